From an optimization exercise on the open Yosys and OpenROAD flow, aimed at small area, a short achievable clock period and few clock cycles; shortcuts taken in it are not production practice.
In this exercise RTL edits were held to simulation tests only and were not proved equivalent to the original.
The runs stand in the order in which they began. Some may have run side by side, so a run need not build on the results above it, and the first need not be the original design.
The series may have gaps, and a smaller design here may also do less where the tests do not look.

==> flow/design.v <==
module cmpsc_expand (
    input  wire        clk,
    input  wire        rst,
    input  wire        start,
    input  wire [3:0]  cdss,
    input  wire [18:0] origin_pg,      
    input  wire [2:0]  cbn_in,
    input  wire [30:0] src_addr_in,
    input  wire [31:0] src_len_in,
    input  wire [30:0] dst_addr_in,
    input  wire [31:0] dst_len_in,
    input  wire [31:0] budget,
    output wire        busy,
    output reg         done,
    output reg  [2:0]  status,
    output reg  [2:0]  cbn_out,
    output reg  [30:0] src_addr_out,
    output reg  [31:0] src_len_out,
    output reg  [30:0] dst_addr_out,
    output reg  [31:0] dst_len_out,
    output reg         mem_req,
    output reg         mem_we,
    output reg  [27:0] mem_addr,
    output reg  [63:0] mem_wdata,
    output reg  [7:0]  mem_wstrb,
    input  wire        mem_gnt,
    input  wire        mem_rvalid,
    input  wire [63:0] mem_rdata
);
    localparam [2:0] ST_CC0 = 3'd0, ST_CC1 = 3'd1, ST_CC3 = 3'd3,
                     ST_DATA = 3'd4, ST_PARAM = 3'd5;
    localparam MAX_HOPS = 127;
    localparam SYM_BYTES = 260;
    localparam [3:0] S_IDLE     = 4'd0,
                     S_BOUND    = 4'd1,
                     S_SRC0     = 4'd2,
                     S_SRC0_W   = 4'd3,
                     S_SRC1     = 4'd4,
                     S_SRC1_W   = 4'd5,
                     S_INDEX    = 4'd6,
                     S_ENT      = 4'd7,
                     S_ENT_W    = 4'd8,
                     S_DECODE   = 4'd9,
                     S_PLACE    = 4'd10,
                     S_DSTCHK   = 4'd11,
                     S_WRITE    = 4'd12,
                     S_COMMIT   = 4'd13;
    reg [3:0]  state;
    reg [3:0]  w;             
    reg [18:0] origin;
    reg [31:0] budget_r;
    reg [31:0] processed;
    reg [63:0] src_d0;
    reg [63:0] src_d1;
    reg [12:0] idx;
    reg [7:0]  sym [0:SYM_BYTES-1];
    reg [8:0]  sym_len;       
    reg        target;        
    reg [12:0] ent_idx;       
    reg [6:0]  hops;
    reg [63:0] ent;
    reg [55:0] pbytes;        
    reg [2:0]  pcnt;          
    reg [8:0]  ppos;          
    reg        last_entry;    
    reg [8:0]  wpos;
    wire [4:0]  cbn_w    = {2'b00, cbn_out} + {1'b0, w};
    wire [1:0]  need     = (cbn_w[2:0] != 3'd0) ? (cbn_w[4:3] + 2'd1) : cbn_w[4:3];
    wire [1:0]  adv      = cbn_w[4:3];
    wire [2:0]  next_cbn = cbn_w[2:0];
    wire [2:0]  lane     = src_addr_out[2:0];
    wire [3:0]  span     = {1'b0, lane} + {2'b00, need};
    wire        two_dw   = span > 4'd8;
    wire [127:0] src_pair = {src_d0, src_d1};
    wire [127:0] src_shl  = src_pair << {lane, 3'b000};
    wire [23:0]  src_win  = src_shl[127:104];
    wire [4:0]   rshift   = 5'd24 - cbn_w;
    wire [23:0]  src_sh   = src_win >> rshift;
    wire [12:0]  wmask    = (13'h1fff >> (4'd13 - w));
    wire [12:0]  idx_val  = src_sh[12:0] & wmask;
    wire [2:0]  e_psl    = ent[63:61];
    wire [1:0]  e_rsv    = ent[60:59];
    wire [2:0]  e_csl    = ent[58:56];
    wire [12:0] e_pptr   = ent[60:48];
    wire [7:0]  e_ofst   = ent[47:40];
    wire        pptr_bad = (e_pptr > wmask);
    wire        ece_bad  = (e_psl == 3'd0) ? ((e_rsv != 2'b00) || (e_csl == 3'd0))
                                           : ((e_psl > 3'd5) || pptr_bad);
    wire [27:0] ent_dw   = {origin, 9'b0} + {15'b0, ent_idx};
    wire [30:0] wr_addr  = dst_addr_out + {22'b0, wpos};
    assign busy = (state != S_IDLE);
    integer i;
    always @(posedge clk) begin
        if (rst) begin
            state     <= S_IDLE;
            done      <= 1'b0;
            mem_req   <= 1'b0;
            mem_we    <= 1'b0;
            mem_wstrb <= 8'h00;
        end else begin
            done <= 1'b0;
            case (state)
            S_IDLE: begin
                if (start) begin
                    w            <= 4'd8 + cdss;
                    origin       <= origin_pg;
                    budget_r     <= budget;
                    processed    <= 32'd0;
                    cbn_out      <= cbn_in;
                    src_addr_out <= src_addr_in;
                    src_len_out  <= src_len_in;
                    dst_addr_out <= dst_addr_in;
                    dst_len_out  <= dst_len_in;
                    if (cdss == 4'd0 || cdss > 4'd5) begin
                        status <= ST_PARAM;
                        done   <= 1'b1;
                    end else begin
                        state <= S_BOUND;
                    end
                end
            end
            S_BOUND: begin
                if (src_len_out < {30'b0, need}) begin
                    status <= ST_CC0;
                    done   <= 1'b1;
                    state  <= S_IDLE;
                end else if (processed != 32'd0 && processed >= budget_r) begin
                    status <= ST_CC3;
                    done   <= 1'b1;
                    state  <= S_IDLE;
                end else begin
                    state <= S_SRC0;
                end
            end
            S_SRC0: begin
                mem_req  <= 1'b1;
                mem_we   <= 1'b0;
                mem_addr <= src_addr_out[30:3];
                if (mem_req && mem_gnt) begin
                    mem_req <= 1'b0;
                    state   <= S_SRC0_W;
                end
            end
            S_SRC0_W: begin
                if (mem_rvalid) begin
                    src_d0 <= mem_rdata;
                    state  <= two_dw ? S_SRC1 : S_INDEX;
                end
            end
            S_SRC1: begin
                mem_req  <= 1'b1;
                mem_we   <= 1'b0;
                mem_addr <= src_addr_out[30:3] + 28'd1;
                if (mem_req && mem_gnt) begin
                    mem_req <= 1'b0;
                    state   <= S_SRC1_W;
                end
            end
            S_SRC1_W: begin
                if (mem_rvalid) begin
                    src_d1 <= mem_rdata;
                    state  <= S_INDEX;
                end
            end
            S_INDEX: begin
                idx <= idx_val;
                if (idx_val < 13'd256) begin
                    sym[0]  <= idx_val[7:0];
                    sym_len <= 9'd1;
                    state   <= S_DSTCHK;
                end else begin
                    ent_idx <= idx_val;
                    target  <= 1'b1;
                    hops    <= 7'd0;
                    state   <= S_ENT;
                end
            end
            S_ENT: begin
                mem_req  <= 1'b1;
                mem_we   <= 1'b0;
                mem_addr <= ent_dw;
                if (mem_req && mem_gnt) begin
                    mem_req <= 1'b0;
                    state   <= S_ENT_W;
                end
            end
            S_ENT_W: begin
                if (mem_rvalid) begin
                    ent   <= mem_rdata;
                    state <= S_DECODE;
                end
            end
            S_DECODE: begin
                if (ece_bad) begin
                    status <= ST_DATA;
                    done   <= 1'b1;
                    state  <= S_IDLE;
                end else begin
                    target <= 1'b0;
                    if (e_psl == 3'd0) begin
                        if (target)
                            sym_len <= {6'b0, e_csl};
                        pbytes     <= ent[55:0];
                        pcnt       <= e_csl;
                        ppos       <= 9'd0;
                        last_entry <= 1'b1;
                    end else begin
                        if (target)
                            sym_len <= {1'b0, e_ofst} + {6'b0, e_psl};
                        pbytes     <= {ent[39:0], 16'b0};
                        pcnt       <= e_psl;
                        ppos       <= {1'b0, e_ofst};
                        last_entry <= 1'b0;
                        ent_idx    <= e_pptr;
                    end
                    state <= S_PLACE;
                end
            end
            S_PLACE: begin
                if (pcnt != 3'd0) begin
                    if (ppos < sym_len)
                        sym[ppos] <= pbytes[55:48];
                    pbytes <= {pbytes[47:0], 8'b0};
                    ppos   <= ppos + 9'd1;
                    pcnt   <= pcnt - 3'd1;
                end else if (last_entry) begin
                    state <= S_DSTCHK;
                end else if (hops == MAX_HOPS) begin
                    status <= ST_DATA;
                    done   <= 1'b1;
                    state  <= S_IDLE;
                end else begin
                    hops  <= hops + 7'd1;
                    state <= S_ENT;
                end
            end
            S_DSTCHK: begin
                if (dst_len_out < {23'b0, sym_len}) begin
                    status <= ST_CC1;
                    done   <= 1'b1;
                    state  <= S_IDLE;
                end else begin
                    wpos  <= 9'd0;
                    state <= S_WRITE;
                end
            end
            S_WRITE: begin
                mem_req   <= 1'b1;
                mem_we    <= 1'b1;
                mem_addr  <= wr_addr[30:3];
                mem_wdata <= {8{sym[wpos]}};
                mem_wstrb <= 8'h80 >> wr_addr[2:0];
                if (mem_req && mem_gnt) begin
                    mem_req   <= 1'b0;
                    mem_we    <= 1'b0;
                    mem_wstrb <= 8'h00;
                    if (wpos + 9'd1 == sym_len)
                        state <= S_COMMIT;
                    else
                        wpos <= wpos + 9'd1;
                end
            end
            S_COMMIT: begin
                dst_addr_out <= dst_addr_out + {22'b0, sym_len};
                dst_len_out  <= dst_len_out - {23'b0, sym_len};
                src_addr_out <= src_addr_out + {29'b0, adv};
                src_len_out  <= src_len_out - {30'b0, adv};
                cbn_out      <= next_cbn;
                processed    <= processed + {30'b0, adv};
                state        <= S_BOUND;
            end
            default: state <= S_IDLE;
            endcase
        end
    end
endmodule
==> flow/run.sh <==
#!/bin/bash
# synth_recipe.tcl (not shown) runs the flow's synth.tcl, then flattens the netlist and writes it again
# the make line also repeats each setting of config.mk as NAME=value (left out here)
make -C /OpenROAD-flow-scripts/flow DESIGN_CONFIG=/design/flow/config.mk WORK_HOME=/design/flow/orfs CLKGATE_MAP_FILE= SYNTH_SCRIPT=/design/flow/synth_recipe.tcl finish
==> flow/config.mk <==
export PLATFORM = sky130hd
export DESIGN_NAME = cmpsc_expand
export DESIGN_NICKNAME = cmpsc_expand
export VERILOG_FILES = /design/flow/design.v
export SDC_FILE = /design/flow/constraint.sdc
export NUM_CORES = 4
export LEC_CHECK = 0
export CAP_MARGIN = 20
export CORE_MARGIN = 2
export CORE_UTILIZATION = 40
export PLACE_DENSITY = 0.6
export SLEW_MARGIN = 20
==> flow/constraint.sdc <==
create_clock -name core_clock -period 10.0 [get_ports {clk}]
set_input_delay 2.0000 -clock core_clock [delete_from_list [all_inputs] [get_ports {clk}]]
set_output_delay 2.0000 -clock core_clock [all_outputs]
set_load 0.01 [all_outputs]
==> results.py, run 1 <==
metrics = {
    "setup_path": {
        "cp.arrival_ns": 7.77,
        "crit_required_ns": 10.52,
        "critPathKind": "flip-flop to flip-flop",
        "critical_path.max_fanout": 151,
        "startpoint_type": "flip-flop",
        "end_kind": "flip-flop",
    },
    "yosys": {
        "netlist_area_um2": 112000,
        "synth_top_cell_area_share": 0.694,
        "netlist.top_cell.by_area": "edfxtp_1",
        "synth_warnings": 1,
        "syn-num-nets": 6688,
        "syn-instance-count": 6316,
        "seq_area_frac_synth": 0.699,
        "synth_area_leaders": "edfxtp_1 (69%), mux4_2 (14%), nor2_1 (1.7%), nand2_1 (1.5%), ha_1 (1.2%)",
        "syn_area_per_cell_um2": 17.7,
        "synth_cell_types": 90,
        "synth_seq_cells": 2611,
        "synth_edf_count": 2587,
        "async_reset_ff_frac": 0,
        "synthFlopType": "edfxtp_1",
    },
    "route": {
        "wl_per_cell_um": 29.3,
        "antenna_left": 0,
        "drtPass1Iterations": 6,
        "first_iter_violations": 7928,
        "drc_errors": 0,
        "via_per_inst": 5.80,
        "drt_wl_total_um": 314000,
        "num_vias": 62300,
    },
    "grt": {
        "grt_usage": 0.217,
        "antenna_found_initial": 22,
        "first_global_vias": 61700,
        "grt_start_max_net_pins": 163,
        "grt_pass1_wl_um": 452000,
        "grt.overflow.total": 0,
    },
    "cts": {
        "cts_resized": 0,
        "clkTransAtPathRegs_ns": 0.06,
        "root_buffer": "clkbuf_16",
        "htreeDepth": 5,
        "cts_setup_buffers": 0,
        "cts.sinks": 2611,
        "clock_latency_ns": 0.86,
        "ctsHoldBuffers": 0,
        "clockBufferDepth": 4,
        "cts_tree": "done",
        "cts_buffers": 280,
    },
    "run": {
        "cap_violations": 0,
    },
    "floorplanning": {
        "fp.dieH_um": 533,
        "initial_utilization": 0.401,
        "ios": 489,
        "core_area_um2": 279000,
        "die-area_um2": 284000,
        "die_x_um": 533,
        "rows": 194,
    },
    "min_path": {
        "hp-class": "flip-flop to flip-flop",
    },
    "timing": {
        "hold_violations": 0,
        "rsz0062_at_grt": "false",
        "setup_viol": 0,
        "worst_clock_skew_ns": 0.0810,
        "fmax_mhz": 138,
        "finalCritPeriodShare": 0.725,
        "slew_headroom": 0.199,
        "drv_slew": 0,
        "final.min_clock_period_ns": 7.25,
        "worst_pin_slew_ns": 1.20,
    },
    "final_layout": {
        "fin_util": 0.465,
        "nets": 7161,
        "layout-drive-gt1-share": 0.193,
        "syn_to_final_growth_pct": 15.8,
    },
    "place": {
        "port_buffers": 488,
        "gp_congestion": 0.930,
        "hpwl_um": 207000,
    },
    "status": {
        "status": "timing/DRC/antenna clean",
    },
}
## per-layer routing
layer | global-route usage | routed length [um]
met5 | 0 | 13
met4 | 0.0609 | 8810
met3 | 0.0339 | 23700
met2 | 0.342 | 148000
met1 | 0.313 | 133000
## synth_stat cells, types with 15 or more instances
cell type / instances
inv_1: 93
nand2_1: 460
edfxtp_1: 2587
o21ai_0: 229
buf_1: 71
nor2b_1: 52
o211ai_1: 20
ha_1: 109
xor2_1: 126
mux2_2: 62
nand4_1: 45
buf_2: 17
buf_4: 61
nor2_1: 514
a211oi_1: 19
or3_1: 17
nand3_1: 70
o22ai_1: 16
mux4_2: 706
dfxtp_1: 24
xnor2_1: 98
a21oi_1: 103
a21o_1: 24
mux2i_1: 91
a22oi_1: 21
nor3_1: 70
mux4_1: 15
nor4_1: 27
a31oi_1: 51
nand2b_1: 23
clkbuf_1: 232
or2_2: 15
and3_1: 39
## worst max-delay path: stages, from the launching register on
cell	delay (ns)
edfxtp_1	0.44
ha_1	0.96
inv_2	0.47
ha_2	0.88
buf_4	0.51
mux2i_1	0.21
mux4_2	0.50
mux2i_1	0.36
a21oi_1	0.16
a2111oi_0	0.43
a211oi_1	0.19
o21ai_4	0.21
buf_12	0.45
buf_4	0.70
## worst paths after layout
kind / cells past startpoint / start / slack [ns] / end
max: 13 / w[0] / 2.75 / sym[9][1]
min: 2 / mem_we / 0.48 / mem_we
max reg2reg: 13 / w[0] / 2.75 / sym[9][1]
min reg2reg: 2 / mem_we / 0.48 / mem_we
## final cells by class
cell class / instances / area, um^2
antenna: 9 / 22.5
clock buffer: 336 / 7360
multi-input combinational: 3207 / 31600
timing repair buffer: 594 / 5830
tap: 3724 / 4660
inverter: 95 / 357
sequential: 2611 / 78200
clock inverter: 149 / 1520
fill: 23400 / 149000
## flip-flops by register name, summed over array words and instances (netlist names), 4 cells and up, named ones only
| signal | count |
|---|---|
| mem_wstrb | 8 |
| ent | 64 |
| src_d1 | 16 |
| ppos | 9 |
| state | 4 |
| sym_len | 9 |
| origin | 19 |
| mem_wdata | 8 |
| src_d0 | 64 |
| w | 4 |
| src_addr_out | 31 |
| processed | 32 |
| mem_addr | 28 |
| sym | 2080 |
| budget_r | 32 |
| dst_addr_out | 31 |
| src_len_out | 32 |
| pbytes | 56 |
| ent_idx | 13 |
| wpos | 9 |
| hops | 7 |
| dst_len_out | 32 |
## stage by stage
step	worst slack, ns	setup TNS (ns)	cells	instance area (um^2)	hold slack (ns)
final	2.75	0	10700	130000	0.476
after global routing	2.27	0	10700	130000	0.505
after CTS	2.91	0	10700	130000	0.481
after detailed placement	2.93	0	10200	121000	0.472
after global placement	2.97	0	10200	121000	0.454
after floorplan	-1.21	-315.29	6316	112000	0.478
## cells by family after synthesis
family | share of synthesized area
and+or+nand+nor | 0.0541
xor gates and xnor gates | 0.0181
adders and majority gates | 0.0140
AOI/OAI and AO/OA | 0.0341
muxes | 0.160
buffers and inverters | 0.0209
DFF | 0.699
## placed cells by master (no fill, tap or decap), drive strengths merged, types with 19 or more instances in the layout
master and n:
a211oi 19, a21o 25, a21oi 104, a22oi 21, a31oi 51, and3 40, buf 104, bufinv 25
clkbuf 338, clkdlybuf4s50 488, clkinv 88, dfxtp 24, edfxtp 2587, ha 109, inv 114, mux2 63
mux2i 91, mux4 721, nand2 460, nand2b 23, nand3 70, nand4 45, nor2 514, nor2b 52
nor3 71, nor4 28, o211ai 20, o21ai 233, xnor2 98, xor2 126
Testbench counts, summed over its fixed seeds: cycles 120,881.
Power of run 1 is not shown: the default activity estimate is doubtful for this run.
==> run 2: changes to the inputs <==
==> flow/design.v (replaced) <==
module cmpsc_expand (
    input  wire        clk,
    input  wire        rst,
    input  wire        start,
    input  wire [3:0]  cdss,
    input  wire [18:0] origin_pg,      
    input  wire [2:0]  cbn_in,
    input  wire [30:0] src_addr_in,
    input  wire [31:0] src_len_in,
    input  wire [30:0] dst_addr_in,
    input  wire [31:0] dst_len_in,
    input  wire [31:0] budget,
    output wire        busy,
    output reg         done,
    output reg  [2:0]  status,
    output reg  [2:0]  cbn_out,
    output reg  [30:0] src_addr_out,
    output reg  [31:0] src_len_out,
    output reg  [30:0] dst_addr_out,
    output reg  [31:0] dst_len_out,
    output wire        mem_req,
    output wire        mem_we,
    output wire [27:0] mem_addr,
    output wire [63:0] mem_wdata,
    output wire [7:0]  mem_wstrb,
    input  wire        mem_gnt,
    input  wire        mem_rvalid,
    input  wire [63:0] mem_rdata
);
    localparam [2:0] ST_CC0 = 3'd0, ST_CC1 = 3'd1, ST_CC3 = 3'd3,
                     ST_DATA = 3'd4, ST_PARAM = 3'd5;
    localparam [2:0] S_IDLE  = 3'd0,
                     S_BOUND = 3'd1,    
                     S_SRC   = 3'd2,    
                     S_P1    = 3'd3,    
                     S_P1C   = 3'd4,    
                     S_P2    = 3'd5,    
                     S_P2C   = 3'd6,    
                     S_DRAIN = 3'd7;    
    reg [2:0]  state;
    reg [2:0]  c;             
    reg [18:0] origin;
    reg [14:0] ohi1;          
    reg [32:0] rem;           
    reg        committed;
    reg [63:0] sbuf;          
    reg [15:0] stail;         
    reg        sv;            
    reg        ahead;         
    reg [12:0] tidx;          
    reg [6:0]  hops;          
    reg [8:0]  sym_len;       
    reg [8:0]  lend;          
    reg [3:0]  pend;          
    reg [63:0] ent;
    reg        nxt;           
    reg [27:0] raddr;
    reg        rv;            
    reg        rw;            
    reg [27:0] waddr;
    reg [63:0] wdat;
    reg [7:0]  wstrb;
    reg [7:0]  ws2;           
    reg        wv;            
    reg        wnz;           
    reg        w2v;           
    assign mem_req   = rv | (wv & wnz);
    assign mem_we    = ~rv;
    assign mem_addr  = rv ? raddr : waddr;
    assign mem_wdata = wdat;
    assign mem_wstrb = wstrb;
    wire w_pres   = wv & wnz & ~rv;
    wire w_step   = wv & (~wnz | (~rv & mem_gnt));    
    wire free_nx  = ~wv | (~w2v & (~wnz | (~rv & mem_gnt)));
    wire [12:0] wmask    = 13'h1fff >> (3'd5 - c);
    wire [4:0]  cbn_w    = {2'b00, cbn_out} + {2'b01, c};
    wire [1:0]  need     = (cbn_w[2:0] != 3'd0) ? (cbn_w[4:3] + 2'd1) : cbn_w[4:3];
    wire [1:0]  adv      = cbn_w[4:3];
    wire [2:0]  lane     = src_addr_out[2:0];
    wire [3:0]  span     = {1'b0, lane} + {2'b00, need};
    wire        crossing = span > 4'd8;
    wire [79:0] sb_shl   = {sbuf, 16'b0} << {lane, 3'b000};
    wire [23:0] win      = ahead ? (lane[0] ? {stail[7:0], sbuf[63:48]} : {stail, sbuf[63:56]})
                                 : sb_shl[79:56];
    wire [4:0]  rshift   = 5'd24 - cbn_w;
    wire [23:0] win_sh   = win >> rshift;
    wire [12:0] idx_val  = win_sh[12:0] & wmask;
    wire        literal  = (idx_val[12:8] == 5'd0);
    wire [27:0] src_dw   = src_addr_out[30:3];
    wire        src_short = (src_len_out[31:2] == 30'd0) && (src_len_out[1:0] < need);
    wire        rem_out   = rem[32] || (rem == 33'd0);
    function [27:0] ent_dw;
        input [12:0] p;
        reg   [4:0]  s;
        begin
            s      = {1'b0, origin[3:0]} + {1'b0, p[12:9]};
            ent_dw = {s[4] ? ohi1 : origin[14+4:4], s[3:0], p[8:0]};
        end
    endfunction
    wire [2:0]  e_psl    = ent[63:61];
    wire [1:0]  e_rsv    = ent[60:59];
    wire [2:0]  e_csl    = ent[58:56];
    wire [12:0] e_pptr   = ent[60:48];
    wire [7:0]  e_ofst   = ent[47:40];
    wire        e_root   = (e_psl == 3'd0);
    wire        e_bad    = e_root ? ((e_rsv != 2'b00) || (e_csl == 3'd0))
                                  : ((e_psl > 3'd5) || ((e_pptr & ~wmask) != 13'd0));
    wire [8:0]  e_len0   = e_root ? {6'b0, e_csl} : ({1'b0, e_ofst} + {6'b0, e_psl});
    wire [2:0]  dl       = dst_addr_out[2:0];
    wire [27:0] dq       = dst_addr_out[30:3];
    wire [8:0]  r_len    = (hops == 7'd0) ? e_len0 : sym_len;
    wire [2:0]  r_cnt    = (r_len < {6'b0, e_csl}) ? r_len[2:0] : e_csl;
    wire [3:0]  r_endl   = {1'b0, dl} + {1'b0, r_cnt};
    reg  [7:0]  r_s1, r_s2;
    wire [8:0]  p_k0     = {6'b0, dl} + {1'b0, e_ofst};
    wire [8:0]  p_e      = p_k0 + {6'b0, e_psl};
    wire [5:0]  p_d      = p_k0[8:3];
    wire [5:0]  p_d1     = p_d + 6'd1;
    wire [5:0]  p_de     = p_e[8:3];
    wire        p_two    = (p_de != p_d);
    wire [5:0]  le_d     = lend[8:3];
    reg  [7:0]  p_s1, p_s2;
    function [7:0] clipm;      
        input [5:0] x;
        integer k;
        begin
            for (k = 0; k < 8; k = k + 1)
                clipm[7-k] = (x < le_d) || ((x == le_d) && (k < lend[2:0]));
        end
    endfunction
    function [7:0] protm;      
        input [5:0] x;
        integer k;
        begin
            for (k = 0; k < 8; k = k + 1)
                protm[7-k] = (x > {5'b0, pend[3]}) || ((x == {5'b0, pend[3]}) && (k >= pend[2:0]));
        end
    endfunction
    integer j;
    always @(*) begin
        for (j = 0; j < 8; j = j + 1) begin
            r_s1[7-j] = (j >= dl) && (j < r_endl);
            r_s2[7-j] = (j + 8 < r_endl);
            p_s1[7-j] = (j >= p_k0[2:0]) && (p_two || (j < p_e[2:0]));
            p_s2[7-j] = p_two && (j < p_e[2:0]);
        end
        p_s1 = p_s1 & clipm(p_d) & protm(p_d);
        p_s2 = p_s2 & clipm(p_d1) & protm(p_d1);
    end
    wire [2:0]  r_rot    = dl - 3'd1;
    wire [2:0]  p_rot    = p_k0[2:0] - 3'd3;
    wire [2:0]  e_rot    = (state == S_P1C) ? r_rot : p_rot;
    wire [63:0] e_dat    = {ent, ent} >> {e_rot, 3'b000};
    assign busy = (state != S_IDLE);
    task commit;
        input [8:0] l;
        begin
            dst_addr_out <= dst_addr_out + {22'b0, l};
            dst_len_out  <= dst_len_out - {23'b0, l};
            src_addr_out <= src_addr_out + {29'b0, adv};
            src_len_out  <= src_len_out - {30'b0, adv};
            cbn_out      <= cbn_w[2:0];
            rem          <= rem - {31'b0, adv};
            committed    <= 1'b1;
            if ({1'b0, lane} + {2'b0, adv} >= 4'd8) begin
                if (ahead) ahead <= 1'b0;
                else       sv    <= 1'b0;
            end
        end
    endtask
    task wload;
        input [27:0] a;
        input [63:0] d;
        input [7:0]  s1;
        input [7:0]  s2;
        begin
            waddr <= a;
            wdat  <= d;
            wstrb <= s1;
            ws2   <= s2;
            wv    <= (s1 != 8'd0) || (s2 != 8'd0);
            wnz   <= (s1 != 8'd0);
            w2v   <= (s2 != 8'd0);
        end
    endtask
    task finish;
        input [2:0] st;
        begin
            status <= st;
            done   <= 1'b1;
            state  <= S_IDLE;
        end
    endtask
    always @(posedge clk) begin
        ohi1 <= origin[18:4] + 15'd1;
        if (rst) begin
            state <= S_IDLE;
            done  <= 1'b0;
            rv    <= 1'b0;
            rw    <= 1'b0;
            wv    <= 1'b0;
        end else begin
            done <= 1'b0;
            if (rv && mem_gnt) begin
                rv <= 1'b0;
                rw <= 1'b1;
            end
            if (mem_rvalid) rw <= 1'b0;
            if (w_step) begin
                if (w2v) begin
                    waddr <= waddr + 28'd1;
                    wstrb <= ws2;
                    wnz   <= 1'b1;
                    w2v   <= 1'b0;
                end else begin
                    wv <= 1'b0;
                end
            end
            case (state)
            S_IDLE: begin
                if (start) begin
                    c            <= cdss[2:0];
                    origin       <= origin_pg;
                    rem          <= {1'b0, budget};
                    committed    <= 1'b0;
                    sv           <= 1'b0;
                    ahead        <= 1'b0;
                    cbn_out      <= cbn_in;
                    src_addr_out <= src_addr_in;
                    src_len_out  <= src_len_in;
                    dst_addr_out <= dst_addr_in;
                    dst_len_out  <= dst_len_in;
                    if (cdss == 4'd0 || cdss > 4'd5) begin
                        status <= ST_PARAM;
                        done   <= 1'b1;
                    end else begin
                        state <= S_BOUND;
                    end
                end
            end
            S_BOUND: begin
                if (src_short) begin
                    if (free_nx) finish(ST_CC0);
                end else if (committed && rem_out) begin
                    if (free_nx) finish(ST_CC3);
                end else if (!sv || (crossing && !ahead)) begin
                    if (free_nx) begin
                        raddr <= sv ? src_dw + 28'd1 : src_dw;
                        rv    <= 1'b1;
                        state <= S_SRC;
                    end
                end else if (literal) begin
                    if (dst_len_out == 32'd0) begin
                        if (free_nx) finish(ST_CC1);
                    end else if (!wv) begin
                        wload(dq, {8{idx_val[7:0]}}, 8'h80 >> dl, 8'h00);
                        commit(9'd1);
                    end
                end else begin
                    if (free_nx) begin
                        tidx  <= idx_val;
                        hops  <= 7'd0;
                        raddr <= ent_dw(idx_val);
                        rv    <= 1'b1;
                        state <= S_P1;
                    end
                end
            end
            S_SRC: begin
                if (mem_rvalid) begin
                    if (sv) begin
                        stail <= sbuf[15:0];
                        ahead <= 1'b1;
                    end
                    sbuf  <= mem_rdata;
                    sv    <= 1'b1;
                    state <= S_BOUND;
                end
            end
            S_P1: begin
                if (mem_rvalid) begin
                    ent   <= mem_rdata;
                    raddr <= ent_dw(mem_rdata[60:48]);
                    nxt   <= 1'b0;
                    if (mem_rdata[63:61] != 3'd0 && free_nx) begin
                        rv  <= 1'b1;
                        nxt <= 1'b1;
                    end
                    state <= S_P1C;
                end
            end
            S_P1C: begin
                if (hops == 7'd0)
                    sym_len <= e_len0;
                if (e_bad || (!e_root && hops == 7'd127)) begin
                    status <= ST_DATA;
                    state  <= S_DRAIN;
                end else if (!e_root) begin
                    if (nxt || free_nx) begin
                        if (!nxt) rv <= 1'b1;
                        hops  <= hops + 7'd1;
                        state <= S_P1;
                    end
                end else if (!wv) begin
                    if (dst_len_out < {23'b0, r_len}) begin
                        finish(ST_CC1);
                    end else begin
                        wload(dq, e_dat, r_s1, r_s2);
                        lend <= {6'b0, dl} + sym_len;
                        pend <= {1'b0, dl} + {1'b0, e_csl};
                        if (hops == 7'd0) begin
                            commit(r_len);
                            state <= S_BOUND;
                        end else begin
                            raddr <= ent_dw(tidx);
                            rv    <= 1'b1;
                            state <= S_P2;
                        end
                    end
                end
            end
            S_P2: begin
                if (mem_rvalid) begin
                    ent   <= mem_rdata;
                    raddr <= ent_dw(mem_rdata[60:48]);
                    hops  <= hops - 7'd1;
                    nxt   <= 1'b0;
                    if (hops != 7'd1 && free_nx) begin
                        rv  <= 1'b1;
                        nxt <= 1'b1;
                    end
                    state <= S_P2C;
                end
            end
            S_P2C: begin
                if (!wv) begin
                    wload(dq + {22'b0, p_d}, e_dat, p_s1, p_s2);
                    if (hops == 7'd0) begin
                        commit(sym_len);
                        state <= S_BOUND;
                    end else begin
                        if (!nxt) rv <= 1'b1;
                        state <= S_P2;
                    end
                end else if (!nxt && hops != 7'd0 && free_nx) begin
                    rv  <= 1'b1;
                    nxt <= 1'b1;
                end
            end
            S_DRAIN: begin
                if (!rv && !rw && free_nx) begin
                    done  <= 1'b1;
                    state <= S_IDLE;
                end
            end
            default: state <= S_IDLE;
            endcase
        end
    end
endmodule
--- a/flow/config.mk
+++ b/flow/config.mk
@@ -6,7 +6,9 @@
 export NUM_CORES = 4
 export LEC_CHECK = 0
+export ABC_CLOCK_PERIOD_IN_PS = 4000
 export CAP_MARGIN = 20
 export CORE_MARGIN = 2
 export CORE_UTILIZATION = 40
 export PLACE_DENSITY = 0.6
+export SETUP_SLACK_MARGIN = 5
 export SLEW_MARGIN = 20
==> results.py, run 2 <==
metrics = {
    "yosys": {
        "synth-compound-area-share": 0.172,
        "synth_warnings": 1,
        "synthSimpleGateAreaFrac": 0.158,
        "synthFlopType": "edfxtp_1",
        "synth.area.mux_share": 0.0831,
        "netlist_area_um2": 36200,
        "syn-num-nets": 4177,
        "syn-instance-count": 3794,
        "seq_area_frac_synth": 0.438,
        "synth_fa_ha_area_frac": 0.0489,
        "async_reset_ff_frac": 0,
        "synth_seq_cells": 536,
        "netlist.top_cell.by_area": "edfxtp_1",
        "synth_cell_types": 91,
        "synth_top_cell_area_share": 0.426,
        "synth.most_common_cell": "nand2_1",
        "synth_edf_count": 514,
        "synth_comb_area_leader": "compound AO/OA/AOI/OAI gates",
        "synth_area_leaders": "edfxtp_1 (43%), nand2_1 (5.6%), mux2i_1 (5.1%), o21ai_0 (4.3%), ha_1 (3.8%)",
        "synth-xor-area-share": 0.0610,
        "yosys-top-cells-count": "nand2_1 (538), edfxtp_1 (514), o21ai_0 (314)",
        "syn_area_per_cell_um2": 9.54,
    },
    "route": {
        "drc_errors": 0,
        "via_per_inst": 6.06,
        "drt_wl_total_um": 149000,
        "first_iter_violations": 4005,
        "wl_per_cell_um": 26.7,
        "num_vias": 33700,
        "drtPass1Iterations": 6,
        "antenna_left": 0,
    },
    "final_layout": {
        "fin_util": 0.523,
        "layout-drive-gt1-share": 0.124,
        "layout_commonest_cell": "nand2_1",
        "top_regs": "ent: 64 flops, sbuf: 64 flops, wdat: 64 flops",
        "final_cell_mix": "nand2_1 (532), edfxtp_1 (514), clkdlybuf4s50_1 (488)",
        "nets": 4709,
        "final_area_um2": 47000,
        "syn_to_final_growth_pct": 29.9,
    },
    "floorplanning": {
        "core_area_um2": 89900,
        "ios": 489,
        "die-area_um2": 92900,
        "die_x_um": 305,
        "rows": 110,
        "initial_utilization": 0.403,
        "fp.dieH_um": 305,
    },
    "grt": {
        "use_met1": 0.426,
        "grtUsageMet3": 0.0592,
        "grtUsageMet2": 0.474,
        "grt_start_max_net_pins": 106,
        "grt_pass1_wl_um": 214000,
        "grt-busiest-layer": "met2",
        "antenna_found_initial": 14,
        "grt.overflow.total": 0,
        "first_global_vias": 31200,
        "grt_usage": 0.307,
    },
    "cts": {
        "ctsHoldBuffers": 0,
        "clkTransAtPathRegs_ns": 0.07,
        "root_buffer": "clkbuf_16",
        "clock_latency_ns": 0.62,
        "clockBufferDepth": 3,
        "cts_buffers": 66,
        "cts_tree": "done",
        "htreeDepth": 3,
        "cts.sinks": 536,
    },
    "timing": {
        "setup_viol": 0,
        "finalWorstSetupSlack_ns": 4.87,
        "finalSetupTns_ns": 0,
        "finalCritPeriodShare": 0.513,
        "slew_headroom": 0.220,
        "drv_slew": 0,
        "hold_violations": 0,
        "worst_pin_slew_ns": 1.16,
        "final.min_clock_period_ns": 5.13,
        "rsz0062_at_grt": "true",
        "fmax_mhz": 195,
        "worst_clock_skew_ns": 0.0236,
    },
    "setup_path": {
        "critPathKind": "flip-flop to flip-flop",
        "startpoint_type": "flip-flop",
        "crit_required_ns": 10.34,
        "critical_path.max_fanout": 7,
        "crit_start": "c[0]",
        "r2r_start": "c[0]",
        "cp.arrival_ns": 5.47,
        "end_kind": "flip-flop",
    },
    "min_path": {
        "hp-class": "flip-flop to flip-flop",
        "hp-start": "sbuf[9]",
    },
    "place": {
        "port_buffers": 488,
        "gp_congestion": 0.964,
        "hpwl_um": 106000,
        "place_area_um2": 42300,
        "dpl_worst_slack_ns": 3.24,
    },
    "run": {
        "cap_violations": 0,
    },
    "status": {
        "status": "timing/DRC/antenna clean",
    },
}
[run 2: cell types whose count changed in the layout (fill, tap and decap cells not counted), sizes merged, moves of 23 or more]
cell / change
nand2: +78
nor2: -215
edfxtp: -2073
xnor2: +51
mux4: -702
mux2i: +95
clkinv: -62
clkbuf: -248
a21oi: +85
a31oi: +35
o21ai: +86
buf: +78
xor2: -23
[run 2: final timing paths]
check	end	slack, ns	cells past startpoint
min reg2reg	stail[9]	0.49	0
min	stail[9]	0.49	0
max	rem[15]	4.87	20
max reg2reg	rem[15]	4.87	20
[run 2: stage by stage]
step                      instances  hold slack [ns]
after global placement         5289            0.495
final                          5562            0.494
after detailed placement       5289            0.470
after global routing           5555            0.502
after CTS                      5498            0.492
after floorplan                3794            0.444
[run 2: kinds of logic (layout without fill, tap and decap cells)]
logic type      count (synthesis)  in the layout
simple gates                 1273           1284
fa+ha+maj                     130            130
flops                         536            536
other cells                     0             10
buf+inv                       353            924
compound gates                983            983
mux                           267            267
xor+xnor                      252            252
[run 2: area by class of cell]
| type | instances | area, um^2 |
|---|---|---|
| Timing Repair Buffer | 679 | 7100 |
| Clock buffer | 84 | 1750 |
| Antenna cell | 10 | 25.0 |
| Inverter | 126 | 502 |
| Multi-Input combinational cell | 2916 | 20000 |
| Tap cell | 1176 | 1470 |
| Fill cell | 8058 | 42900 |
| Sequential cell | 536 | 15900 |
| Timing Repair inverter | 1 | 5.00 |
| Clock inverter | 34 | 294 |
[run 2: worst max-delay path, cell delays in order, from the launching register on]
cell and delay (ns):
edfxtp_1 0.43, ha_4 0.20, fa_2 0.35, inv_2 0.07, fa_2 0.49, ha_4 0.37, buf_6 0.15, mux2i_2 0.08
mux4_2 0.57, o211ai_4 0.25, inv_2 0.06, nor2_2 0.08, or4b_4 0.52, buf_8 0.16, nor2_4 0.07, nor2_2 0.05
nor2_4 0.15, buf_12 0.14, and3_4 0.33, buf_6 0.16, clkbuf_16 0.15
[run 2: layer usage]
metal / wire length, um / vias to the layer above / part of all wire
met1: 61100 / 16300 / 0.41
met4: 6200 / 16 / 0.042
met5: 112 / - / 0.00075
met3: 14200 / 326 / 0.096
met2: 66900 / 1826 / 0.45
li1: - / 15200 / -
[run 2: repair_timing]
action                     CTS  global route
setup endpoints to repair  417           402
hold endpoints to repair     0             0
setup buffers               71            45
gates resized for setup    111           118
cloned                      20             7
pin swaps                   25            62
Testbench counts for the RTL of run 2, summed over its fixed seeds: cycles 33,566.
Power of run 2 is not shown: the default activity estimate is doubtful for this run.
==> run 3: changes to the inputs <==
--- a/flow/design.v
+++ b/flow/design.v
@@ -79,5 +79,4 @@
     wire [2:0]  lane     = src_addr_out[2:0];
     wire [3:0]  span     = {1'b0, lane} + {2'b00, need};
-    wire        crossing = span > 4'd8;
     wire [79:0] sb_shl   = {sbuf, 16'b0} << {lane, 3'b000};
     wire [23:0] win      = ahead ? (lane[0] ? {stail[7:0], sbuf[63:48]} : {stail, sbuf[63:56]})
@@ -86,8 +85,28 @@
     wire [23:0] win_sh   = win >> rshift;
     wire [12:0] idx_val  = win_sh[12:0] & wmask;
-    wire        literal  = (idx_val[12:8] == 5'd0);
+    reg         xv;
+    reg  [12:0] x_idx;
+    reg         x_lit;
+    reg  [1:0]  x_adv;
+    reg  [2:0]  x_cbn;        
+    reg         x_cross;      
+    reg         x_nextdw;     
+    reg         x_short;      
+    reg         x_bud;        
+    reg         x_dz;         
+    reg         x_dhz;        
+    always @(posedge clk) begin
+        x_idx    <= idx_val;
+        x_lit    <= (idx_val[12:8] == 5'd0);
+        x_adv    <= adv;
+        x_cbn    <= cbn_w[2:0];
+        x_cross  <= span > 4'd8;
+        x_nextdw <= ({1'b0, lane} + {2'b0, adv}) >= 4'd8;
+        x_short  <= (src_len_out[31:2] == 30'd0) && (src_len_out[1:0] < need);
+        x_bud    <= committed && (rem[32] || (rem == 33'd0));
+        x_dz     <= (dst_len_out == 32'd0);
+        x_dhz    <= (dst_len_out[31:9] == 23'd0);
+    end
     wire [27:0] src_dw   = src_addr_out[30:3];
-    wire        src_short = (src_len_out[31:2] == 30'd0) && (src_len_out[1:0] < need);
-    wire        rem_out   = rem[32] || (rem == 33'd0);
     function [27:0] ent_dw;
         input [12:0] p;
@@ -109,9 +128,9 @@
     wire [2:0]  dl       = dst_addr_out[2:0];
     wire [27:0] dq       = dst_addr_out[30:3];
-    wire [8:0]  r_len    = (hops == 7'd0) ? e_len0 : sym_len;
-    wire [2:0]  r_cnt    = (r_len < {6'b0, e_csl}) ? r_len[2:0] : e_csl;
+    wire [8:0]  r_len    = (hops == 7'd0) ? {6'b0, e_csl} : sym_len;
+    wire [2:0]  r_cnt    = (hops != 7'd0 && sym_len < {6'b0, e_csl}) ? sym_len[2:0] : e_csl;
     wire [3:0]  r_endl   = {1'b0, dl} + {1'b0, r_cnt};
     reg  [7:0]  r_s1, r_s2;
-    wire [8:0]  p_k0     = {6'b0, dl} + {1'b0, e_ofst};
+    reg  [8:0]  p_k0;         
     wire [8:0]  p_e      = p_k0 + {6'b0, e_psl};
     wire [5:0]  p_d      = p_k0[8:3];
@@ -158,10 +177,11 @@
             dst_addr_out <= dst_addr_out + {22'b0, l};
             dst_len_out  <= dst_len_out - {23'b0, l};
-            src_addr_out <= src_addr_out + {29'b0, adv};
-            src_len_out  <= src_len_out - {30'b0, adv};
-            cbn_out      <= cbn_w[2:0];
-            rem          <= rem - {31'b0, adv};
+            src_addr_out <= src_addr_out + {29'b0, x_adv};
+            src_len_out  <= src_len_out - {30'b0, x_adv};
+            cbn_out      <= x_cbn;
+            rem          <= rem - {31'b0, x_adv};
             committed    <= 1'b1;
-            if ({1'b0, lane} + {2'b0, adv} >= 4'd8) begin
+            xv           <= 1'b0;
+            if (x_nextdw) begin
                 if (ahead) ahead <= 1'b0;
                 else       sv    <= 1'b0;
@@ -194,4 +214,5 @@
     always @(posedge clk) begin
         ohi1 <= origin[18:4] + 15'd1;
+        xv   <= 1'b1;
         if (rst) begin
             state <= S_IDLE;
@@ -219,4 +240,5 @@
             case (state)
             S_IDLE: begin
+                xv <= 1'b0;
                 if (start) begin
                     c            <= cdss[2:0];
@@ -240,9 +262,10 @@
             end
             S_BOUND: begin
-                if (src_short) begin
+                if (!xv) begin
+                end else if (x_short) begin
                     if (free_nx) finish(ST_CC0);
-                end else if (committed && rem_out) begin
+                end else if (x_bud) begin
                     if (free_nx) finish(ST_CC3);
-                end else if (!sv || (crossing && !ahead)) begin
+                end else if (!sv || (x_cross && !ahead)) begin
                     if (free_nx) begin
                         raddr <= sv ? src_dw + 28'd1 : src_dw;
@@ -250,16 +273,16 @@
                         state <= S_SRC;
                     end
-                end else if (literal) begin
-                    if (dst_len_out == 32'd0) begin
+                end else if (x_lit) begin
+                    if (x_dz) begin
                         if (free_nx) finish(ST_CC1);
                     end else if (!wv) begin
-                        wload(dq, {8{idx_val[7:0]}}, 8'h80 >> dl, 8'h00);
+                        wload(dq, {8{x_idx[7:0]}}, 8'h80 >> dl, 8'h00);
                         commit(9'd1);
                     end
                 end else begin
                     if (free_nx) begin
-                        tidx  <= idx_val;
+                        tidx  <= x_idx;
                         hops  <= 7'd0;
-                        raddr <= ent_dw(idx_val);
+                        raddr <= ent_dw(x_idx);
                         rv    <= 1'b1;
                         state <= S_P1;
@@ -275,4 +298,5 @@
                     sbuf  <= mem_rdata;
                     sv    <= 1'b1;
+                    xv    <= 1'b0;
                     state <= S_BOUND;
                 end
@@ -303,5 +327,5 @@
                     end
                 end else if (!wv) begin
-                    if (dst_len_out < {23'b0, r_len}) begin
+                    if (x_dhz && dst_len_out[8:0] < r_len) begin
                         finish(ST_CC1);
                     end else begin
@@ -323,4 +347,5 @@
                 if (mem_rvalid) begin
                     ent   <= mem_rdata;
+                    p_k0  <= {6'b0, dl} + {1'b0, mem_rdata[47:40]};
                     raddr <= ent_dw(mem_rdata[60:48]);
                     hops  <= hops - 7'd1;
==> results.py, run 3 <==
metrics = {
    "floorplanning": {
        "rows": 109,
        "initial_utilization": 0.402,
        "core_area_um2": 88000,
        "die-area_um2": 90800,
        "fp.dieH_um": 301,
        "ios": 489,
        "die_x_um": 301,
    },
    "yosys": {
        "synth_seq_cells": 571,
        "synthFlopType": "edfxtp_1",
        "seq_area_frac_synth": 0.471,
        "async_reset_ff_frac": 0,
        "synth_area_leaders": "edfxtp_1 (44%), nand2_1 (5.6%), mux2i_1 (5.5%), ha_1 (4.0%), o21ai_0 (3.7%)",
        "syn-num-nets": 3918,
        "syn_area_per_cell_um2": 10.0,
        "synth_cell_types": 80,
        "netlist_area_um2": 35400,
        "synth_edf_count": 523,
        "syn-instance-count": 3535,
        "synth_top_cell_area_share": 0.444,
        "synth.most_common_cell": "nand2_1",
        "synth_warnings": 1,
        "netlist.top_cell.by_area": "edfxtp_1",
        "yosys-top-cells-count": "nand2_1 (529), edfxtp_1 (523), o21ai_0 (264)",
    },
    "setup_path": {
        "critPathKind": "input pin to flip-flop",
        "end_kind": "flip-flop",
        "crit_required_ns": 10.28,
        "reg2reg_slack_ns": 5.27,
        "startpoint_type": "input pin",
        "r2r_start": "state[0]",
        "cp.arrival_ns": 5.17,
        "reg2reg_depth": 11,
        "critical_path.max_fanout": 65,
        "timing.rr.end": "wdat[36]",
    },
    "place": {
        "hpwl_um": 93200,
        "gp_congestion": 0.916,
        "placedCellCount": 5037,
        "port_buffers": 488,
    },
    "final_layout": {
        "stdcell_count": 5176,
        "n_fill_cell": 8082,
        "layout-drive-gt1-share": 0.0739,
        "nets": 4335,
        "top_regs": "ent: 64 flops, sbuf: 64 flops, wdat: 64 flops",
        "ff_latch_area_um2": 16700,
        "final_cell_mix": "nand2_1 (526), edfxtp_1 (523), clkdlybuf4s50_1 (488)",
        "syn_to_final_growth_pct": 24.4,
        "layout_commonest_cell": "nand2_1",
        "multi_input_area_um2": 17700,
        "fin_util": 0.500,
    },
    "timing": {
        "worst_pin_slew_ns": 1.31,
        "rsz0062_at_grt": "false",
        "hold_violations": 0,
        "final.min_clock_period_ns": 4.89,
        "finalSetupTns_ns": 0,
        "finalCritPeriodShare": 0.489,
        "setup_viol": 0,
        "fmax_mhz": 204,
        "slew_headroom": 0.127,
        "drv_slew": 0,
        "worst_clock_skew_ns": 0.0365,
    },
    "cts": {
        "htreeDepth": 3,
        "root_buffer": "clkbuf_16",
        "ctsHoldBuffers": 0,
        "cts.sinks": 571,
        "cts_buffers": 69,
        "clkTransAtPathRegs_ns": 0.06,
        "cts_tree": "done",
        "clockBufferDepth": 3,
        "clock_latency_ns": 0.64,
    },
    "min_path": {
        "hp-class": "flip-flop to flip-flop",
        "hold_path_depth": 0,
        "hp-start": "x_idx[8]",
        "hold_end": "tidx[8]",
    },
    "grt": {
        "first_global_vias": 27900,
        "grt.overflow.total": 0,
        "grt_usage": 0.265,
        "antenna_found_initial": 10,
        "grt_pass1_wl_um": 182000,
        "grt_start_max_net_pins": 258,
    },
    "route": {
        "antenna_left": 0,
        "drtPass1Iterations": 6,
        "via_per_inst": 5.78,
        "drt_wl_total_um": 124000,
        "first_iter_violations": 2886,
        "drc_errors": 0,
        "num_vias": 29900,
        "wl_per_cell_um": 24.0,
    },
    "run": {
        "cap_violations": 0,
    },
    "status": {
        "status": "timing/DRC/antenna clean",
    },
}
-- run 3: changes by cell type after synthesis, moves of 12 or more --
| cell | change |
|---|---|
| o21ai_0 | -50 |
| and3_1 | -20 |
| o22ai_1 | -22 |
| nor2_1 | -38 |
| xnor2_1 | -18 |
| a21oi_1 | -37 |
| o211ai_1 | -15 |
| nand4_1 | +17 |
| clkbuf_1 | -29 |
| nor4_1 | -22 |
| mux2_2 | -12 |
| dfxtp_1 | +26 |
-- run 3: metrics by stage --
step	instance area, um^2	hold WS, ns	setup WS (ns)
2_1_floorplan	35400	0.409	4.93
3_3_place_gp	41400	0.417	4.36
3_5_place_dp	41400	0.417	4.13
4_1_cts	43900	0.432	5.03
5_1_grt	44000	0.463	5.01
6_report	44000	0.436	5.11
-- run 3: metal layers --
metal	GRT usage	up-vias	share of wire
li1	-	13900	-
met1	0.366	14500	0.43
met2	0.424	1246	0.47
met3	0.0413	216	0.070
met4	0.0907	12	0.036
met5	0	-	0.00056
-- run 3: area by class of cell --
class,instances,share of cell area
antenna,3,0.000171
clock buffer,82,0.0410
clock inverter,45,0.0136
inverter,121,0.0104
multi-input combinational,2648,0.402
sequential,571,0.379
tap,1165,0.0331
timing repair buffer,539,0.120
timing repair inverter,2,0.000284
-- run 3: worst max path at each step --
stage                       start                to  depth (start not counted)
final                         rst         stail[11]                          6
after global routing          rst         stail[11]                          6
after CTS                 hops[0]  dst_addr_out[30]                         19
after detailed placement  hops[0]   dst_len_out[19]                         18
after global placement    hops[0]   dst_len_out[19]                         18
after floorplan               rst          stail[0]                          4
-- run 3: cell families (layout without fill, tap and decap cells) --
group | count (synthesis) | in the layout | share of synthesized area
AOI/OAI and AO/OA | 811 | 811 | 0.144
buffers and inverters | 316 | 789 | 0.0347
and+or+nand+nor | 1206 | 1206 | 0.155
muxes | 266 | 266 | 0.0871
other | 0 | 3 | 0
xor gates and xnor gates | 234 | 234 | 0.0579
DFF | 571 | 571 | 0.471
adders and majority gates | 131 | 131 | 0.0501
-- run 3: timing repair --
item                       4_1_cts  5_1_grt
gates resized for setup          4       11
cloned                           1        1
pin swaps                        1        0
setup buffers                    3        3
setup endpoints to repair      270      273
-- run 3: critical path, cell delays in order --
cell,delay (ns)
clkdlybuf4s50_1,0.94
clkinvlp_4,0.64
nand2_4,0.13
nor3_4,0.17
buf_4,0.70
and2_2,0.54
Testbench counts for the RTL of run 3, summed over its fixed seeds: cycles 35,508.
Power of run 3 is not shown: the default activity estimate is doubtful for this run.
==> run 4: changes to the inputs <==
--- a/flow/design.v
+++ b/flow/design.v
@@ -48,5 +48,4 @@
     reg        sv;            
     reg        ahead;         
-    reg [12:0] tidx;          
     reg [6:0]  hops;          
     reg [8:0]  sym_len;       
@@ -215,11 +214,5 @@
         ohi1 <= origin[18:4] + 15'd1;
         xv   <= 1'b1;
-        if (rst) begin
-            state <= S_IDLE;
-            done  <= 1'b0;
-            rv    <= 1'b0;
-            rw    <= 1'b0;
-            wv    <= 1'b0;
-        end else begin
+        begin
             done <= 1'b0;
             if (rv && mem_gnt) begin
@@ -282,5 +275,4 @@
                 end else begin
                     if (free_nx) begin
-                        tidx  <= x_idx;
                         hops  <= 7'd0;
                         raddr <= ent_dw(x_idx);
@@ -337,5 +329,5 @@
                             state <= S_BOUND;
                         end else begin
-                            raddr <= ent_dw(tidx);
+                            raddr <= ent_dw(x_idx);      
                             rv    <= 1'b1;
                             state <= S_P2;
@@ -382,4 +374,11 @@
             endcase
         end
+        if (rst) begin
+            state <= S_IDLE;
+            done  <= 1'b0;
+            rv    <= 1'b0;
+            rw    <= 1'b0;
+            wv    <= 1'b0;
+        end
     end
 endmodule
==> flow/flow/run.sh (new file) <==
#!/bin/bash
# The standard ORFS flow (standard synthesis included), with these changes:
# - the resizer may swap cells of a different footprint (so the port
#   buffers can be resized),
# - every input and output port still gets a buffer, a plain buf_2.
# make's output goes to layout.log; ORFS keeps each step's log under orfs/logs.
set -o pipefail
bash standard.sh \
    MATCH_CELL_FOOTPRINT=0 \
    SETUP_SLACK_MARGIN=6.3 \
    "BUFFER_PORTS_ARGS=-buffer_cell sky130_fd_sc_hd__buf_2" \
    finish > layout.log 2>&1
==> flow/standard.sh (new file) <==
#!/bin/bash
# synth_recipe.tcl (not shown) runs the flow's synth.tcl, then flattens the netlist and writes it again
# the make line also repeats each setting of config.mk as NAME=value (left out here)
make -C /OpenROAD-flow-scripts/flow DESIGN_CONFIG=/design/flow/config.mk WORK_HOME=/design/flow/orfs CLKGATE_MAP_FILE= SYNTH_SCRIPT=/design/flow/synth_recipe.tcl "${@:-finish}"
removed: flow/run.sh
==> results.py, run 4 <==
metrics = {
    "setup_path": {
        "path_common_cell": "buf_6",
        "cp_cell_sequence": "inv_2 -> ha_4 -> nor3b_4 -> nand2_4 -> buf_4 -> buf_6 -> buf_6 -> buf_6 -> nand2_4 -> ha_4 -> nand2_4 -> o41ai_4 -> nand2_2 -> buf_6 -> o21a_4 -> a211oi_4 -> o21a_4 -> buf_12 -> buf_12 -> clkbuf_16",
        "r2r_start": "hops[1]",
        "cpLargestDelayFamily": "compound AO/OA/AOI/OAI gates",
        "critical_path.max_fanout": 8,
        "critPathKind": "flip-flop to flip-flop",
        "path_buf_inv": 9,
        "cp.arrival_ns": 4.23,
        "startpoint_type": "flip-flop",
        "end_kind": "flip-flop",
        "crit_start": "hops[1]",
        "critPathSlowestCell": "edfxtp_1",
        "critical-path-max-stage-delay_ns": 0.40,
        "crit_required_ns": 10.39,
    },
    "place": {
        "place_area_um2": 38200,
        "hpwl_um": 90600,
        "port_buffers": 488,
        "placedCellCount": 4906,
        "gp_congestion": 0.930,
    },
    "grt": {
        "grt_usage": 0.269,
        "first_global_vias": 28100,
        "grt.overflow.total": 0,
        "grt_pass1_wl_um": 183000,
        "antenna_found_initial": 17,
        "grt_start_max_net_pins": 198,
    },
    "yosys": {
        "synth_edf_count": 472,
        "synth_area_leaders": "edfxtp_1 (41%), nand2_1 (5.8%), dfxtp_1 (5.0%), mux4_2 (4.7%), ha_1 (3.9%)",
        "synth_top_cell_area_share": 0.409,
        "netlist_area_um2": 34600,
        "yosys-top-cells-count": "nand2_1 (537), edfxtp_1 (472), o21ai_0 (256)",
        "synthFlopType": "edfxtp_1",
        "seq_area_frac_synth": 0.459,
        "synth_seq_cells": 558,
        "synth_cell_types": 90,
        "syn_area_per_cell_um2": 10.1,
        "synth.most_common_cell": "nand2_1",
        "syn-instance-count": 3428,
        "synth_warnings": 1,
        "async_reset_ff_frac": 0,
        "netlist.top_cell.by_area": "edfxtp_1",
        "syn-num-nets": 3806,
    },
    "floorplanning": {
        "core_area_um2": 85400,
        "rows": 107,
        "ios": 489,
        "die_x_um": 298,
        "die-area_um2": 88900,
        "fp.dieH_um": 298,
        "initial_utilization": 0.405,
    },
    "min_path": {
        "hp-start": "x_cbn[2]",
        "hp-class": "flip-flop to flip-flop",
    },
    "timing": {
        "hold_violations": 0,
        "final.min_clock_period_ns": 3.84,
        "finalCritPeriodShare": 0.384,
        "worst_pin_slew_ns": 1.15,
        "fmax_mhz": 261,
        "finalSetupTns_ns": 0,
        "setup_viol": 0,
        "slew_headroom": 0.232,
        "worst_clock_skew_ns": 0.0606,
        "drv_slew": 0,
        "rsz0062_at_grt": "true",
    },
    "route": {
        "num_vias": 30200,
        "drtPass1Iterations": 7,
        "wl_per_cell_um": 24.4,
        "drt_wl_total_um": 126000,
        "first_iter_violations": 3509,
        "via_per_inst": 5.85,
        "drc_errors": 0,
        "antenna_left": 0,
    },
    "final_layout": {
        "layout_commonest_cell": "nand2_1",
        "layout-drive-gt1-share": 0.267,
        "multi_input_area_um2": 18700,
        "n_fill_cell": 7913,
        "top_regs": "ent: 64 flops, sbuf: 64 flops, wdat: 64 flops",
        "final_area_um2": 43000,
        "stdcell_count": 5164,
        "fin_util": 0.504,
        "nets": 4337,
        "syn_to_final_growth_pct": 24.3,
        "ff_latch_area_um2": 15900,
        "final_cell_mix": "nand2_1 (521), edfxtp_1 (472), buf_2 (460)",
    },
    "cts": {
        "cts_tree": "done",
        "cts.sinks": 558,
        "clkTransAtPathRegs_ns": 0.07,
        "cts_buffers": 60,
        "htreeDepth": 2,
        "clock_latency_ns": 0.67,
        "root_buffer": "clkbuf_16",
        "clockBufferDepth": 3,
    },
    "run": {
        "cap_violations": 0,
    },
    "status": {
        "status": "timing/DRC/antenna clean",
    },
}
[run 4: final timing paths]
check          endpoint  slack [ns]  depth (start not counted)
max             rem[26]        6.16                         20
min          cbn_out[2]        0.51                          2
max reg2reg     rem[26]        6.16                         20
min reg2reg  cbn_out[2]        0.51                          2
[run 4: logic make-up (layout without fill, tap and decap cells)]
| group | count (synthesis) | in the layout | synth area share |
|---|---|---|---|
| XOR/XNOR | 241 | 241 | 0.0610 |
| other | 0 | 10 | 0 |
| multiplexers | 242 | 242 | 0.0985 |
| adder cells (fa/ha/maj) | 125 | 125 | 0.0489 |
| flip-flops | 558 | 558 | 0.459 |
| AO/OA/AOI/OAI | 783 | 791 | 0.141 |
| AND/OR/NAND/NOR | 1177 | 1177 | 0.155 |
| buffers and inverters | 302 | 876 | 0.0364 |
[run 4: final cells by class]
class	count	share of cell area
Inverter	107	0.00994
Clock inverter	37	0.0101
Clock buffer	76	0.0375
Tap cell	1144	0.0333
Sequential cell	558	0.370
Multi-Input combinational cell	2576	0.434
Antenna cell	10	0.000582
Timing Repair inverter	2	0.000233
Timing Repair Buffer	654	0.105
[run 4: timing repair]
item / CTS / global route
setup buffers: 55 / 49
cloned: 14 / 17
endpoints found under the setup margin: 446 / 385
hold buffers: 0 / 0
pin swaps: 41 / 66
resized for setup: 235 / 155
[run 4: worst reg2reg max path, stage by stage, from the launching register on]
cell and delay (ns):
edfxtp_1 0.40, inv_2 0.10, ha_4 0.13, nor3b_4 0.24
nand2_4 0.14, buf_4 0.17, buf_6 0.11, buf_6 0.11
buf_6 0.13, nand2_4 0.07, ha_4 0.15, nand2_4 0.05
o41ai_4 0.38, nand2_2 0.11, buf_6 0.13, o21a_4 0.22
a211oi_4 0.27, o21a_4 0.28, buf_12 0.14, buf_12 0.10
clkbuf_16 0.14
[run 4: layer usage]
metal,vias up,global-route usage,wire length [um]
met3,241,0.0392,9540
met4,14,0.0896,4690
li1,13800,-,-
met1,14800,0.375,53000
met2,1387,0.428,58700
met5,-,0,82
[run 4: through the flow]
stage | setup slack, ns | hold WS, ns
2_1_floorplan | 6.06 | 0.444
3_3_place_gp | 4.57 | 0.491
3_5_place_dp | 4.47 | 0.499
4_1_cts | 6.12 | 0.515
5_1_grt | 5.93 | 0.533
6_report | 6.16 | 0.514
Testbench counts for the RTL of run 4, summed over its fixed seeds: cycles 35,508.
Power of run 4 is not shown: the default activity estimate is doubtful for this run.
==> run 5: changes to the inputs <==
--- a/flow/design.v
+++ b/flow/design.v
@@ -85,4 +85,5 @@
     wire [12:0] idx_val  = win_sh[12:0] & wmask;
     reg         xv;
+    reg         dv;           
     reg  [12:0] x_idx;
     reg         x_lit;
@@ -171,9 +172,6 @@
     wire [63:0] e_dat    = {ent, ent} >> {e_rot, 3'b000};
     assign busy = (state != S_IDLE);
-    task commit;
-        input [8:0] l;
+    task commit_src;
         begin
-            dst_addr_out <= dst_addr_out + {22'b0, l};
-            dst_len_out  <= dst_len_out - {23'b0, l};
             src_addr_out <= src_addr_out + {29'b0, x_adv};
             src_len_out  <= src_len_out - {30'b0, x_adv};
@@ -188,4 +186,12 @@
         end
     endtask
+    task commit_dst;
+        input [8:0] l;
+        begin
+            dst_addr_out <= dst_addr_out + {22'b0, l};
+            dst_len_out  <= dst_len_out - {23'b0, l};
+            dv           <= 1'b0;
+        end
+    endtask
     task wload;
         input [27:0] a;
@@ -214,4 +220,5 @@
         ohi1 <= origin[18:4] + 15'd1;
         xv   <= 1'b1;
+        dv   <= 1'b1;
         begin
             done <= 1'b0;
@@ -234,4 +241,5 @@
             S_IDLE: begin
                 xv <= 1'b0;
+                dv <= 1'b0;
                 if (start) begin
                     c            <= cdss[2:0];
@@ -267,9 +275,11 @@
                     end
                 end else if (x_lit) begin
-                    if (x_dz) begin
+                    if (!dv) begin
+                    end else if (x_dz) begin
                         if (free_nx) finish(ST_CC1);
                     end else if (!wv) begin
                         wload(dq, {8{x_idx[7:0]}}, 8'h80 >> dl, 8'h00);
-                        commit(9'd1);
+                        commit_src;
+                        commit_dst(9'd1);
                     end
                 end else begin
@@ -325,6 +335,7 @@
                         lend <= {6'b0, dl} + sym_len;
                         pend <= {1'b0, dl} + {1'b0, e_csl};
+                        commit_src;
                         if (hops == 7'd0) begin
-                            commit(r_len);
+                            commit_dst(r_len);
                             state <= S_BOUND;
                         end else begin
@@ -354,5 +365,5 @@
                     wload(dq + {22'b0, p_d}, e_dat, p_s1, p_s2);
                     if (hops == 7'd0) begin
-                        commit(sym_len);
+                        commit_dst(sym_len);
                         state <= S_BOUND;
                     end else begin
==> flow/flow/run.sh (replaced) <==
#!/bin/bash
# The standard ORFS flow (standard synthesis included), with these changes:
# - the resizer may swap cells of a different footprint (so the port
#   buffers can be resized),
# - every input and output port still gets a buffer, a plain buf_1.
# make's output goes to layout.log; ORFS keeps each step's log under orfs/logs.
set -o pipefail
bash standard.sh \
    MATCH_CELL_FOOTPRINT=0 \
    SETUP_SLACK_MARGIN=6.3 \
    "BUFFER_PORTS_ARGS=-buffer_cell sky130_fd_sc_hd__buf_1" \
    finish > layout.log 2>&1
==> results.py, run 5 <==
metrics = {
    "route": {
        "via_per_inst": 5.70,
        "num_vias": 29800,
        "first_iter_violations": 2905,
        "drc_errors": 0,
        "drt_wl_total_um": 123000,
        "antenna_left": 0,
        "wl_per_cell_um": 23.5,
        "drtPass1Iterations": 6,
    },
    "timing": {
        "worst_pin_slew_ns": 1.07,
        "drv_slew": 0,
        "hold_violations": 0,
        "holdWs_ns": 0.488,
        "setup_viol": 0,
        "worst_clock_skew_ns": 0.0304,
        "final.min_clock_period_ns": 3.89,
        "slew_headroom": 0.284,
        "rsz0062_at_grt": "true",
        "fmax_mhz": 257,
        "finalSetupTns_ns": 0,
        "finalCritPeriodShare": 0.389,
    },
    "place": {
        "gp_congestion": 0.964,
        "hpwl_um": 87100,
        "port_buffers": 488,
    },
    "final_layout": {
        "final_cell_mix": "nand2_1 (495), edfxtp_1 (472), buf_1 (463)",
        "nets": 4411,
        "layout-drive-gt1-share": 0.141,
        "syn_to_final_growth_pct": 23.8,
        "layout_commonest_cell": "nand2_1",
        "top_regs": "ent: 64 flops, sbuf: 64 flops, wdat: 64 flops",
        "n_fill_cell": 8001,
    },
    "yosys": {
        "yosys-top-cells-count": "nand2_1 (512), edfxtp_1 (472), o21ai_0 (281)",
        "synthFlopType": "edfxtp_1",
        "syn_area_per_cell_um2": 9.88,
        "netlist_area_um2": 34500,
        "synth_edf_count": 472,
        "synth.most_common_cell": "nand2_1",
        "synth_top_cell_area_share": 0.411,
        "syn-num-nets": 3872,
        "seq_area_frac_synth": 0.461,
        "synth_warnings": 1,
        "synth_area_leaders": "edfxtp_1 (41%), nand2_1 (5.6%), mux2i_1 (5.5%), dfxtp_1 (5.0%), o21ai_0 (4.1%)",
        "synth_seq_cells": 559,
        "netlist.top_cell.by_area": "edfxtp_1",
        "async_reset_ff_frac": 0,
        "synth_cell_types": 99,
        "syn-instance-count": 3494,
    },
    "grt": {
        "grt_pass1_wl_um": 176000,
        "antenna_found_initial": 16,
        "first_global_vias": 27800,
        "grt.overflow.total": 0,
        "grt_start_max_net_pins": 112,
        "grt_usage": 0.260,
    },
    "status": {
        "status": "timing/DRC/antenna clean",
    },
    "cts": {
        "cts_tree": "done",
        "cts_buffers": 68,
        "clock_latency_ns": 0.62,
        "clockBufferDepth": 3,
        "ctsHoldBuffers": 0,
        "cts.sinks": 559,
        "root_buffer": "clkbuf_16",
        "clkTransAtPathRegs_ns": 0.06,
        "htreeDepth": 3,
    },
    "floorplanning": {
        "fp.dieH_um": 298,
        "die-area_um2": 88700,
        "ios": 489,
        "rows": 107,
        "core_area_um2": 85400,
        "initial_utilization": 0.404,
        "die_x_um": 298,
    },
    "setup_path": {
        "cp_cell_sequence": "inv_2 -> ha_4 -> nor3b_4 -> and2_4 -> a21oi_4 -> buf_6 -> ha_4 -> inv_2 -> a2111o_1 -> a22oi_2 -> buf_4 -> and3_4 -> o22a_4 -> nor4bb_4 -> buf_6 -> clkbuf_16 -> clkbuf_16",
        "critPathSlowestCell": "edfxtp_1",
        "cp.arrival_ns": 4.21,
        "critical-path-max-stage-delay_ns": 0.41,
        "crit_required_ns": 10.33,
        "end_kind": "flip-flop",
        "startpoint_type": "flip-flop",
        "critPathKind": "flip-flop to flip-flop",
        "critical_path.max_fanout": 7,
    },
    "run": {
        "cap_violations": 0,
    },
    "min_path": {
        "hp-class": "flip-flop to flip-flop",
    },
}
==> run 5: metrics by stage <==
| step | instance area, um^2 | cells | worst slack (ns) | util |
|---|---|---|---|---|
| final | 42700 | 5231 | 6.11 | 0.500 |
| after global routing | 42700 | 5230 | 5.97 | 0.500 |
| after detailed placement | 37500 | 4966 | 4.85 | 0.438 |
| after CTS | 41000 | 5155 | 6.21 | 0.480 |
| after floorplan | 34700 | 3494 | 3.68 | - |
| after global placement | 37500 | 4966 | 4.96 | 0.438 |
==> run 5: final timing paths <==
check	startpoint	end	slack (ns)	cells after the start
worst max register to register	hops[1]	src_len_out[25]	6.11	17
worst min-delay path	committed	x_bud	0.49	1
worst min register to register	committed	x_bud	0.49	1
worst max-delay path	hops[1]	src_len_out[25]	6.11	17
==> run 5: logic make-up after synthesis <==
| family | Yosys count | share of synthesized area |
|---|---|---|
| AND/OR/NAND/NOR | 1187 | 0.157 |
| AO/OA/AOI/OAI | 804 | 0.147 |
| flip-flops | 559 | 0.461 |
| buffers and inverters | 308 | 0.0370 |
| multiplexers | 270 | 0.0887 |
| XOR/XNOR | 240 | 0.0609 |
| adder cells (fa/ha/maj) | 126 | 0.0493 |
==> run 5: final cells by class <==
class	instances	area (um^2)	share of cell area
multi-input cells	2628	18600	0.434
well taps	1144	1430	0.0335
flip-flops and latches	559	15900	0.373
repair buffers	661	4090	0.0958
diodes	2	5.00	0.000117
clock inverters	29	285	0.00668
inverters	110	437	0.0102
repair inverters	5	53.8	0.00126
clock buffers	93	1940	0.0454
==> run 5: per-layer routing <==
layer  vias up  routed length (um)  track usage
met1     14200               50900        0.344
li1      14000                   -            -
met3       258                9010       0.0496
met5         -                 169            0
met4        26                5880        0.106
met2      1273               57000        0.417
==> run 5: worst max-delay path: cells and delay by family, from the launching register on <==
| kind | cells | cell delay [ns] |
|---|---|---|
| buffers and inverters | 7 | 0.98 |
| AO/OA/AOI/OAI | 4 | 0.92 |
| AND/OR/NAND/NOR | 4 | 0.89 |
| adder cells (fa/ha/maj) | 2 | 0.41 |
| flip-flops | 1 | 0.41 |
==> run 5: timing repair <==
action | 4_1_cts | 5_1_grt
hold endpoints to repair | 0 | 0
cloned | 16 | 27
pin swaps | 31 | 59
endpoints found under the setup margin | 446 | 422
setup buffers | 51 | 47
resized for setup | 194 | 212
Testbench counts for the RTL of run 5, summed over its fixed seeds: cycles 34,634.
Power of run 5 is not shown: the default activity estimate is doubtful for this run.
==> run 6: changes to the inputs <==
--- a/flow/design.v
+++ b/flow/design.v
@@ -50,4 +50,5 @@
     reg [6:0]  hops;          
     reg [8:0]  sym_len;       
+    reg        l_big;         
     reg [8:0]  lend;          
     reg [3:0]  pend;          
@@ -81,7 +82,8 @@
     wire [23:0] win      = ahead ? (lane[0] ? {stail[7:0], sbuf[63:48]} : {stail, sbuf[63:56]})
                                  : sb_shl[79:56];
-    wire [4:0]  rshift   = 5'd24 - cbn_w;
-    wire [23:0] win_sh   = win >> rshift;
+    wire [23:0] win_sh   = win >> rsh;
     wire [12:0] idx_val  = win_sh[12:0] & wmask;
+    reg  [4:0]  rsh;          
+    reg  [4:0]  x_rsh;        
     reg         xv;
     reg         dv;           
@@ -101,4 +103,5 @@
         x_adv    <= adv;
         x_cbn    <= cbn_w[2:0];
+        x_rsh    <= 5'd16 - {2'b0, cbn_w[2:0]} - {2'b0, c};
         x_cross  <= span > 4'd8;
         x_nextdw <= ({1'b0, lane} + {2'b0, adv}) >= 4'd8;
@@ -177,4 +180,5 @@
             src_len_out  <= src_len_out - {30'b0, x_adv};
             cbn_out      <= x_cbn;
+            rsh          <= x_rsh;
             rem          <= rem - {31'b0, x_adv};
             committed    <= 1'b1;
@@ -250,4 +254,5 @@
                     ahead        <= 1'b0;
                     cbn_out      <= cbn_in;
+                    rsh          <= 5'd16 - {2'b0, cbn_in} - {2'b0, cdss[2:0]};
                     src_addr_out <= src_addr_in;
                     src_len_out  <= src_len_in;
@@ -307,7 +312,7 @@
                 if (mem_rvalid) begin
                     ent   <= mem_rdata;
-                    raddr <= ent_dw(mem_rdata[60:48]);
+                    raddr <= ent_dw(mem_rdata[63:61] == 3'd0 ? x_idx : mem_rdata[60:48]);
                     nxt   <= 1'b0;
-                    if (mem_rdata[63:61] != 3'd0 && free_nx) begin
+                    if ((mem_rdata[63:61] != 3'd0 || hops != 7'd0) && free_nx) begin
                         rv  <= 1'b1;
                         nxt <= 1'b1;
@@ -317,6 +322,8 @@
             end
             S_P1C: begin
-                if (hops == 7'd0)
+                if (hops == 7'd0) begin
                     sym_len <= e_len0;
+                    l_big   <= x_dhz && (dst_len_out[8:0] < e_len0);
+                end
                 if (e_bad || (!e_root && hops == 7'd127)) begin
                     status <= ST_DATA;
@@ -329,6 +336,7 @@
                     end
                 end else if (!wv) begin
-                    if (x_dhz && dst_len_out[8:0] < r_len) begin
-                        finish(ST_CC1);
+                    if (hops == 7'd0 ? (x_dhz && dst_len_out[8:0] < {6'b0, e_csl}) : l_big) begin
+                        status <= ST_CC1;
+                        state  <= S_DRAIN;
                     end else begin
                         wload(dq, e_dat, r_s1, r_s2);
@@ -337,9 +345,8 @@
                         commit_src;
                         if (hops == 7'd0) begin
-                            commit_dst(r_len);
+                            commit_dst({6'b0, e_csl});
                             state <= S_BOUND;
                         end else begin
-                            raddr <= ent_dw(x_idx);      
-                            rv    <= 1'b1;
+                            if (!nxt) rv <= 1'b1;
                             state <= S_P2;
                         end
--- a/flow/flow/run.sh
+++ b/flow/flow/run.sh
@@ -8,5 +8,5 @@
 bash standard.sh \
     MATCH_CELL_FOOTPRINT=0 \
-    SETUP_SLACK_MARGIN=6.3 \
+    SETUP_SLACK_MARGIN=6.5 \
     "BUFFER_PORTS_ARGS=-buffer_cell sky130_fd_sc_hd__buf_1" \
     finish > layout.log 2>&1
--- a/flow/config.mk
+++ b/flow/config.mk
@@ -9,6 +9,6 @@
 export CAP_MARGIN = 20
 export CORE_MARGIN = 2
-export CORE_UTILIZATION = 40
-export PLACE_DENSITY = 0.6
+export CORE_UTILIZATION = 55
+export PLACE_DENSITY = 0.7
 export SETUP_SLACK_MARGIN = 5
 export SLEW_MARGIN = 20
==> results.py, run 6 <==
metrics = {
    "status": {
        "status": "timing/DRC/antenna clean",
    },
    "yosys": {
        "synth_cell_types": 85,
        "netlist_area_um2": 35200,
        "yosys-top-cells-count": "nand2_1 (530), edfxtp_1 (478), o21ai_0 (285)",
        "netlist.top_cell.by_area": "edfxtp_1",
        "syn_area_per_cell_um2": 9.90,
        "seq_area_frac_synth": 0.460,
        "synthFlopType": "edfxtp_1",
        "synth.most_common_cell": "nand2_1",
        "async_reset_ff_frac": 0,
        "synth_edf_count": 478,
        "synth_top_cell_area_share": 0.407,
        "syn-instance-count": 3561,
        "syn-num-nets": 3956,
        "synth_seq_cells": 570,
        "synth_warnings": 1,
        "synth_area_leaders": "edfxtp_1 (41%), nand2_1 (5.6%), dfxtp_1 (5.2%), mux2i_1 (4.9%), ha_1 (4.3%)",
    },
    "min_path": {
        "hp-class": "flip-flop to flip-flop",
    },
    "final_layout": {
        "nets": 4445,
        "syn_to_final_growth_pct": 19.8,
        "n_fill_cell": 5005,
        "final_cell_mix": "nand2_1 (520), edfxtp_1 (478), buf_1 (451)",
        "layout-drive-gt1-share": 0.132,
        "top_regs": "ent: 64 flops, sbuf: 64 flops, wdat: 64 flops",
        "layout_commonest_cell": "nand2_1",
    },
    "route": {
        "via_per_inst": 6.21,
        "first_iter_violations": 3721,
        "drt_wl_total_um": 117000,
        "wl_per_cell_um": 23.7,
        "num_vias": 30800,
        "drtPass1Iterations": 6,
        "drc_errors": 0,
        "antenna_left": 0,
    },
    "timing": {
        "holdWs_ns": 0.474,
        "finalSetupTns_ns": 0,
        "worst_clock_skew_ns": 0.0181,
        "slew_headroom": 0.370,
        "setup_viol": 0,
        "worst_pin_slew_ns": 0.944,
        "finalCritPeriodShare": 0.382,
        "drv_slew": 0,
        "fmax_mhz": 262,
        "final.min_clock_period_ns": 3.82,
        "hold_violations": 0,
        "rsz0062_at_grt": "true",
    },
    "cts": {
        "clkTransAtPathRegs_ns": 0.06,
        "htreeDepth": 2,
        "clock_latency_ns": 0.66,
        "root_buffer": "clkbuf_16",
        "cts_buffers": 61,
        "clockBufferDepth": 3,
        "cts.sinks": 570,
        "cts_tree": "done",
    },
    "floorplanning": {
        "die-area_um2": 66100,
        "fp.dieH_um": 257,
        "ios": 489,
        "rows": 92,
        "die_x_um": 257,
        "core_area_um2": 63200,
        "initial_utilization": 0.558,
    },
    "run": {
        "cap_violations": 0,
    },
    "setup_path": {
        "path_buf_inv": 3,
        "crit_required_ns": 10.37,
        "critPathSlowestCell": "or3_4",
        "critical_path.max_fanout": 8,
        "cp_cell_sequence": "buf_8 -> or3_4 -> o21ai_4 -> inv_2 -> fa_2 -> nor2b_1 -> o21ai_1 -> nand2b_1 -> o21ai_4 -> buf_12 -> a22oi_2 -> o21ai_1",
        "critPathKind": "input pin to flip-flop",
        "end_kind": "flip-flop",
        "cp.arrival_ns": 4.19,
        "startpoint_type": "input pin",
        "cpLargestDelayFamily": "simple AND/OR/NAND/NOR gates",
        "critical-path-max-stage-delay_ns": 0.48,
    },
    "place": {
        "port_buffers": 488,
        "hpwl_um": 81800,
        "gp_congestion": 0.971,
    },
    "grt": {
        "first_global_vias": 28700,
        "grt_usage": 0.341,
        "grt_pass1_wl_um": 174000,
        "grt_start_max_net_pins": 87,
        "grt.overflow.total": 0,
        "antenna_found_initial": 16,
    },
}
run 6: cell count changes after synthesis, moves of 17 or more:
cell,change
nand3_1,-17
nand2_1,+18
clkbuf_1,+17
mux2i_1,-19
mux4_2,+20
a21oi_1,+37
run 6: worst reg2reg max path: cells and delay by family, from the launching register on:
kind                       cells  cell delay, ns
DFF                            1            0.49
and+or+nand+nor                4            0.62
adders and majority gates      2            0.69
muxes                          1            0.31
AOI/OAI and AO/OA              6            0.84
buffers and inverters          2            0.34
xor gates and xnor gates       1            0.22
run 6: worst paths after layout:
check | startpoint | endpoint | slack, ns | cells past startpoint
worst max-delay path | mem_rdata[63] | raddr[15] | 6.18 | 12
worst min-delay path | committed | x_bud | 0.47 | 1
worst max register to register | ent[57] | wnz | 6.34 | 16
worst min register to register | committed | x_bud | 0.47 | 1
run 6: timing repair:
action	4_1_cts	5_1_grt
setup buffers	59	19
setup endpoints to repair	624	350
gates resized for setup	210	157
hold buffers	0	0
pin swaps	21	45
cloned	11	5
run 6: logic make-up after synthesis:
group,after synthesis,share of synthesized area
simple gates,1195,0.155
compound gates,836,0.145
buf+inv,318,0.0346
flops,570,0.460
mux,261,0.0911
xor+xnor,239,0.0594
fa+ha+maj,142,0.0547
run 6: layer usage:
layer | track usage | vias to the layer above | share of wire
met2 | 0.533 | 1644 | 0.46
li1 | - | 14100 | -
met5 | 0 | - | 0.00094
met3 | 0.0602 | 290 | 0.095
met1 | 0.469 | 14700 | 0.40
met4 | 0.143 | 18 | 0.047
run 6: cell type report:
type	count	area, um^2	share of cell area
Multi-Input combinational cell	2675	18800	0.444
Sequential cell	570	16200	0.384
Timing Repair Buffer	620	3580	0.0847
Clock buffer	67	1550	0.0367
Tap cell	846	1060	0.0251
Clock inverter	49	574	0.0136
Inverter	122	494	0.0117
Antenna cell	8	20.0	0.000474
run 6: per-stage QoR:
step           instances  instance area [um^2]  setup WS, ns   util
6_report            4957                 42200          6.18  0.668
5_1_grt             4954                 42200          6.07  0.668
4_1_cts             4925                 41400          6.26  0.655
3_5_place_dp        4739                 37900          4.59  0.600
3_3_place_gp        4739                 37900          4.59  0.600
2_1_floorplan       3561                 35400          4.46      -
Testbench counts for the RTL of run 6, summed over its fixed seeds: cycles 33,084.
Power of run 6 is not shown: the default activity estimate is doubtful for this run.
==> run 7: changes to the inputs <==
--- a/flow/design.v
+++ b/flow/design.v
@@ -112,4 +112,5 @@
     end
     wire [27:0] src_dw   = src_addr_out[30:3];
+    wire        go_next  = xv && !x_short && !x_bud && sv && !(x_cross && !ahead) && !x_lit;
     function [27:0] ent_dw;
         input [12:0] p;
@@ -358,8 +359,8 @@
                     ent   <= mem_rdata;
                     p_k0  <= {6'b0, dl} + {1'b0, mem_rdata[47:40]};
-                    raddr <= ent_dw(mem_rdata[60:48]);
+                    raddr <= ent_dw(hops == 7'd1 ? x_idx : mem_rdata[60:48]);
                     hops  <= hops - 7'd1;
                     nxt   <= 1'b0;
-                    if (hops != 7'd1 && free_nx) begin
+                    if (free_nx && (hops != 7'd1 || go_next)) begin
                         rv  <= 1'b1;
                         nxt <= 1'b1;
@@ -373,5 +374,5 @@
                     if (hops == 7'd0) begin
                         commit_dst(sym_len);
-                        state <= S_BOUND;
+                        state <= nxt ? S_P1 : S_BOUND;
                     end else begin
                         if (!nxt) rv <= 1'b1;
==> results.py, run 7 <==
metrics = {
    "route": {
        "drt_wl_total_um": 115000,
        "drc_errors": 0,
        "drtPass1Iterations": 9,
        "antenna_left": 0,
        "wl_per_cell_um": 22.9,
        "via_per_inst": 6.17,
        "first_iter_violations": 3502,
        "num_vias": 31100,
    },
    "min_path": {
        "hp-start": "committed",
        "hold_end": "x_bud",
        "hp-class": "flip-flop to flip-flop",
        "hold_path_depth": 1,
    },
    "floorplanning": {
        "fp.dieH_um": 259,
        "ios": 489,
        "die_x_um": 259,
        "initial_utilization": 0.557,
        "die-area_um2": 67300,
        "core_area_um2": 64500,
        "rows": 93,
    },
    "status": {
        "status": "timing/DRC/antenna clean",
    },
    "cts": {
        "cts.sinks": 570,
        "cts_tree": "done",
        "clkTransAtPathRegs_ns": 0.06,
        "ctsHoldBuffers": 0,
        "clockBufferDepth": 3,
        "clock_latency_ns": 0.62,
        "root_buffer": "clkbuf_16",
        "cts_buffers": 66,
        "htreeDepth": 3,
    },
    "final_layout": {
        "fin_util": 0.664,
        "layout_commonest_cell": "nand2_1",
        "layout-drive-gt1-share": 0.129,
        "top_regs": "ent: 64 flops, sbuf: 64 flops, wdat: 64 flops",
        "final_area_um2": 42800,
        "ff_latch_area_um2": 16200,
        "multi_input_area_um2": 19100,
        "n_fill_cell": 5141,
        "nets": 4511,
        "syn_to_final_growth_pct": 19.2,
        "final_cell_mix": "nand2_1 (535), edfxtp_1 (478), buf_1 (454)",
    },
    "timing": {
        "final.min_clock_period_ns": 3.79,
        "worst_pin_slew_ns": 1.05,
        "hold_violations": 0,
        "finalSetupTns_ns": 0,
        "drv_slew": 0,
        "fmax_mhz": 264,
        "slew_headroom": 0.303,
        "worst_clock_skew_ns": 0.0202,
        "setup_viol": 0,
        "finalCritPeriodShare": 0.379,
        "rsz0062_at_grt": "true",
    },
    "yosys": {
        "synth_warnings": 1,
        "synth_area_leaders": "edfxtp_1 (40%), nand2_1 (5.6%), mux2i_1 (5.6%), dfxtp_1 (5.1%), ha_1 (4.3%)",
        "synth.most_common_cell": "nand2_1",
        "syn-instance-count": 3625,
        "synth_top_cell_area_share": 0.400,
        "synth_edf_count": 478,
        "syn_area_per_cell_um2": 9.90,
        "async_reset_ff_frac": 0,
        "seq_area_frac_synth": 0.451,
        "synth_seq_cells": 570,
        "synthFlopType": "edfxtp_1",
        "netlist.top_cell.by_area": "edfxtp_1",
        "netlist_area_um2": 35900,
        "yosys-top-cells-count": "nand2_1 (540), edfxtp_1 (478), o21ai_0 (236)",
        "syn-num-nets": 4020,
        "synth_cell_types": 105,
    },
    "grt": {
        "grt_pass1_wl_um": 171000,
        "grt_start_max_net_pins": 100,
        "antenna_found_initial": 20,
        "grt_usage": 0.331,
        "grt.overflow.total": 0,
        "first_global_vias": 28900,
    },
    "place": {
        "place_area_um2": 38300,
        "hpwl_um": 80500,
        "gp_congestion": 0.972,
        "port_buffers": 488,
    },
    "run": {
        "cap_violations": 0,
    },
    "setup_path": {
        "r2r_start": "ent[57]",
        "cp.arrival_ns": 4.24,
        "reg2reg_depth": 16,
        "critical_path.max_fanout": 8,
        "end_kind": "flip-flop",
        "reg2reg_slack_ns": 6.41,
        "crit_required_ns": 10.45,
        "critPathKind": "input pin to flip-flop",
        "timing.rr.end": "wv",
        "startpoint_type": "input pin",
    },
}
-- run 7: changes by cell type after synthesis, moves of 12 or more --
cell,previous run,this run
and3_1,24,40
buf_2,18,40
clkbuf_1,150,130
inv_1,117,129
mux2i_1,171,201
mux4_2,43,16
nor2_1,251,228
o21ai_0,285,236
o21ai_1,7,54
xor2_1,99,114
-- run 7: cells by family (layout without fill, tap and decap cells) --
| family | Yosys count | after routing | share of synthesized area |
|---|---|---|---|
| AO/OA/AOI/OAI | 843 | 845 | 0.149 |
| XOR/XNOR | 247 | 247 | 0.0603 |
| adder cells (fa/ha/maj) | 143 | 143 | 0.0540 |
| buffers and inverters | 338 | 878 | 0.0402 |
| flip-flops | 570 | 570 | 0.451 |
| multiplexers | 283 | 283 | 0.0899 |
| other | 0 | 12 | 0 |
| AND/OR/NAND/NOR | 1201 | 1203 | 0.156 |
-- run 7: timing repair --
action | in CTS | in global routing
cloned | 16 | 3
endpoints found under the setup margin | 532 | 415
gates resized for setup | 241 | 92
setup buffers | 30 | 58
pin swaps | 28 | 46
-- run 7: cell type report --
class                   count  share of cell area
flip-flops and latches    570               0.379
multi-input cells        2721               0.446
clock inverters            36             0.00989
repair inverters            1            0.000117
diodes                     12            0.000702
well taps                 855              0.0250
inverters                 135              0.0123
clock buffers              85              0.0435
repair buffers            621              0.0833
-- run 7: how the worst max path moves through the flow --
stage	startpoint	end	slack [ns]
floorplan	start	cbn_out[0]	4.39
global placement	state[0]	src_addr_out[19]	5.02
detailed placement	state[0]	src_addr_out[29]	4.95
CTS	ent[62]	rem[19]	6.20
global route	mem_rdata[63]	raddr[16]	6.12
finish	mem_rdata[63]	raddr[17]	6.21
-- run 7: routing by layer --
metal / vias to the layer above / global-route usage / share of wire
li1: 14300 / - / -
met1: 14800 / 0.449 / 0.40
met2: 1636 / 0.511 / 0.45
met3: 334 / 0.0688 / 0.095
met4: 20 / 0.151 / 0.046
met5: - / 0 / 0.0012
-- run 7: stage by stage --
step                setup slack (ns)  hold slack, ns  std cells
finish                          6.21           0.482       5036
global route                    6.12           0.512       5029
CTS                             6.20           0.486       4963
detailed placement              4.95           0.472       4796
global placement                5.02           0.445       4796
floorplan                       4.39           0.429       3625
-- run 7: worst max-delay path, cell delays in order --
cell and delay [ns]:
buf_8 0.11, or3_4 0.46, nand2_2 0.09, nand2_2 0.06, ha_4 0.16, inv_2 0.04, fa_2 0.19, inv_2 0.03
a21o_1 0.16, a21oi_2 0.17, nand2_1 0.08, o21ai_2 0.20, and2_4 0.28, a22oi_2 0.09, o21ai_1 0.10
Testbench counts for the RTL of run 7, summed over its fixed seeds: cycles 31,960.
Power of run 7 is not shown: the default activity estimate is doubtful for this run.
==> run 8: changes to the inputs <==
--- a/flow/design.v
+++ b/flow/design.v
@@ -11,5 +11,5 @@
     input  wire [31:0] dst_len_in,
     input  wire [31:0] budget,
-    output wire        busy,
+    output reg         busy,
     output reg         done,
     output reg  [2:0]  status,
@@ -19,7 +19,7 @@
     output reg  [30:0] dst_addr_out,
     output reg  [31:0] dst_len_out,
-    output wire        mem_req,
-    output wire        mem_we,
-    output wire [27:0] mem_addr,
+    output reg         mem_req,
+    output reg         mem_we,
+    output reg  [27:0] mem_addr,
     output wire [63:0] mem_wdata,
     output wire [7:0]  mem_wstrb,
@@ -58,4 +58,7 @@
     reg        rv;            
     reg        rw;            
+    reg        rv_n, wv_n, wnz_n, w2v_n;
+    reg [2:0]  state_n;
+    reg [27:0] raddr_n, waddr_n;
     reg [27:0] waddr;
     reg [63:0] wdat;
@@ -65,7 +68,4 @@
     reg        wnz;           
     reg        w2v;           
-    assign mem_req   = rv | (wv & wnz);
-    assign mem_we    = ~rv;
-    assign mem_addr  = rv ? raddr : waddr;
     assign mem_wdata = wdat;
     assign mem_wstrb = wstrb;
@@ -121,4 +121,6 @@
         end
     endfunction
+    wire [27:0] tgt_dw   = ent_dw(x_idx);               
+    wire [27:0] pp_dw    = ent_dw(mem_rdata[60:48]);    
     wire [2:0]  e_psl    = ent[63:61];
     wire [1:0]  e_rsv    = ent[60:59];
@@ -175,5 +177,4 @@
     wire [2:0]  e_rot    = (state == S_P1C) ? r_rot : p_rot;
     wire [63:0] e_dat    = {ent, ent} >> {e_rot, 3'b000};
-    assign busy = (state != S_IDLE);
     task commit_src;
         begin
@@ -205,11 +206,27 @@
         input [7:0]  s2;
         begin
-            waddr <= a;
-            wdat  <= d;
-            wstrb <= s1;
-            ws2   <= s2;
-            wv    <= (s1 != 8'd0) || (s2 != 8'd0);
-            wnz   <= (s1 != 8'd0);
-            w2v   <= (s2 != 8'd0);
+            waddr_n = a;
+            wdat   <= d;
+            wstrb  <= s1;
+            ws2    <= s2;
+            wv_n    = (s1 != 8'd0) || (s2 != 8'd0);
+            wnz_n   = (s1 != 8'd0);
+            w2v_n   = (s2 != 8'd0);
+        end
+    endtask
+    task wload1;
+        input [27:0] a;
+        input [63:0] d;
+        input [7:0]  s1;
+        input [7:0]  s2;
+        input        two;
+        begin
+            waddr_n = a;
+            wdat   <= d;
+            wstrb  <= s1;
+            ws2    <= s2;
+            wv_n    = 1'b1;
+            wnz_n   = 1'b1;
+            w2v_n   = two;
         end
     endtask
@@ -219,8 +236,15 @@
             status <= st;
             done   <= 1'b1;
-            state  <= S_IDLE;
+            state_n  = S_IDLE;
         end
     endtask
     always @(posedge clk) begin
+        state_n = state;
+        rv_n    = rv;
+        wv_n    = wv;
+        wnz_n   = wnz;
+        w2v_n   = w2v;
+        raddr_n = raddr;
+        waddr_n = waddr;
         ohi1 <= origin[18:4] + 15'd1;
         xv   <= 1'b1;
@@ -229,5 +253,5 @@
             done <= 1'b0;
             if (rv && mem_gnt) begin
-                rv <= 1'b0;
+                rv_n = 1'b0;
                 rw <= 1'b1;
             end
@@ -235,10 +259,10 @@
             if (w_step) begin
                 if (w2v) begin
-                    waddr <= waddr + 28'd1;
-                    wstrb <= ws2;
-                    wnz   <= 1'b1;
-                    w2v   <= 1'b0;
+                    waddr_n = waddr + 28'd1;
+                    wstrb  <= ws2;
+                    wnz_n   = 1'b1;
+                    w2v_n   = 1'b0;
                 end else begin
-                    wv <= 1'b0;
+                    wv_n = 1'b0;
                 end
             end
@@ -264,5 +288,5 @@
                         done   <= 1'b1;
                     end else begin
-                        state <= S_BOUND;
+                        state_n = S_BOUND;
                     end
                 end
@@ -276,7 +300,7 @@
                 end else if (!sv || (x_cross && !ahead)) begin
                     if (free_nx) begin
-                        raddr <= sv ? src_dw + 28'd1 : src_dw;
-                        rv    <= 1'b1;
-                        state <= S_SRC;
+                        raddr_n = sv ? src_dw + 28'd1 : src_dw;
+                        rv_n    = 1'b1;
+                        state_n = S_SRC;
                     end
                 end else if (x_lit) begin
@@ -285,5 +309,5 @@
                         if (free_nx) finish(ST_CC1);
                     end else if (!wv) begin
-                        wload(dq, {8{x_idx[7:0]}}, 8'h80 >> dl, 8'h00);
+                        wload1(dq, {8{x_idx[7:0]}}, 8'h80 >> dl, 8'h00, 1'b0);
                         commit_src;
                         commit_dst(9'd1);
@@ -292,7 +316,7 @@
                     if (free_nx) begin
                         hops  <= 7'd0;
-                        raddr <= ent_dw(x_idx);
-                        rv    <= 1'b1;
-                        state <= S_P1;
+                        raddr_n = tgt_dw;
+                        rv_n    = 1'b1;
+                        state_n = S_P1;
                     end
                 end
@@ -307,5 +331,5 @@
                     sv    <= 1'b1;
                     xv    <= 1'b0;
-                    state <= S_BOUND;
+                    state_n = S_BOUND;
                 end
             end
@@ -313,11 +337,11 @@
                 if (mem_rvalid) begin
                     ent   <= mem_rdata;
-                    raddr <= ent_dw(mem_rdata[63:61] == 3'd0 ? x_idx : mem_rdata[60:48]);
+                    raddr_n = (mem_rdata[63:61] == 3'd0) ? tgt_dw : pp_dw;
                     nxt   <= 1'b0;
                     if ((mem_rdata[63:61] != 3'd0 || hops != 7'd0) && free_nx) begin
-                        rv  <= 1'b1;
+                        rv_n  = 1'b1;
                         nxt <= 1'b1;
                     end
-                    state <= S_P1C;
+                    state_n = S_P1C;
                 end
             end
@@ -329,17 +353,17 @@
                 if (e_bad || (!e_root && hops == 7'd127)) begin
                     status <= ST_DATA;
-                    state  <= S_DRAIN;
+                    state_n  = S_DRAIN;
                 end else if (!e_root) begin
                     if (nxt || free_nx) begin
-                        if (!nxt) rv <= 1'b1;
+                        if (!nxt) rv_n = 1'b1;
                         hops  <= hops + 7'd1;
-                        state <= S_P1;
+                        state_n = S_P1;
                     end
                 end else if (!wv) begin
                     if (hops == 7'd0 ? (x_dhz && dst_len_out[8:0] < {6'b0, e_csl}) : l_big) begin
                         status <= ST_CC1;
-                        state  <= S_DRAIN;
+                        state_n  = S_DRAIN;
                     end else begin
-                        wload(dq, e_dat, r_s1, r_s2);
+                        wload1(dq, e_dat, r_s1, r_s2, r_endl[3] && r_endl != 4'd8);
                         lend <= {6'b0, dl} + sym_len;
                         pend <= {1'b0, dl} + {1'b0, e_csl};
@@ -347,8 +371,8 @@
                         if (hops == 7'd0) begin
                             commit_dst({6'b0, e_csl});
-                            state <= S_BOUND;
+                            state_n = S_BOUND;
                         end else begin
-                            if (!nxt) rv <= 1'b1;
-                            state <= S_P2;
+                            if (!nxt) rv_n = 1'b1;
+                            state_n = S_P2;
                         end
                     end
@@ -359,12 +383,12 @@
                     ent   <= mem_rdata;
                     p_k0  <= {6'b0, dl} + {1'b0, mem_rdata[47:40]};
-                    raddr <= ent_dw(hops == 7'd1 ? x_idx : mem_rdata[60:48]);
+                    raddr_n = (hops == 7'd1) ? tgt_dw : pp_dw;
                     hops  <= hops - 7'd1;
                     nxt   <= 1'b0;
                     if (free_nx && (hops != 7'd1 || go_next)) begin
-                        rv  <= 1'b1;
+                        rv_n  = 1'b1;
                         nxt <= 1'b1;
                     end
-                    state <= S_P2C;
+                    state_n = S_P2C;
                 end
             end
@@ -374,11 +398,11 @@
                     if (hops == 7'd0) begin
                         commit_dst(sym_len);
-                        state <= nxt ? S_P1 : S_BOUND;
+                        state_n = nxt ? S_P1 : S_BOUND;
                     end else begin
-                        if (!nxt) rv <= 1'b1;
-                        state <= S_P2;
+                        if (!nxt) rv_n = 1'b1;
+                        state_n = S_P2;
                     end
                 end else if (!nxt && hops != 7'd0 && free_nx) begin
-                    rv  <= 1'b1;
+                    rv_n  = 1'b1;
                     nxt <= 1'b1;
                 end
@@ -387,17 +411,28 @@
                 if (!rv && !rw && free_nx) begin
                     done  <= 1'b1;
-                    state <= S_IDLE;
+                    state_n = S_IDLE;
                 end
             end
-            default: state <= S_IDLE;
+            default: state_n = S_IDLE;
             endcase
         end
         if (rst) begin
-            state <= S_IDLE;
+            state_n = S_IDLE;
             done  <= 1'b0;
-            rv    <= 1'b0;
             rw    <= 1'b0;
-            wv    <= 1'b0;
+            rv_n   = 1'b0;
+            wv_n   = 1'b0;
         end
+        state <= state_n;
+        busy  <= (state_n != S_IDLE);
+        rv    <= rv_n;
+        wv    <= wv_n;
+        wnz   <= wnz_n;
+        w2v   <= w2v_n;
+        raddr <= raddr_n;
+        waddr <= waddr_n;
+        mem_req  <= rv_n | (wv_n & wnz_n);
+        mem_we   <= ~rv_n;
+        mem_addr <= rv_n ? raddr_n : waddr_n;
     end
 endmodule
==> results.py, run 8 <==
metrics = {
    "yosys": {
        "synth_seq_cells": 601,
        "synth_area_leaders": "edfxtp_1 (37%), dfxtp_1 (8.3%), mux2i_1 (6.2%), nand2_1 (5.1%), ha_1 (4.1%)",
        "synth_edf_count": 450,
        "synth.most_common_cell": "nand2_1",
        "netlist.top_cell.by_area": "edfxtp_1",
        "syn-num-nets": 4093,
        "synth_cell_types": 90,
        "netlist_area_um2": 36300,
        "synth_warnings": 1,
        "seq_area_frac_synth": 0.456,
        "synthFlopType": "edfxtp_1",
        "syn-instance-count": 3703,
        "syn_area_per_cell_um2": 9.80,
        "async_reset_ff_frac": 0,
        "synth_top_cell_area_share": 0.372,
        "yosys-top-cells-count": "nand2_1 (493), edfxtp_1 (450), nor2_1 (275)",
    },
    "floorplanning": {
        "ios": 489,
        "fp.dieH_um": 261,
        "rows": 94,
        "initial_utilization": 0.554,
        "core_area_um2": 65500,
        "die_x_um": 261,
        "die-area_um2": 68100,
    },
    "final_layout": {
        "layout-drive-gt1-share": 0.126,
        "nets": 4623,
        "layout_commonest_cell": "buf_1",
        "top_regs": "ent: 64 flops, sbuf: 64 flops, wdat: 64 flops",
        "final_cell_mix": "buf_1 (485), nand2_1 (481), edfxtp_1 (450)",
        "syn_to_final_growth_pct": 20.1,
    },
    "route": {
        "num_vias": 32300,
        "via_per_inst": 6.26,
        "first_iter_violations": 3729,
        "drc_errors": 0,
        "antenna_left": 0,
        "wl_per_cell_um": 23.6,
        "drtPass1Iterations": 7,
        "drt_wl_total_um": 122000,
    },
    "setup_path": {
        "cpLargestDelayFamily": "compound AO/OA/AOI/OAI gates",
        "critPathKind": "input pin to flip-flop",
        "cp.arrival_ns": 4.10,
        "end_kind": "flip-flop",
        "path_buf_inv": 2,
        "critical_path.max_fanout": 7,
        "critPathSlowestCell": "fa_2",
        "crit_required_ns": 10.51,
        "critical-path-max-stage-delay_ns": 0.34,
        "startpoint_type": "input pin",
        "cp_cell_sequence": "buf_8 -> ha_4 -> fa_2 -> a21o_1 -> a21oi_4 -> buf_12 -> mux2i_2 -> o221ai_2 -> o21ai_1 -> a21oi_2 -> mux2_4",
    },
    "min_path": {
        "hp-class": "flip-flop to flip-flop",
    },
    "timing": {
        "slew_headroom": 0.299,
        "finalCritPeriodShare": 0.359,
        "finalSetupTns_ns": 0,
        "setup_viol": 0,
        "drv_slew": 0,
        "final.min_clock_period_ns": 3.59,
        "worst_clock_skew_ns": 0.0233,
        "worst_pin_slew_ns": 1.05,
        "hold_violations": 0,
        "fmax_mhz": 278,
        "rsz0062_at_grt": "true",
    },
    "grt": {
        "grt_usage": 0.343,
        "grt_pass1_wl_um": 178000,
        "antenna_found_initial": 8,
        "first_global_vias": 29600,
        "grt_start_max_net_pins": 114,
        "grt.overflow.total": 0,
    },
    "cts": {
        "htreeDepth": 3,
        "clock_latency_ns": 0.62,
        "cts_tree": "done",
        "cts_buffers": 66,
        "ctsHoldBuffers": 0,
        "cts.sinks": 601,
        "clkTransAtPathRegs_ns": 0.06,
        "root_buffer": "clkbuf_16",
        "clockBufferDepth": 3,
    },
    "place": {
        "gp_congestion": 0.952,
        "hpwl_um": 84300,
        "port_buffers": 488,
    },
    "run": {
        "cap_violations": 0,
    },
    "status": {
        "status": "timing/DRC/antenna clean",
    },
}
-- run 8: cell families after synthesis --
logic type	share of synthesized area
AND/OR/NAND/NOR	0.155
buffers and inverters	0.0356
XOR/XNOR	0.0557
adder cells (fa/ha/maj)	0.0514
AO/OA/AOI/OAI	0.154
multiplexers	0.0927
flip-flops	0.456
-- run 8: layer usage --
layer | share of wire | vias up | wire length [um] | global-route usage
met1 | 0.41 | 15500 | 50300 | 0.493
met2 | 0.45 | 1748 | 54200 | 0.520
li1 | - | 14800 | - | -
met3 | 0.10 | 249 | 12400 | 0.0557
met4 | 0.039 | 2 | 4680 | 0.137
met5 | 0.00011 | - | 13 | 0
-- run 8: worst paths after layout --
path                  from      endpoint  slack, ns  depth (start not counted)
max          mem_rdata[57]  mem_addr[19]       6.41                         11
min              committed         x_bud       0.45                          1
min reg2reg      committed         x_bud       0.45                          1
max reg2reg          ahead   mem_addr[0]       6.48                         11
-- run 8: final cells by class --
class,instances,area (um^2)
antenna,7,17.5
clock buffer,85,1830
clock inverter,36,384
fill,5245,21900
inverter,124,515
multi-input combinational,2782,19600
sequential,601,16500
tap,864,1080
timing repair buffer,655,3630
timing repair inverter,3,38.8
-- run 8: per-stage QoR --
step / setup slack, ns / cells / utilization / hold WS (ns) / area, um^2
final: 6.41 / 5157 / 0.665 / 0.453 / 43600
after global routing: 6.31 / 5154 / 0.665 / 0.493 / 43600
after CTS: 6.34 / 5094 / 0.651 / 0.454 / 42600
after detailed placement: 4.93 / 4894 / 0.597 / 0.439 / 39100
after global placement: 5.08 / 4894 / 0.597 / 0.441 / 39100
after floorplan: 4.45 / 3703 / - / 0.427 / 36700
-- run 8: timing repair --
item                       in CTS  in global routing
gates resized for setup       143                110
setup endpoints to repair     522                256
setup buffers                  63                 50
gates cloned                   16                  6
pin swaps                      29                 42
-- run 8: worst register-to-register path, delay by kind of cell (launching register included) --
family	cells	cell delay (ns)
compound gates	1	0.29
buf+inv	3	0.72
flops	1	0.34
mux	1	0.27
simple gates	6	1.79
Testbench counts for the RTL of run 8, summed over its fixed seeds: cycles 31,960.
Power of run 8 is not shown: the default activity estimate is doubtful for this run.
==> run 9: changes to the inputs <==
==> flow/flow/run.sh (replaced) <==
#!/bin/bash
# The standard ORFS flow (standard synthesis included), with these changes:
# - the resizer may swap cells of a different footprint (so the port
#   buffers can be resized),
# - every input and output port still gets a buffer, a plain buf_1,
# - the clock tree is built from smaller buffers (clkbuf_4, clkbuf_8 at the
#   root), without dummy loads.
# make's output goes to layout.log; ORFS keeps each step's log under orfs/logs.
set -o pipefail
bash standard.sh \
    MATCH_CELL_FOOTPRINT=0 \
    SETUP_SLACK_MARGIN=6.5 \
    "BUFFER_PORTS_ARGS=-buffer_cell sky130_fd_sc_hd__buf_1" \
    "CTS_ARGS=-sink_clustering_enable -repair_clock_nets -buf_list sky130_fd_sc_hd__clkbuf_4 -root_buf sky130_fd_sc_hd__clkbuf_8 -dont_use_dummy_load" \
    finish > layout.log 2>&1
==> results.py, run 9 <==
metrics = {
    "status": {
        "status": "timing/DRC/antenna clean",
    },
    "cts": {
        "clkTransAtPathRegs_ns": 0.07,
        "cts_tree": "done",
        "cts.sinks": 601,
        "root_buffer": "clkbuf_8",
        "clock_latency_ns": 0.81,
        "ctsHoldBuffers": 0,
        "htreeDepth": 4,
        "clockBufferDepth": 3,
        "cts_buffers": 159,
    },
    "timing": {
        "finalSetupTns_ns": 0,
        "worst_pin_slew_ns": 1.04,
        "final.min_clock_period_ns": 3.53,
        "fmax_mhz": 283,
        "drv_slew": 0,
        "worst_clock_skew_ns": 0.0976,
        "setup_viol": 0,
        "hold_violations": 0,
        "finalCritPeriodShare": 0.353,
        "rsz0062_at_grt": "true",
        "slew_headroom": 0.306,
    },
    "setup_path": {
        "critPathSlowestCell": "fa_2",
        "reg2reg_depth": 11,
        "end_kind": "flip-flop",
        "path_buf_inv": 3,
        "cp_cell_sequence": "clkbuf_2 -> ha_4 -> fa_2 -> a21o_1 -> a21oi_4 -> buf_12 -> clkbuf_16 -> mux2i_1 -> o22ai_1 -> a21oi_1 -> o21ai_1 -> mux2_4",
        "path_depth": 12,
        "cpLargestDelayFamily": "compound AO/OA/AOI/OAI gates",
        "startpoint_type": "input pin",
        "crit_required_ns": 10.68,
        "critical_path.max_fanout": 7,
        "critPathKind": "input pin to flip-flop",
        "critical-path-max-stage-delay_ns": 0.35,
        "cp.arrival_ns": 4.21,
    },
    "yosys": {
        "synth_warnings": 1,
        "synth_seq_cells": 601,
        "netlist_area_um2": 36300,
        "syn_area_per_cell_um2": 9.80,
        "netlist.top_cell.by_area": "edfxtp_1",
        "synthFlopType": "edfxtp_1",
        "synth_area_leaders": "edfxtp_1 (37%), dfxtp_1 (8.3%), mux2i_1 (6.2%), nand2_1 (5.1%), ha_1 (4.1%)",
        "seq_area_frac_synth": 0.456,
        "async_reset_ff_frac": 0,
        "syn-num-nets": 4093,
        "synth_top_cell_area_share": 0.372,
        "synth.most_common_cell": "nand2_1",
        "synth_edf_count": 450,
        "syn-instance-count": 3703,
        "synth_cell_types": 90,
        "yosys-top-cells-count": "nand2_1 (493), edfxtp_1 (450), nor2_1 (275)",
    },
    "route": {
        "antenna_left": 0,
        "drt_wl_total_um": 122000,
        "drtPass1Iterations": 6,
        "drc_errors": 0,
        "via_per_inst": 6.25,
        "wl_per_cell_um": 23.2,
        "num_vias": 32800,
        "first_iter_violations": 3782,
    },
    "min_path": {
        "hold_path_depth": 1,
        "hp-class": "flip-flop to flip-flop",
    },
    "grt": {
        "grt.overflow.total": 0,
        "antenna_found_initial": 11,
        "first_global_vias": 30100,
        "grt_start_max_net_pins": 114,
        "grt_pass1_wl_um": 178000,
        "grt_usage": 0.344,
    },
    "floorplanning": {
        "core_area_um2": 65500,
        "initial_utilization": 0.554,
        "fp.dieH_um": 261,
        "die_x_um": 261,
        "rows": 94,
        "ios": 489,
        "die-area_um2": 68100,
    },
    "final_layout": {
        "nets": 4767,
        "final_cell_mix": "nand2_1 (485), buf_1 (475), edfxtp_1 (450)",
        "layout_commonest_cell": "nand2_1",
        "top_regs": "ent: 64 flops, sbuf: 64 flops, wdat: 64 flops",
        "stdcell_count": 5249,
        "layout-drive-gt1-share": 0.147,
        "syn_to_final_growth_pct": 18.1,
    },
    "place": {
        "gp_congestion": 0.952,
        "hpwl_um": 84300,
        "placedCellCount": 4894,
        "port_buffers": 488,
    },
    "run": {
        "cap_violations": 0,
    },
}
==> run 9: changes by cell type in the layout (fill, tap and decap cells not counted), moves of 10 or more <==
| cell | delta |
|---|---|
| buf_1 | -10 |
| buf_4 | +55 |
| clkbuf_1 | -11 |
| clkbuf_16 | -68 |
| clkbuf_4 | +158 |
| clkinv_1 | -11 |
==> run 9: timing repair <==
action	CTS	global route
gates cloned	11	11
pin swaps	19	32
gates resized for setup	131	105
endpoints found under the setup margin	539	219
setup buffers	100	64
==> run 9: routing by layer <==
| metal | vias up | track usage | routed length, um |
|---|---|---|---|
| li1 | 15000 | - | - |
| met1 | 15600 | 0.491 | 50500 |
| met2 | 1875 | 0.514 | 54300 |
| met3 | 295 | 0.0636 | 12400 |
| met4 | 4 | 0.147 | 4810 |
| met5 | - | 0 | 20 |
==> run 9: worst paths after layout <==
check             startpoint      endpoint  slack (ns)
max            mem_rdata[57]  mem_addr[17]        6.47
min                committed         x_bud        0.45
max reg2reg  src_addr_out[1]         x_lit        6.57
min reg2reg        committed         x_bud        0.45
==> run 9: area by class of cell <==
| cell class | count | area, um^2 |
|---|---|---|
| flip-flops and latches | 601 | 16500 |
| well taps | 864 | 1080 |
| clock buffers | 159 | 1200 |
| fillers | 5443 | 22600 |
| inverters | 124 | 528 |
| diodes | 10 | 25.0 |
| multi-input cells | 2781 | 19400 |
| repair inverters | 4 | 38.8 |
| repair buffers | 706 | 4050 |
==> run 9: cells by family (layout without fill, tap and decap cells) <==
| group | Yosys count | count (layout) | synth area share |
|---|---|---|---|
| muxes | 304 | 304 | 0.0927 |
| DFF | 601 | 601 | 0.456 |
| xor gates and xnor gates | 231 | 231 | 0.0557 |
| AOI/OAI and AO/OA | 886 | 888 | 0.154 |
| and+or+nand+nor | 1217 | 1220 | 0.155 |
| adders and majority gates | 138 | 138 | 0.0514 |
| other | 0 | 10 | 0 |
| buffers and inverters | 326 | 993 | 0.0356 |
==> run 9: metrics by stage <==
step                      area (um^2)  hold slack [ns]  setup WS (ns)  utilization
after floorplan                 36700            0.427           4.45            -
after global placement          39100            0.441           5.08        0.597
after detailed placement        39100            0.439           4.93        0.597
after CTS                       41800            0.453           6.39        0.638
after global routing            42900            0.493           6.39        0.654
final                           42900            0.448           6.47        0.655
Power of run 9 is not shown: the default activity estimate is doubtful for this run.
==> run 10: changes to the inputs <==
--- a/flow/design.v
+++ b/flow/design.v
@@ -398,5 +398,13 @@
                     if (hops == 7'd0) begin
                         commit_dst(sym_len);
-                        state_n = nxt ? S_P1 : S_BOUND;
+                        if (nxt) begin
+                            state_n = S_P1;
+                        end else if (go_next) begin
+                            raddr_n = tgt_dw;
+                            rv_n    = 1'b1;
+                            state_n = S_P1;
+                        end else begin
+                            state_n = S_BOUND;
+                        end
                     end else begin
                         if (!nxt) rv_n = 1'b1;
==> results.py, run 10 <==
metrics = {
    "timing": {
        "final.min_clock_period_ns": 3.56,
        "fmax_mhz": 281,
        "drv_slew": 0,
        "hold_violations": 0,
        "worst_pin_slew_ns": 1.03,
        "setup_viol": 0,
        "finalSetupTns_ns": 0,
        "worst_clock_skew_ns": 0.127,
        "finalCritPeriodShare": 0.356,
        "rsz0062_at_grt": "true",
        "slew_headroom": 0.316,
    },
    "yosys": {
        "synth_top_cell_area_share": 0.365,
        "synth_area_leaders": "edfxtp_1 (37%), dfxtp_1 (8.2%), mux2i_1 (6.5%), nand2_1 (5.2%), ha_1 (4.0%)",
        "syn-instance-count": 3828,
        "synth.area.mux_share": 0.0938,
        "synth_fa_ha_area_frac": 0.0504,
        "syn_area_per_cell_um2": 9.67,
        "synth_comb_area_leader": "simple AND/OR/NAND/NOR gates",
        "synth_warnings": 1,
        "synth.most_common_cell": "nand2_1",
        "yosys-top-cells-count": "nand2_1 (516), edfxtp_1 (450), nor2_1 (294)",
        "synth-xor-area-share": 0.0549,
        "synthFlopType": "edfxtp_1",
        "async_reset_ff_frac": 0,
        "netlist.top_cell.by_area": "edfxtp_1",
        "synth_seq_cells": 601,
        "seq_area_frac_synth": 0.447,
        "netlist_area_um2": 37000,
        "synth_edf_count": 450,
        "synth_cell_types": 87,
        "synthSimpleGateAreaFrac": 0.160,
        "syn-num-nets": 4218,
        "synth-compound-area-share": 0.159,
    },
    "setup_path": {
        "critical_path.max_fanout": 6,
        "end_kind": "flip-flop",
        "r2r_start": "c[1]",
        "crit_required_ns": 10.69,
        "startpoint_type": "input pin",
        "cp.arrival_ns": 4.25,
        "reg2reg_slack_ns": 6.56,
        "critPathKind": "input pin to flip-flop",
        "timing.rr.end": "mem_addr[23]",
        "reg2reg_depth": 11,
    },
    "min_path": {
        "hp-start": "x_cbn[1]",
        "hp-class": "flip-flop to flip-flop",
        "hold_end": "cbn_out[1]",
        "hold_path_depth": 2,
    },
    "final_layout": {
        "layout-drive-gt1-share": 0.143,
        "syn_to_final_growth_pct": 17.1,
        "top_regs": "ent: 64 flops, sbuf: 64 flops, wdat: 64 flops",
        "final_cell_mix": "nand2_1 (512), buf_1 (469), edfxtp_1 (450)",
        "nets": 4881,
        "layout_commonest_cell": "nand2_1",
    },
    "place": {
        "hpwl_um": 87800,
        "port_buffers": 488,
        "gp_congestion": 0.987,
    },
    "grt": {
        "first_global_vias": 31100,
        "grt_usage": 0.344,
        "grt_start_max_net_pins": 113,
        "antenna_found_initial": 11,
        "grt.overflow.total": 0,
        "grt_pass1_wl_um": 185000,
    },
    "status": {
        "status": "timing/DRC/antenna clean",
    },
    "cts": {
        "cts_buffers": 165,
        "clock_latency_ns": 0.84,
        "ctsHoldBuffers": 0,
        "clkTransAtPathRegs_ns": 0.06,
        "cts_tree": "done",
        "root_buffer": "clkbuf_8",
        "htreeDepth": 4,
        "cts.sinks": 601,
        "clockBufferDepth": 3,
    },
    "run": {
        "cap_violations": 0,
    },
    "floorplanning": {
        "die-area_um2": 69400,
        "core_area_um2": 66900,
        "die_x_um": 263,
        "ios": 489,
        "fp.dieH_um": 263,
        "initial_utilization": 0.553,
        "rows": 95,
    },
    "route": {
        "drt_wl_total_um": 123000,
        "drtPass1Iterations": 8,
        "antenna_left": 0,
        "first_iter_violations": 4001,
        "via_per_inst": 6.28,
        "wl_per_cell_um": 22.9,
        "num_vias": 33800,
        "drc_errors": 0,
    },
}
run 10: metal layers:
metal,GRT usage,share of wire
met5,0,0.00011
met4,0.141,0.039
met3,0.0717,0.10
met2,0.514,0.44
met1,0.488,0.42
run 10: layout make-up:
class	instances	area [um^2]
Antenna cell	12	30.0
Timing Repair inverter	2	13.8
Timing Repair Buffer	703	3820
Sequential cell	601	16500
Clock buffer	165	1240
Inverter	130	518
Fill cell	5553	23600
Multi-Input combinational cell	2888	20100
Tap cell	873	1090
run 10: logic make-up (layout without fill, tap and decap cells):
kind of cell    Yosys count  after routing
mux                     315            315
flops                   601            601
fa+ha+maj               138            138
other cells               0             12
buf+inv                 341           1000
simple gates           1278           1280
compound gates          923            923
xor+xnor                232            232
run 10: worst max-delay path, stage by stage:
cell and delay, ns:
buf_8 0.10, ha_4 0.15, fa_2 0.34, a21o_1 0.17
a21oi_2 0.13, buf_6 0.16, buf_6 0.13, mux2i_1 0.20
o31ai_1 0.08, a21oi_1 0.18, nor2_1 0.06, o211a_1 0.25
mux2_2 0.29
run 10: repair_timing:
action / 4_1_cts / 5_1_grt
endpoints found under the hold margin: 0 / 0
pin swaps: 21 / 25
gates resized for setup: 125 / 97
endpoints found under the setup margin: 509 / 378
gates cloned: 7 / 2
setup buffers: 114 / 52
run 10: worst max path at each step:
stage | cells past startpoint | end | slack, ns | startpoint
final | 13 | mem_addr[18] | 6.44 | mem_rdata[57]
after global routing | 13 | mem_addr[18] | 6.37 | mem_rdata[57]
after CTS | 2 | src_addr_out[0] | 6.41 | src_addr_out[0]
after detailed placement | 11 | mem_addr[27] | 4.89 | mem_gnt
after global placement | 11 | mem_addr[27] | 4.98 | mem_gnt
after floorplan | 4 | cbn_out[0] | 5.72 | start
run 10: stage by stage:
stage          setup WS [ns]  cell area, um^2   util  instances  hold slack, ns
2_1_floorplan           5.72            37400      -       3828           0.427
3_3_place_gp            4.98            39800  0.594       5020           0.479
3_5_place_dp            4.89            39800  0.594       5021           0.476
4_1_cts                 6.41            42500  0.635       5307           0.423
5_1_grt                 6.37            43300  0.648       5371           0.472
6_report                6.44            43300  0.648       5374           0.454
Testbench counts for the RTL of run 10, summed over its fixed seeds: cycles 31,584.
Power of run 10 is not shown: the default activity estimate is doubtful for this run.
==> run 11: changes to the inputs <==
--- a/flow/flow/run.sh
+++ b/flow/flow/run.sh
@@ -10,5 +10,5 @@
 bash standard.sh \
     MATCH_CELL_FOOTPRINT=0 \
-    SETUP_SLACK_MARGIN=6.5 \
+    SETUP_SLACK_MARGIN=6.8 \
     "BUFFER_PORTS_ARGS=-buffer_cell sky130_fd_sc_hd__buf_1" \
     "CTS_ARGS=-sink_clustering_enable -repair_clock_nets -buf_list sky130_fd_sc_hd__clkbuf_4 -root_buf sky130_fd_sc_hd__clkbuf_8 -dont_use_dummy_load" \
==> results.py, run 11 <==
metrics = {
    "cts": {
        "clkTransAtPathRegs_ns": 0.06,
        "clock_latency_ns": 0.85,
        "cts_tree": "done",
        "clockBufferDepth": 3,
        "cts.sinks": 601,
        "root_buffer": "clkbuf_8",
        "htreeDepth": 4,
        "cts_buffers": 161,
    },
    "setup_path": {
        "reg2reg_depth": 11,
        "critPathSlowestCell": "or3_4",
        "timing.rr.end": "mem_addr[15]",
        "cpLargestDelayFamily": "simple AND/OR/NAND/NOR gates",
        "path_depth": 13,
        "end_kind": "flip-flop",
        "crit_start": "mem_rdata[57]",
        "critical-path-max-stage-delay_ns": 0.38,
        "cp_cell_sequence": "buf_8 -> ha_4 -> fa_2 -> a21o_1 -> a21oi_2 -> buf_6 -> buf_6 -> mux2i_1 -> nor3_1 -> or3_4 -> o22ai_2 -> nor2_2 -> mux2_4",
        "crit_required_ns": 10.70,
        "reg2reg_slack_ns": 6.62,
        "path_buf_inv": 3,
        "path_common_cell": "buf_6",
        "critPathKind": "input pin to flip-flop",
        "critical_path.max_fanout": 6,
        "cp.arrival_ns": 4.35,
        "startpoint_type": "input pin",
        "endpoint": "mem_addr[23]",
        "r2r_start": "origin[0]",
    },
    "floorplanning": {
        "die-area_um2": 69400,
        "rows": 95,
        "initial_utilization": 0.553,
        "ios": 489,
        "fp.dieH_um": 263,
        "die_x_um": 263,
        "core_area_um2": 66900,
    },
    "yosys": {
        "netlist.top_cell.by_area": "edfxtp_1",
        "syn_area_per_cell_um2": 9.67,
        "synthFlopType": "edfxtp_1",
        "syn-instance-count": 3828,
        "synth_warnings": 1,
        "synth_cell_types": 87,
        "synth.most_common_cell": "nand2_1",
        "seq_area_frac_synth": 0.447,
        "syn-num-nets": 4218,
        "synth_area_leaders": "edfxtp_1 (37%), dfxtp_1 (8.2%), mux2i_1 (6.5%), nand2_1 (5.2%), ha_1 (4.0%)",
        "netlist_area_um2": 37000,
        "synth_top_cell_area_share": 0.365,
        "async_reset_ff_frac": 0,
        "synth_seq_cells": 601,
        "synth_edf_count": 450,
        "yosys-top-cells-count": "nand2_1 (516), edfxtp_1 (450), nor2_1 (294)",
    },
    "grt": {
        "antenna_found_initial": 15,
        "grt.overflow.total": 0,
        "grt_pass1_wl_um": 191000,
        "grt_start_max_net_pins": 125,
        "grt_usage": 0.354,
        "first_global_vias": 32200,
    },
    "timing": {
        "setup_viol": 0,
        "rsz0062_at_grt": "true",
        "worst_pin_slew_ns": 1.05,
        "drv_slew": 0,
        "holdWs_ns": 0.479,
        "finalCritPeriodShare": 0.364,
        "hold_violations": 0,
        "slew_headroom": 0.299,
        "fmax_mhz": 275,
        "worst_clock_skew_ns": 0.109,
        "final.min_clock_period_ns": 3.64,
        "finalSetupTns_ns": 0,
    },
    "route": {
        "antenna_left": 0,
        "drt_wl_total_um": 132000,
        "wl_per_cell_um": 23.6,
        "drtPass1Iterations": 8,
        "drc_errors": 0,
        "num_vias": 35600,
        "via_per_inst": 6.37,
        "first_iter_violations": 4534,
    },
    "place": {
        "hpwl_um": 87800,
        "port_buffers": 488,
        "gp_congestion": 0.980,
    },
    "final_layout": {
        "layout-drive-gt1-share": 0.267,
        "top_regs": "ent: 64 flops, sbuf: 64 flops, wdat: 64 flops",
        "nets": 5096,
        "final_cell_mix": "nand2_1 (505), edfxtp_1 (450), buf_4 (362)",
        "n_fill_cell": 5088,
        "layout_commonest_cell": "nand2_1",
        "syn_to_final_growth_pct": 27.3,
    },
    "min_path": {
        "hp-class": "flip-flop to flip-flop",
        "hp-start": "x_rsh[0]",
    },
    "run": {
        "cap_violations": 0,
    },
    "status": {
        "status": "timing/DRC/antenna clean",
    },
}
[run 11: cell counts after synthesis]
No cell type changed its count.
[run 11: stage by stage]
step | setup slack [ns] | util | cells | cell area (um^2)
final | 6.36 | 0.704 | 5591 | 47100
after CTS | 6.41 | 0.665 | 5405 | 44500
after global placement | 4.92 | 0.598 | 5023 | 40000
after global routing | 6.30 | 0.704 | 5586 | 47100
after detailed placement | 4.90 | 0.598 | 5023 | 40000
after floorplan | 5.72 | - | 3828 | 37700
[run 11: layer usage]
metal	part of all wire	vias up	track usage
met4	0.048	12	0.145
li1	-	15900	-
met5	0.00061	-	0
met1	0.40	16800	0.491
met2	0.44	2412	0.532
met3	0.12	506	0.0854
[run 11: cell type report]
type,count,area [um^2],share of cell area
inverter,130,523,0.0111
timing repair inverter,2,13.8,0.000292
multi-input combinational,2889,21200,0.449
timing repair buffer,921,6450,0.137
clock buffer,161,1210,0.0258
tap,873,1090,0.0232
sequential,601,16600,0.353
antenna,14,35.0,0.000744
[run 11: kinds of logic (layout without fill, tap and decap cells)]
family | Yosys count | after routing | share of synthesized area
AO/OA/AOI/OAI | 923 | 923 | 0.159
XOR/XNOR | 232 | 232 | 0.0549
adder cells (fa/ha/maj) | 138 | 138 | 0.0504
buffers and inverters | 341 | 1214 | 0.0359
flip-flops | 601 | 601 | 0.447
multiplexers | 315 | 315 | 0.0938
other | 0 | 14 | 0
AND/OR/NAND/NOR | 1278 | 1281 | 0.160
[run 11: worst min-delay path by stage]
stage,endpoint,slack [ns],cells past startpoint
finish,rsh[0],0.48,2
global route,rsh[0],0.52,2
CTS,rsh[0],0.48,2
detailed placement,stail[7],0.48,0
global placement,rsh[0],0.47,2
floorplan,x_bud,0.43,1
[run 11: worst reg2reg max path, stage by stage (launching register included)]
cell,delay (ns)
edfxtp_1,0.44
ha_1,0.25
fa_1,0.41
a21o_1,0.19
a21oi_2,0.14
buf_4,0.33
mux2i_1,0.42
a211oi_1,0.16
a211oi_1,0.33
nor2_1,0.09
o21a_1,0.24
mux2_4,0.27
[run 11: what timing repair did]
item,in CTS,in global routing
resized for setup,517,307
setup buffers,212,158
pin swaps,36,117
cloned,9,13
hold buffers,0,0
endpoints found under the setup margin,792,652
Power of run 11 is not shown: the default activity estimate is doubtful for this run.
==> run 12: changes to the inputs <==
--- a/flow/flow/run.sh
+++ b/flow/flow/run.sh
@@ -10,5 +10,5 @@
 bash standard.sh \
     MATCH_CELL_FOOTPRINT=0 \
-    SETUP_SLACK_MARGIN=6.8 \
+    SETUP_SLACK_MARGIN=6.5 \
     "BUFFER_PORTS_ARGS=-buffer_cell sky130_fd_sc_hd__buf_1" \
     "CTS_ARGS=-sink_clustering_enable -repair_clock_nets -buf_list sky130_fd_sc_hd__clkbuf_4 -root_buf sky130_fd_sc_hd__clkbuf_8 -dont_use_dummy_load" \
--- a/flow/config.mk
+++ b/flow/config.mk
@@ -9,6 +9,6 @@
 export CAP_MARGIN = 20
 export CORE_MARGIN = 2
-export CORE_UTILIZATION = 55
-export PLACE_DENSITY = 0.7
+export CORE_UTILIZATION = 65
+export PLACE_DENSITY = 0.75
 export SETUP_SLACK_MARGIN = 5
 export SLEW_MARGIN = 20
==> results.py, run 12 <==
metrics = {
    "status": {
        "status": "timing/DRC/antenna clean",
    },
    "final_layout": {
        "syn_to_final_growth_pct": 16.0,
        "final_cell_mix": "nand2_1 (511), buf_1 (478), edfxtp_1 (450)",
        "nets": 4853,
        "layout-drive-gt1-share": 0.137,
        "stdcell_count": 5227,
        "multi_input_area_um2": 20100,
        "ff_latch_area_um2": 16500,
        "n_fill_cell": 4116,
        "layout_commonest_cell": "nand2_1",
        "top_regs": "ent: 64 flops, sbuf: 64 flops, wdat: 64 flops",
    },
    "floorplanning": {
        "die-area_um2": 58900,
        "initial_utilization": 0.657,
        "core_area_um2": 56400,
        "ios": 489,
        "die_x_um": 243,
        "fp.dieH_um": 243,
        "rows": 87,
    },
    "grt": {
        "use_met1": 0.534,
        "grt-busiest-layer": "met2",
        "grtUsageMet2": 0.582,
        "grt_start_max_net_pins": 120,
        "grt.overflow.total": 0,
        "antenna_found_initial": 12,
        "grtUsageMet3": 0.0945,
        "grt_pass1_wl_um": 177000,
        "grt_usage": 0.388,
        "first_global_vias": 30700,
    },
    "timing": {
        "hold_violations": 0,
        "fmax_mhz": 276,
        "worst_pin_slew_ns": 1.21,
        "setup_viol": 0,
        "slew_headroom": 0.192,
        "drv_slew": 0,
        "worst_clock_skew_ns": 0.0941,
        "finalSetupTns_ns": 0,
        "rsz0062_at_grt": "true",
        "final.min_clock_period_ns": 3.63,
        "finalCritPeriodShare": 0.363,
    },
    "setup_path": {
        "end_kind": "flip-flop",
        "cp.arrival_ns": 4.30,
        "cpLargestDelayFamily": "simple AND/OR/NAND/NOR gates",
        "reg2reg_depth": 9,
        "cp_cell_sequence": "buf_8 -> ha_4 -> fa_2 -> a21o_1 -> a21oi_2 -> buf_6 -> buf_6 -> mux2i_1 -> nor3_1 -> or3_1 -> o22ai_2 -> nor2_1 -> mux2_2",
        "crit_start": "mem_rdata[57]",
        "critPathSlowestCell": "or3_1",
        "path_depth": 13,
        "r2r_start": "dst_addr_out[1]",
        "critical_path.max_fanout": 7,
        "reg2reg_slack_ns": 6.51,
        "crit_required_ns": 10.67,
        "timing.rr.end": "wdat[59]",
        "path_buf_inv": 3,
        "critPathKind": "input pin to flip-flop",
        "startpoint_type": "input pin",
        "path_common_cell": "buf_6",
        "critical-path-max-stage-delay_ns": 0.37,
    },
    "yosys": {
        "synth_seq_cells": 601,
        "syn-instance-count": 3828,
        "seq_area_frac_synth": 0.447,
        "netlist.top_cell.by_area": "edfxtp_1",
        "netlist_area_um2": 37000,
        "synth_edf_count": 450,
        "async_reset_ff_frac": 0,
        "synth_cell_types": 87,
        "synth_warnings": 1,
        "synth_top_cell_area_share": 0.365,
        "yosys-top-cells-count": "nand2_1 (516), edfxtp_1 (450), nor2_1 (294)",
        "synth.most_common_cell": "nand2_1",
        "syn_area_per_cell_um2": 9.67,
        "syn-num-nets": 4218,
        "synthFlopType": "edfxtp_1",
        "synth_area_leaders": "edfxtp_1 (37%), dfxtp_1 (8.2%), mux2i_1 (6.5%), nand2_1 (5.2%), ha_1 (4.0%)",
    },
    "route": {
        "drc_errors": 0,
        "wl_per_cell_um": 22.7,
        "drtPass1Iterations": 7,
        "num_vias": 33600,
        "first_iter_violations": 4448,
        "antenna_left": 0,
        "drt_wl_total_um": 119000,
        "via_per_inst": 6.43,
    },
    "cts": {
        "cts_tree": "done",
        "root_buffer": "clkbuf_8",
        "clockBufferDepth": 3,
        "cts_buffers": 155,
        "htreeDepth": 4,
        "cts.sinks": 601,
        "clock_latency_ns": 0.83,
        "clkTransAtPathRegs_ns": 0.06,
    },
    "run": {
        "cap_violations": 0,
    },
    "place": {
        "gp_congestion": 0.998,
        "placedCellCount": 4898,
        "port_buffers": 488,
        "hpwl_um": 82500,
    },
    "min_path": {
        "hp-start": "committed",
        "hold_path_depth": 1,
        "hp-class": "flip-flop to flip-flop",
        "hold_end": "x_bud",
    },
}
[run 12: cell counts after synthesis]
No cell type changed its count.
[run 12: cell families after synthesis]
family / after synthesis / share of synthesized area
adders and majority gates: 138 / 0.0504
xor gates and xnor gates: 232 / 0.0549
buffers and inverters: 341 / 0.0359
DFF: 601 / 0.447
muxes: 315 / 0.0938
and+or+nand+nor: 1278 / 0.160
AOI/OAI and AO/OA: 923 / 0.159
[run 12: stage by stage]
| stage | instance area [um^2] | hold WS [ns] | setup WS, ns | util |
|---|---|---|---|---|
| after detailed placement | 39600 | 0.439 | 4.94 | 0.702 |
| after CTS | 42100 | 0.453 | 6.45 | 0.747 |
| final | 43000 | 0.457 | 6.37 | 0.762 |
| after global placement | 39600 | 0.443 | 5.03 | 0.702 |
| after global routing | 43000 | 0.482 | 6.30 | 0.762 |
| after floorplan | 37400 | 0.427 | 5.72 | - |
[run 12: repair_timing]
item	CTS	global route
hold buffers	0	0
resized for setup	126	91
pin swaps	19	29
setup buffers	105	50
gates cloned	6	2
endpoints found under the setup margin	522	387
[run 12: routing by layer]
layer,up-vias,wire length [um]
li1,15400,-
met1,15700,46600
met2,2112,52700
met3,345,13800
met4,8,5550
met5,-,57
[run 12: final cells by class]
class                           count  area share
Tap cell                          756      0.0220
Timing Repair Buffer              687      0.0850
Multi-Input combinational cell   2888       0.468
Inverter                          130      0.0120
Sequential cell                   601       0.385
Antenna cell                       10    0.000582
Clock buffer                      155      0.0272
[run 12: worst max path at each step]
stage / endpoint / slack, ns
6_report: mem_addr[23] / 6.37
5_1_grt: mem_addr[23] / 6.30
4_1_cts: mem_addr[23] / 6.45
3_5_place_dp: hops[1] / 4.94
3_3_place_gp: hops[1] / 5.03
2_1_floorplan: cbn_out[0] / 5.72
[run 12: worst register-to-register path: stages (launching register included)]
cell,delay [ns]
edfxtp_1,0.38
buf_4,0.16
inv_1,0.47
ha_1,0.38
a21oi_4,0.12
clkbuf_8,0.56
mux2i_1,0.66
mux2i_1,0.28
nand2_1,0.14
a31oi_1,0.09
Power of run 12 is not shown: the default activity estimate is doubtful for this run.
==> run 13: changes to the inputs <==
--- a/flow/flow/run.sh
+++ b/flow/flow/run.sh
@@ -10,5 +10,5 @@
 bash standard.sh \
     MATCH_CELL_FOOTPRINT=0 \
-    SETUP_SLACK_MARGIN=6.5 \
+    SETUP_SLACK_MARGIN=6.2 \
     "BUFFER_PORTS_ARGS=-buffer_cell sky130_fd_sc_hd__buf_1" \
     "CTS_ARGS=-sink_clustering_enable -repair_clock_nets -buf_list sky130_fd_sc_hd__clkbuf_4 -root_buf sky130_fd_sc_hd__clkbuf_8 -dont_use_dummy_load" \
--- a/flow/config.mk
+++ b/flow/config.mk
@@ -9,6 +9,6 @@
 export CAP_MARGIN = 20
 export CORE_MARGIN = 2
-export CORE_UTILIZATION = 65
-export PLACE_DENSITY = 0.75
+export CORE_UTILIZATION = 55
+export PLACE_DENSITY = 0.7
 export SETUP_SLACK_MARGIN = 5
 export SLEW_MARGIN = 20
==> results.py, run 13 <==
metrics = {
    "yosys": {
        "synth_top_cell_area_share": 0.365,
        "synth_edf_count": 450,
        "synth_warnings": 1,
        "synth.most_common_cell": "nand2_1",
        "synth_cell_types": 87,
        "synthFlopType": "edfxtp_1",
        "syn_area_per_cell_um2": 9.67,
        "syn-num-nets": 4218,
        "netlist_area_um2": 37000,
        "yosys-top-cells-count": "nand2_1 (516), edfxtp_1 (450), nor2_1 (294)",
        "async_reset_ff_frac": 0,
        "synth_area_leaders": "edfxtp_1 (37%), dfxtp_1 (8.2%), mux2i_1 (6.5%), nand2_1 (5.2%), ha_1 (4.0%)",
        "syn-instance-count": 3828,
        "synth_seq_cells": 601,
        "netlist.top_cell.by_area": "edfxtp_1",
        "seq_area_frac_synth": 0.447,
    },
    "final_layout": {
        "multi_input_area_um2": 19700,
        "top_regs": "ent: 64 flops, sbuf: 64 flops, wdat: 64 flops",
        "n_fill_cell": 5863,
        "nets": 4726,
        "final_area_um2": 41500,
        "final_cell_mix": "nand2_1 (513), buf_1 (486), edfxtp_1 (450)",
        "ff_latch_area_um2": 16500,
        "layout-drive-gt1-share": 0.0976,
        "layout_commonest_cell": "nand2_1",
        "fin_util": 0.621,
        "syn_to_final_growth_pct": 12.2,
    },
    "place": {
        "port_buffers": 488,
        "place_area_um2": 39800,
        "hpwl_um": 86500,
        "gp_congestion": 0.991,
    },
    "timing": {
        "final.min_clock_period_ns": 3.79,
        "finalSetupTns_ns": 0,
        "fmax_mhz": 264,
        "worst_pin_slew_ns": 1.11,
        "rsz0062_at_grt": "false",
        "holdWs_ns": 0.458,
        "hold_violations": 0,
        "slew_headroom": 0.259,
        "setup_viol": 0,
        "drv_slew": 0,
        "finalCritPeriodShare": 0.379,
        "worst_clock_skew_ns": 0.123,
    },
    "cts": {
        "cts_tree": "done",
        "clkTransAtPathRegs_ns": 0.06,
        "clockBufferDepth": 3,
        "ctsHoldBuffers": 0,
        "cts.sinks": 601,
        "clock_latency_ns": 0.83,
        "cts_buffers": 163,
        "root_buffer": "clkbuf_8",
        "htreeDepth": 4,
    },
    "grt": {
        "grt_start_max_net_pins": 97,
        "antenna_found_initial": 14,
        "grt.overflow.total": 0,
        "grt_usage": 0.331,
        "first_global_vias": 30100,
        "grt_pass1_wl_um": 178000,
    },
    "setup_path": {
        "end_kind": "flip-flop",
        "path_depth": 13,
        "cp_cell_sequence": "clkbuf_2 -> ha_4 -> fa_2 -> a21o_1 -> a21oi_2 -> buf_6 -> buf_12 -> mux2i_1 -> nor3_1 -> or3_1 -> o22ai_1 -> nor2_1 -> mux2_2",
        "critPathSlowestCell": "fa_2",
        "critPathKind": "input pin to flip-flop",
        "startpoint_type": "input pin",
        "reg2reg_depth": 13,
        "crit_start": "mem_rdata[57]",
        "cp.arrival_ns": 4.43,
        "critical-path-max-stage-delay_ns": 0.34,
        "reg2reg_slack_ns": 6.34,
        "r2r_start": "state[0]",
        "endpoint": "mem_addr[23]",
        "path_buf_inv": 3,
        "cpLargestDelayFamily": "adder cells",
        "crit_required_ns": 10.64,
        "timing.rr.end": "dst_len_out[30]",
        "critical_path.max_fanout": 8,
    },
    "route": {
        "drtPass1Iterations": 8,
        "drt_wl_total_um": 118000,
        "antenna_left": 0,
        "drc_errors": 0,
        "num_vias": 32800,
        "via_per_inst": 6.28,
        "first_iter_violations": 3883,
        "wl_per_cell_um": 22.6,
    },
    "floorplanning": {
        "initial_utilization": 0.553,
        "core_area_um2": 66900,
        "die-area_um2": 69400,
        "die_x_um": 263,
        "rows": 95,
        "fp.dieH_um": 263,
        "ios": 489,
    },
    "status": {
        "status": "timing/DRC/antenna clean",
    },
    "min_path": {
        "hp-class": "flip-flop to flip-flop",
    },
    "run": {
        "cap_violations": 0,
    },
}
run 13: cell type report:
cell class,instances,share of cell area
antenna,9,0.000542
timing repair buffer,553,0.0585
clock buffer,163,0.0296
multi-input combinational,2887,0.475
sequential,601,0.398
tap,873,0.0263
inverter,130,0.0121
run 13: worst min path at each step:
stage	startpoint	end	slack, ns	cells past startpoint
2_1_floorplan	committed	x_bud	0.43	1
3_3_place_gp	x_cbn[1]	cbn_out[1]	0.47	2
3_5_place_dp	sbuf[7]	stail[7]	0.48	0
4_1_cts	x_rsh[4]	rsh[4]	0.46	2
5_1_grt	x_rsh[4]	rsh[4]	0.50	2
6_report	x_rsh[4]	rsh[4]	0.46	2
run 13: worst min-delay path: cells and delay by family, from the launching register on:
family,cells,cell delay (ns)
flip-flops,1,0.31
AND/OR/NAND/NOR,2,0.10
run 13: per-layer routing:
layer / up-vias / track usage / share of wire
li1: 15200 / - / -
met1: 15600 / 0.472 / 0.42
met2: 1745 / 0.496 / 0.44
met3: 272 / 0.0697 / 0.10
met4: 10 / 0.127 / 0.035
met5: - / 0 / 0.00049
run 13: through the flow:
stage               instances  setup WS (ns)
global placement         5021           5.03
finish                   5216           6.21
global route             5211           6.20
detailed placement       5021           4.92
floorplan                3828           5.72
CTS                      5188           6.22
run 13: logic make-up (layout without fill, tap and decap cells):
group	Yosys count	count (layout)	share of synthesized area
and+or+nand+nor	1278	1279	0.160
AOI/OAI and AO/OA	923	923	0.159
DFF	601	601	0.447
buffers and inverters	341	846	0.0359
muxes	315	315	0.0938
xor gates and xnor gates	232	232	0.0549
adders and majority gates	138	138	0.0504
other	0	9	0
run 13: repair_timing:
action / in CTS / in global routing
resized for setup: 37 / 41
gates cloned: 1 / 0
setup buffers: 3 / 18
hold endpoints to repair: 0 / 0
pin swaps: 2 / 7
setup endpoints to repair: 284 / 189
Power of run 13 is not shown: the default activity estimate is doubtful for this run.
==> run 14: changes to the inputs <==
--- a/flow/design.v
+++ b/flow/design.v
@@ -73,5 +73,6 @@
     wire w_step   = wv & (~wnz | (~rv & mem_gnt));    
     wire free_nx  = ~wv | (~w2v & (~wnz | (~rv & mem_gnt)));
-    wire [12:0] wmask    = 13'h1fff >> (3'd5 - c);
+    reg  [3:0]  wm;           
+    wire [12:0] wmask    = {wm, 9'h1ff};
     wire [4:0]  cbn_w    = {2'b00, cbn_out} + {2'b01, c};
     wire [1:0]  need     = (cbn_w[2:0] != 3'd0) ? (cbn_w[4:3] + 2'd1) : cbn_w[4:3];
@@ -113,4 +114,5 @@
     wire [27:0] src_dw   = src_addr_out[30:3];
     wire        go_next  = xv && !x_short && !x_bud && sv && !(x_cross && !ahead) && !x_lit;
+    wire        src_next = xv && !x_short && !x_bud && (!sv || (x_cross && !ahead));
     function [27:0] ent_dw;
         input [12:0] p;
@@ -273,4 +275,6 @@
                 if (start) begin
                     c            <= cdss[2:0];
+                    wm           <= {cdss[2:0] >= 3'd5, cdss[2:0] >= 3'd4,
+                                     cdss[2:0] >= 3'd3, cdss[2:0] >= 3'd2};
                     origin       <= origin_pg;
                     rem          <= {1'b0, budget};
@@ -404,4 +408,8 @@
                             rv_n    = 1'b1;
                             state_n = S_P1;
+                        end else if (src_next) begin
+                            raddr_n = sv ? src_dw + 28'd1 : src_dw;
+                            rv_n    = 1'b1;
+                            state_n = S_SRC;
                         end else begin
                             state_n = S_BOUND;
--- a/flow/flow/run.sh
+++ b/flow/flow/run.sh
@@ -10,5 +10,5 @@
 bash standard.sh \
     MATCH_CELL_FOOTPRINT=0 \
-    SETUP_SLACK_MARGIN=6.2 \
+    SETUP_SLACK_MARGIN=6.5 \
     "BUFFER_PORTS_ARGS=-buffer_cell sky130_fd_sc_hd__buf_1" \
     "CTS_ARGS=-sink_clustering_enable -repair_clock_nets -buf_list sky130_fd_sc_hd__clkbuf_4 -root_buf sky130_fd_sc_hd__clkbuf_8 -dont_use_dummy_load" \
==> results.py, run 14 <==
metrics = {
    "route": {
        "drtPass1Iterations": 9,
        "wl_per_cell_um": 23.1,
        "antenna_left": 0,
        "num_vias": 34000,
        "via_per_inst": 6.36,
        "first_iter_violations": 4559,
        "drc_errors": 0,
        "drt_wl_total_um": 123000,
    },
    "floorplanning": {
        "rows": 95,
        "fp.dieH_um": 264,
        "core_area_um2": 67000,
        "initial_utilization": 0.555,
        "die-area_um2": 69800,
        "die_x_um": 264,
        "ios": 489,
    },
    "grt": {
        "grt.overflow.total": 0,
        "grt_usage": 0.341,
        "grt_start_max_net_pins": 104,
        "antenna_found_initial": 6,
        "first_global_vias": 31400,
        "grt_pass1_wl_um": 184000,
    },
    "setup_path": {
        "startpoint_type": "input pin",
        "crit_required_ns": 10.70,
        "critical_path.max_fanout": 4,
        "critical-path-max-stage-delay_ns": 0.43,
        "cp_cell_sequence": "clkbuf_2 -> fa_2 -> a21o_1 -> a21oi_4 -> buf_6 -> buf_4 -> mux2_4 -> a221o_1 -> a21oi_2 -> nand3_2 -> mux2_2",
        "cp.arrival_ns": 4.42,
        "critPathSlowestCell": "fa_2",
        "end_kind": "flip-flop",
        "reg2reg_slack_ns": 6.45,
        "critPathKind": "input pin to flip-flop",
    },
    "min_path": {
        "hp-class": "flip-flop to flip-flop",
    },
    "final_layout": {
        "final_cell_mix": "nand2_1 (511), buf_1 (475), edfxtp_1 (454)",
        "layout-drive-gt1-share": 0.143,
        "layout_commonest_cell": "nand2_1",
        "top_regs": "ent: 64 flops, sbuf: 64 flops, wdat: 64 flops",
        "nets": 4857,
        "syn_to_final_growth_pct": 16.8,
        "n_fill_cell": 5633,
    },
    "cts": {
        "htreeDepth": 4,
        "clockBufferDepth": 3,
        "cts.sinks": 605,
        "clkTransAtPathRegs_ns": 0.07,
        "ctsHoldBuffers": 0,
        "root_buffer": "clkbuf_8",
        "cts_tree": "done",
        "cts_buffers": 159,
        "clock_latency_ns": 0.85,
    },
    "yosys": {
        "netlist_area_um2": 37200,
        "synth_edf_count": 454,
        "seq_area_frac_synth": 0.447,
        "synth_warnings": 1,
        "yosys-top-cells-count": "nand2_1 (523), edfxtp_1 (454), o21ai_0 (294)",
        "synthFlopType": "edfxtp_1",
        "async_reset_ff_frac": 0,
        "synth_seq_cells": 605,
        "netlist.top_cell.by_area": "edfxtp_1",
        "synth_cell_types": 99,
        "syn-instance-count": 3799,
        "syn_area_per_cell_um2": 9.80,
        "syn-num-nets": 4187,
        "synth_top_cell_area_share": 0.366,
        "synth_area_leaders": "edfxtp_1 (37%), dfxtp_1 (8.1%), mux2i_1 (6.0%), nand2_1 (5.3%), o21ai_0 (4.0%)",
        "synth.most_common_cell": "nand2_1",
    },
    "timing": {
        "fmax_mhz": 269,
        "slew_headroom": 0.297,
        "finalCritPeriodShare": 0.372,
        "worst_pin_slew_ns": 1.05,
        "worst_clock_skew_ns": 0.104,
        "finalSetupTns_ns": 0,
        "hold_violations": 0,
        "setup_viol": 0,
        "drv_slew": 0,
        "rsz0062_at_grt": "true",
        "finalWorstSetupSlack_ns": 6.28,
        "final.min_clock_period_ns": 3.72,
    },
    "place": {
        "gp_congestion": 0.963,
        "dpl_worst_slack_ns": 4.77,
        "port_buffers": 488,
        "hpwl_um": 86600,
    },
    "status": {
        "status": "timing/DRC/antenna clean",
    },
    "run": {
        "cap_violations": 0,
    },
}
run 14: changes by cell type in the layout (fill, tap and decap cells not counted), moves of 17 or more:
cell,change
buf_4,+142
inv_1,-17
mux2i_1,-18
nor2_1,-57
o21ai_1,+34
run 14: layout make-up:
class,count,area (um^2),share of cell area
diodes,7,17.5,0.000403
clock buffers,159,1200,0.0276
inverters,121,493,0.0113
multi-input cells,2863,20000,0.460
flip-flops and latches,605,16700,0.383
well taps,873,1090,0.0251
repair buffers,719,4030,0.0927
run 14: worst paths after layout:
| kind | cells past startpoint | start | to |
|---|---|---|---|
| max | 11 | mem_rdata[58] | mem_addr[25] |
| min | 1 | committed | x_bud |
| max reg2reg | 11 | ent[61] | mem_req |
| min reg2reg | 1 | committed | x_bud |
run 14: critical path, delay by kind of cell:
kind	cells	cell delay (ns)
simple gates	1	0.13
buf+inv	3	0.42
fa+ha+maj	1	0.43
compound gates	4	0.86
mux	2	0.58
run 14: cell families (layout without fill, tap and decap cells):
kind of cell,after synthesis,count (layout),synth area share
adders and majority gates,136,136,0.0495
DFF,605,605,0.447
xor gates and xnor gates,235,235,0.0553
AOI/OAI and AO/OA,957,959,0.163
buffers and inverters,335,999,0.0376
muxes,311,311,0.0966
and+or+nand+nor,1220,1222,0.150
other,0,7,0
run 14: metal layers:
layer  global-route usage  vias to the layer above  share of wire
met5                    0                        -              0
met4                0.150                        0          0.045
met3               0.0716                      360           0.10
met2                0.520                     2029           0.44
met1                0.471                    16200           0.41
li1                     -                    15500              -
run 14: per-stage QoR:
step / util / hold slack, ns / instance area, um^2 / instances
final: 0.648 / 0.458 / 43500 / 5347
after global placement: 0.593 / 0.445 / 39800 / 4988
after detailed placement: 0.593 / 0.452 / 39800 / 4989
after global routing: 0.648 / 0.482 / 43500 / 5346
after CTS: 0.636 / 0.463 / 42600 / 5285
after floorplan: - / 0.427 / 37400 / 3799
run 14: repair_timing:
item | in CTS | in global routing
pin swaps | 27 | 37
setup endpoints to repair | 623 | 393
gates cloned | 6 | 6
setup buffers | 131 | 48
hold endpoints to repair | 0 | 0
gates resized for setup | 155 | 91
Testbench counts for the RTL of run 14, summed over its fixed seeds: cycles 31,270.
Power of run 14 is not shown: the default activity estimate is doubtful for this run.
==> run 15: changes to the inputs <==
--- a/flow/design.v
+++ b/flow/design.v
@@ -58,4 +58,8 @@
     reg        rv;            
     reg        rw;            
+    reg        rv_pf;         
+    reg        pfw;           
+    reg        pf_first;      
+    reg [12:0] tidx;          
     reg        rv_n, wv_n, wnz_n, w2v_n;
     reg [2:0]  state_n;
@@ -73,4 +77,7 @@
     wire w_step   = wv & (~wnz | (~rv & mem_gnt));    
     wire free_nx  = ~wv | (~w2v & (~wnz | (~rv & mem_gnt)));
+    wire rd_free  = ~rv | mem_gnt;                      
+    wire pf_resp  = mem_rvalid & pfw & (pf_first | ~rw);
+    wire n_resp   = mem_rvalid & ~pf_resp;
     reg  [3:0]  wm;           
     wire [12:0] wmask    = {wm, 9'h1ff};
@@ -80,4 +87,6 @@
     wire [2:0]  lane     = src_addr_out[2:0];
     wire [3:0]  span     = {1'b0, lane} + {2'b00, need};
+    wire [4:0]  cbn_w2   = {2'b00, cbn_w[2:0]} + {2'b01, c};
+    wire [1:0]  need2    = (cbn_w2[2:0] != 3'd0) ? (cbn_w2[4:3] + 2'd1) : cbn_w2[4:3];
     wire [79:0] sb_shl   = {sbuf, 16'b0} << {lane, 3'b000};
     wire [23:0] win      = ahead ? (lane[0] ? {stail[7:0], sbuf[63:48]} : {stail, sbuf[63:56]})
@@ -95,4 +104,5 @@
     reg         x_cross;      
     reg         x_nextdw;     
+    reg         x_ncross;     
     reg         x_short;      
     reg         x_bud;        
@@ -107,4 +117,5 @@
         x_cross  <= span > 4'd8;
         x_nextdw <= ({1'b0, lane} + {2'b0, adv}) >= 4'd8;
+        x_ncross <= ({1'b0, lane} + {2'b0, adv} + {2'b0, need2}) > 4'd8;
         x_short  <= (src_len_out[31:2] == 30'd0) && (src_len_out[1:0] < need);
         x_bud    <= committed && (rem[32] || (rem == 33'd0));
@@ -113,6 +124,7 @@
     end
     wire [27:0] src_dw   = src_addr_out[30:3];
-    wire        go_next  = xv && !x_short && !x_bud && sv && !(x_cross && !ahead) && !x_lit;
-    wire        src_next = xv && !x_short && !x_bud && (!sv || (x_cross && !ahead));
+    wire        go_next  = xv && !pfw && !rv_pf && !x_short && !x_bud && sv && !(x_cross && !ahead) && !x_lit;
+    wire        src_next = xv && !pfw && !rv_pf && !x_short && !x_bud && (!sv || (x_cross && !ahead));
+    wire        pf_want  = xv && !pfw && !rv_pf && sv && !ahead && (x_nextdw || x_ncross);
     function [27:0] ent_dw;
         input [12:0] p;
@@ -123,5 +135,6 @@
         end
     endfunction
-    wire [27:0] tgt_dw   = ent_dw(x_idx);               
+    wire [27:0] tgt_dw   = ent_dw(tidx);                
+    wire [27:0] idx_dw   = ent_dw(x_idx);               
     wire [27:0] pp_dw    = ent_dw(mem_rdata[60:48]);    
     wire [2:0]  e_psl    = ent[63:61];
@@ -189,6 +202,6 @@
             xv           <= 1'b0;
             if (x_nextdw) begin
-                if (ahead) ahead <= 1'b0;
-                else       sv    <= 1'b0;
+                if (ahead || pf_resp) ahead <= 1'b0;
+                else                  sv    <= 1'b0;
             end
         end
@@ -254,9 +267,26 @@
         begin
             done <= 1'b0;
+            if (n_resp)  rw  <= 1'b0;
+            if (pf_resp) pfw <= 1'b0;
             if (rv && mem_gnt) begin
                 rv_n = 1'b0;
-                rw <= 1'b1;
+                rv_pf <= 1'b0;
+                if (rv_pf) begin
+                    pfw      <= 1'b1;
+                    pf_first <= ~(rw & ~n_resp);
+                end else begin
+                    rw       <= 1'b1;
+                    pf_first <= pfw & ~pf_resp;
+                end
+            end
+            if (pf_resp) begin
+                if (sv) begin
+                    stail <= sbuf[15:0];
+                    ahead <= 1'b1;
+                end
+                sbuf <= mem_rdata;
+                sv   <= 1'b1;
+                xv   <= 1'b0;
             end
-            if (mem_rvalid) rw <= 1'b0;
             if (w_step) begin
                 if (w2v) begin
@@ -297,5 +327,5 @@
             end
             S_BOUND: begin
-                if (!xv) begin
+                if (!xv || pfw || rv_pf) begin
                 end else if (x_short) begin
                     if (free_nx) finish(ST_CC0);
@@ -320,5 +350,6 @@
                     if (free_nx) begin
                         hops  <= 7'd0;
-                        raddr_n = tgt_dw;
+                        tidx  <= x_idx;
+                        raddr_n = idx_dw;
                         rv_n    = 1'b1;
                         state_n = S_P1;
@@ -327,5 +358,5 @@
             end
             S_SRC: begin
-                if (mem_rvalid) begin
+                if (n_resp) begin
                     if (sv) begin
                         stail <= sbuf[15:0];
@@ -339,9 +370,9 @@
             end
             S_P1: begin
-                if (mem_rvalid) begin
+                if (n_resp) begin
                     ent   <= mem_rdata;
-                    raddr_n = (mem_rdata[63:61] == 3'd0) ? tgt_dw : pp_dw;
                     nxt   <= 1'b0;
-                    if ((mem_rdata[63:61] != 3'd0 || hops != 7'd0) && free_nx) begin
+                    if ((mem_rdata[63:61] != 3'd0 || hops != 7'd0) && free_nx && rd_free) begin
+                        raddr_n = (mem_rdata[63:61] == 3'd0) ? tgt_dw : pp_dw;
                         rv_n  = 1'b1;
                         nxt <= 1'b1;
@@ -359,10 +390,17 @@
                     state_n  = S_DRAIN;
                 end else if (!e_root) begin
-                    if (nxt || free_nx) begin
-                        if (!nxt) rv_n = 1'b1;
+                    if (nxt || (free_nx && rd_free)) begin
+                        if (!nxt) begin
+                            raddr_n = ent_dw(e_pptr);
+                            rv_n = 1'b1;
+                        end else if (pf_want && rv && mem_gnt) begin
+                            raddr_n = sv ? src_dw + 28'd1 : src_dw;
+                            rv_n    = 1'b1;
+                            rv_pf  <= 1'b1;
+                        end
                         hops  <= hops + 7'd1;
                         state_n = S_P1;
                     end
-                end else if (!wv) begin
+                end else if (!wv && (nxt || rd_free)) begin
                     if (hops == 7'd0 ? (x_dhz && dst_len_out[8:0] < {6'b0, e_csl}) : l_big) begin
                         status <= ST_CC1;
@@ -377,5 +415,8 @@
                             state_n = S_BOUND;
                         end else begin
-                            if (!nxt) rv_n = 1'b1;
+                            if (!nxt) begin
+                                raddr_n = tgt_dw;
+                                rv_n    = 1'b1;
+                            end
                             state_n = S_P2;
                         end
@@ -384,8 +425,8 @@
             end
             S_P2: begin
-                if (mem_rvalid) begin
+                if (n_resp) begin
                     ent   <= mem_rdata;
                     p_k0  <= {6'b0, dl} + {1'b0, mem_rdata[47:40]};
-                    raddr_n = (hops == 7'd1) ? tgt_dw : pp_dw;
+                    raddr_n = (hops == 7'd1) ? idx_dw : pp_dw;
                     hops  <= hops - 7'd1;
                     nxt   <= 1'b0;
@@ -393,4 +434,5 @@
                         rv_n  = 1'b1;
                         nxt <= 1'b1;
+                        if (hops == 7'd1) tidx <= x_idx;
                     end
                     state_n = S_P2C;
@@ -405,5 +447,6 @@
                             state_n = S_P1;
                         end else if (go_next) begin
-                            raddr_n = tgt_dw;
+                            tidx   <= x_idx;
+                            raddr_n = idx_dw;
                             rv_n    = 1'b1;
                             state_n = S_P1;
@@ -425,5 +468,5 @@
             end
             S_DRAIN: begin
-                if (!rv && !rw && free_nx) begin
+                if (!rv && !rw && !pfw && free_nx) begin
                     done  <= 1'b1;
                     state_n = S_IDLE;
@@ -437,4 +480,6 @@
             done  <= 1'b0;
             rw    <= 1'b0;
+            pfw   <= 1'b0;
+            rv_pf <= 1'b0;
             rv_n   = 1'b0;
             wv_n   = 1'b0;
==> results.py, run 15 <==
metrics = {
    "grt": {
        "grt_start_max_net_pins": 91,
        "grt_usage": 0.378,
        "grt_pass1_wl_um": 216000,
        "antenna_found_initial": 9,
        "grt.overflow.total": 0,
        "first_global_vias": 35600,
    },
    "final_layout": {
        "final_cell_mix": "nand2_1 (535), buf_1 (461), edfxtp_1 (386)",
        "stdcell_count": 5962,
        "syn_to_final_growth_pct": 20.3,
        "layout-drive-gt1-share": 0.201,
        "layout_commonest_cell": "nand2_1",
        "nets": 5400,
        "top_regs": "ent: 64 flops, sbuf: 64 flops, wdat: 64 flops",
    },
    "place": {
        "port_buffers": 488,
        "hpwl_um": 103000,
        "placedCellCount": 5494,
        "gp_congestion": 0.990,
    },
    "yosys": {
        "netlist.top_cell.by_area": "edfxtp_1",
        "async_reset_ff_frac": 0,
        "synth_cell_types": 103,
        "synth_edf_count": 386,
        "syn-num-nets": 4648,
        "netlist_area_um2": 40100,
        "seq_area_frac_synth": 0.407,
        "yosys-top-cells-count": "nand2_1 (549), edfxtp_1 (386), o21ai_0 (311)",
        "synthFlopType": "edfxtp_1",
        "syn-instance-count": 4241,
        "syn_area_per_cell_um2": 9.46,
        "synth_warnings": 1,
        "synth_seq_cells": 622,
        "synth_area_leaders": "edfxtp_1 (29%), dfxtp_1 (12%), mux2i_1 (6.7%), nand2_1 (5.1%), ha_1 (4.1%)",
        "synth.most_common_cell": "nand2_1",
        "synth_top_cell_area_share": 0.289,
    },
    "floorplanning": {
        "fp.dieH_um": 274,
        "die_x_um": 274,
        "rows": 99,
        "initial_utilization": 0.553,
        "ios": 489,
        "die-area_um2": 75100,
        "core_area_um2": 72600,
    },
    "setup_path": {
        "critPathSlowestCell": "a222oi_1",
        "cp.arrival_ns": 4.62,
        "timing.rr.end": "mem_addr[13]",
        "critical_path.max_fanout": 5,
        "reg2reg_slack_ns": 6.40,
        "reg2reg_depth": 12,
        "critPathKind": "input pin to flip-flop",
        "startpoint_type": "input pin",
        "crit_required_ns": 10.65,
        "cp_cell_sequence": "buf_8 -> ha_4 -> fa_2 -> a21o_1 -> a21oi_4 -> buf_6 -> mux2i_4 -> a32o_2 -> a222oi_1 -> nand3_1 -> a211o_1 -> mux2_4",
        "r2r_start": "origin[0]",
        "critical-path-max-stage-delay_ns": 0.36,
        "end_kind": "flip-flop",
    },
    "cts": {
        "clkTransAtPathRegs_ns": 0.06,
        "cts_tree": "done",
        "htreeDepth": 4,
        "root_buffer": "clkbuf_8",
        "clock_latency_ns": 0.83,
        "clockBufferDepth": 3,
        "cts.sinks": 622,
        "cts_buffers": 166,
    },
    "timing": {
        "fmax_mhz": 252,
        "worst_clock_skew_ns": 0.109,
        "drv_slew": 0,
        "slew_headroom": 0.362,
        "holdWs_ns": 0.439,
        "finalSetupTns_ns": 0,
        "hold_violations": 0,
        "finalCritPeriodShare": 0.397,
        "final.min_clock_period_ns": 3.97,
        "rsz0062_at_grt": "true",
        "worst_pin_slew_ns": 0.956,
        "setup_viol": 0,
    },
    "route": {
        "drtPass1Iterations": 7,
        "antenna_left": 0,
        "drc_errors": 0,
        "via_per_inst": 6.48,
        "first_iter_violations": 5141,
        "num_vias": 38600,
        "drt_wl_total_um": 149000,
        "wl_per_cell_um": 25.1,
    },
    "min_path": {
        "hold_path_depth": 0,
        "hp-class": "flip-flop to flip-flop",
        "hold_end": "tidx[9]",
        "hp-start": "x_idx[9]",
    },
    "run": {
        "cap_violations": 0,
    },
    "status": {
        "status": "timing/DRC/antenna clean",
    },
}
==> run 15: how the worst max path moves through the flow <==
| stage | end | slack (ns) | startpoint | cells past startpoint |
|---|---|---|---|---|
| 4_1_cts | mem_addr[27] | 6.06 | mem_rdata[57] | 11 |
| 2_1_floorplan | mem_addr[27] | 5.52 | mem_rdata[57] | 10 |
| 3_3_place_gp | dst_len_out[25] | 4.51 | state[2] | 14 |
| 5_1_grt | mem_addr[25] | 6.03 | mem_rdata[57] | 12 |
| 6_report | mem_addr[25] | 6.03 | mem_rdata[57] | 12 |
| 3_5_place_dp | dst_len_out[27] | 4.34 | state[2] | 14 |
==> run 15: critical path, delay by kind of cell <==
kind                       cells  cell delay [ns]
adders and majority gates      2             0.48
muxes                          2             0.34
AOI/OAI and AO/OA              5             1.43
buffers and inverters          2             0.25
and+or+nand+nor                1             0.12
==> run 15: cell families after synthesis <==
group,count (synthesis),synth area share
flip-flops,622,0.407
adder cells (fa/ha/maj),154,0.0525
AO/OA/AOI/OAI,1073,0.170
buffers and inverters,387,0.0390
multiplexers,435,0.123
AND/OR/NAND/NOR,1330,0.156
XOR/XNOR,240,0.0524
==> run 15: timing repair <==
item / in CTS / in global routing
setup endpoints to repair: 692 / 364
pin swaps: 40 / 87
resized for setup: 209 / 201
endpoints found under the hold margin: 0 / 0
hold buffers: 0 / 0
cloned: 11 / 8
setup buffers: 188 / 83
==> run 15: area by class of cell <==
| class | count | area (um^2) |
|---|---|---|
| diodes | 12 | 30.0 |
| clock buffers | 166 | 1250 |
| fillers | 6022 | 24300 |
| inverters | 136 | 551 |
| multi-input cells | 3236 | 23800 |
| flip-flops and latches | 622 | 16300 |
| well taps | 959 | 1200 |
| repair buffers | 830 | 5070 |
| repair inverters | 1 | 8.76 |
==> run 15: layer usage <==
| layer | share of wire | vias to the layer above | track usage | wire length [um] |
|---|---|---|---|---|
| li1 | - | 17300 | - | - |
| met1 | 0.39 | 18100 | 0.504 | 57800 |
| met2 | 0.45 | 2690 | 0.585 | 66600 |
| met3 | 0.12 | 520 | 0.0927 | 17700 |
| met4 | 0.049 | 4 | 0.165 | 7310 |
| met5 | 0.00016 | - | 0 | 24 |
==> run 15: metrics by stage <==
| step | util | area, um^2 | setup WS (ns) |
|---|---|---|---|
| global placement | 0.592 | 43000 | 4.51 |
| detailed placement | 0.592 | 43000 | 4.34 |
| CTS | 0.642 | 46600 | 6.06 |
| floorplan | - | 40600 | 5.52 |
| global route | 0.665 | 48200 | 6.03 |
| finish | 0.665 | 48300 | 6.03 |
Testbench counts for the RTL of run 15, summed over its fixed seeds: cycles 30,357.
Power of run 15 is not shown: the default activity estimate is doubtful for this run.
==> run 16: changes to the inputs <==
==> flow/design.v: back to that of run 14 <==
--- a/flow/config.mk
+++ b/flow/config.mk
@@ -10,5 +10,5 @@
 export CORE_MARGIN = 2
 export CORE_UTILIZATION = 55
-export PLACE_DENSITY = 0.7
+export PLACE_DENSITY = 0.65
 export SETUP_SLACK_MARGIN = 5
 export SLEW_MARGIN = 20
==> results.py, run 16 <==
metrics = {
    "status": {
        "status": "timing/DRC/antenna clean",
    },
    "grt": {
        "antenna_found_initial": 6,
        "first_global_vias": 30900,
        "grt_pass1_wl_um": 186000,
        "grt_start_max_net_pins": 99,
        "grt_usage": 0.347,
        "grt.overflow.total": 0,
    },
    "place": {
        "port_buffers": 488,
        "hpwl_um": 88000,
        "gp_congestion": 0.961,
    },
    "final_layout": {
        "ff_latch_area_um2": 16700,
        "syn_to_final_growth_pct": 16.9,
        "layout-drive-gt1-share": 0.147,
        "n_fill_cell": 5785,
        "top_regs": "ent: 64 flops, sbuf: 64 flops, wdat: 64 flops",
        "nets": 4856,
        "layout_commonest_cell": "nand2_1",
        "fin_util": 0.649,
        "multi_input_area_um2": 20000,
        "final_cell_mix": "nand2_1 (509), buf_1 (474), edfxtp_1 (454)",
    },
    "floorplanning": {
        "initial_utilization": 0.555,
        "rows": 95,
        "die_x_um": 264,
        "die-area_um2": 69800,
        "fp.dieH_um": 264,
        "ios": 489,
        "core_area_um2": 67000,
    },
    "yosys": {
        "synth_warnings": 1,
        "yosys-top-cells-count": "nand2_1 (523), edfxtp_1 (454), o21ai_0 (294)",
        "async_reset_ff_frac": 0,
        "synth_cell_types": 99,
        "netlist.top_cell.by_area": "edfxtp_1",
        "netlist_area_um2": 37200,
        "synthFlopType": "edfxtp_1",
        "synth.most_common_cell": "nand2_1",
        "syn-num-nets": 4187,
        "synth_area_leaders": "edfxtp_1 (37%), dfxtp_1 (8.1%), mux2i_1 (6.0%), nand2_1 (5.3%), o21ai_0 (4.0%)",
        "synth_edf_count": 454,
        "syn_area_per_cell_um2": 9.80,
        "seq_area_frac_synth": 0.447,
        "synth_seq_cells": 605,
        "synth_top_cell_area_share": 0.366,
        "syn-instance-count": 3799,
    },
    "run": {
        "cap_violations": 0,
    },
    "setup_path": {
        "critical_path.max_fanout": 3,
        "startpoint_type": "input pin",
        "path_common_cell": "mux2_4",
        "r2r_start": "p_k0[3]",
        "reg2reg_slack_ns": 6.53,
        "cp_cell_sequence": "buf_8 -> ha_4 -> fa_2 -> a21o_1 -> a21oi_4 -> mux2_4 -> a221o_1 -> o21a_1 -> a211oi_2 -> nand2_1 -> mux2_4",
        "cpLargestDelayFamily": "compound AO/OA/AOI/OAI gates",
        "critPathKind": "input pin to flip-flop",
        "critPathSlowestCell": "a221o_1",
        "cp.arrival_ns": 4.30,
        "timing.rr.end": "mem_req",
        "reg2reg_depth": 9,
        "crit_start": "mem_rdata[57]",
        "path_buf_inv": 1,
        "critical-path-max-stage-delay_ns": 0.35,
        "end_kind": "flip-flop",
        "endpoint": "mem_addr[14]",
        "path_depth": 11,
        "crit_required_ns": 10.63,
    },
    "timing": {
        "rsz0062_at_grt": "true",
        "hold_violations": 0,
        "fmax_mhz": 272,
        "finalSetupTns_ns": 0,
        "finalCritPeriodShare": 0.367,
        "worst_pin_slew_ns": 1.13,
        "slew_headroom": 0.235,
        "worst_clock_skew_ns": 0.0960,
        "setup_viol": 0,
        "final.min_clock_period_ns": 3.67,
        "drv_slew": 0,
    },
    "route": {
        "drc_errors": 0,
        "via_per_inst": 6.30,
        "drtPass1Iterations": 8,
        "first_iter_violations": 3703,
        "num_vias": 33700,
        "antenna_left": 0,
        "drt_wl_total_um": 126000,
        "wl_per_cell_um": 23.5,
    },
    "cts": {
        "ctsHoldBuffers": 0,
        "clock_latency_ns": 0.83,
        "cts.sinks": 605,
        "htreeDepth": 4,
        "root_buffer": "clkbuf_8",
        "cts_tree": "done",
        "cts_buffers": 163,
        "clkTransAtPathRegs_ns": 0.05,
        "clockBufferDepth": 3,
    },
    "min_path": {
        "hp-class": "flip-flop to flip-flop",
    },
}
-- run 16: cell types whose count changed after synthesis, sizes merged, moves of 19 or more --
cell / previous run / this run
o211ai: 58 / 28
xnor2: 146 / 117
nor2: 279 / 245
xor2: 94 / 118
clkbuf: 176 / 156
nor3: 106 / 87
mux2i: 269 / 224
edfxtp: 386 / 454
mux2: 134 / 56
nand2: 549 / 523
a21oi: 230 / 186
dfxtp: 236 / 151
-- run 16: cells by family after synthesis --
| family | Yosys count | synth area share |
|---|---|---|
| xor+xnor | 235 | 0.0553 |
| buf+inv | 335 | 0.0376 |
| compound gates | 957 | 0.163 |
| simple gates | 1220 | 0.150 |
| flops | 605 | 0.447 |
| fa+ha+maj | 136 | 0.0495 |
| mux | 311 | 0.0966 |
-- run 16: worst min-delay path by stage --
stage                     slack [ns]          to  cells after the start      start
after global routing            0.49  cbn_out[2]                      2   x_cbn[2]
after floorplan                 0.43       x_bud                      1  committed
final                           0.47  cbn_out[2]                      2   x_cbn[2]
after global placement          0.47       x_bud                      1  committed
after CTS                       0.46  cbn_out[2]                      2   x_cbn[2]
after detailed placement        0.47       x_bud                      1  committed
-- run 16: stage by stage --
stage	hold slack [ns]	area, um^2	setup WS [ns]	instances
2_1_floorplan	0.427	37400	4.38	3799
3_5_place_dp	0.474	39800	4.96	4996
4_1_cts	0.458	42600	6.33	5288
5_1_grt	0.490	43500	6.30	5342
3_3_place_gp	0.470	39800	5.03	4996
6_report	0.465	43500	6.33	5346
-- run 16: final cells by class --
cell class | count | area share
multi-input combinational | 2860 | 0.461
sequential | 605 | 0.383
timing repair buffer | 717 | 0.0917
clock buffer | 163 | 0.0283
tap | 873 | 0.0251
inverter | 121 | 0.0111
antenna | 7 | 0.000403
-- run 16: metal layers --
layer	routed length (um)	vias up	GRT usage
met4	4650	6	0.136
met1	52800	16100	0.493
met5	41	-	0
li1	-	15500	-
met2	55800	1846	0.526
met3	12400	305	0.0666
-- run 16: worst register-to-register path: cells and delay by family (launching register included) --
kind            cells  cell delay (ns)
compound gates      4             1.43
simple gates        3             0.94
flops               1             0.45
fa+ha+maj           1             0.44
buf+inv             1             0.12
-- run 16: repair_timing --
item / in CTS / in global routing
setup buffers: 123 / 46
endpoints found under the setup margin: 599 / 341
pin swaps: 30 / 41
gates resized for setup: 149 / 111
gates cloned: 6 / 5
Testbench counts for the RTL of run 16, summed over its fixed seeds: cycles 31,270.
Power of run 16 is not shown: the default activity estimate is doubtful for this run.
==> run 17: changes to the inputs <==
--- a/flow/flow/run.sh
+++ b/flow/flow/run.sh
@@ -10,5 +10,5 @@
 bash standard.sh \
     MATCH_CELL_FOOTPRINT=0 \
-    SETUP_SLACK_MARGIN=6.5 \
+    SETUP_SLACK_MARGIN=6.4 \
     "BUFFER_PORTS_ARGS=-buffer_cell sky130_fd_sc_hd__buf_1" \
     "CTS_ARGS=-sink_clustering_enable -repair_clock_nets -buf_list sky130_fd_sc_hd__clkbuf_4 -root_buf sky130_fd_sc_hd__clkbuf_8 -dont_use_dummy_load" \
--- a/flow/config.mk
+++ b/flow/config.mk
@@ -9,6 +9,6 @@
 export CAP_MARGIN = 20
 export CORE_MARGIN = 2
-export CORE_UTILIZATION = 55
-export PLACE_DENSITY = 0.65
+export CORE_UTILIZATION = 50
+export PLACE_DENSITY = 0.7
 export SETUP_SLACK_MARGIN = 5
 export SLEW_MARGIN = 20
==> results.py, run 17 <==
metrics = {
    "status": {
        "status": "timing/DRC/antenna clean",
    },
    "floorplanning": {
        "die-area_um2": 76700,
        "die_x_um": 277,
        "initial_utilization": 0.503,
        "rows": 100,
        "fp.dieH_um": 277,
        "core_area_um2": 74100,
        "ios": 489,
    },
    "route": {
        "drtPass1Iterations": 9,
        "drc_errors": 0,
        "via_per_inst": 6.23,
        "num_vias": 33400,
        "first_iter_violations": 3914,
        "antenna_left": 0,
        "drt_wl_total_um": 124000,
        "wl_per_cell_um": 23.2,
    },
    "grt": {
        "first_global_vias": 31200,
        "antenna_found_initial": 8,
        "grt.overflow.total": 0,
        "grt_start_max_net_pins": 102,
        "grt_pass1_wl_um": 185000,
        "grt_usage": 0.312,
    },
    "yosys": {
        "seq_area_frac_synth": 0.447,
        "netlist.top_cell.by_area": "edfxtp_1",
        "synth_top_cell_area_share": 0.366,
        "synth_cell_types": 99,
        "yosys-top-cells-count": "nand2_1 (523), edfxtp_1 (454), o21ai_0 (294)",
        "async_reset_ff_frac": 0,
        "synth_area_leaders": "edfxtp_1 (37%), dfxtp_1 (8.1%), mux2i_1 (6.0%), nand2_1 (5.3%), o21ai_0 (4.0%)",
        "syn-num-nets": 4187,
        "syn-instance-count": 3799,
        "synth.most_common_cell": "nand2_1",
        "synth_seq_cells": 605,
        "synth_edf_count": 454,
        "synthFlopType": "edfxtp_1",
        "netlist_area_um2": 37200,
        "synth_warnings": 1,
        "syn_area_per_cell_um2": 9.80,
    },
    "final_layout": {
        "layout_commonest_cell": "nand2_1",
        "top_regs": "ent: 64 flops, sbuf: 64 flops, wdat: 64 flops",
        "syn_to_final_growth_pct": 14.7,
        "stdcell_count": 5357,
        "final_cell_mix": "nand2_1 (514), buf_1 (482), edfxtp_1 (454)",
        "layout-drive-gt1-share": 0.120,
        "nets": 4768,
    },
    "setup_path": {
        "critical-path-max-stage-delay_ns": 0.35,
        "path_buf_inv": 1,
        "critical_path.max_fanout": 6,
        "crit_required_ns": 10.73,
        "cpLargestDelayFamily": "compound AO/OA/AOI/OAI gates",
        "cp.arrival_ns": 4.42,
        "startpoint_type": "input pin",
        "cp_cell_sequence": "buf_8 -> ha_4 -> fa_2 -> a21o_1 -> a21oi_4 -> mux2_4 -> a221o_1 -> o21a_1 -> a211oi_2 -> nand2_1 -> mux2_2",
        "end_kind": "flip-flop",
        "critPathSlowestCell": "a221o_1",
        "critPathKind": "input pin to flip-flop",
    },
    "place": {
        "dpl_worst_slack_ns": 5.02,
        "placedCellCount": 5086,
        "hpwl_um": 88100,
        "port_buffers": 488,
        "gp_congestion": 0.952,
    },
    "timing": {
        "finalCritPeriodShare": 0.369,
        "worst_clock_skew_ns": 0.142,
        "slew_headroom": 0.231,
        "finalWorstSetupSlack_ns": 6.31,
        "rsz0062_at_grt": "true",
        "hold_violations": 0,
        "drv_slew": 0,
        "worst_pin_slew_ns": 1.15,
        "final.min_clock_period_ns": 3.69,
        "setup_viol": 0,
        "finalSetupTns_ns": 0,
        "fmax_mhz": 271,
    },
    "cts": {
        "root_buffer": "clkbuf_8",
        "cts_buffers": 166,
        "clock_latency_ns": 0.88,
        "cts.sinks": 605,
        "ctsHoldBuffers": 0,
        "htreeDepth": 4,
        "clockBufferDepth": 3,
        "cts_tree": "done",
        "clkTransAtPathRegs_ns": 0.06,
    },
    "min_path": {
        "hp-class": "flip-flop to flip-flop",
    },
    "run": {
        "cap_violations": 0,
    },
}
run 17: what timing repair did:
action / CTS / global route
setup buffers: 54 / 30
endpoints found under the setup margin: 510 / 436
gates cloned: 7 / 4
endpoints found under the hold margin: 0 / 0
pin swaps: 16 / 26
gates resized for setup: 91 / 83
run 17: kinds of logic (layout without fill, tap and decap cells):
logic type / Yosys count / in the layout / synth area share
buffers and inverters: 335 / 912 / 0.0376
muxes: 311 / 311 / 0.0966
and+or+nand+nor: 1220 / 1221 / 0.150
DFF: 605 / 605 / 0.447
xor gates and xnor gates: 235 / 235 / 0.0553
other: 0 / 10 / 0
adders and majority gates: 136 / 136 / 0.0495
AOI/OAI and AO/OA: 957 / 958 / 0.163
run 17: cell type report:
cell class	count	area, um^2
inverters	121	484
repair buffers	625	3230
multi-input cells	2861	19800
well taps	969	1210
fillers	6595	31400
clock buffers	166	1250
flip-flops and latches	605	16700
diodes	10	25.0
run 17: path summary, 6_finish.rpt:
path,startpoint,end,slack (ns),cells after the start
max,mem_rdata[57],mem_addr[14],6.31,11
min,committed,x_bud,0.45,1
max reg2reg,hops[2],mem_addr[26],6.43,10
min reg2reg,committed,x_bud,0.45,1
run 17: layer usage:
metal | GRT usage | up-vias | wire length, um
met5 | 0 | - | 55
met2 | 0.485 | 1899 | 55900
met4 | 0.129 | 8 | 5340
li1 | - | 15300 | -
met1 | 0.420 | 15800 | 50300
met3 | 0.0753 | 369 | 12800
run 17: through the flow:
| stage | instance area, um^2 | util | hold WS (ns) |
|---|---|---|---|
| detailed placement | 39900 | 0.539 | 0.438 |
| CTS | 42000 | 0.568 | 0.457 |
| floorplan | 37400 | - | 0.427 |
| global placement | 39900 | 0.539 | 0.442 |
| global route | 42700 | 0.576 | 0.464 |
| finish | 42700 | 0.576 | 0.453 |
run 17: worst reg2reg max path: cells and delay by family (launching register included):
family / cells / cell delay, ns
and+or+nand+nor: 4 / 1.91
AOI/OAI and AO/OA: 4 / 0.71
DFF: 1 / 0.47
muxes: 1 / 0.27
buffers and inverters: 1 / 0.23
Power of run 17 is not shown: the default activity estimate is doubtful for this run.

-- afterwards: timing with drivers on the ports --
Ports are ideal in the flow. The routed layouts listed here were re-timed in OpenROAD. Step 1 sets driving cells, clkbuf_16 on the clock port and buf_2 on the other inputs (assumed; they add their load-dependent delay and slew). Step 2 moves the port delays by t, midway between the first and last clock arrival at a register: inputs arrive t later, outputs are due t later. That takes back most of the time a late clock gives input paths. Three values: ideal ports, drivers, drivers and shift; two values: the first two.
| run | t (ns) | slack for setup (ns) | slew at the worst register clock pin (ns) |
|---|---|---|---|
| run 1 | 0.935 | 2.751 / 2.751 / 2.751 | 0.07 / 0.07 |
| run 2 | 0.677 | 4.867 / 4.867 / 4.284 | 0.07 / 0.07 |
| run 3 | 0.692 | 5.107 / 5.100 / 4.408 | 0.07 / 0.07 |
| run 4 | 0.706 | 6.164 / 6.164 / 5.684 | 0.07 / 0.07 |
| run 5 | 0.674 | 6.111 / 6.111 / 5.692 | 0.07 / 0.07 |
| run 6 | 0.716 | 6.179 / 6.200 / 5.492 | 0.07 / 0.07 |
| run 7 | 0.680 | 6.213 / 6.233 / 5.562 | 0.06 / 0.06 |
| run 8 | 0.679 | 6.408 / 6.397 / 5.717 | 0.07 / 0.07 |
| run 9 | 0.832 | 6.469 / 6.401 / 5.666 | 0.07 / 0.07 |
| run 10 | 0.837 | 6.437 / 6.404 / 5.578 | 0.07 / 0.07 |
| run 11 | 0.858 | 6.359 / 6.343 / 5.485 | 0.08 / 0.08 |
| run 12 | 0.849 | 6.372 / 6.383 / 5.534 | 0.08 / 0.08 |
| run 13 | 0.840 | 6.208 / 6.198 / 5.358 | 0.07 / 0.07 |
| run 14 | 0.868 | 6.279 / 6.296 / 5.428 | 0.08 / 0.08 |
| run 15 | 0.844 | 6.029 / 6.031 / 5.188 | 0.07 / 0.07 |
| run 16 | 0.848 | 6.328 / 6.334 / 5.486 | 0.08 / 0.08 |
| run 17 | 0.876 | 6.309 / 6.311 / 5.435 | 0.08 / 0.08 |
After both steps setup and hold are still met in every run listed.
